Source: an optimization exercise on an open RTL-to-GDS flow (aim: small area, a short achievable clock period and few clock cycles). Production flows keep margins and buffers that such runs may drop.
Function was checked by simulation only, so behaviour that the tests miss may differ from the original.
The runs stand in the order in which they began. Some may have run side by side, so a run need not build on the results above it, and the first need not be the original design.
The series may have gaps, and a smaller design here may also do less where the tests do not look.

===== flow/config.mk =====
export PLATFORM = sky130hd
export DESIGN_NAME = mspfc_scale_alu
export DESIGN_NICKNAME = mspfc_scale_alu
export VERILOG_FILES = /design/flow/design.v
export SDC_FILE = /design/flow/constraint.sdc
export NUM_CORES = 4
export LEC_CHECK = 0
export CAP_MARGIN = 20
export CORE_MARGIN = 2
export CORE_UTILIZATION = 40
export SLEW_MARGIN = 20

===== flow/constraint.sdc =====
create_clock -name core_clock -period 11.0 [get_ports {clk}]
set_input_delay 2.2000 -clock core_clock [delete_from_list [all_inputs] [get_ports {clk}]]
set_output_delay 2.2000 -clock core_clock [all_outputs]
set_load 0.01 [all_outputs]

===== flow/design.v =====
module mspfc_mul_seq (
    input  wire         clk,
    input  wire         rst,
    input  wire         start,
    input  wire [64:0]  a,
    input  wire [63:0]  b,
    output wire         done,
    output wire [127:0] p
);
    reg        busy;
    reg [6:0]  cnt;
    reg [64:0] a_r;
    reg [64:0] hi;
    reg [63:0] lo;
    wire [65:0] sum = {1'b0, hi} + (lo[0] ? {1'b0, a_r} : 66'd0);
    assign done = busy && (cnt == 7'd0);
    assign p    = {hi[63:0], lo};
    always @(posedge clk) begin
        if (rst) begin
            busy <= 1'b0;
            cnt  <= 7'd0;
        end else if (start) begin
            busy <= 1'b1;
            cnt  <= 7'd64;
            a_r  <= a;
            hi   <= 65'd0;
            lo   <= b;
        end else if (busy) begin
            if (cnt == 7'd0) begin
                busy <= 1'b0;
            end else begin
                hi  <= sum[65:1];
                lo  <= {sum[0], lo[63:1]};
                cnt <= cnt - 7'd1;
            end
        end
    end
endmodule
module mspfc_div_seq (
    input  wire        clk,
    input  wire        rst,
    input  wire        start,
    input  wire [64:0] dividend,
    input  wire [63:0] divisor,
    output wire        done,
    output wire [64:0] q,
    output wire [64:0] r,
    output wire [63:0] dvs_o
);
    reg        busy;
    reg [6:0]  cnt;
    reg [63:0] dvs;
    reg [64:0] rem;
    reg [64:0] quo;
    wire [64:0] trial = {rem[63:0], quo[64]};
    wire        fits  = (trial >= {1'b0, dvs});
    wire [64:0] diff  = trial - {1'b0, dvs};
    assign done = busy && (cnt == 7'd0);
    assign q    = quo;
    assign r    = rem;
    assign dvs_o = dvs;
    always @(posedge clk) begin
        if (rst) begin
            busy <= 1'b0;
            cnt  <= 7'd0;
        end else if (start) begin
            busy <= 1'b1;
            cnt  <= 7'd65;
            dvs  <= divisor;
            rem  <= 65'd0;
            quo  <= dividend;
        end else if (busy) begin
            if (cnt == 7'd0) begin
                busy <= 1'b0;
            end else begin
                rem <= fits ? diff : trial;
                quo <= {quo[63:0], fits};
                cnt <= cnt - 7'd1;
            end
        end
    end
endmodule
module mspfc_scale_alu (
    input  wire        clk,
    input  wire        rst,
    input  wire        in_valid,
    output wire        in_ready,
    input  wire        in_unpack,    
    input  wire [2:0]  in_ty,        
    input  wire        in_rnd,       
    input  wire [63:0] in_v,         
    input  wire [63:0] in_s,         
    input  wire [63:0] in_o,         
    input  wire [31:0] in_n,         
    output reg         out_valid,
    output reg  [2:0]  out_status,
    output reg  [63:0] out_data
);
    localparam [2:0] ST_OK    = 3'd0;
    localparam [2:0] ST_ARG   = 3'd2;
    localparam [2:0] ST_RANGE = 3'd5;
    localparam [1:0] S_IDLE = 2'd0;
    localparam [1:0] S_RUN  = 2'd1;
    localparam [1:0] S_FIN  = 2'd2;
    reg  [1:0]  state;
    reg         op_unpack;
    reg  [2:0]  ty;
    reg         rnd;
    reg         bad;
    reg         neg;             
    reg  [63:0] off;
    assign in_ready = (state == S_IDLE);
    wire accept = in_valid && in_ready;
    wire        s_neg  = in_s[63];
    wire [63:0] s_mag  = s_neg ? (~in_s + 64'd1) : in_s;       
    wire        s_zero = (in_s == 64'd0);
    wire [64:0] d      = {in_v[63], in_v} - {in_o[63], in_o};
    wire        d_neg  = d[64];
    wire [64:0] d_mag  = d_neg ? (~d + 65'd1) : d;              
    reg  [32:0] n_ext;
    always @(*) begin
        case (in_ty[2:1])
            2'd0:    n_ext = {{25{in_ty[0] & in_n[7]}},  in_n[7:0]};
            2'd1:    n_ext = {{17{in_ty[0] & in_n[15]}}, in_n[15:0]};
            default: n_ext = {{1{in_ty[0] & in_n[31]}},  in_n[31:0]};
        endcase
    end
    wire        n_neg  = n_ext[32];
    wire [32:0] n_mag  = n_neg ? (~n_ext + 33'd1) : n_ext;      
    wire        ty_bad = (in_ty[2:1] == 2'd3);
    wire         mul_start = accept && !in_unpack && !(s_zero || ty_bad);
    wire         div_start = accept &&  in_unpack && !(s_zero || ty_bad);
    wire         mul_done, div_done;
    wire [127:0] prod;      
    wire [64:0]  quo;
    wire [64:0]  rem;
    wire [63:0]  dvs;
    mspfc_mul_seq u_mul (
        .clk   (clk),
        .rst   (rst),
        .start (mul_start),
        .a     (d_mag),
        .b     (s_mag),
        .done  (mul_done),
        .p     (prod)
    );
    mspfc_div_seq u_div (
        .clk      (clk),
        .rst      (rst),
        .start    (div_start),
        .dividend ({n_mag, 32'd0}),
        .divisor  (s_mag),
        .done     (div_done),
        .q        (quo),
        .r        (rem),
        .dvs_o    (dvs)
    );
    wire [95:0] pk_mag = rnd ? prod[127:32]
                             : (prod[127:32] + {95'd0, prod[31]});
    wire        pk_zero = (pk_mag == 96'd0);
    reg  [32:0] pk_lim;      
    always @(*) begin
        case (ty[2:1])
            2'd0:    pk_lim = neg ? (ty[0] ? 33'h80 : 33'd0)
                                  : (ty[0] ? 33'h7F : 33'hFF);
            2'd1:    pk_lim = neg ? (ty[0] ? 33'h8000 : 33'd0)
                                  : (ty[0] ? 33'h7FFF : 33'hFFFF);
            default: pk_lim = neg ? (ty[0] ? 33'h80000000 : 33'd0)
                                  : (ty[0] ? 33'h7FFFFFFF : 33'hFFFFFFFF);
        endcase
    end
    wire        pk_ovf = !pk_zero && (pk_mag > {63'd0, pk_lim});
    wire [31:0] pk_n   = neg ? (~pk_mag[31:0] + 32'd1) : pk_mag[31:0];
    reg  [31:0] pk_bytes;
    always @(*) begin
        case (ty[2:1])
            2'd0:    pk_bytes = {24'd0, pk_n[7:0]};
            2'd1:    pk_bytes = {16'd0, pk_n[15:0]};
            default: pk_bytes = pk_n;
        endcase
    end
    wire [65:0] up_q   = {1'b0, quo} + {65'd0, ({rem, 1'b0} >= {2'b00, dvs})};
    wire [67:0] up_t   = neg ? (~{2'b00, up_q} + 68'd1) : {2'b00, up_q};
    wire [67:0] up_r   = up_t + {{4{off[63]}}, off};
    wire        up_ovf = (up_r[67:63] != {5{up_r[63]}});
    always @(posedge clk) begin
        if (rst) begin
            state     <= S_IDLE;
            out_valid <= 1'b0;
        end else begin
            out_valid <= 1'b0;
            case (state)
                S_IDLE: begin
                    if (accept) begin
                        op_unpack <= in_unpack;
                        ty        <= in_ty;
                        rnd       <= in_rnd;
                        off       <= in_o;
                        bad       <= s_zero || ty_bad;
                        neg       <= in_unpack ? (n_neg ^ s_neg) : (d_neg ^ s_neg);
                        state     <= (s_zero || ty_bad) ? S_FIN : S_RUN;
                    end
                end
                S_RUN: begin
                    if (op_unpack ? div_done : mul_done)
                        state <= S_FIN;
                end
                default: begin
                    out_valid <= 1'b1;
                    if (bad) begin
                        out_status <= ST_ARG;
                        out_data   <= 64'd0;
                    end else if (op_unpack) begin
                        out_status <= up_ovf ? ST_RANGE : ST_OK;
                        out_data   <= up_ovf ? 64'd0 : up_r[63:0];
                    end else begin
                        out_status <= pk_ovf ? ST_RANGE : ST_OK;
                        out_data   <= pk_ovf ? 64'd0 : {32'd0, pk_bytes};
                    end
                    state <= S_IDLE;
                end
            endcase
        end
    end
endmodule

===== flow/run.sh =====
#!/bin/bash
# synth_recipe.tcl (not shown) runs the flow's synth.tcl, then flattens the netlist and writes it again
# the make line also repeats each setting of config.mk as NAME=value (left out here)
make -C /OpenROAD-flow-scripts/flow DESIGN_CONFIG=/design/flow/config.mk WORK_HOME=/design/flow/orfs CLKGATE_MAP_FILE= SYNTH_SCRIPT=/design/flow/synth_recipe.tcl finish

==> flow_summary.json, run 1 <==
{
  "outcome": "complete, no violations",
  "initial_core_util_pct": 40.39,
  "ir_worst_vdd_uv": 118.9,
  "core_um2": 118100,
  "clock_skew_ns": 0.03127,
  "worstMarginPinSlew_ns": 1.137,
  "ant_nets": 0,
  "numPortBuffers": 300,
  "finalInstanceArea_um2": 54470,
  "multiInputGateArea_um2": 29780,
  "nets": 6199,
  "p_per_area_nw_per_um2": 123.8,
  "total_leakage_power_nw": 20.97,
  "synth_area_leaders": "edfxtp_1, ha_1, xnor2_1",
  "chipHeight_um": 349.3,
  "crit_path_start_kind": "flip-flop",
  "crit_top_cell": "o21ai_0",
  "htree_levels": 3,
  "min-delay-start": "state[1]$_SDFFE_PP0P_",
  "place_ws_ns": 0.3592,
  "cts_tree": "built",
  "cts-root-buf": "clkbuf_16",
  "worst_slack_ns": 0.7432,
  "synthesis.area_um2": 47690,
  "async_reset_ff_share_pct": 0,
  "viasPerCell": 5.945,
  "fillers": 11378,
  "fin_total_pwr_mw": 6.743,
  "rows": 126,
  "syn-num-nets": 6028,
  "dpl.hpwl_um": 127700,
  "drc": 0,
  "cts_sinks": 544,
  "finalCritPeriodShare_pct": 93.24,
  "grt_max_degree": 130,
  "maxSlewHeadroom_pct": 22.24,
  "holdCritPathClass": "reg -> reg",
  "routed_wl_um": 162800,
  "ys_seq_area_share_pct": 33.86,
  "die_area_um2": 122000,
  "drtIter0Drc": 3790,
  "synth_ff_type": "edfxtp_1",
  "seq_area_um2": 16150,
  "synth_edf_count": 525,
  "synthCells": 5487,
  "cp_slowest_cell": "nor4_4",
  "grt_usage_pct": 25.88,
  "cp-end-kind": "flip-flop",
  "whs_endpoint": "state[1]$_SDFFE_PP0P_",
  "clock_latency_ns": 0.65,
  "cts_buffers": 68,
  "die_w_um": 349.3,
  "setup_violations": 0,
  "whs_ns": 0.4493,
  "cts_buffer_depth": 3,
  "ys_types": 100,
  "slowest_delay_ns": 0.63,
  "r2r_start": "u_div.rem[0]$_SDFFCE_PP0P_",
  "pin_count": 301,
  "place_area_um2": 52080,
  "ys_ff_latch": 544,
  "synth.yosys.warnings": 3,
  "first_global_vias": 39785,
  "slew_viol_final": 0,
  "holdPathStages": 1,
  "clkTransAtPathRegs_ns": 0.06,
  "crit_fanout": 31,
  "vias": 43078,
  "synth.avg_cell_area_um2": 8.691,
  "overflow": 0,
  "ctsHoldBuffers": 0,
  "regToRegSetupSlack_ns": 0.74,
  "hold_violations": 0,
  "drv_cap": 0,
  "grt_pass1_wl_um": 244400,
  "wl_per_cell_um": 22.46,
  "crit_arrival_ns": 10.71,
  "r2r-end": "out_data[37]$_SDFFCE_PP0P_",
  "layout_min_cycle_time_ns": 10.26,
  "final.setup.tns_ns": 0,
  "antenna_found_initial": 11,
  "area_delta_synth_final_pct": 14.21,
  "first_pass_iters": 6,
  "drive_gt1_share_pct": 5.258,
  "path_class": "reg -> reg",
  "r2r_cells": 42,
  "place_congestion": 0.9701,
  "yosysTopAreaCellShare_pct": 33.06,
  "fmax_mhz": 97.50,
  "synth_largest_area_cell": "edfxtp_1",
  "cp.required_ns": 11.45
}
## report_power, final
part / switching [mW] / internal [mW]
clock: 0.962 / 1.38
sequential: 0.0874 / 2.42
combinational: 1.16 / 0.731
total: 2.21 / 4.53
## cell usage in the layout (no fill, tap or decap), drive strengths merged, types with 229 or more instances in the layout
cell / netlist / routed
nor2: 564 / 564
edfxtp: 525 / 525
xnor2: 377 / 377
inv: 257 / 261
nand2: 427 / 427
o21ai: 294 / 294
a21o: 229 / 229
clkdlybuf4s50: 0 / 299
a21oi: 367 / 367
ha: 305 / 305
## stage by stage
stage / cells / utilization (%)
after floorplan: 5487 / -
after global placement: 7124 / 44.11
after detailed placement: 7124 / 44.11
after CTS: 7242 / 46.02
after global routing: 7245 / 46.13
final: 7246 / 46.13
## metal layers
metal  global-route usage [%]  routed length (um)  part of all wire (%)  vias up
li1                         -                   -                     -    20521
met1                    38.52               76310                    47    20812
met2                    38.57               69960                    43     1552
met3                    4.029               12420                   7.6      191
met4                    6.993                4058                   2.5        2
met5                        0                   7                0.0043        -
## logic make-up (layout without fill, tap and decap cells)
group / Yosys count / after routing / synth area share, %
other cells: 0 / 4 / 0
flops: 544 / 544 / 33.86
mux: 69 / 69 / 1.461
buf+inv: 506 / 725 / 4.156
simple gates: 2018 / 2018 / 21.35
xor+xnor: 603 / 603 / 11.07
fa+ha+maj: 309 / 309 / 8.170
compound gates: 1438 / 1438 / 19.93
## cell usage after synthesis (10+ instances only)
cell type,number
nand2_1,427
o21ai_0,291
mux2i_1,64
clkbuf_1,196
ha_1,305
nor3_1,158
xor2_1,226
a21oi_1,367
and4_1,44
buf_2,27
nand2b_1,38
o211ai_1,24
a41oi_1,13
nor2_1,564
o31ai_1,61
o32ai_2,17
dfxtp_1,19
a21o_1,229
nor4_1,57
a211o_1,11
a2111oi_0,14
edfxtp_1,525
buf_1,12
and2_1,147
or4_1,24
inv_1,257
o22ai_1,25
o21bai_1,63
a31o_2,16
o21a_1,42
nor2b_1,43
o31a_1,13
a21boi_0,12
a311oi_1,10
nand4_1,127
nand3_1,162
or2_2,35
o41ai_1,23
xnor2_1,377
and3_1,78
o2111ai_1,13
a211oi_1,45
a31oi_1,61
or3_1,42
## state kept, by name, indices dropped and copies added (netlist names), 3 cells and up
register and flops:
u_mul.cnt 7, out_data 64, ty 3, u_mul.hi 65
u_div.quo 65, u_mul.lo 64, u_mul.a_r 65, u_div.cnt 7
u_div.rem 65, u_div.dvs 64, off 64
## worst max-delay path by stage
stage                                 end                  startpoint
2_1_floorplan   u_mul.hi[0]$_SDFFCE_PP0P_                     in_s[0]
4_1_cts        out_data[37]$_SDFFCE_PP0P_  u_div.rem[0]$_SDFFCE_PP0P_
3_3_place_gp    out_data[5]$_SDFFCE_PP0P_  u_div.rem[0]$_SDFFCE_PP0P_
6_report       out_data[37]$_SDFFCE_PP0P_  u_div.rem[0]$_SDFFCE_PP0P_
3_5_place_dp    out_data[3]$_SDFFCE_PP0P_  u_div.rem[0]$_SDFFCE_PP0P_
5_1_grt         out_data[5]$_SDFFCE_PP0P_      u_div.dvs[1]$_DFFE_PP_
## final cells by class
type | count | share of cell area, %
Inverter | 259 | 1.785
Tap cell | 1536 | 3.528
Clock inverter | 41 | 0.8752
Sequential cell | 544 | 29.64
Multi-Input combinational cell | 4437 | 54.67
Antenna cell | 4 | 0.01838
Timing Repair Buffer | 348 | 6.212
Clock buffer | 77 | 3.264
## critical path: cells and delay by family (launching register included)
kind | cells | cell delay [ns]
compound gates | 18 | 3.30
simple gates | 15 | 4.00
xor+xnor | 3 | 0.79
flops | 1 | 0.42
buf+inv | 3 | 0.61
fa+ha+maj | 3 | 0.91
## what timing repair did
action / 4_1_cts / 5_1_grt
gates resized for setup: 0 / 25
setup buffers: 0 / 0
setup endpoints to repair: 0 / 65
Testbench counts, summed over its fixed seeds: cycles 161,999.
==> run 2: changes to the inputs <==
==> flow/design.v (replaced) <==
module mspfc_scale_alu (
    input  wire        clk,
    input  wire        rst,
    input  wire        in_valid,
    output wire        in_ready,
    input  wire        in_unpack,
    input  wire [2:0]  in_ty,
    input  wire        in_rnd,
    input  wire [63:0] in_v,
    input  wire [63:0] in_s,
    input  wire [63:0] in_o,
    input  wire [31:0] in_n,
    output reg         out_valid,
    output reg  [2:0]  out_status,
    output reg  [63:0] out_data
);
    localparam integer W     = 24;    
    localparam integer NSTEP = 4;     
    localparam [2:0] ST_OK    = 3'd0;
    localparam [2:0] ST_ARG   = 3'd2;
    localparam [2:0] ST_RANGE = 3'd5;
    localparam [1:0] S_IDLE = 2'd0;
    localparam [1:0] S_RUN  = 2'd1;
    localparam [1:0] S_FIN  = 2'd2;
    reg  [1:0]  state;
    reg         op_unpack;
    reg  [2:0]  ty;
    reg         rnd;
    reg         bad;
    reg         neg;         
    reg         dneg;        
    reg         narrow;      
    reg  [2:0]  t8;
    reg  [5:0]  cnt;
    reg         big;         
    reg  [64:0] a;           
    reg  [63:0] k;           
    reg  [65:0] acc;         
    reg  [63:0] q;           
    wire fin     = (state == S_FIN);
    assign in_ready = (state == S_IDLE) || fin;
    wire accept  = in_valid && in_ready;
    wire        s_neg  = in_s[63];
    wire        s_zero = (in_s == 64'd0);
    wire        ty_bad = (in_ty[2:1] == 2'd3);
    wire        i_bad  = s_zero || ty_bad;
    wire [2:0]  i_t8 = (in_s[7:0]   != 8'd0) ? 3'd0 :
                       (in_s[15:8]  != 8'd0) ? 3'd1 :
                       (in_s[23:16] != 8'd0) ? 3'd2 :
                       (in_s[31:24] != 8'd0) ? 3'd3 : 3'd4;
    wire [95:0] s_se   = {{32{s_neg}}, in_s} >> {i_t8, 3'b000};
    wire [63:0] s_sh   = s_se[63:0];
    wire [63:0] i_k    = s_neg ? (~s_sh + 64'd1) : s_sh;
    wire        i_narrow = (i_k[63:W] == {(64-W){1'b0}});
    wire        i_one  = (i_k == 64'd1);
    wire [63:0] s_x    = in_s ^ {64{s_neg}};
    reg  [6:0]  s_len;
    integer     j;
    always @(*) begin
        s_len = 7'd0;
        for (j = 0; j < 64; j = j + 1)
            if (s_x[j]) s_len = j + 1;
    end
    wire [6:0]  s_top  = s_neg ? s_len : (s_len - 7'd1);
    wire [4:0]  i_hid  = s_top[6:2] - {1'b0, i_t8, 1'b0};
    wire [64:0] d      = {in_v[63], in_v} - {in_o[63], in_o};
    wire        d_neg  = d[64];
    reg  [31:0] n_ext;
    always @(*) begin
        case (in_ty[2:1])
            2'd0:    n_ext = {{24{in_ty[0] & in_n[7]}},  in_n[7:0]};
            2'd1:    n_ext = {{16{in_ty[0] & in_n[15]}}, in_n[15:0]};
            default: n_ext = in_n;
        endcase
    end
    wire        n_neg  = in_ty[0] & n_ext[31];
    wire [31:0] n_mag  = n_neg ? (~n_ext + 32'd1) : n_ext;
    reg  [63:0] q_div;
    always @(*) begin
        case (in_ty[2:1])
            2'd0:    q_div = {n_mag[7:0],  56'd0};
            2'd1:    q_div = {n_mag[15:0], 48'd0};
            default: q_div = {n_mag,       32'd0};
        endcase
    end
    wire [63:0] q_one  = {32'd0, n_mag} << (6'd32 - {i_t8, 3'b000});
    reg  [5:0]  w8;
    always @(*) begin
        case (in_ty[2:1])
            2'd0:    w8 = 6'd8;
            2'd1:    w8 = 6'd16;
            default: w8 = 6'd32;
        endcase
    end
    wire [6:0]  nsteps = {1'b0, w8} + 7'd32 - {1'b0, i_t8, 3'b000};
    wire [3:0]  dig    = k[{cnt[3:0], 2'b00} +: 4];
    wire [69:0] pp0    = dig[0] ? {5'd0, a}      : 70'd0;
    wire [69:0] pp1    = dig[1] ? {4'd0, a, 1'b0} : 70'd0;
    wire [69:0] pp2    = dig[2] ? {3'd0, a, 2'b0} : 70'd0;
    wire [69:0] pp3    = dig[3] ? {2'd0, a, 3'b0} : 70'd0;
    wire [69:0] msum   = {acc, (dneg ? dig : 4'd0)} + pp0 + pp1 + pp2 + pp3;
    wire        wbit   = fin ? 1'b0 : q[63];
    wire [66:0] wdiff  = {acc, wbit} - {3'd0, k};
    wire        wfits  = !wdiff[66];
    reg  [W-1:0] nr;
    reg  [63:0]  nq;
    reg  [W:0]   nt;
    reg  [W+1:0] nd;
    integer      i;
    always @(*) begin
        nr = acc[W-1:0];
        nq = q;
        for (i = 0; i < NSTEP; i = i + 1) begin
            nt = {nr, nq[63]};
            nd = {1'b0, nt} - {2'b00, k[W-1:0]};
            nq = {nq[62:0], !nd[W+1]};
            nr = nd[W+1] ? nt[W-1:0] : nd[W-1:0];
        end
    end
    wire        up_rb  = wfits;
    wire [65:0] up_r   = {{2{a[63]}}, a[63:0]} + ({2'b00, q} ^ {66{neg}})
                         + {65'd0, neg ^ up_rb};
    wire        up_ovf = (up_r[65:63] != 3'b000) && (up_r[65:63] != 3'b111);
    reg  [32:0] pk_w;        
    reg         pk_hi;       
    reg         pk_rb;       
    always @(*) begin
        case (t8)
            3'd0:    begin pk_w = acc[64:32]; pk_hi = acc[65];          pk_rb = acc[31]; end
            3'd1:    begin pk_w = acc[56:24]; pk_hi = |acc[65:57];      pk_rb = acc[23]; end
            3'd2:    begin pk_w = acc[48:16]; pk_hi = |acc[65:49];      pk_rb = acc[15]; end
            3'd3:    begin pk_w = acc[40:8];  pk_hi = |acc[65:41];      pk_rb = acc[7];  end
            default: begin pk_w = acc[32:0];  pk_hi = |acc[65:33];      pk_rb = 1'b0;    end
        endcase
    end
    wire [33:0] pk_mag = {1'b0, pk_w} + {33'd0, pk_rb & !rnd};
    reg  [32:0] pk_lim;
    always @(*) begin
        case (ty[2:1])
            2'd0:    pk_lim = neg ? (ty[0] ? 33'h80 : 33'd0)
                                  : (ty[0] ? 33'h7F : 33'hFF);
            2'd1:    pk_lim = neg ? (ty[0] ? 33'h8000 : 33'd0)
                                  : (ty[0] ? 33'h7FFF : 33'hFFFF);
            default: pk_lim = neg ? (ty[0] ? 33'h80000000 : 33'd0)
                                  : (ty[0] ? 33'h7FFFFFFF : 33'hFFFFFFFF);
        endcase
    end
    wire        pk_ovf = big || pk_hi || (pk_mag > {1'b0, pk_lim});
    wire [31:0] pk_n   = neg ? (~pk_mag[31:0] + 32'd1) : pk_mag[31:0];
    reg  [31:0] pk_bytes;
    always @(*) begin
        case (ty[2:1])
            2'd0:    pk_bytes = {24'd0, pk_n[7:0]};
            2'd1:    pk_bytes = {16'd0, pk_n[15:0]};
            default: pk_bytes = pk_n;
        endcase
    end
    always @(posedge clk) begin
        if (rst) begin
            state     <= S_IDLE;
            out_valid <= 1'b0;
        end else begin
            out_valid <= fin;
            if (fin) begin
                if (bad) begin
                    out_status <= ST_ARG;
                    out_data   <= 64'd0;
                end else if (op_unpack) begin
                    out_status <= up_ovf ? ST_RANGE : ST_OK;
                    out_data   <= up_ovf ? 64'd0 : up_r[63:0];
                end else begin
                    out_status <= pk_ovf ? ST_RANGE : ST_OK;
                    out_data   <= pk_ovf ? 64'd0 : {32'd0, pk_bytes};
                end
            end
            if (accept) begin
                op_unpack <= in_unpack;
                ty        <= in_ty;
                rnd       <= in_rnd;
                bad       <= i_bad;
                t8        <= i_t8;
                k         <= i_k;
                narrow    <= i_narrow;
                big       <= 1'b0;
                acc       <= 66'd0;
                if (in_unpack) begin
                    neg   <= n_neg ^ s_neg;
                    a     <= {in_o[63], in_o};
                    q     <= i_one ? q_one : q_div;
                    cnt   <= i_narrow ? (nsteps[6:2] - 6'd1) : (nsteps[5:0] - 6'd1);
                    state <= (i_bad || i_one) ? S_FIN : S_RUN;
                end else begin
                    neg   <= d_neg ^ s_neg;
                    dneg  <= d_neg;
                    a     <= d ^ {65{d_neg}};
                    cnt   <= {1'b0, i_hid};
                    state <= i_bad ? S_FIN : S_RUN;
                end
            end else if (fin) begin
                state <= S_IDLE;
            end else if (state == S_RUN) begin
                if (!op_unpack) begin
                    acc <= msum[65:0];
                    big <= big | (msum[69:66] != 4'd0);
                end else if (narrow) begin
                    acc <= {{(66-W){1'b0}}, nr};
                    q   <= nq;
                end else begin
                    acc <= wfits ? wdiff[65:0] : {acc[64:0], wbit};
                    q   <= {q[62:0], wfits};
                end
                cnt <= cnt - 6'd1;
                if (cnt == 6'd0)
                    state <= S_FIN;
            end
        end
    end
endmodule
==> flow_summary.json, run 2 <==
{
  "core_um2": 127700,
  "cts-root-buf": "clkbuf_16",
  "outcome": "complete, no violations",
  "whs_ns": 0.5852,
  "syn-num-nets": 6984,
  "overflow": 0,
  "finalInstanceArea_um2": 60370,
  "rows": 131,
  "cp.required_ns": 11.38,
  "viasPerCell": 6.143,
  "ys_ff_latch": 347,
  "htree_levels": 2,
  "slowest_delay_ns": 0.53,
  "holdCritPathClass": "reg -> reg",
  "synth_edf_count": 344,
  "crit_path_start_kind": "flip-flop",
  "die_w_um": 362.9,
  "final_common_cell": "nand2_1",
  "dpl.hpwl_um": 165400,
  "synthesis.area_um2": 51530,
  "yosysTopAreaCellShare_pct": 20.05,
  "drtIter0Drc": 6182,
  "clkTransAtPathRegs_ns": 0.07,
  "finalCritPeriodShare_pct": 96.65,
  "cts_buffer_depth": 3,
  "drc": 0,
  "crit_fanout": 8,
  "largest_register_ffs": 66,
  "chipHeight_um": 362.9,
  "reg.largest.list": "acc x66, a x65",
  "r2r-end": "acc[6]$_SDFFCE_PP0P_",
  "fillers": 12419,
  "whs_endpoint": "state[0]$_SDFFE_PP0P_",
  "min-delay-start": "state[1]$_SDFFE_PP0P_",
  "first_pass_iters": 9,
  "fin_util_pct": 47.28,
  "cp-end-kind": "flip-flop",
  "area_delta_synth_final_pct": 17.14,
  "clock_skew_ns": 0.04844,
  "path_class": "reg -> reg",
  "vias": 50786,
  "setup_violations": 0,
  "critical-path-top-delay-family": "compound AO/OA/AOI/OAI gates",
  "path_buf_inv": 4,
  "crit_top_cell": "o21ai_2",
  "place_congestion": 0.9992,
  "layout_common_cells": "nand2_1, a21oi_1, nor2_1",
  "wl_per_cell_um": 25.23,
  "synth.yosys.warnings": 1,
  "crit_arrival_ns": 11.01,
  "antenna_found_initial": 9,
  "cts_sinks": 347,
  "synth_area_leaders": "edfxtp_1, ha_1, fa_1",
  "routed_wl_um": 208600,
  "numPortBuffers": 300,
  "slew_viol_final": 0,
  "synthCells": 6157,
  "synth_most_common_cell": "nand2_1",
  "fmax_mhz": 94.06,
  "grt_usage_pct": 30.61,
  "maxSlewHeadroom_pct": 18.83,
  "grt_max_degree": 92,
  "largest_register": "acc",
  "ys_types": 120,
  "holdPathStages": 2,
  "regToRegSetupSlack_ns": 0.37,
  "cts_buffers": 46,
  "grt_pass1_wl_um": 305900,
  "worstMarginPinSlew_ns": 1.205,
  "yosys-top-cells-count": "nand2_1, a21oi_1, nor2_1",
  "synth_largest_area_cell": "edfxtp_1",
  "nets": 7395,
  "first_global_vias": 47283,
  "pin_count": 301,
  "initial_core_util_pct": 40.36,
  "layout_min_cycle_time_ns": 10.63,
  "r2r_start": "acc[14]$_SDFFCE_PP0P_",
  "drive_gt1_share_pct": 10.79,
  "cp_slowest_cell": "or4_4",
  "hold_violations": 0,
  "r2r_cells": 54,
  "cts_tree": "built",
  "ys_seq_area_share_pct": 20.16,
  "drv_cap": 0,
  "async_reset_ff_share_pct": 0,
  "ant_nets": 0,
  "place_area_um2": 58140,
  "synth_ff_type": "edfxtp_1",
  "clock_latency_ns": 0.67,
  "die_area_um2": 131700,
  "synth.avg_cell_area_um2": 8.370
}
-- run 2: kinds of logic (layout without fill, tap and decap cells) --
group / count (synthesis) / count (layout) / synth area share, %
AO/OA/AOI/OAI: 1864 / 1864 / 23.29
XOR/XNOR: 574 / 574 / 9.782
adder cells (fa/ha/maj): 595 / 595 / 17.40
buffers and inverters: 608 / 1052 / 4.640
flip-flops: 347 / 347 / 20.16
multiplexers: 191 / 191 / 5.092
other: 1 / 5 / 0.007277
AND/OR/NAND/NOR: 1977 / 1977 / 19.62
-- run 2: area by class of cell --
type	count	area, um2	share of cell area, %
clock inverter	29	282.8	0.4684
sequential	347	10390	17.21
timing repair buffer	685	6053	10.03
inverter	286	1074	1.778
tap	1662	2079	3.445
multi-input combinational	5202	39280	65.07
antenna	4	10.01	0.01658
clock buffer	52	1195	1.979
-- run 2: worst min-delay path: stages (launching register included) --
cell	delay, ns
dfxtp_1	0.32
o21ai_0	0.16
a21oi_1	0.06
-- run 2: metal layers --
metal  vias to the layer above  global-route usage, %  wire length, um
li1                      23340                      -                -
met1                     24607                  43.50            89890
met2                      2445                  46.56            90380
met3                       384                  5.696            20190
met4                        10                  10.11             8058
met5                         -                      0               66
-- run 2: per-stage QoR --
stage	instances	setup WS [ns]	setup TNS, ns
global placement	8154	-0.4432	-8.877
finish	8267	0.3688	0
global route	8263	-0.07271	-1.022
CTS	8246	0.01702	0
floorplan	6157	0.01692	0
detailed placement	8154	-0.5276	-10.73
-- run 2: how the worst max path moves through the flow --
stage,start,endpoint,cells after the start
floorplan,acc[10]$_SDFFCE_PP0P_,acc[0]$_SDFFCE_PP0P_,60
global placement,acc[11]$_SDFFCE_PP0P_,acc[22]$_SDFFCE_PP0P_,54
detailed placement,acc[11]$_SDFFCE_PP0P_,acc[22]$_SDFFCE_PP0P_,54
CTS,acc[13]$_SDFFCE_PP0P_,acc[8]$_SDFFCE_PP0P_,52
global route,acc[11]$_SDFFCE_PP0P_,acc[13]$_SDFFCE_PP0P_,54
finish,acc[14]$_SDFFCE_PP0P_,acc[6]$_SDFFCE_PP0P_,54
-- run 2: what timing repair did --
action | in CTS | in global routing
endpoints found under the setup margin | 25 | 25
resized for setup | 33 | 73
pin swaps | 17 | 52
setup buffers | 11 | 14
hold buffers | 0 | 0
endpoints found under the hold margin | 0 | 0
gates cloned | 0 | 3
Testbench counts for the RTL of run 2, summed over its fixed seeds: cycles 12,832.
Power of run 2 is not shown: the default activity estimate is doubtful for this run.
==> run 3: changes to the inputs <==
==> flow/design.v (replaced) <==
module bk_add_26 (
    input  wire [25:0] a,
    input  wire [25:0] b,
    input  wire        cin,
    output wire [25:0] s,
    output wire        cout
);
    wire [25:0] hp = a ^ b;
    wire [25:0] hg = a & b;
    wire g_0 = hg[0] | (hp[0] & cin);
    wire g_1 = hg[2] | (hp[2] & hg[1]);
    wire p_1 = hp[2] & hp[1];
    wire g_2 = hg[4] | (hp[4] & hg[3]);
    wire p_2 = hp[4] & hp[3];
    wire g_3 = hg[6] | (hp[6] & hg[5]);
    wire p_3 = hp[6] & hp[5];
    wire g_4 = hg[8] | (hp[8] & hg[7]);
    wire p_4 = hp[8] & hp[7];
    wire g_5 = hg[10] | (hp[10] & hg[9]);
    wire p_5 = hp[10] & hp[9];
    wire g_6 = hg[12] | (hp[12] & hg[11]);
    wire p_6 = hp[12] & hp[11];
    wire g_7 = hg[14] | (hp[14] & hg[13]);
    wire p_7 = hp[14] & hp[13];
    wire g_8 = hg[16] | (hp[16] & hg[15]);
    wire p_8 = hp[16] & hp[15];
    wire g_9 = hg[18] | (hp[18] & hg[17]);
    wire p_9 = hp[18] & hp[17];
    wire g_10 = hg[20] | (hp[20] & hg[19]);
    wire p_10 = hp[20] & hp[19];
    wire g_11 = hg[22] | (hp[22] & hg[21]);
    wire p_11 = hp[22] & hp[21];
    wire g_12 = hg[24] | (hp[24] & hg[23]);
    wire p_12 = hp[24] & hp[23];
    wire g_13 = g_1 | (p_1 & g_0);
    wire g_14 = g_3 | (p_3 & g_2);
    wire p_14 = p_3 & p_2;
    wire g_15 = g_5 | (p_5 & g_4);
    wire p_15 = p_5 & p_4;
    wire g_16 = g_7 | (p_7 & g_6);
    wire p_16 = p_7 & p_6;
    wire g_17 = g_9 | (p_9 & g_8);
    wire p_17 = p_9 & p_8;
    wire g_18 = g_11 | (p_11 & g_10);
    wire p_18 = p_11 & p_10;
    wire g_19 = g_14 | (p_14 & g_13);
    wire g_20 = g_16 | (p_16 & g_15);
    wire p_20 = p_16 & p_15;
    wire g_21 = g_18 | (p_18 & g_17);
    wire p_21 = p_18 & p_17;
    wire g_22 = g_20 | (p_20 & g_19);
    wire g_23 = g_21 | (p_21 & g_22);
    wire g_24 = g_15 | (p_15 & g_19);
    wire g_25 = g_17 | (p_17 & g_22);
    wire g_26 = g_2 | (p_2 & g_13);
    wire g_27 = g_4 | (p_4 & g_19);
    wire g_28 = g_6 | (p_6 & g_24);
    wire g_29 = g_8 | (p_8 & g_22);
    wire g_30 = g_10 | (p_10 & g_25);
    wire g_31 = g_12 | (p_12 & g_23);
    wire g_32 = hg[1] | (hp[1] & g_0);
    wire g_33 = hg[3] | (hp[3] & g_13);
    wire g_34 = hg[5] | (hp[5] & g_26);
    wire g_35 = hg[7] | (hp[7] & g_19);
    wire g_36 = hg[9] | (hp[9] & g_27);
    wire g_37 = hg[11] | (hp[11] & g_24);
    wire g_38 = hg[13] | (hp[13] & g_28);
    wire g_39 = hg[15] | (hp[15] & g_22);
    wire g_40 = hg[17] | (hp[17] & g_29);
    wire g_41 = hg[19] | (hp[19] & g_25);
    wire g_42 = hg[21] | (hp[21] & g_30);
    wire g_43 = hg[23] | (hp[23] & g_23);
    wire g_44 = hg[25] | (hp[25] & g_31);
    assign s[0] = hp[0] ^ cin;
    assign s[1] = hp[1] ^ g_0;
    assign s[2] = hp[2] ^ g_32;
    assign s[3] = hp[3] ^ g_13;
    assign s[4] = hp[4] ^ g_33;
    assign s[5] = hp[5] ^ g_26;
    assign s[6] = hp[6] ^ g_34;
    assign s[7] = hp[7] ^ g_19;
    assign s[8] = hp[8] ^ g_35;
    assign s[9] = hp[9] ^ g_27;
    assign s[10] = hp[10] ^ g_36;
    assign s[11] = hp[11] ^ g_24;
    assign s[12] = hp[12] ^ g_37;
    assign s[13] = hp[13] ^ g_28;
    assign s[14] = hp[14] ^ g_38;
    assign s[15] = hp[15] ^ g_22;
    assign s[16] = hp[16] ^ g_39;
    assign s[17] = hp[17] ^ g_29;
    assign s[18] = hp[18] ^ g_40;
    assign s[19] = hp[19] ^ g_25;
    assign s[20] = hp[20] ^ g_41;
    assign s[21] = hp[21] ^ g_30;
    assign s[22] = hp[22] ^ g_42;
    assign s[23] = hp[23] ^ g_23;
    assign s[24] = hp[24] ^ g_43;
    assign s[25] = hp[25] ^ g_31;
    assign cout = g_44;
endmodule
module bk_add_27 (
    input  wire [26:0] a,
    input  wire [26:0] b,
    input  wire        cin,
    output wire [26:0] s,
    output wire        cout
);
    wire [26:0] hp = a ^ b;
    wire [26:0] hg = a & b;
    wire g_0 = hg[0] | (hp[0] & cin);
    wire g_1 = hg[2] | (hp[2] & hg[1]);
    wire p_1 = hp[2] & hp[1];
    wire g_2 = hg[4] | (hp[4] & hg[3]);
    wire p_2 = hp[4] & hp[3];
    wire g_3 = hg[6] | (hp[6] & hg[5]);
    wire p_3 = hp[6] & hp[5];
    wire g_4 = hg[8] | (hp[8] & hg[7]);
    wire p_4 = hp[8] & hp[7];
    wire g_5 = hg[10] | (hp[10] & hg[9]);
    wire p_5 = hp[10] & hp[9];
    wire g_6 = hg[12] | (hp[12] & hg[11]);
    wire p_6 = hp[12] & hp[11];
    wire g_7 = hg[14] | (hp[14] & hg[13]);
    wire p_7 = hp[14] & hp[13];
    wire g_8 = hg[16] | (hp[16] & hg[15]);
    wire p_8 = hp[16] & hp[15];
    wire g_9 = hg[18] | (hp[18] & hg[17]);
    wire p_9 = hp[18] & hp[17];
    wire g_10 = hg[20] | (hp[20] & hg[19]);
    wire p_10 = hp[20] & hp[19];
    wire g_11 = hg[22] | (hp[22] & hg[21]);
    wire p_11 = hp[22] & hp[21];
    wire g_12 = hg[24] | (hp[24] & hg[23]);
    wire p_12 = hp[24] & hp[23];
    wire g_13 = hg[26] | (hp[26] & hg[25]);
    wire p_13 = hp[26] & hp[25];
    wire g_14 = g_1 | (p_1 & g_0);
    wire g_15 = g_3 | (p_3 & g_2);
    wire p_15 = p_3 & p_2;
    wire g_16 = g_5 | (p_5 & g_4);
    wire p_16 = p_5 & p_4;
    wire g_17 = g_7 | (p_7 & g_6);
    wire p_17 = p_7 & p_6;
    wire g_18 = g_9 | (p_9 & g_8);
    wire p_18 = p_9 & p_8;
    wire g_19 = g_11 | (p_11 & g_10);
    wire p_19 = p_11 & p_10;
    wire g_20 = g_13 | (p_13 & g_12);
    wire p_20 = p_13 & p_12;
    wire g_21 = g_15 | (p_15 & g_14);
    wire g_22 = g_17 | (p_17 & g_16);
    wire p_22 = p_17 & p_16;
    wire g_23 = g_19 | (p_19 & g_18);
    wire p_23 = p_19 & p_18;
    wire g_24 = g_22 | (p_22 & g_21);
    wire g_25 = g_23 | (p_23 & g_24);
    wire g_26 = g_16 | (p_16 & g_21);
    wire g_27 = g_18 | (p_18 & g_24);
    wire g_28 = g_20 | (p_20 & g_25);
    wire g_29 = g_2 | (p_2 & g_14);
    wire g_30 = g_4 | (p_4 & g_21);
    wire g_31 = g_6 | (p_6 & g_26);
    wire g_32 = g_8 | (p_8 & g_24);
    wire g_33 = g_10 | (p_10 & g_27);
    wire g_34 = g_12 | (p_12 & g_25);
    wire g_35 = hg[1] | (hp[1] & g_0);
    wire g_36 = hg[3] | (hp[3] & g_14);
    wire g_37 = hg[5] | (hp[5] & g_29);
    wire g_38 = hg[7] | (hp[7] & g_21);
    wire g_39 = hg[9] | (hp[9] & g_30);
    wire g_40 = hg[11] | (hp[11] & g_26);
    wire g_41 = hg[13] | (hp[13] & g_31);
    wire g_42 = hg[15] | (hp[15] & g_24);
    wire g_43 = hg[17] | (hp[17] & g_32);
    wire g_44 = hg[19] | (hp[19] & g_27);
    wire g_45 = hg[21] | (hp[21] & g_33);
    wire g_46 = hg[23] | (hp[23] & g_25);
    wire g_47 = hg[25] | (hp[25] & g_34);
    assign s[0] = hp[0] ^ cin;
    assign s[1] = hp[1] ^ g_0;
    assign s[2] = hp[2] ^ g_35;
    assign s[3] = hp[3] ^ g_14;
    assign s[4] = hp[4] ^ g_36;
    assign s[5] = hp[5] ^ g_29;
    assign s[6] = hp[6] ^ g_37;
    assign s[7] = hp[7] ^ g_21;
    assign s[8] = hp[8] ^ g_38;
    assign s[9] = hp[9] ^ g_30;
    assign s[10] = hp[10] ^ g_39;
    assign s[11] = hp[11] ^ g_26;
    assign s[12] = hp[12] ^ g_40;
    assign s[13] = hp[13] ^ g_31;
    assign s[14] = hp[14] ^ g_41;
    assign s[15] = hp[15] ^ g_24;
    assign s[16] = hp[16] ^ g_42;
    assign s[17] = hp[17] ^ g_32;
    assign s[18] = hp[18] ^ g_43;
    assign s[19] = hp[19] ^ g_27;
    assign s[20] = hp[20] ^ g_44;
    assign s[21] = hp[21] ^ g_33;
    assign s[22] = hp[22] ^ g_45;
    assign s[23] = hp[23] ^ g_25;
    assign s[24] = hp[24] ^ g_46;
    assign s[25] = hp[25] ^ g_34;
    assign s[26] = hp[26] ^ g_47;
    assign cout = g_28;
endmodule
module bk_add_32 (
    input  wire [31:0] a,
    input  wire [31:0] b,
    input  wire        cin,
    output wire [31:0] s,
    output wire        cout
);
    wire [31:0] hp = a ^ b;
    wire [31:0] hg = a & b;
    wire g_0 = hg[0] | (hp[0] & cin);
    wire g_1 = hg[2] | (hp[2] & hg[1]);
    wire p_1 = hp[2] & hp[1];
    wire g_2 = hg[4] | (hp[4] & hg[3]);
    wire p_2 = hp[4] & hp[3];
    wire g_3 = hg[6] | (hp[6] & hg[5]);
    wire p_3 = hp[6] & hp[5];
    wire g_4 = hg[8] | (hp[8] & hg[7]);
    wire p_4 = hp[8] & hp[7];
    wire g_5 = hg[10] | (hp[10] & hg[9]);
    wire p_5 = hp[10] & hp[9];
    wire g_6 = hg[12] | (hp[12] & hg[11]);
    wire p_6 = hp[12] & hp[11];
    wire g_7 = hg[14] | (hp[14] & hg[13]);
    wire p_7 = hp[14] & hp[13];
    wire g_8 = hg[16] | (hp[16] & hg[15]);
    wire p_8 = hp[16] & hp[15];
    wire g_9 = hg[18] | (hp[18] & hg[17]);
    wire p_9 = hp[18] & hp[17];
    wire g_10 = hg[20] | (hp[20] & hg[19]);
    wire p_10 = hp[20] & hp[19];
    wire g_11 = hg[22] | (hp[22] & hg[21]);
    wire p_11 = hp[22] & hp[21];
    wire g_12 = hg[24] | (hp[24] & hg[23]);
    wire p_12 = hp[24] & hp[23];
    wire g_13 = hg[26] | (hp[26] & hg[25]);
    wire p_13 = hp[26] & hp[25];
    wire g_14 = hg[28] | (hp[28] & hg[27]);
    wire p_14 = hp[28] & hp[27];
    wire g_15 = hg[30] | (hp[30] & hg[29]);
    wire p_15 = hp[30] & hp[29];
    wire g_16 = g_1 | (p_1 & g_0);
    wire g_17 = g_3 | (p_3 & g_2);
    wire p_17 = p_3 & p_2;
    wire g_18 = g_5 | (p_5 & g_4);
    wire p_18 = p_5 & p_4;
    wire g_19 = g_7 | (p_7 & g_6);
    wire p_19 = p_7 & p_6;
    wire g_20 = g_9 | (p_9 & g_8);
    wire p_20 = p_9 & p_8;
    wire g_21 = g_11 | (p_11 & g_10);
    wire p_21 = p_11 & p_10;
    wire g_22 = g_13 | (p_13 & g_12);
    wire p_22 = p_13 & p_12;
    wire g_23 = g_15 | (p_15 & g_14);
    wire p_23 = p_15 & p_14;
    wire g_24 = g_17 | (p_17 & g_16);
    wire g_25 = g_19 | (p_19 & g_18);
    wire p_25 = p_19 & p_18;
    wire g_26 = g_21 | (p_21 & g_20);
    wire p_26 = p_21 & p_20;
    wire g_27 = g_23 | (p_23 & g_22);
    wire p_27 = p_23 & p_22;
    wire g_28 = g_25 | (p_25 & g_24);
    wire g_29 = g_27 | (p_27 & g_26);
    wire p_29 = p_27 & p_26;
    wire g_30 = g_29 | (p_29 & g_28);
    wire g_31 = g_26 | (p_26 & g_28);
    wire g_32 = g_18 | (p_18 & g_24);
    wire g_33 = g_20 | (p_20 & g_28);
    wire g_34 = g_22 | (p_22 & g_31);
    wire g_35 = g_2 | (p_2 & g_16);
    wire g_36 = g_4 | (p_4 & g_24);
    wire g_37 = g_6 | (p_6 & g_32);
    wire g_38 = g_8 | (p_8 & g_28);
    wire g_39 = g_10 | (p_10 & g_33);
    wire g_40 = g_12 | (p_12 & g_31);
    wire g_41 = g_14 | (p_14 & g_34);
    wire g_42 = hg[1] | (hp[1] & g_0);
    wire g_43 = hg[3] | (hp[3] & g_16);
    wire g_44 = hg[5] | (hp[5] & g_35);
    wire g_45 = hg[7] | (hp[7] & g_24);
    wire g_46 = hg[9] | (hp[9] & g_36);
    wire g_47 = hg[11] | (hp[11] & g_32);
    wire g_48 = hg[13] | (hp[13] & g_37);
    wire g_49 = hg[15] | (hp[15] & g_28);
    wire g_50 = hg[17] | (hp[17] & g_38);
    wire g_51 = hg[19] | (hp[19] & g_33);
    wire g_52 = hg[21] | (hp[21] & g_39);
    wire g_53 = hg[23] | (hp[23] & g_31);
    wire g_54 = hg[25] | (hp[25] & g_40);
    wire g_55 = hg[27] | (hp[27] & g_34);
    wire g_56 = hg[29] | (hp[29] & g_41);
    wire g_57 = hg[31] | (hp[31] & g_30);
    assign s[0] = hp[0] ^ cin;
    assign s[1] = hp[1] ^ g_0;
    assign s[2] = hp[2] ^ g_42;
    assign s[3] = hp[3] ^ g_16;
    assign s[4] = hp[4] ^ g_43;
    assign s[5] = hp[5] ^ g_35;
    assign s[6] = hp[6] ^ g_44;
    assign s[7] = hp[7] ^ g_24;
    assign s[8] = hp[8] ^ g_45;
    assign s[9] = hp[9] ^ g_36;
    assign s[10] = hp[10] ^ g_46;
    assign s[11] = hp[11] ^ g_32;
    assign s[12] = hp[12] ^ g_47;
    assign s[13] = hp[13] ^ g_37;
    assign s[14] = hp[14] ^ g_48;
    assign s[15] = hp[15] ^ g_28;
    assign s[16] = hp[16] ^ g_49;
    assign s[17] = hp[17] ^ g_38;
    assign s[18] = hp[18] ^ g_50;
    assign s[19] = hp[19] ^ g_33;
    assign s[20] = hp[20] ^ g_51;
    assign s[21] = hp[21] ^ g_39;
    assign s[22] = hp[22] ^ g_52;
    assign s[23] = hp[23] ^ g_31;
    assign s[24] = hp[24] ^ g_53;
    assign s[25] = hp[25] ^ g_40;
    assign s[26] = hp[26] ^ g_54;
    assign s[27] = hp[27] ^ g_34;
    assign s[28] = hp[28] ^ g_55;
    assign s[29] = hp[29] ^ g_41;
    assign s[30] = hp[30] ^ g_56;
    assign s[31] = hp[31] ^ g_30;
    assign cout = g_57;
endmodule
module bk_add_64 (
    input  wire [63:0] a,
    input  wire [63:0] b,
    input  wire        cin,
    output wire [63:0] s,
    output wire        cout
);
    wire [63:0] hp = a ^ b;
    wire [63:0] hg = a & b;
    wire g_0 = hg[0] | (hp[0] & cin);
    wire g_1 = hg[2] | (hp[2] & hg[1]);
    wire p_1 = hp[2] & hp[1];
    wire g_2 = hg[4] | (hp[4] & hg[3]);
    wire p_2 = hp[4] & hp[3];
    wire g_3 = hg[6] | (hp[6] & hg[5]);
    wire p_3 = hp[6] & hp[5];
    wire g_4 = hg[8] | (hp[8] & hg[7]);
    wire p_4 = hp[8] & hp[7];
    wire g_5 = hg[10] | (hp[10] & hg[9]);
    wire p_5 = hp[10] & hp[9];
    wire g_6 = hg[12] | (hp[12] & hg[11]);
    wire p_6 = hp[12] & hp[11];
    wire g_7 = hg[14] | (hp[14] & hg[13]);
    wire p_7 = hp[14] & hp[13];
    wire g_8 = hg[16] | (hp[16] & hg[15]);
    wire p_8 = hp[16] & hp[15];
    wire g_9 = hg[18] | (hp[18] & hg[17]);
    wire p_9 = hp[18] & hp[17];
    wire g_10 = hg[20] | (hp[20] & hg[19]);
    wire p_10 = hp[20] & hp[19];
    wire g_11 = hg[22] | (hp[22] & hg[21]);
    wire p_11 = hp[22] & hp[21];
    wire g_12 = hg[24] | (hp[24] & hg[23]);
    wire p_12 = hp[24] & hp[23];
    wire g_13 = hg[26] | (hp[26] & hg[25]);
    wire p_13 = hp[26] & hp[25];
    wire g_14 = hg[28] | (hp[28] & hg[27]);
    wire p_14 = hp[28] & hp[27];
    wire g_15 = hg[30] | (hp[30] & hg[29]);
    wire p_15 = hp[30] & hp[29];
    wire g_16 = hg[32] | (hp[32] & hg[31]);
    wire p_16 = hp[32] & hp[31];
    wire g_17 = hg[34] | (hp[34] & hg[33]);
    wire p_17 = hp[34] & hp[33];
    wire g_18 = hg[36] | (hp[36] & hg[35]);
    wire p_18 = hp[36] & hp[35];
    wire g_19 = hg[38] | (hp[38] & hg[37]);
    wire p_19 = hp[38] & hp[37];
    wire g_20 = hg[40] | (hp[40] & hg[39]);
    wire p_20 = hp[40] & hp[39];
    wire g_21 = hg[42] | (hp[42] & hg[41]);
    wire p_21 = hp[42] & hp[41];
    wire g_22 = hg[44] | (hp[44] & hg[43]);
    wire p_22 = hp[44] & hp[43];
    wire g_23 = hg[46] | (hp[46] & hg[45]);
    wire p_23 = hp[46] & hp[45];
    wire g_24 = hg[48] | (hp[48] & hg[47]);
    wire p_24 = hp[48] & hp[47];
    wire g_25 = hg[50] | (hp[50] & hg[49]);
    wire p_25 = hp[50] & hp[49];
    wire g_26 = hg[52] | (hp[52] & hg[51]);
    wire p_26 = hp[52] & hp[51];
    wire g_27 = hg[54] | (hp[54] & hg[53]);
    wire p_27 = hp[54] & hp[53];
    wire g_28 = hg[56] | (hp[56] & hg[55]);
    wire p_28 = hp[56] & hp[55];
    wire g_29 = hg[58] | (hp[58] & hg[57]);
    wire p_29 = hp[58] & hp[57];
    wire g_30 = hg[60] | (hp[60] & hg[59]);
    wire p_30 = hp[60] & hp[59];
    wire g_31 = hg[62] | (hp[62] & hg[61]);
    wire p_31 = hp[62] & hp[61];
    wire g_32 = g_1 | (p_1 & g_0);
    wire g_33 = g_3 | (p_3 & g_2);
    wire p_33 = p_3 & p_2;
    wire g_34 = g_5 | (p_5 & g_4);
    wire p_34 = p_5 & p_4;
    wire g_35 = g_7 | (p_7 & g_6);
    wire p_35 = p_7 & p_6;
    wire g_36 = g_9 | (p_9 & g_8);
    wire p_36 = p_9 & p_8;
    wire g_37 = g_11 | (p_11 & g_10);
    wire p_37 = p_11 & p_10;
    wire g_38 = g_13 | (p_13 & g_12);
    wire p_38 = p_13 & p_12;
    wire g_39 = g_15 | (p_15 & g_14);
    wire p_39 = p_15 & p_14;
    wire g_40 = g_17 | (p_17 & g_16);
    wire p_40 = p_17 & p_16;
    wire g_41 = g_19 | (p_19 & g_18);
    wire p_41 = p_19 & p_18;
    wire g_42 = g_21 | (p_21 & g_20);
    wire p_42 = p_21 & p_20;
    wire g_43 = g_23 | (p_23 & g_22);
    wire p_43 = p_23 & p_22;
    wire g_44 = g_25 | (p_25 & g_24);
    wire p_44 = p_25 & p_24;
    wire g_45 = g_27 | (p_27 & g_26);
    wire p_45 = p_27 & p_26;
    wire g_46 = g_29 | (p_29 & g_28);
    wire p_46 = p_29 & p_28;
    wire g_47 = g_31 | (p_31 & g_30);
    wire p_47 = p_31 & p_30;
    wire g_48 = g_33 | (p_33 & g_32);
    wire g_49 = g_35 | (p_35 & g_34);
    wire p_49 = p_35 & p_34;
    wire g_50 = g_37 | (p_37 & g_36);
    wire p_50 = p_37 & p_36;
    wire g_51 = g_39 | (p_39 & g_38);
    wire p_51 = p_39 & p_38;
    wire g_52 = g_41 | (p_41 & g_40);
    wire p_52 = p_41 & p_40;
    wire g_53 = g_43 | (p_43 & g_42);
    wire p_53 = p_43 & p_42;
    wire g_54 = g_45 | (p_45 & g_44);
    wire p_54 = p_45 & p_44;
    wire g_55 = g_47 | (p_47 & g_46);
    wire p_55 = p_47 & p_46;
    wire g_56 = g_49 | (p_49 & g_48);
    wire g_57 = g_51 | (p_51 & g_50);
    wire p_57 = p_51 & p_50;
    wire g_58 = g_53 | (p_53 & g_52);
    wire p_58 = p_53 & p_52;
    wire g_59 = g_55 | (p_55 & g_54);
    wire p_59 = p_55 & p_54;
    wire g_60 = g_57 | (p_57 & g_56);
    wire g_61 = g_59 | (p_59 & g_58);
    wire p_61 = p_59 & p_58;
    wire g_62 = g_61 | (p_61 & g_60);
    wire g_63 = g_58 | (p_58 & g_60);
    wire g_64 = g_50 | (p_50 & g_56);
    wire g_65 = g_52 | (p_52 & g_60);
    wire g_66 = g_54 | (p_54 & g_63);
    wire g_67 = g_34 | (p_34 & g_48);
    wire g_68 = g_36 | (p_36 & g_56);
    wire g_69 = g_38 | (p_38 & g_64);
    wire g_70 = g_40 | (p_40 & g_60);
    wire g_71 = g_42 | (p_42 & g_65);
    wire g_72 = g_44 | (p_44 & g_63);
    wire g_73 = g_46 | (p_46 & g_66);
    wire g_74 = g_2 | (p_2 & g_32);
    wire g_75 = g_4 | (p_4 & g_48);
    wire g_76 = g_6 | (p_6 & g_67);
    wire g_77 = g_8 | (p_8 & g_56);
    wire g_78 = g_10 | (p_10 & g_68);
    wire g_79 = g_12 | (p_12 & g_64);
    wire g_80 = g_14 | (p_14 & g_69);
    wire g_81 = g_16 | (p_16 & g_60);
    wire g_82 = g_18 | (p_18 & g_70);
    wire g_83 = g_20 | (p_20 & g_65);
    wire g_84 = g_22 | (p_22 & g_71);
    wire g_85 = g_24 | (p_24 & g_63);
    wire g_86 = g_26 | (p_26 & g_72);
    wire g_87 = g_28 | (p_28 & g_66);
    wire g_88 = g_30 | (p_30 & g_73);
    wire g_89 = hg[1] | (hp[1] & g_0);
    wire g_90 = hg[3] | (hp[3] & g_32);
    wire g_91 = hg[5] | (hp[5] & g_74);
    wire g_92 = hg[7] | (hp[7] & g_48);
    wire g_93 = hg[9] | (hp[9] & g_75);
    wire g_94 = hg[11] | (hp[11] & g_67);
    wire g_95 = hg[13] | (hp[13] & g_76);
    wire g_96 = hg[15] | (hp[15] & g_56);
    wire g_97 = hg[17] | (hp[17] & g_77);
    wire g_98 = hg[19] | (hp[19] & g_68);
    wire g_99 = hg[21] | (hp[21] & g_78);
    wire g_100 = hg[23] | (hp[23] & g_64);
    wire g_101 = hg[25] | (hp[25] & g_79);
    wire g_102 = hg[27] | (hp[27] & g_69);
    wire g_103 = hg[29] | (hp[29] & g_80);
    wire g_104 = hg[31] | (hp[31] & g_60);
    wire g_105 = hg[33] | (hp[33] & g_81);
    wire g_106 = hg[35] | (hp[35] & g_70);
    wire g_107 = hg[37] | (hp[37] & g_82);
    wire g_108 = hg[39] | (hp[39] & g_65);
    wire g_109 = hg[41] | (hp[41] & g_83);
    wire g_110 = hg[43] | (hp[43] & g_71);
    wire g_111 = hg[45] | (hp[45] & g_84);
    wire g_112 = hg[47] | (hp[47] & g_63);
    wire g_113 = hg[49] | (hp[49] & g_85);
    wire g_114 = hg[51] | (hp[51] & g_72);
    wire g_115 = hg[53] | (hp[53] & g_86);
    wire g_116 = hg[55] | (hp[55] & g_66);
    wire g_117 = hg[57] | (hp[57] & g_87);
    wire g_118 = hg[59] | (hp[59] & g_73);
    wire g_119 = hg[61] | (hp[61] & g_88);
    wire g_120 = hg[63] | (hp[63] & g_62);
    assign s[0] = hp[0] ^ cin;
    assign s[1] = hp[1] ^ g_0;
    assign s[2] = hp[2] ^ g_89;
    assign s[3] = hp[3] ^ g_32;
    assign s[4] = hp[4] ^ g_90;
    assign s[5] = hp[5] ^ g_74;
    assign s[6] = hp[6] ^ g_91;
    assign s[7] = hp[7] ^ g_48;
    assign s[8] = hp[8] ^ g_92;
    assign s[9] = hp[9] ^ g_75;
    assign s[10] = hp[10] ^ g_93;
    assign s[11] = hp[11] ^ g_67;
    assign s[12] = hp[12] ^ g_94;
    assign s[13] = hp[13] ^ g_76;
    assign s[14] = hp[14] ^ g_95;
    assign s[15] = hp[15] ^ g_56;
    assign s[16] = hp[16] ^ g_96;
    assign s[17] = hp[17] ^ g_77;
    assign s[18] = hp[18] ^ g_97;
    assign s[19] = hp[19] ^ g_68;
    assign s[20] = hp[20] ^ g_98;
    assign s[21] = hp[21] ^ g_78;
    assign s[22] = hp[22] ^ g_99;
    assign s[23] = hp[23] ^ g_64;
    assign s[24] = hp[24] ^ g_100;
    assign s[25] = hp[25] ^ g_79;
    assign s[26] = hp[26] ^ g_101;
    assign s[27] = hp[27] ^ g_69;
    assign s[28] = hp[28] ^ g_102;
    assign s[29] = hp[29] ^ g_80;
    assign s[30] = hp[30] ^ g_103;
    assign s[31] = hp[31] ^ g_60;
    assign s[32] = hp[32] ^ g_104;
    assign s[33] = hp[33] ^ g_81;
    assign s[34] = hp[34] ^ g_105;
    assign s[35] = hp[35] ^ g_70;
    assign s[36] = hp[36] ^ g_106;
    assign s[37] = hp[37] ^ g_82;
    assign s[38] = hp[38] ^ g_107;
    assign s[39] = hp[39] ^ g_65;
    assign s[40] = hp[40] ^ g_108;
    assign s[41] = hp[41] ^ g_83;
    assign s[42] = hp[42] ^ g_109;
    assign s[43] = hp[43] ^ g_71;
    assign s[44] = hp[44] ^ g_110;
    assign s[45] = hp[45] ^ g_84;
    assign s[46] = hp[46] ^ g_111;
    assign s[47] = hp[47] ^ g_63;
    assign s[48] = hp[48] ^ g_112;
    assign s[49] = hp[49] ^ g_85;
    assign s[50] = hp[50] ^ g_113;
    assign s[51] = hp[51] ^ g_72;
    assign s[52] = hp[52] ^ g_114;
    assign s[53] = hp[53] ^ g_86;
    assign s[54] = hp[54] ^ g_115;
    assign s[55] = hp[55] ^ g_66;
    assign s[56] = hp[56] ^ g_116;
    assign s[57] = hp[57] ^ g_87;
    assign s[58] = hp[58] ^ g_117;
    assign s[59] = hp[59] ^ g_73;
    assign s[60] = hp[60] ^ g_118;
    assign s[61] = hp[61] ^ g_88;
    assign s[62] = hp[62] ^ g_119;
    assign s[63] = hp[63] ^ g_62;
    assign cout = g_120;
endmodule
module bk_add_65 (
    input  wire [64:0] a,
    input  wire [64:0] b,
    input  wire        cin,
    output wire [64:0] s,
    output wire        cout
);
    wire [64:0] hp = a ^ b;
    wire [64:0] hg = a & b;
    wire g_0 = hg[0] | (hp[0] & cin);
    wire g_1 = hg[2] | (hp[2] & hg[1]);
    wire p_1 = hp[2] & hp[1];
    wire g_2 = hg[4] | (hp[4] & hg[3]);
    wire p_2 = hp[4] & hp[3];
    wire g_3 = hg[6] | (hp[6] & hg[5]);
    wire p_3 = hp[6] & hp[5];
    wire g_4 = hg[8] | (hp[8] & hg[7]);
    wire p_4 = hp[8] & hp[7];
    wire g_5 = hg[10] | (hp[10] & hg[9]);
    wire p_5 = hp[10] & hp[9];
    wire g_6 = hg[12] | (hp[12] & hg[11]);
    wire p_6 = hp[12] & hp[11];
    wire g_7 = hg[14] | (hp[14] & hg[13]);
    wire p_7 = hp[14] & hp[13];
    wire g_8 = hg[16] | (hp[16] & hg[15]);
    wire p_8 = hp[16] & hp[15];
    wire g_9 = hg[18] | (hp[18] & hg[17]);
    wire p_9 = hp[18] & hp[17];
    wire g_10 = hg[20] | (hp[20] & hg[19]);
    wire p_10 = hp[20] & hp[19];
    wire g_11 = hg[22] | (hp[22] & hg[21]);
    wire p_11 = hp[22] & hp[21];
    wire g_12 = hg[24] | (hp[24] & hg[23]);
    wire p_12 = hp[24] & hp[23];
    wire g_13 = hg[26] | (hp[26] & hg[25]);
    wire p_13 = hp[26] & hp[25];
    wire g_14 = hg[28] | (hp[28] & hg[27]);
    wire p_14 = hp[28] & hp[27];
    wire g_15 = hg[30] | (hp[30] & hg[29]);
    wire p_15 = hp[30] & hp[29];
    wire g_16 = hg[32] | (hp[32] & hg[31]);
    wire p_16 = hp[32] & hp[31];
    wire g_17 = hg[34] | (hp[34] & hg[33]);
    wire p_17 = hp[34] & hp[33];
    wire g_18 = hg[36] | (hp[36] & hg[35]);
    wire p_18 = hp[36] & hp[35];
    wire g_19 = hg[38] | (hp[38] & hg[37]);
    wire p_19 = hp[38] & hp[37];
    wire g_20 = hg[40] | (hp[40] & hg[39]);
    wire p_20 = hp[40] & hp[39];
    wire g_21 = hg[42] | (hp[42] & hg[41]);
    wire p_21 = hp[42] & hp[41];
    wire g_22 = hg[44] | (hp[44] & hg[43]);
    wire p_22 = hp[44] & hp[43];
    wire g_23 = hg[46] | (hp[46] & hg[45]);
    wire p_23 = hp[46] & hp[45];
    wire g_24 = hg[48] | (hp[48] & hg[47]);
    wire p_24 = hp[48] & hp[47];
    wire g_25 = hg[50] | (hp[50] & hg[49]);
    wire p_25 = hp[50] & hp[49];
    wire g_26 = hg[52] | (hp[52] & hg[51]);
    wire p_26 = hp[52] & hp[51];
    wire g_27 = hg[54] | (hp[54] & hg[53]);
    wire p_27 = hp[54] & hp[53];
    wire g_28 = hg[56] | (hp[56] & hg[55]);
    wire p_28 = hp[56] & hp[55];
    wire g_29 = hg[58] | (hp[58] & hg[57]);
    wire p_29 = hp[58] & hp[57];
    wire g_30 = hg[60] | (hp[60] & hg[59]);
    wire p_30 = hp[60] & hp[59];
    wire g_31 = hg[62] | (hp[62] & hg[61]);
    wire p_31 = hp[62] & hp[61];
    wire g_32 = hg[64] | (hp[64] & hg[63]);
    wire p_32 = hp[64] & hp[63];
    wire g_33 = g_1 | (p_1 & g_0);
    wire g_34 = g_3 | (p_3 & g_2);
    wire p_34 = p_3 & p_2;
    wire g_35 = g_5 | (p_5 & g_4);
    wire p_35 = p_5 & p_4;
    wire g_36 = g_7 | (p_7 & g_6);
    wire p_36 = p_7 & p_6;
    wire g_37 = g_9 | (p_9 & g_8);
    wire p_37 = p_9 & p_8;
    wire g_38 = g_11 | (p_11 & g_10);
    wire p_38 = p_11 & p_10;
    wire g_39 = g_13 | (p_13 & g_12);
    wire p_39 = p_13 & p_12;
    wire g_40 = g_15 | (p_15 & g_14);
    wire p_40 = p_15 & p_14;
    wire g_41 = g_17 | (p_17 & g_16);
    wire p_41 = p_17 & p_16;
    wire g_42 = g_19 | (p_19 & g_18);
    wire p_42 = p_19 & p_18;
    wire g_43 = g_21 | (p_21 & g_20);
    wire p_43 = p_21 & p_20;
    wire g_44 = g_23 | (p_23 & g_22);
    wire p_44 = p_23 & p_22;
    wire g_45 = g_25 | (p_25 & g_24);
    wire p_45 = p_25 & p_24;
    wire g_46 = g_27 | (p_27 & g_26);
    wire p_46 = p_27 & p_26;
    wire g_47 = g_29 | (p_29 & g_28);
    wire p_47 = p_29 & p_28;
    wire g_48 = g_31 | (p_31 & g_30);
    wire p_48 = p_31 & p_30;
    wire g_49 = g_34 | (p_34 & g_33);
    wire g_50 = g_36 | (p_36 & g_35);
    wire p_50 = p_36 & p_35;
    wire g_51 = g_38 | (p_38 & g_37);
    wire p_51 = p_38 & p_37;
    wire g_52 = g_40 | (p_40 & g_39);
    wire p_52 = p_40 & p_39;
    wire g_53 = g_42 | (p_42 & g_41);
    wire p_53 = p_42 & p_41;
    wire g_54 = g_44 | (p_44 & g_43);
    wire p_54 = p_44 & p_43;
    wire g_55 = g_46 | (p_46 & g_45);
    wire p_55 = p_46 & p_45;
    wire g_56 = g_48 | (p_48 & g_47);
    wire p_56 = p_48 & p_47;
    wire g_57 = g_50 | (p_50 & g_49);
    wire g_58 = g_52 | (p_52 & g_51);
    wire p_58 = p_52 & p_51;
    wire g_59 = g_54 | (p_54 & g_53);
    wire p_59 = p_54 & p_53;
    wire g_60 = g_56 | (p_56 & g_55);
    wire p_60 = p_56 & p_55;
    wire g_61 = g_58 | (p_58 & g_57);
    wire g_62 = g_60 | (p_60 & g_59);
    wire p_62 = p_60 & p_59;
    wire g_63 = g_62 | (p_62 & g_61);
    wire g_64 = g_59 | (p_59 & g_61);
    wire g_65 = g_51 | (p_51 & g_57);
    wire g_66 = g_53 | (p_53 & g_61);
    wire g_67 = g_55 | (p_55 & g_64);
    wire g_68 = g_35 | (p_35 & g_49);
    wire g_69 = g_37 | (p_37 & g_57);
    wire g_70 = g_39 | (p_39 & g_65);
    wire g_71 = g_41 | (p_41 & g_61);
    wire g_72 = g_43 | (p_43 & g_66);
    wire g_73 = g_45 | (p_45 & g_64);
    wire g_74 = g_47 | (p_47 & g_67);
    wire g_75 = g_2 | (p_2 & g_33);
    wire g_76 = g_4 | (p_4 & g_49);
    wire g_77 = g_6 | (p_6 & g_68);
    wire g_78 = g_8 | (p_8 & g_57);
    wire g_79 = g_10 | (p_10 & g_69);
    wire g_80 = g_12 | (p_12 & g_65);
    wire g_81 = g_14 | (p_14 & g_70);
    wire g_82 = g_16 | (p_16 & g_61);
    wire g_83 = g_18 | (p_18 & g_71);
    wire g_84 = g_20 | (p_20 & g_66);
    wire g_85 = g_22 | (p_22 & g_72);
    wire g_86 = g_24 | (p_24 & g_64);
    wire g_87 = g_26 | (p_26 & g_73);
    wire g_88 = g_28 | (p_28 & g_67);
    wire g_89 = g_30 | (p_30 & g_74);
    wire g_90 = g_32 | (p_32 & g_63);
    wire g_91 = hg[1] | (hp[1] & g_0);
    wire g_92 = hg[3] | (hp[3] & g_33);
    wire g_93 = hg[5] | (hp[5] & g_75);
    wire g_94 = hg[7] | (hp[7] & g_49);
    wire g_95 = hg[9] | (hp[9] & g_76);
    wire g_96 = hg[11] | (hp[11] & g_68);
    wire g_97 = hg[13] | (hp[13] & g_77);
    wire g_98 = hg[15] | (hp[15] & g_57);
    wire g_99 = hg[17] | (hp[17] & g_78);
    wire g_100 = hg[19] | (hp[19] & g_69);
    wire g_101 = hg[21] | (hp[21] & g_79);
    wire g_102 = hg[23] | (hp[23] & g_65);
    wire g_103 = hg[25] | (hp[25] & g_80);
    wire g_104 = hg[27] | (hp[27] & g_70);
    wire g_105 = hg[29] | (hp[29] & g_81);
    wire g_106 = hg[31] | (hp[31] & g_61);
    wire g_107 = hg[33] | (hp[33] & g_82);
    wire g_108 = hg[35] | (hp[35] & g_71);
    wire g_109 = hg[37] | (hp[37] & g_83);
    wire g_110 = hg[39] | (hp[39] & g_66);
    wire g_111 = hg[41] | (hp[41] & g_84);
    wire g_112 = hg[43] | (hp[43] & g_72);
    wire g_113 = hg[45] | (hp[45] & g_85);
    wire g_114 = hg[47] | (hp[47] & g_64);
    wire g_115 = hg[49] | (hp[49] & g_86);
    wire g_116 = hg[51] | (hp[51] & g_73);
    wire g_117 = hg[53] | (hp[53] & g_87);
    wire g_118 = hg[55] | (hp[55] & g_67);
    wire g_119 = hg[57] | (hp[57] & g_88);
    wire g_120 = hg[59] | (hp[59] & g_74);
    wire g_121 = hg[61] | (hp[61] & g_89);
    wire g_122 = hg[63] | (hp[63] & g_63);
    assign s[0] = hp[0] ^ cin;
    assign s[1] = hp[1] ^ g_0;
    assign s[2] = hp[2] ^ g_91;
    assign s[3] = hp[3] ^ g_33;
    assign s[4] = hp[4] ^ g_92;
    assign s[5] = hp[5] ^ g_75;
    assign s[6] = hp[6] ^ g_93;
    assign s[7] = hp[7] ^ g_49;
    assign s[8] = hp[8] ^ g_94;
    assign s[9] = hp[9] ^ g_76;
    assign s[10] = hp[10] ^ g_95;
    assign s[11] = hp[11] ^ g_68;
    assign s[12] = hp[12] ^ g_96;
    assign s[13] = hp[13] ^ g_77;
    assign s[14] = hp[14] ^ g_97;
    assign s[15] = hp[15] ^ g_57;
    assign s[16] = hp[16] ^ g_98;
    assign s[17] = hp[17] ^ g_78;
    assign s[18] = hp[18] ^ g_99;
    assign s[19] = hp[19] ^ g_69;
    assign s[20] = hp[20] ^ g_100;
    assign s[21] = hp[21] ^ g_79;
    assign s[22] = hp[22] ^ g_101;
    assign s[23] = hp[23] ^ g_65;
    assign s[24] = hp[24] ^ g_102;
    assign s[25] = hp[25] ^ g_80;
    assign s[26] = hp[26] ^ g_103;
    assign s[27] = hp[27] ^ g_70;
    assign s[28] = hp[28] ^ g_104;
    assign s[29] = hp[29] ^ g_81;
    assign s[30] = hp[30] ^ g_105;
    assign s[31] = hp[31] ^ g_61;
    assign s[32] = hp[32] ^ g_106;
    assign s[33] = hp[33] ^ g_82;
    assign s[34] = hp[34] ^ g_107;
    assign s[35] = hp[35] ^ g_71;
    assign s[36] = hp[36] ^ g_108;
    assign s[37] = hp[37] ^ g_83;
    assign s[38] = hp[38] ^ g_109;
    assign s[39] = hp[39] ^ g_66;
    assign s[40] = hp[40] ^ g_110;
    assign s[41] = hp[41] ^ g_84;
    assign s[42] = hp[42] ^ g_111;
    assign s[43] = hp[43] ^ g_72;
    assign s[44] = hp[44] ^ g_112;
    assign s[45] = hp[45] ^ g_85;
    assign s[46] = hp[46] ^ g_113;
    assign s[47] = hp[47] ^ g_64;
    assign s[48] = hp[48] ^ g_114;
    assign s[49] = hp[49] ^ g_86;
    assign s[50] = hp[50] ^ g_115;
    assign s[51] = hp[51] ^ g_73;
    assign s[52] = hp[52] ^ g_116;
    assign s[53] = hp[53] ^ g_87;
    assign s[54] = hp[54] ^ g_117;
    assign s[55] = hp[55] ^ g_67;
    assign s[56] = hp[56] ^ g_118;
    assign s[57] = hp[57] ^ g_88;
    assign s[58] = hp[58] ^ g_119;
    assign s[59] = hp[59] ^ g_74;
    assign s[60] = hp[60] ^ g_120;
    assign s[61] = hp[61] ^ g_89;
    assign s[62] = hp[62] ^ g_121;
    assign s[63] = hp[63] ^ g_63;
    assign s[64] = hp[64] ^ g_122;
    assign cout = g_90;
endmodule
module bk_add_67 (
    input  wire [66:0] a,
    input  wire [66:0] b,
    input  wire        cin,
    output wire [66:0] s,
    output wire        cout
);
    wire [66:0] hp = a ^ b;
    wire [66:0] hg = a & b;
    wire g_0 = hg[0] | (hp[0] & cin);
    wire g_1 = hg[2] | (hp[2] & hg[1]);
    wire p_1 = hp[2] & hp[1];
    wire g_2 = hg[4] | (hp[4] & hg[3]);
    wire p_2 = hp[4] & hp[3];
    wire g_3 = hg[6] | (hp[6] & hg[5]);
    wire p_3 = hp[6] & hp[5];
    wire g_4 = hg[8] | (hp[8] & hg[7]);
    wire p_4 = hp[8] & hp[7];
    wire g_5 = hg[10] | (hp[10] & hg[9]);
    wire p_5 = hp[10] & hp[9];
    wire g_6 = hg[12] | (hp[12] & hg[11]);
    wire p_6 = hp[12] & hp[11];
    wire g_7 = hg[14] | (hp[14] & hg[13]);
    wire p_7 = hp[14] & hp[13];
    wire g_8 = hg[16] | (hp[16] & hg[15]);
    wire p_8 = hp[16] & hp[15];
    wire g_9 = hg[18] | (hp[18] & hg[17]);
    wire p_9 = hp[18] & hp[17];
    wire g_10 = hg[20] | (hp[20] & hg[19]);
    wire p_10 = hp[20] & hp[19];
    wire g_11 = hg[22] | (hp[22] & hg[21]);
    wire p_11 = hp[22] & hp[21];
    wire g_12 = hg[24] | (hp[24] & hg[23]);
    wire p_12 = hp[24] & hp[23];
    wire g_13 = hg[26] | (hp[26] & hg[25]);
    wire p_13 = hp[26] & hp[25];
    wire g_14 = hg[28] | (hp[28] & hg[27]);
    wire p_14 = hp[28] & hp[27];
    wire g_15 = hg[30] | (hp[30] & hg[29]);
    wire p_15 = hp[30] & hp[29];
    wire g_16 = hg[32] | (hp[32] & hg[31]);
    wire p_16 = hp[32] & hp[31];
    wire g_17 = hg[34] | (hp[34] & hg[33]);
    wire p_17 = hp[34] & hp[33];
    wire g_18 = hg[36] | (hp[36] & hg[35]);
    wire p_18 = hp[36] & hp[35];
    wire g_19 = hg[38] | (hp[38] & hg[37]);
    wire p_19 = hp[38] & hp[37];
    wire g_20 = hg[40] | (hp[40] & hg[39]);
    wire p_20 = hp[40] & hp[39];
    wire g_21 = hg[42] | (hp[42] & hg[41]);
    wire p_21 = hp[42] & hp[41];
    wire g_22 = hg[44] | (hp[44] & hg[43]);
    wire p_22 = hp[44] & hp[43];
    wire g_23 = hg[46] | (hp[46] & hg[45]);
    wire p_23 = hp[46] & hp[45];
    wire g_24 = hg[48] | (hp[48] & hg[47]);
    wire p_24 = hp[48] & hp[47];
    wire g_25 = hg[50] | (hp[50] & hg[49]);
    wire p_25 = hp[50] & hp[49];
    wire g_26 = hg[52] | (hp[52] & hg[51]);
    wire p_26 = hp[52] & hp[51];
    wire g_27 = hg[54] | (hp[54] & hg[53]);
    wire p_27 = hp[54] & hp[53];
    wire g_28 = hg[56] | (hp[56] & hg[55]);
    wire p_28 = hp[56] & hp[55];
    wire g_29 = hg[58] | (hp[58] & hg[57]);
    wire p_29 = hp[58] & hp[57];
    wire g_30 = hg[60] | (hp[60] & hg[59]);
    wire p_30 = hp[60] & hp[59];
    wire g_31 = hg[62] | (hp[62] & hg[61]);
    wire p_31 = hp[62] & hp[61];
    wire g_32 = hg[64] | (hp[64] & hg[63]);
    wire p_32 = hp[64] & hp[63];
    wire g_33 = hg[66] | (hp[66] & hg[65]);
    wire p_33 = hp[66] & hp[65];
    wire g_34 = g_1 | (p_1 & g_0);
    wire g_35 = g_3 | (p_3 & g_2);
    wire p_35 = p_3 & p_2;
    wire g_36 = g_5 | (p_5 & g_4);
    wire p_36 = p_5 & p_4;
    wire g_37 = g_7 | (p_7 & g_6);
    wire p_37 = p_7 & p_6;
    wire g_38 = g_9 | (p_9 & g_8);
    wire p_38 = p_9 & p_8;
    wire g_39 = g_11 | (p_11 & g_10);
    wire p_39 = p_11 & p_10;
    wire g_40 = g_13 | (p_13 & g_12);
    wire p_40 = p_13 & p_12;
    wire g_41 = g_15 | (p_15 & g_14);
    wire p_41 = p_15 & p_14;
    wire g_42 = g_17 | (p_17 & g_16);
    wire p_42 = p_17 & p_16;
    wire g_43 = g_19 | (p_19 & g_18);
    wire p_43 = p_19 & p_18;
    wire g_44 = g_21 | (p_21 & g_20);
    wire p_44 = p_21 & p_20;
    wire g_45 = g_23 | (p_23 & g_22);
    wire p_45 = p_23 & p_22;
    wire g_46 = g_25 | (p_25 & g_24);
    wire p_46 = p_25 & p_24;
    wire g_47 = g_27 | (p_27 & g_26);
    wire p_47 = p_27 & p_26;
    wire g_48 = g_29 | (p_29 & g_28);
    wire p_48 = p_29 & p_28;
    wire g_49 = g_31 | (p_31 & g_30);
    wire p_49 = p_31 & p_30;
    wire g_50 = g_33 | (p_33 & g_32);
    wire p_50 = p_33 & p_32;
    wire g_51 = g_35 | (p_35 & g_34);
    wire g_52 = g_37 | (p_37 & g_36);
    wire p_52 = p_37 & p_36;
    wire g_53 = g_39 | (p_39 & g_38);
    wire p_53 = p_39 & p_38;
    wire g_54 = g_41 | (p_41 & g_40);
    wire p_54 = p_41 & p_40;
    wire g_55 = g_43 | (p_43 & g_42);
    wire p_55 = p_43 & p_42;
    wire g_56 = g_45 | (p_45 & g_44);
    wire p_56 = p_45 & p_44;
    wire g_57 = g_47 | (p_47 & g_46);
    wire p_57 = p_47 & p_46;
    wire g_58 = g_49 | (p_49 & g_48);
    wire p_58 = p_49 & p_48;
    wire g_59 = g_52 | (p_52 & g_51);
    wire g_60 = g_54 | (p_54 & g_53);
    wire p_60 = p_54 & p_53;
    wire g_61 = g_56 | (p_56 & g_55);
    wire p_61 = p_56 & p_55;
    wire g_62 = g_58 | (p_58 & g_57);
    wire p_62 = p_58 & p_57;
    wire g_63 = g_60 | (p_60 & g_59);
    wire g_64 = g_62 | (p_62 & g_61);
    wire p_64 = p_62 & p_61;
    wire g_65 = g_64 | (p_64 & g_63);
    wire g_66 = g_61 | (p_61 & g_63);
    wire g_67 = g_53 | (p_53 & g_59);
    wire g_68 = g_55 | (p_55 & g_63);
    wire g_69 = g_57 | (p_57 & g_66);
    wire g_70 = g_36 | (p_36 & g_51);
    wire g_71 = g_38 | (p_38 & g_59);
    wire g_72 = g_40 | (p_40 & g_67);
    wire g_73 = g_42 | (p_42 & g_63);
    wire g_74 = g_44 | (p_44 & g_68);
    wire g_75 = g_46 | (p_46 & g_66);
    wire g_76 = g_48 | (p_48 & g_69);
    wire g_77 = g_50 | (p_50 & g_65);
    wire g_78 = g_2 | (p_2 & g_34);
    wire g_79 = g_4 | (p_4 & g_51);
    wire g_80 = g_6 | (p_6 & g_70);
    wire g_81 = g_8 | (p_8 & g_59);
    wire g_82 = g_10 | (p_10 & g_71);
    wire g_83 = g_12 | (p_12 & g_67);
    wire g_84 = g_14 | (p_14 & g_72);
    wire g_85 = g_16 | (p_16 & g_63);
    wire g_86 = g_18 | (p_18 & g_73);
    wire g_87 = g_20 | (p_20 & g_68);
    wire g_88 = g_22 | (p_22 & g_74);
    wire g_89 = g_24 | (p_24 & g_66);
    wire g_90 = g_26 | (p_26 & g_75);
    wire g_91 = g_28 | (p_28 & g_69);
    wire g_92 = g_30 | (p_30 & g_76);
    wire g_93 = g_32 | (p_32 & g_65);
    wire g_94 = hg[1] | (hp[1] & g_0);
    wire g_95 = hg[3] | (hp[3] & g_34);
    wire g_96 = hg[5] | (hp[5] & g_78);
    wire g_97 = hg[7] | (hp[7] & g_51);
    wire g_98 = hg[9] | (hp[9] & g_79);
    wire g_99 = hg[11] | (hp[11] & g_70);
    wire g_100 = hg[13] | (hp[13] & g_80);
    wire g_101 = hg[15] | (hp[15] & g_59);
    wire g_102 = hg[17] | (hp[17] & g_81);
    wire g_103 = hg[19] | (hp[19] & g_71);
    wire g_104 = hg[21] | (hp[21] & g_82);
    wire g_105 = hg[23] | (hp[23] & g_67);
    wire g_106 = hg[25] | (hp[25] & g_83);
    wire g_107 = hg[27] | (hp[27] & g_72);
    wire g_108 = hg[29] | (hp[29] & g_84);
    wire g_109 = hg[31] | (hp[31] & g_63);
    wire g_110 = hg[33] | (hp[33] & g_85);
    wire g_111 = hg[35] | (hp[35] & g_73);
    wire g_112 = hg[37] | (hp[37] & g_86);
    wire g_113 = hg[39] | (hp[39] & g_68);
    wire g_114 = hg[41] | (hp[41] & g_87);
    wire g_115 = hg[43] | (hp[43] & g_74);
    wire g_116 = hg[45] | (hp[45] & g_88);
    wire g_117 = hg[47] | (hp[47] & g_66);
    wire g_118 = hg[49] | (hp[49] & g_89);
    wire g_119 = hg[51] | (hp[51] & g_75);
    wire g_120 = hg[53] | (hp[53] & g_90);
    wire g_121 = hg[55] | (hp[55] & g_69);
    wire g_122 = hg[57] | (hp[57] & g_91);
    wire g_123 = hg[59] | (hp[59] & g_76);
    wire g_124 = hg[61] | (hp[61] & g_92);
    wire g_125 = hg[63] | (hp[63] & g_65);
    wire g_126 = hg[65] | (hp[65] & g_93);
    assign s[0] = hp[0] ^ cin;
    assign s[1] = hp[1] ^ g_0;
    assign s[2] = hp[2] ^ g_94;
    assign s[3] = hp[3] ^ g_34;
    assign s[4] = hp[4] ^ g_95;
    assign s[5] = hp[5] ^ g_78;
    assign s[6] = hp[6] ^ g_96;
    assign s[7] = hp[7] ^ g_51;
    assign s[8] = hp[8] ^ g_97;
    assign s[9] = hp[9] ^ g_79;
    assign s[10] = hp[10] ^ g_98;
    assign s[11] = hp[11] ^ g_70;
    assign s[12] = hp[12] ^ g_99;
    assign s[13] = hp[13] ^ g_80;
    assign s[14] = hp[14] ^ g_100;
    assign s[15] = hp[15] ^ g_59;
    assign s[16] = hp[16] ^ g_101;
    assign s[17] = hp[17] ^ g_81;
    assign s[18] = hp[18] ^ g_102;
    assign s[19] = hp[19] ^ g_71;
    assign s[20] = hp[20] ^ g_103;
    assign s[21] = hp[21] ^ g_82;
    assign s[22] = hp[22] ^ g_104;
    assign s[23] = hp[23] ^ g_67;
    assign s[24] = hp[24] ^ g_105;
    assign s[25] = hp[25] ^ g_83;
    assign s[26] = hp[26] ^ g_106;
    assign s[27] = hp[27] ^ g_72;
    assign s[28] = hp[28] ^ g_107;
    assign s[29] = hp[29] ^ g_84;
    assign s[30] = hp[30] ^ g_108;
    assign s[31] = hp[31] ^ g_63;
    assign s[32] = hp[32] ^ g_109;
    assign s[33] = hp[33] ^ g_85;
    assign s[34] = hp[34] ^ g_110;
    assign s[35] = hp[35] ^ g_73;
    assign s[36] = hp[36] ^ g_111;
    assign s[37] = hp[37] ^ g_86;
    assign s[38] = hp[38] ^ g_112;
    assign s[39] = hp[39] ^ g_68;
    assign s[40] = hp[40] ^ g_113;
    assign s[41] = hp[41] ^ g_87;
    assign s[42] = hp[42] ^ g_114;
    assign s[43] = hp[43] ^ g_74;
    assign s[44] = hp[44] ^ g_115;
    assign s[45] = hp[45] ^ g_88;
    assign s[46] = hp[46] ^ g_116;
    assign s[47] = hp[47] ^ g_66;
    assign s[48] = hp[48] ^ g_117;
    assign s[49] = hp[49] ^ g_89;
    assign s[50] = hp[50] ^ g_118;
    assign s[51] = hp[51] ^ g_75;
    assign s[52] = hp[52] ^ g_119;
    assign s[53] = hp[53] ^ g_90;
    assign s[54] = hp[54] ^ g_120;
    assign s[55] = hp[55] ^ g_69;
    assign s[56] = hp[56] ^ g_121;
    assign s[57] = hp[57] ^ g_91;
    assign s[58] = hp[58] ^ g_122;
    assign s[59] = hp[59] ^ g_76;
    assign s[60] = hp[60] ^ g_123;
    assign s[61] = hp[61] ^ g_92;
    assign s[62] = hp[62] ^ g_124;
    assign s[63] = hp[63] ^ g_65;
    assign s[64] = hp[64] ^ g_125;
    assign s[65] = hp[65] ^ g_93;
    assign s[66] = hp[66] ^ g_126;
    assign cout = g_77;
endmodule
module bk_add_70 (
    input  wire [69:0] a,
    input  wire [69:0] b,
    input  wire        cin,
    output wire [69:0] s,
    output wire        cout
);
    wire [69:0] hp = a ^ b;
    wire [69:0] hg = a & b;
    wire g_0 = hg[0] | (hp[0] & cin);
    wire g_1 = hg[2] | (hp[2] & hg[1]);
    wire p_1 = hp[2] & hp[1];
    wire g_2 = hg[4] | (hp[4] & hg[3]);
    wire p_2 = hp[4] & hp[3];
    wire g_3 = hg[6] | (hp[6] & hg[5]);
    wire p_3 = hp[6] & hp[5];
    wire g_4 = hg[8] | (hp[8] & hg[7]);
    wire p_4 = hp[8] & hp[7];
    wire g_5 = hg[10] | (hp[10] & hg[9]);
    wire p_5 = hp[10] & hp[9];
    wire g_6 = hg[12] | (hp[12] & hg[11]);
    wire p_6 = hp[12] & hp[11];
    wire g_7 = hg[14] | (hp[14] & hg[13]);
    wire p_7 = hp[14] & hp[13];
    wire g_8 = hg[16] | (hp[16] & hg[15]);
    wire p_8 = hp[16] & hp[15];
    wire g_9 = hg[18] | (hp[18] & hg[17]);
    wire p_9 = hp[18] & hp[17];
    wire g_10 = hg[20] | (hp[20] & hg[19]);
    wire p_10 = hp[20] & hp[19];
    wire g_11 = hg[22] | (hp[22] & hg[21]);
    wire p_11 = hp[22] & hp[21];
    wire g_12 = hg[24] | (hp[24] & hg[23]);
    wire p_12 = hp[24] & hp[23];
    wire g_13 = hg[26] | (hp[26] & hg[25]);
    wire p_13 = hp[26] & hp[25];
    wire g_14 = hg[28] | (hp[28] & hg[27]);
    wire p_14 = hp[28] & hp[27];
    wire g_15 = hg[30] | (hp[30] & hg[29]);
    wire p_15 = hp[30] & hp[29];
    wire g_16 = hg[32] | (hp[32] & hg[31]);
    wire p_16 = hp[32] & hp[31];
    wire g_17 = hg[34] | (hp[34] & hg[33]);
    wire p_17 = hp[34] & hp[33];
    wire g_18 = hg[36] | (hp[36] & hg[35]);
    wire p_18 = hp[36] & hp[35];
    wire g_19 = hg[38] | (hp[38] & hg[37]);
    wire p_19 = hp[38] & hp[37];
    wire g_20 = hg[40] | (hp[40] & hg[39]);
    wire p_20 = hp[40] & hp[39];
    wire g_21 = hg[42] | (hp[42] & hg[41]);
    wire p_21 = hp[42] & hp[41];
    wire g_22 = hg[44] | (hp[44] & hg[43]);
    wire p_22 = hp[44] & hp[43];
    wire g_23 = hg[46] | (hp[46] & hg[45]);
    wire p_23 = hp[46] & hp[45];
    wire g_24 = hg[48] | (hp[48] & hg[47]);
    wire p_24 = hp[48] & hp[47];
    wire g_25 = hg[50] | (hp[50] & hg[49]);
    wire p_25 = hp[50] & hp[49];
    wire g_26 = hg[52] | (hp[52] & hg[51]);
    wire p_26 = hp[52] & hp[51];
    wire g_27 = hg[54] | (hp[54] & hg[53]);
    wire p_27 = hp[54] & hp[53];
    wire g_28 = hg[56] | (hp[56] & hg[55]);
    wire p_28 = hp[56] & hp[55];
    wire g_29 = hg[58] | (hp[58] & hg[57]);
    wire p_29 = hp[58] & hp[57];
    wire g_30 = hg[60] | (hp[60] & hg[59]);
    wire p_30 = hp[60] & hp[59];
    wire g_31 = hg[62] | (hp[62] & hg[61]);
    wire p_31 = hp[62] & hp[61];
    wire g_32 = hg[64] | (hp[64] & hg[63]);
    wire p_32 = hp[64] & hp[63];
    wire g_33 = hg[66] | (hp[66] & hg[65]);
    wire p_33 = hp[66] & hp[65];
    wire g_34 = hg[68] | (hp[68] & hg[67]);
    wire p_34 = hp[68] & hp[67];
    wire g_35 = g_1 | (p_1 & g_0);
    wire g_36 = g_3 | (p_3 & g_2);
    wire p_36 = p_3 & p_2;
    wire g_37 = g_5 | (p_5 & g_4);
    wire p_37 = p_5 & p_4;
    wire g_38 = g_7 | (p_7 & g_6);
    wire p_38 = p_7 & p_6;
    wire g_39 = g_9 | (p_9 & g_8);
    wire p_39 = p_9 & p_8;
    wire g_40 = g_11 | (p_11 & g_10);
    wire p_40 = p_11 & p_10;
    wire g_41 = g_13 | (p_13 & g_12);
    wire p_41 = p_13 & p_12;
    wire g_42 = g_15 | (p_15 & g_14);
    wire p_42 = p_15 & p_14;
    wire g_43 = g_17 | (p_17 & g_16);
    wire p_43 = p_17 & p_16;
    wire g_44 = g_19 | (p_19 & g_18);
    wire p_44 = p_19 & p_18;
    wire g_45 = g_21 | (p_21 & g_20);
    wire p_45 = p_21 & p_20;
    wire g_46 = g_23 | (p_23 & g_22);
    wire p_46 = p_23 & p_22;
    wire g_47 = g_25 | (p_25 & g_24);
    wire p_47 = p_25 & p_24;
    wire g_48 = g_27 | (p_27 & g_26);
    wire p_48 = p_27 & p_26;
    wire g_49 = g_29 | (p_29 & g_28);
    wire p_49 = p_29 & p_28;
    wire g_50 = g_31 | (p_31 & g_30);
    wire p_50 = p_31 & p_30;
    wire g_51 = g_33 | (p_33 & g_32);
    wire p_51 = p_33 & p_32;
    wire g_52 = g_36 | (p_36 & g_35);
    wire g_53 = g_38 | (p_38 & g_37);
    wire p_53 = p_38 & p_37;
    wire g_54 = g_40 | (p_40 & g_39);
    wire p_54 = p_40 & p_39;
    wire g_55 = g_42 | (p_42 & g_41);
    wire p_55 = p_42 & p_41;
    wire g_56 = g_44 | (p_44 & g_43);
    wire p_56 = p_44 & p_43;
    wire g_57 = g_46 | (p_46 & g_45);
    wire p_57 = p_46 & p_45;
    wire g_58 = g_48 | (p_48 & g_47);
    wire p_58 = p_48 & p_47;
    wire g_59 = g_50 | (p_50 & g_49);
    wire p_59 = p_50 & p_49;
    wire g_60 = g_53 | (p_53 & g_52);
    wire g_61 = g_55 | (p_55 & g_54);
    wire p_61 = p_55 & p_54;
    wire g_62 = g_57 | (p_57 & g_56);
    wire p_62 = p_57 & p_56;
    wire g_63 = g_59 | (p_59 & g_58);
    wire p_63 = p_59 & p_58;
    wire g_64 = g_61 | (p_61 & g_60);
    wire g_65 = g_63 | (p_63 & g_62);
    wire p_65 = p_63 & p_62;
    wire g_66 = g_65 | (p_65 & g_64);
    wire g_67 = g_62 | (p_62 & g_64);
    wire g_68 = g_54 | (p_54 & g_60);
    wire g_69 = g_56 | (p_56 & g_64);
    wire g_70 = g_58 | (p_58 & g_67);
    wire g_71 = g_37 | (p_37 & g_52);
    wire g_72 = g_39 | (p_39 & g_60);
    wire g_73 = g_41 | (p_41 & g_68);
    wire g_74 = g_43 | (p_43 & g_64);
    wire g_75 = g_45 | (p_45 & g_69);
    wire g_76 = g_47 | (p_47 & g_67);
    wire g_77 = g_49 | (p_49 & g_70);
    wire g_78 = g_51 | (p_51 & g_66);
    wire g_79 = g_2 | (p_2 & g_35);
    wire g_80 = g_4 | (p_4 & g_52);
    wire g_81 = g_6 | (p_6 & g_71);
    wire g_82 = g_8 | (p_8 & g_60);
    wire g_83 = g_10 | (p_10 & g_72);
    wire g_84 = g_12 | (p_12 & g_68);
    wire g_85 = g_14 | (p_14 & g_73);
    wire g_86 = g_16 | (p_16 & g_64);
    wire g_87 = g_18 | (p_18 & g_74);
    wire g_88 = g_20 | (p_20 & g_69);
    wire g_89 = g_22 | (p_22 & g_75);
    wire g_90 = g_24 | (p_24 & g_67);
    wire g_91 = g_26 | (p_26 & g_76);
    wire g_92 = g_28 | (p_28 & g_70);
    wire g_93 = g_30 | (p_30 & g_77);
    wire g_94 = g_32 | (p_32 & g_66);
    wire g_95 = g_34 | (p_34 & g_78);
    wire g_96 = hg[1] | (hp[1] & g_0);
    wire g_97 = hg[3] | (hp[3] & g_35);
    wire g_98 = hg[5] | (hp[5] & g_79);
    wire g_99 = hg[7] | (hp[7] & g_52);
    wire g_100 = hg[9] | (hp[9] & g_80);
    wire g_101 = hg[11] | (hp[11] & g_71);
    wire g_102 = hg[13] | (hp[13] & g_81);
    wire g_103 = hg[15] | (hp[15] & g_60);
    wire g_104 = hg[17] | (hp[17] & g_82);
    wire g_105 = hg[19] | (hp[19] & g_72);
    wire g_106 = hg[21] | (hp[21] & g_83);
    wire g_107 = hg[23] | (hp[23] & g_68);
    wire g_108 = hg[25] | (hp[25] & g_84);
    wire g_109 = hg[27] | (hp[27] & g_73);
    wire g_110 = hg[29] | (hp[29] & g_85);
    wire g_111 = hg[31] | (hp[31] & g_64);
    wire g_112 = hg[33] | (hp[33] & g_86);
    wire g_113 = hg[35] | (hp[35] & g_74);
    wire g_114 = hg[37] | (hp[37] & g_87);
    wire g_115 = hg[39] | (hp[39] & g_69);
    wire g_116 = hg[41] | (hp[41] & g_88);
    wire g_117 = hg[43] | (hp[43] & g_75);
    wire g_118 = hg[45] | (hp[45] & g_89);
    wire g_119 = hg[47] | (hp[47] & g_67);
    wire g_120 = hg[49] | (hp[49] & g_90);
    wire g_121 = hg[51] | (hp[51] & g_76);
    wire g_122 = hg[53] | (hp[53] & g_91);
    wire g_123 = hg[55] | (hp[55] & g_70);
    wire g_124 = hg[57] | (hp[57] & g_92);
    wire g_125 = hg[59] | (hp[59] & g_77);
    wire g_126 = hg[61] | (hp[61] & g_93);
    wire g_127 = hg[63] | (hp[63] & g_66);
    wire g_128 = hg[65] | (hp[65] & g_94);
    wire g_129 = hg[67] | (hp[67] & g_78);
    wire g_130 = hg[69] | (hp[69] & g_95);
    assign s[0] = hp[0] ^ cin;
    assign s[1] = hp[1] ^ g_0;
    assign s[2] = hp[2] ^ g_96;
    assign s[3] = hp[3] ^ g_35;
    assign s[4] = hp[4] ^ g_97;
    assign s[5] = hp[5] ^ g_79;
    assign s[6] = hp[6] ^ g_98;
    assign s[7] = hp[7] ^ g_52;
    assign s[8] = hp[8] ^ g_99;
    assign s[9] = hp[9] ^ g_80;
    assign s[10] = hp[10] ^ g_100;
    assign s[11] = hp[11] ^ g_71;
    assign s[12] = hp[12] ^ g_101;
    assign s[13] = hp[13] ^ g_81;
    assign s[14] = hp[14] ^ g_102;
    assign s[15] = hp[15] ^ g_60;
    assign s[16] = hp[16] ^ g_103;
    assign s[17] = hp[17] ^ g_82;
    assign s[18] = hp[18] ^ g_104;
    assign s[19] = hp[19] ^ g_72;
    assign s[20] = hp[20] ^ g_105;
    assign s[21] = hp[21] ^ g_83;
    assign s[22] = hp[22] ^ g_106;
    assign s[23] = hp[23] ^ g_68;
    assign s[24] = hp[24] ^ g_107;
    assign s[25] = hp[25] ^ g_84;
    assign s[26] = hp[26] ^ g_108;
    assign s[27] = hp[27] ^ g_73;
    assign s[28] = hp[28] ^ g_109;
    assign s[29] = hp[29] ^ g_85;
    assign s[30] = hp[30] ^ g_110;
    assign s[31] = hp[31] ^ g_64;
    assign s[32] = hp[32] ^ g_111;
    assign s[33] = hp[33] ^ g_86;
    assign s[34] = hp[34] ^ g_112;
    assign s[35] = hp[35] ^ g_74;
    assign s[36] = hp[36] ^ g_113;
    assign s[37] = hp[37] ^ g_87;
    assign s[38] = hp[38] ^ g_114;
    assign s[39] = hp[39] ^ g_69;
    assign s[40] = hp[40] ^ g_115;
    assign s[41] = hp[41] ^ g_88;
    assign s[42] = hp[42] ^ g_116;
    assign s[43] = hp[43] ^ g_75;
    assign s[44] = hp[44] ^ g_117;
    assign s[45] = hp[45] ^ g_89;
    assign s[46] = hp[46] ^ g_118;
    assign s[47] = hp[47] ^ g_67;
    assign s[48] = hp[48] ^ g_119;
    assign s[49] = hp[49] ^ g_90;
    assign s[50] = hp[50] ^ g_120;
    assign s[51] = hp[51] ^ g_76;
    assign s[52] = hp[52] ^ g_121;
    assign s[53] = hp[53] ^ g_91;
    assign s[54] = hp[54] ^ g_122;
    assign s[55] = hp[55] ^ g_70;
    assign s[56] = hp[56] ^ g_123;
    assign s[57] = hp[57] ^ g_92;
    assign s[58] = hp[58] ^ g_124;
    assign s[59] = hp[59] ^ g_77;
    assign s[60] = hp[60] ^ g_125;
    assign s[61] = hp[61] ^ g_93;
    assign s[62] = hp[62] ^ g_126;
    assign s[63] = hp[63] ^ g_66;
    assign s[64] = hp[64] ^ g_127;
    assign s[65] = hp[65] ^ g_94;
    assign s[66] = hp[66] ^ g_128;
    assign s[67] = hp[67] ^ g_78;
    assign s[68] = hp[68] ^ g_129;
    assign s[69] = hp[69] ^ g_95;
    assign cout = g_130;
endmodule
module mspfc_scale_alu (
    input  wire        clk,
    input  wire        rst,
    input  wire        in_valid,
    output wire        in_ready,
    input  wire        in_unpack,
    input  wire [2:0]  in_ty,
    input  wire        in_rnd,
    input  wire [63:0] in_v,
    input  wire [63:0] in_s,
    input  wire [63:0] in_o,
    input  wire [31:0] in_n,
    output reg         out_valid,
    output wire [2:0]  out_status,
    output wire [63:0] out_data
);
    localparam integer W = 24;        
    localparam [2:0] ST_OK    = 3'd0;
    localparam [2:0] ST_ARG   = 3'd2;
    localparam [2:0] ST_RANGE = 3'd5;
    localparam [1:0] S_IDLE = 2'd0;
    localparam [1:0] S_RUN  = 2'd1;
    localparam [1:0] S_FIN  = 2'd2;
    reg  [1:0]  state;
    reg         first;       
    reg  [6:0]  cnt;
    reg  [3:0]  dig;         
    reg         op_unpack;
    reg  [2:0]  ty;
    reg         rnd;
    reg         bad;
    reg         neg;         
    reg         dneg;        
    reg         narrow;      
    reg  [2:0]  t8;
    reg  [64:0] a;           
    reg  [63:0] k;           
    reg  [W+1:0] k3;         
    reg         big;         
    reg  [65:0] acc;         
    reg  [W-1:0] rn;         
    reg  [64:0] q;           
    wire fin     = (state == S_FIN);
    wire run     = (state == S_RUN);
    wire pk_last = run && !op_unpack && (cnt[3:0] == {t8[1:0], 1'b0} + {t8[2], 3'b000});
    wire up_last = run && op_unpack && (cnt == 7'd0);
    assign in_ready = (state == S_IDLE) || fin || pk_last || up_last;
    wire accept  = in_valid && in_ready;
    wire        s_neg  = in_s[63];
    wire        s_zero = (in_s == 64'd0);
    wire        ty_bad = (in_ty[2:1] == 2'd3);
    wire        i_bad  = s_zero || ty_bad;
    wire [2:0]  i_t8 = (in_s[7:0]   != 8'd0) ? 3'd0 :
                       (in_s[15:8]  != 8'd0) ? 3'd1 :
                       (in_s[23:16] != 8'd0) ? 3'd2 :
                       (in_s[31:24] != 8'd0) ? 3'd3 : 3'd4;
    wire [63:0] s_x    = in_s ^ {64{s_neg}};       
    wire [63:0] s_mag;
    wire        s_mag_co;
    bk_add_64 u_smag (.a(s_x), .b(64'd0), .cin(s_neg), .s(s_mag), .cout(s_mag_co));
    reg         i_narrow;
    reg         i_one;
    reg  [W-1:0] i_kn;
    always @(*) begin
        case (i_t8)
            3'd0:    begin i_narrow = (s_x[63:W]    == 0) && !(s_neg && &s_x[W-1:0]);
                           i_one    = s_neg ? (s_x == 64'h0)        : (in_s == 64'h1);
                           i_kn     = s_mag[W-1:0];    end
            3'd1:    begin i_narrow = (s_x[63:W+8]  == 0) && !(s_neg && &s_x[W+7:0]);
                           i_one    = s_neg ? (s_x == 64'hFF)       : (in_s == 64'h100);
                           i_kn     = s_mag[W+7:8];    end
            3'd2:    begin i_narrow = (s_x[63:W+16] == 0) && !(s_neg && &s_x[W+15:0]);
                           i_one    = s_neg ? (s_x == 64'hFFFF)     : (in_s == 64'h10000);
                           i_kn     = s_mag[W+15:16];  end
            3'd3:    begin i_narrow = (s_x[63:W+24] == 0) && !(s_neg && &s_x[W+23:0]);
                           i_one    = s_neg ? (s_x == 64'hFFFFFF)   : (in_s == 64'h1000000);
                           i_kn     = s_mag[W+23:24];  end
            default: begin i_narrow = (s_x[63:W+32] == 0) && !(s_neg && &s_x[W+31:0]);
                           i_one    = s_neg ? (s_x == 64'hFFFFFFFF) : (in_s == 64'h100000000);
                           i_kn     = s_mag[W+31:32];  end
        endcase
    end
    wire [W+1:0] i_k3;
    wire        i_k3_co;
    bk_add_26 u_k3 (.a({2'b00, i_kn}), .b({1'b0, i_kn, 1'b0}), .cin(1'b0), .s(i_k3), .cout(i_k3_co));
    wire [15:0] s_nz;
    genvar g;
    generate
        for (g = 0; g < 16; g = g + 1) begin : g_nz
            assign s_nz[g] = |s_mag[4*g+3:4*g];
        end
    endgenerate
    reg  [3:0]  i_hid;
    integer     j;
    always @(*) begin
        i_hid = 4'd0;
        for (j = 1; j < 16; j = j + 1)
            if (s_nz[j]) i_hid = j;
    end
    wire [3:0]  i_dig  = s_mag[{i_hid, 2'b00} +: 4];
    wire [15:0] x_nz;
    wire [15:0] x_one;
    generate
        for (g = 0; g < 16; g = g + 1) begin : g_x
            assign x_nz[g]  = |s_x[4*g+3:4*g];
            assign x_one[g] = (s_x[4*g+3:4*g] == 4'd1);
        end
    endgenerate
    reg  [3:0]  x_hid;
    reg         x_top1;      
    always @(*) begin
        x_hid  = 4'd0;
        x_top1 = x_one[0] || !x_nz[0];
        for (j = 1; j < 16; j = j + 1)
            if (x_nz[j]) begin
                x_hid  = j;
                x_top1 = x_one[j];
            end
    end
    wire [4:0]  i_cr   = {1'b0, x_hid} - {2'b00, i_t8[1:0], 1'b0} - {4'd0, x_top1};
    wire        i_csk  = !i_cr[4] && !i_t8[2] && !(&i_t8[1:0]);
    wire [3:0]  i_c    = i_csk ? i_cr[3:0] : 4'd0;
    wire [64:0] d;
    wire        d_co;
    bk_add_65 u_d (.a({in_v[63], in_v}), .b(~{in_o[63], in_o}), .cin(1'b1), .s(d), .cout(d_co));
    wire        d_neg  = d[64];
    reg  [31:0] n_ext;
    always @(*) begin
        case (in_ty[2:1])
            2'd0:    n_ext = {{24{in_ty[0] & in_n[7]}},  in_n[7:0]};
            2'd1:    n_ext = {{16{in_ty[0] & in_n[15]}}, in_n[15:0]};
            default: n_ext = in_n;
        endcase
    end
    wire        n_neg  = in_ty[0] & n_ext[31];
    wire [31:0] n_mag;
    wire        n_mag_co;
    bk_add_32 u_nmag (.a(n_ext ^ {32{n_neg}}), .b(32'd0), .cin(n_neg), .s(n_mag), .cout(n_mag_co));
    wire [52:0] n_sk   = {20'd0, n_mag, 1'b0} << {i_c[2:0], 2'b00};
    reg  [87:0] rq_ld;
    always @(*) begin
        case (in_ty[2:1])
            2'd0:    rq_ld = {n_sk[28:0], 59'd0} >> 3;
            2'd1:    rq_ld = {n_sk[36:0], 51'd0} >> 3;
            default: rq_ld = {n_sk, 35'd0} >> 3;
        endcase
    end
    reg  [64:0] q_ld;
    reg  [W-1:0] r_ld;
    always @(*) begin
        r_ld = {W{1'b0}};
        if (i_one)                   
            q_ld = {32'd0, n_mag, 1'b0} << (6'd32 - {i_t8, 3'b000});
        else if (!i_narrow)          
            q_ld = {1'b0, n_mag, 32'd0};
        else begin
            q_ld = {1'b0, rq_ld[63:0]};
            r_ld = rq_ld[87:64];
        end
    end
    reg  [6:0]  i_dcnt;
    reg  [4:0]  w2p7;
    always @(*) begin
        case (in_ty[2:1])
            2'd0:    w2p7 = 5'd9;
            2'd1:    w2p7 = 5'd11;
            default: w2p7 = 5'd15;
        endcase
        if (!i_narrow)
            i_dcnt = 7'd65;
        else if (i_csk)
            i_dcnt = {2'b00, w2p7 - {1'b0, x_hid} + {4'd0, x_top1}};
        else
            i_dcnt = {2'b00, w2p7 - {1'b0, i_t8, 1'b0}};
    end
    wire [65:0] acc_in = first ? 66'd0 : acc;
    wire        wneg   = acc_in[65];
    wire        wbit   = q[63];
    wire [3:0]  pdig   = op_unpack ? 4'd0 : dig;
    wire [69:0] op1    = op_unpack ? {{3{wneg}}, acc_in, wbit} : {acc_in, (dneg ? pdig : 4'd0)};
    wire [69:0] pp0    = op_unpack ? ({6'd0, k} ^ {70{!wneg}}) : (pdig[0] ? {5'd0, a} : 70'd0);
    wire [69:0] pp1    = pdig[1] ? {4'd0, a, 1'b0} : 70'd0;
    wire [69:0] pp2    = pdig[2] ? {3'd0, a, 2'b0} : 70'd0;
    wire [69:0] pp3    = pdig[3] ? {2'd0, a, 3'b0} : 70'd0;
    reg  [69:0] rc;          
    always @(*) begin
        rc = {69'd0, op_unpack && !wneg};
        if (pk_last && !rnd)
            case (t8)
                3'd0:    rc[31] = 1'b1;
                3'd1:    rc[23] = 1'b1;
                3'd2:    rc[15] = 1'b1;
                3'd3:    rc[7]  = 1'b1;
                default: rc = 70'd0;
            endcase
    end
    wire [69:0] cs1s   = op1 ^ pp0 ^ pp1;
    wire [69:0] cs1c   = ((op1 & pp0) | (op1 & pp1) | (pp0 & pp1)) << 1;
    wire [69:0] cs2s   = pp2 ^ pp3 ^ rc;
    wire [69:0] cs2c   = ((pp2 & pp3) | (pp2 & rc) | (pp3 & rc)) << 1;
    wire [69:0] cs3s   = cs1s ^ cs1c ^ cs2s;
    wire [69:0] cs3c   = ((cs1s & cs1c) | (cs1s & cs2s) | (cs1c & cs2s)) << 1;
    wire [69:0] cs4s   = cs3s ^ cs3c ^ cs2c;
    wire [69:0] cs4c   = ((cs3s & cs3c) | (cs3s & cs2c) | (cs3c & cs2c)) << 1;
    wire [69:0] msum;
    wire        msum_co;
    bk_add_70 u_msum (.a(cs4s), .b(cs4c), .cin(1'b0), .s(msum), .cout(msum_co));
    wire [W-1:0] kn  = k[W-1:0];
    wire [W+2:0] nk1 = ~{3'b000, kn};
    wire [W+2:0] nk2 = ~{2'b00, kn, 1'b0};
    wire [W+2:0] nk3 = ~{1'b0, k3};
    wire [W+1:0] nt0 = {rn, q[63:62]};
    wire [W+2:0] s01, s02, s03;
    wire         c01, c02, c03;
    bk_add_27 u_s01 (.a({1'b0, nt0}), .b(nk1), .cin(1'b1), .s(s01), .cout(c01));
    bk_add_27 u_s02 (.a({1'b0, nt0}), .b(nk2), .cin(1'b1), .s(s02), .cout(c02));
    bk_add_27 u_s03 (.a({1'b0, nt0}), .b(nk3), .cin(1'b1), .s(s03), .cout(c03));
    wire [1:0]   qd0 = !s03[W+2] ? 2'd3 : !s02[W+2] ? 2'd2 : !s01[W+2] ? 2'd1 : 2'd0;
    wire [W-1:0] nr0 = !s03[W+2] ? s03[W-1:0] : !s02[W+2] ? s02[W-1:0]
                     : !s01[W+2] ? s01[W-1:0] : nt0[W-1:0];
    wire [W+1:0] nt1 = {nr0, q[61:60]};
    wire [W+2:0] s11, s12, s13;
    wire         c11, c12, c13;
    bk_add_27 u_s11 (.a({1'b0, nt1}), .b(nk1), .cin(1'b1), .s(s11), .cout(c11));
    bk_add_27 u_s12 (.a({1'b0, nt1}), .b(nk2), .cin(1'b1), .s(s12), .cout(c12));
    bk_add_27 u_s13 (.a({1'b0, nt1}), .b(nk3), .cin(1'b1), .s(s13), .cout(c13));
    wire [1:0]   qd1 = !s13[W+2] ? 2'd3 : !s12[W+2] ? 2'd2 : !s11[W+2] ? 2'd1 : 2'd0;
    wire [W-1:0] nr  = !s13[W+2] ? s13[W-1:0] : !s12[W+2] ? s12[W-1:0]
                     : !s11[W+2] ? s11[W-1:0] : nt1[W-1:0];
    wire [64:0]  nq  = {q[60:0], qd0, qd1};
    wire [64:0] q_run  = narrow ? nq : {q[63:0], !first && !acc[65]};
    reg  [64:0] res;         
    reg  [63:0] o_h;
    reg         up_h;        
    reg         bad_h;
    reg         neg_h;
    reg  [2:0]  ty_h;
    wire [66:0] up_s;
    wire        up_co;
    bk_add_67 u_up (.a({{2{o_h[63]}}, o_h, res[0]}), .b({neg_h, neg_h, res}), .cin(1'b0), .s(up_s), .cout(up_co));
    wire [65:0] up_r   = up_s[66:1];
    wire        up_ovf = (up_r[65:63] != 3'b000) && (up_r[65:63] != 3'b111);
    reg  [32:0] pk_w;
    reg         pk_hi;
    always @(*) begin
        case (t8)
            3'd0:    begin pk_w = msum[64:32]; pk_hi = |msum[69:65]; end
            3'd1:    begin pk_w = msum[56:24]; pk_hi = |msum[69:57]; end
            3'd2:    begin pk_w = msum[48:16]; pk_hi = |msum[69:49]; end
            3'd3:    begin pk_w = msum[40:8];  pk_hi = |msum[69:41]; end
            default: begin pk_w = msum[32:0];  pk_hi = |msum[69:33]; end
        endcase
    end
    wire [32:0] pk_n33 = res[32:0];
    wire        pk_big = (!first && big) || (acc_in[65:62] != 4'd0) || (msum[69:66] != 4'd0);
    reg  [32:0] pk_lim;
    always @(*) begin
        case (ty_h[2:1])
            2'd0:    pk_lim = neg_h ? (ty_h[0] ? 33'h80 : 33'd0)
                                    : (ty_h[0] ? 33'h7F : 33'hFF);
            2'd1:    pk_lim = neg_h ? (ty_h[0] ? 33'h8000 : 33'd0)
                                    : (ty_h[0] ? 33'h7FFF : 33'hFFFF);
            default: pk_lim = neg_h ? (ty_h[0] ? 33'h80000000 : 33'd0)
                                    : (ty_h[0] ? 33'h7FFFFFFF : 33'hFFFFFFFF);
        endcase
    end
    wire        pk_ovf = res[33] || (pk_n33 > pk_lim);
    wire [31:0] pk_n;
    wire        pk_n_co;
    bk_add_32 u_pkn (.a(pk_n33[31:0] ^ {32{neg_h}}), .b(32'd0), .cin(neg_h), .s(pk_n), .cout(pk_n_co));
    reg  [31:0] pk_bytes;
    always @(*) begin
        case (ty_h[2:1])
            2'd0:    pk_bytes = {24'd0, pk_n[7:0]};
            2'd1:    pk_bytes = {16'd0, pk_n[15:0]};
            default: pk_bytes = pk_n;
        endcase
    end
    assign out_status = !up_h ? (pk_ovf ? ST_RANGE : ST_OK)
                      : bad_h ? ST_ARG : up_ovf ? ST_RANGE : ST_OK;
    assign out_data   = !up_h ? (pk_ovf ? 64'd0 : {32'd0, pk_bytes})
                      : (bad_h || up_ovf) ? 64'd0 : up_r[63:0];
    always @(posedge clk) begin
        if (rst) begin
            state     <= S_IDLE;
            out_valid <= 1'b0;
        end else begin
            out_valid <= fin || pk_last || up_last;
            if (accept)
                state <= (i_bad || (in_unpack && i_one)) ? S_FIN : S_RUN;
            else if (fin || pk_last || up_last)
                state <= S_IDLE;
        end
        first <= accept;
        if (in_ready) begin
            op_unpack <= in_unpack;
            ty        <= in_ty;
            rnd       <= in_rnd;
            bad       <= i_bad;
            t8        <= i_t8;
            narrow    <= i_narrow;
            k         <= {s_mag[63:W], (in_unpack && i_narrow) ? i_kn : s_mag[W-1:0]};
            k3        <= i_k3;
            neg       <= in_unpack ? (n_neg ^ s_neg) : (d_neg ^ s_neg);
            dneg      <= d_neg;
            a         <= in_unpack ? {in_o[63], in_o} : (d ^ {65{d_neg}});
        end
        if (accept) begin
            rn  <= r_ld;
            q   <= q_ld;
            cnt <= in_unpack ? i_dcnt : {3'b000, i_hid};
            dig <= i_dig;
        end else begin
            rn  <= nr;
            q   <= q_run;
            cnt <= cnt - 7'd1;
            dig <= k[{cnt[3:0] - 4'd1, 2'b00} +: 4];
        end
        big <= pk_big;
        acc <= msum[65:0];
        res   <= pk_last ? {31'd0, pk_big || pk_hi, pk_w}
                 : (fin ? q : q_run) ^ {65{neg}};
        o_h   <= a[63:0];
        up_h  <= op_unpack || bad;
        bad_h <= bad;
        neg_h <= neg;
        ty_h  <= ty;
    end
endmodule
--- a/flow/config.mk
+++ b/flow/config.mk
@@ -7,5 +7,6 @@
 export LEC_CHECK = 0
 export CAP_MARGIN = 20
 export CORE_MARGIN = 2
-export CORE_UTILIZATION = 40
+export CORE_UTILIZATION = 55
+export SETUP_SLACK_MARGIN = 3.5
 export SLEW_MARGIN = 20
==> flow_summary.json, run 3 <==
{
  "regToRegSetupSlack_ns": 3.49,
  "routed_wl_um": 215900,
  "cp.required_ns": 8.80,
  "place_area_um2": 60990,
  "path_class": "reg -> out",
  "clock_latency_ns": 0.71,
  "viasPerCell": 6.324,
  "r2r_cells": 29,
  "largest_register": "acc",
  "yosysTopAreaCellShare_pct": 13.31,
  "cp-end-kind": "primary output",
  "vias": 51739,
  "maxSlewHeadroom_pct": 22.76,
  "synthCells": 6471,
  "grt_max_degree": 144,
  "setup_violations": 0,
  "synth_most_common_cell": "ha_1",
  "clkTransAtPathRegs_ns": 0.06,
  "ys_types": 104,
  "synth_mux_area_share_pct": 6.305,
  "grt_usage_pct": 39.55,
  "synthesis.area_um2": 56540,
  "clock_skew_ns": 0.04876,
  "critical_path.endpoint": "out_data[50]",
  "ys_ff_latch": 473,
  "synth_compound_area_share_pct": 18.70,
  "async_reset_ff_share_pct": 0,
  "holdCritPathClass": "reg -> reg",
  "crit_path_start_kind": "flip-flop",
  "nets": 7918,
  "synth-simple-area-share_pct": 14.89,
  "rows": 117,
  "pin_count": 301,
  "synth_comb_area_leader": "adder cells",
  "grt_pass1_wl_um": 317300,
  "drv_cap": 0,
  "cts_sinks": 473,
  "place_ws_ns": 1.511,
  "numPortBuffers": 300,
  "hold_violations": 0,
  "drive_gt1_share_pct": 14.90,
  "die_area_um2": 105400,
  "rsz0062_at_grt": "yes",
  "fmax_mhz": 129.6,
  "dpl.hpwl_um": 166400,
  "place_congestion": 1.011,
  "die_w_um": 324.6,
  "initial_core_util_pct": 55.49,
  "cts_tree": "built",
  "layout_min_cycle_time_ns": 7.715,
  "antenna_found_initial": 14,
  "area_delta_synth_final_pct": 19.02,
  "synth_ff_type": "dfxtp_1",
  "worst_slack_ns": 3.285,
  "crit_fanout": 5,
  "fillers": 8678,
  "synth_area_leaders": "fa_1, ha_1, dfxtp_1",
  "cts_buffer_depth": 3,
  "cts-root-buf": "clkbuf_16",
  "layout_common_cells": "nand2_1, ha_1, inv_1",
  "overflow": 0,
  "slew_viol_final": 0,
  "ys_seq_area_share_pct": 19.70,
  "final_common_cell": "nand2_1",
  "synth-xor-area-share_pct": 9.075,
  "synth_edf_count": 167,
  "cp-startpoint": "res[6]$_DFF_P_",
  "synth_largest_area_cell": "fa_1",
  "r2r_start": "t8[2]$_DFFE_PN_",
  "largest_register_ffs": 66,
  "worstMarginPinSlew_ns": 1.150,
  "crit_arrival_ns": 5.51,
  "yosys-top-cells-count": "ha_1, nand2_1, inv_1",
  "syn-num-nets": 7628,
  "htree_levels": 2,
  "first_pass_iters": 8,
  "finalInstanceArea_um2": 67290,
  "r2r-end": "res[33]$_DFF_P_",
  "synth.avg_cell_area_um2": 8.737,
  "chipHeight_um": 324.6,
  "outcome": "complete, no violations",
  "synthAdderAreaFrac_pct": 25.46,
  "finalCritPeriodShare_pct": 70.13,
  "cts_buffers": 57,
  "synth.yosys.warnings": 1,
  "ant_nets": 0,
  "core_um2": 101900,
  "wl_per_cell_um": 26.39,
  "drc": 0,
  "first_global_vias": 49724,
  "drtIter0Drc": 5532
}
run 3: logic make-up (layout without fill, tap and decap cells):
group	count (synthesis)	count (layout)
multiplexers	322	322
other	0	4
XOR/XNOR	553	553
flip-flops	473	473
adder cells (fa/ha/maj)	925	925
AO/OA/AOI/OAI	1619	1619
buffers and inverters	859	1194
AND/OR/NAND/NOR	1720	1724
run 3: timing repair:
item                       in CTS  in global routing
setup endpoints to repair     291                164
pin swaps                      64                121
cloned                         11                  8
hold buffers                    0                  0
setup buffers                  86                 87
gates resized for setup       549                309
run 3: metal layers:
| layer | GRT usage, % | part of all wire (%) | vias up |
|---|---|---|---|
| li1 | - | - | 23437 |
| met1 | 51.43 | 40 | 25097 |
| met2 | 61.16 | 44 | 2500 |
| met3 | 7.346 | 8.8 | 691 |
| met4 | 24.04 | 7.2 | 14 |
| met5 | 0 | 0.043 | - |
run 3: area by class of cell:
type	count	area, um2	area share [%]
multi-input cells	5143	44520	66.15
flip-flops and latches	473	11190	16.62
repair buffers	591	5926	8.806
inverters	495	1887	2.804
well taps	1368	1712	2.544
clock buffers	66	1523	2.263
clock inverters	42	534.3	0.7939
diodes	4	10.01	0.01487
run 3: worst max-delay path, cell delays in order (launching register included):
cell,delay (ns)
dfxtp_2,0.34
ha_4,0.28
o21a_1,0.12
o211ai_1,0.11
or3b_4,0.42
o22ai_4,0.15
o211ai_1,0.13
buf_4,0.18
a2111oi_4,0.42
o211ai_1,0.19
a21o_1,0.21
a211oi_2,0.20
nor2_2,0.10
o21ai_2,0.16
fa_1,0.43
nand3b_1,0.20
o21ai_2,0.10
nor3b_4,0.25
buf_12,0.16
buf_12,0.10
buf_16,0.11
buf_12,0.12
and2_4,0.20
buf_6,0.12
run 3: through the flow:
step	std cells	TNS, ns	hold slack (ns)	utilization, %
after floorplan	6471	-72.34	0.3233	-
after global placement	7878	0	0.3284	59.86
after detailed placement	7878	0	0.3302	59.86
after CTS	8083	0	0.3446	64.17
after global routing	8179	0	0.3491	66.04
final	8182	0	0.3443	66.05
run 3: worst min-delay path by stage:
stage | depth (start not counted) | from | endpoint | slack [ns]
2_1_floorplan | 0 | ty[0]$_DFFE_PN_ | ty_h[0]$_DFF_P_ | 0.32
3_3_place_gp | 0 | ty[2]$_DFFE_PN_ | ty_h[2]$_DFF_P_ | 0.33
3_5_place_dp | 0 | ty[1]$_DFFE_PN_ | ty_h[1]$_DFF_P_ | 0.33
4_1_cts | 0 | ty[1]$_DFFE_PN_ | ty_h[1]$_DFF_P_ | 0.34
5_1_grt | 0 | ty[1]$_DFFE_PN_ | ty_h[1]$_DFF_P_ | 0.35
6_report | 0 | ty[1]$_DFFE_PN_ | ty_h[1]$_DFF_P_ | 0.34
Testbench counts for the RTL of run 3, summed over its fixed seeds: cycles 9,689.
Power of run 3 is not shown: the default activity estimate is doubtful for this run.
==> run 4: changes to the inputs <==
--- a/flow/design.v
+++ b/flow/design.v
@@ -1,211 +1,3 @@
-module bk_add_26 (
-    input  wire [25:0] a,
-    input  wire [25:0] b,
-    input  wire        cin,
-    output wire [25:0] s,
-    output wire        cout
-);
-    wire [25:0] hp = a ^ b;
-    wire [25:0] hg = a & b;
-    wire g_0 = hg[0] | (hp[0] & cin);
-    wire g_1 = hg[2] | (hp[2] & hg[1]);
-    wire p_1 = hp[2] & hp[1];
-    wire g_2 = hg[4] | (hp[4] & hg[3]);
-    wire p_2 = hp[4] & hp[3];
-    wire g_3 = hg[6] | (hp[6] & hg[5]);
-    wire p_3 = hp[6] & hp[5];
-    wire g_4 = hg[8] | (hp[8] & hg[7]);
-    wire p_4 = hp[8] & hp[7];
-    wire g_5 = hg[10] | (hp[10] & hg[9]);
-    wire p_5 = hp[10] & hp[9];
-    wire g_6 = hg[12] | (hp[12] & hg[11]);
-    wire p_6 = hp[12] & hp[11];
-    wire g_7 = hg[14] | (hp[14] & hg[13]);
-    wire p_7 = hp[14] & hp[13];
-    wire g_8 = hg[16] | (hp[16] & hg[15]);
-    wire p_8 = hp[16] & hp[15];
-    wire g_9 = hg[18] | (hp[18] & hg[17]);
-    wire p_9 = hp[18] & hp[17];
-    wire g_10 = hg[20] | (hp[20] & hg[19]);
-    wire p_10 = hp[20] & hp[19];
-    wire g_11 = hg[22] | (hp[22] & hg[21]);
-    wire p_11 = hp[22] & hp[21];
-    wire g_12 = hg[24] | (hp[24] & hg[23]);
-    wire p_12 = hp[24] & hp[23];
-    wire g_13 = g_1 | (p_1 & g_0);
-    wire g_14 = g_3 | (p_3 & g_2);
-    wire p_14 = p_3 & p_2;
-    wire g_15 = g_5 | (p_5 & g_4);
-    wire p_15 = p_5 & p_4;
-    wire g_16 = g_7 | (p_7 & g_6);
-    wire p_16 = p_7 & p_6;
-    wire g_17 = g_9 | (p_9 & g_8);
-    wire p_17 = p_9 & p_8;
-    wire g_18 = g_11 | (p_11 & g_10);
-    wire p_18 = p_11 & p_10;
-    wire g_19 = g_14 | (p_14 & g_13);
-    wire g_20 = g_16 | (p_16 & g_15);
-    wire p_20 = p_16 & p_15;
-    wire g_21 = g_18 | (p_18 & g_17);
-    wire p_21 = p_18 & p_17;
-    wire g_22 = g_20 | (p_20 & g_19);
-    wire g_23 = g_21 | (p_21 & g_22);
-    wire g_24 = g_15 | (p_15 & g_19);
-    wire g_25 = g_17 | (p_17 & g_22);
-    wire g_26 = g_2 | (p_2 & g_13);
-    wire g_27 = g_4 | (p_4 & g_19);
-    wire g_28 = g_6 | (p_6 & g_24);
-    wire g_29 = g_8 | (p_8 & g_22);
-    wire g_30 = g_10 | (p_10 & g_25);
-    wire g_31 = g_12 | (p_12 & g_23);
-    wire g_32 = hg[1] | (hp[1] & g_0);
-    wire g_33 = hg[3] | (hp[3] & g_13);
-    wire g_34 = hg[5] | (hp[5] & g_26);
-    wire g_35 = hg[7] | (hp[7] & g_19);
-    wire g_36 = hg[9] | (hp[9] & g_27);
-    wire g_37 = hg[11] | (hp[11] & g_24);
-    wire g_38 = hg[13] | (hp[13] & g_28);
-    wire g_39 = hg[15] | (hp[15] & g_22);
-    wire g_40 = hg[17] | (hp[17] & g_29);
-    wire g_41 = hg[19] | (hp[19] & g_25);
-    wire g_42 = hg[21] | (hp[21] & g_30);
-    wire g_43 = hg[23] | (hp[23] & g_23);
-    wire g_44 = hg[25] | (hp[25] & g_31);
-    assign s[0] = hp[0] ^ cin;
-    assign s[1] = hp[1] ^ g_0;
-    assign s[2] = hp[2] ^ g_32;
-    assign s[3] = hp[3] ^ g_13;
-    assign s[4] = hp[4] ^ g_33;
-    assign s[5] = hp[5] ^ g_26;
-    assign s[6] = hp[6] ^ g_34;
-    assign s[7] = hp[7] ^ g_19;
-    assign s[8] = hp[8] ^ g_35;
-    assign s[9] = hp[9] ^ g_27;
-    assign s[10] = hp[10] ^ g_36;
-    assign s[11] = hp[11] ^ g_24;
-    assign s[12] = hp[12] ^ g_37;
-    assign s[13] = hp[13] ^ g_28;
-    assign s[14] = hp[14] ^ g_38;
-    assign s[15] = hp[15] ^ g_22;
-    assign s[16] = hp[16] ^ g_39;
-    assign s[17] = hp[17] ^ g_29;
-    assign s[18] = hp[18] ^ g_40;
-    assign s[19] = hp[19] ^ g_25;
-    assign s[20] = hp[20] ^ g_41;
-    assign s[21] = hp[21] ^ g_30;
-    assign s[22] = hp[22] ^ g_42;
-    assign s[23] = hp[23] ^ g_23;
-    assign s[24] = hp[24] ^ g_43;
-    assign s[25] = hp[25] ^ g_31;
-    assign cout = g_44;
-endmodule
-module bk_add_27 (
-    input  wire [26:0] a,
-    input  wire [26:0] b,
-    input  wire        cin,
-    output wire [26:0] s,
-    output wire        cout
-);
-    wire [26:0] hp = a ^ b;
-    wire [26:0] hg = a & b;
-    wire g_0 = hg[0] | (hp[0] & cin);
-    wire g_1 = hg[2] | (hp[2] & hg[1]);
-    wire p_1 = hp[2] & hp[1];
-    wire g_2 = hg[4] | (hp[4] & hg[3]);
-    wire p_2 = hp[4] & hp[3];
-    wire g_3 = hg[6] | (hp[6] & hg[5]);
-    wire p_3 = hp[6] & hp[5];
-    wire g_4 = hg[8] | (hp[8] & hg[7]);
-    wire p_4 = hp[8] & hp[7];
-    wire g_5 = hg[10] | (hp[10] & hg[9]);
-    wire p_5 = hp[10] & hp[9];
-    wire g_6 = hg[12] | (hp[12] & hg[11]);
-    wire p_6 = hp[12] & hp[11];
-    wire g_7 = hg[14] | (hp[14] & hg[13]);
-    wire p_7 = hp[14] & hp[13];
-    wire g_8 = hg[16] | (hp[16] & hg[15]);
-    wire p_8 = hp[16] & hp[15];
-    wire g_9 = hg[18] | (hp[18] & hg[17]);
-    wire p_9 = hp[18] & hp[17];
-    wire g_10 = hg[20] | (hp[20] & hg[19]);
-    wire p_10 = hp[20] & hp[19];
-    wire g_11 = hg[22] | (hp[22] & hg[21]);
-    wire p_11 = hp[22] & hp[21];
-    wire g_12 = hg[24] | (hp[24] & hg[23]);
-    wire p_12 = hp[24] & hp[23];
-    wire g_13 = hg[26] | (hp[26] & hg[25]);
-    wire p_13 = hp[26] & hp[25];
-    wire g_14 = g_1 | (p_1 & g_0);
-    wire g_15 = g_3 | (p_3 & g_2);
-    wire p_15 = p_3 & p_2;
-    wire g_16 = g_5 | (p_5 & g_4);
-    wire p_16 = p_5 & p_4;
-    wire g_17 = g_7 | (p_7 & g_6);
-    wire p_17 = p_7 & p_6;
-    wire g_18 = g_9 | (p_9 & g_8);
-    wire p_18 = p_9 & p_8;
-    wire g_19 = g_11 | (p_11 & g_10);
-    wire p_19 = p_11 & p_10;
-    wire g_20 = g_13 | (p_13 & g_12);
-    wire p_20 = p_13 & p_12;
-    wire g_21 = g_15 | (p_15 & g_14);
-    wire g_22 = g_17 | (p_17 & g_16);
-    wire p_22 = p_17 & p_16;
-    wire g_23 = g_19 | (p_19 & g_18);
-    wire p_23 = p_19 & p_18;
-    wire g_24 = g_22 | (p_22 & g_21);
-    wire g_25 = g_23 | (p_23 & g_24);
-    wire g_26 = g_16 | (p_16 & g_21);
-    wire g_27 = g_18 | (p_18 & g_24);
-    wire g_28 = g_20 | (p_20 & g_25);
-    wire g_29 = g_2 | (p_2 & g_14);
-    wire g_30 = g_4 | (p_4 & g_21);
-    wire g_31 = g_6 | (p_6 & g_26);
-    wire g_32 = g_8 | (p_8 & g_24);
-    wire g_33 = g_10 | (p_10 & g_27);
-    wire g_34 = g_12 | (p_12 & g_25);
-    wire g_35 = hg[1] | (hp[1] & g_0);
-    wire g_36 = hg[3] | (hp[3] & g_14);
-    wire g_37 = hg[5] | (hp[5] & g_29);
-    wire g_38 = hg[7] | (hp[7] & g_21);
-    wire g_39 = hg[9] | (hp[9] & g_30);
-    wire g_40 = hg[11] | (hp[11] & g_26);
-    wire g_41 = hg[13] | (hp[13] & g_31);
-    wire g_42 = hg[15] | (hp[15] & g_24);
-    wire g_43 = hg[17] | (hp[17] & g_32);
-    wire g_44 = hg[19] | (hp[19] & g_27);
-    wire g_45 = hg[21] | (hp[21] & g_33);
-    wire g_46 = hg[23] | (hp[23] & g_25);
-    wire g_47 = hg[25] | (hp[25] & g_34);
-    assign s[0] = hp[0] ^ cin;
-    assign s[1] = hp[1] ^ g_0;
-    assign s[2] = hp[2] ^ g_35;
-    assign s[3] = hp[3] ^ g_14;
-    assign s[4] = hp[4] ^ g_36;
-    assign s[5] = hp[5] ^ g_29;
-    assign s[6] = hp[6] ^ g_37;
-    assign s[7] = hp[7] ^ g_21;
-    assign s[8] = hp[8] ^ g_38;
-    assign s[9] = hp[9] ^ g_30;
-    assign s[10] = hp[10] ^ g_39;
-    assign s[11] = hp[11] ^ g_26;
-    assign s[12] = hp[12] ^ g_40;
-    assign s[13] = hp[13] ^ g_31;
-    assign s[14] = hp[14] ^ g_41;
-    assign s[15] = hp[15] ^ g_24;
-    assign s[16] = hp[16] ^ g_42;
-    assign s[17] = hp[17] ^ g_32;
-    assign s[18] = hp[18] ^ g_43;
-    assign s[19] = hp[19] ^ g_27;
-    assign s[20] = hp[20] ^ g_44;
-    assign s[21] = hp[21] ^ g_33;
-    assign s[22] = hp[22] ^ g_45;
-    assign s[23] = hp[23] ^ g_25;
-    assign s[24] = hp[24] ^ g_46;
-    assign s[25] = hp[25] ^ g_34;
-    assign s[26] = hp[26] ^ g_47;
-    assign cout = g_28;
-endmodule
 module bk_add_32 (
     input  wire [31:0] a,
     input  wire [31:0] b,
@@ -843,271 +635,6 @@
     assign s[64] = hp[64] ^ g_122;
     assign cout = g_90;
 endmodule
-module bk_add_67 (
-    input  wire [66:0] a,
-    input  wire [66:0] b,
-    input  wire        cin,
-    output wire [66:0] s,
-    output wire        cout
-);
-    wire [66:0] hp = a ^ b;
-    wire [66:0] hg = a & b;
-    wire g_0 = hg[0] | (hp[0] & cin);
-    wire g_1 = hg[2] | (hp[2] & hg[1]);
-    wire p_1 = hp[2] & hp[1];
-    wire g_2 = hg[4] | (hp[4] & hg[3]);
-    wire p_2 = hp[4] & hp[3];
-    wire g_3 = hg[6] | (hp[6] & hg[5]);
-    wire p_3 = hp[6] & hp[5];
-    wire g_4 = hg[8] | (hp[8] & hg[7]);
-    wire p_4 = hp[8] & hp[7];
-    wire g_5 = hg[10] | (hp[10] & hg[9]);
-    wire p_5 = hp[10] & hp[9];
-    wire g_6 = hg[12] | (hp[12] & hg[11]);
-    wire p_6 = hp[12] & hp[11];
-    wire g_7 = hg[14] | (hp[14] & hg[13]);
-    wire p_7 = hp[14] & hp[13];
-    wire g_8 = hg[16] | (hp[16] & hg[15]);
-    wire p_8 = hp[16] & hp[15];
-    wire g_9 = hg[18] | (hp[18] & hg[17]);
-    wire p_9 = hp[18] & hp[17];
-    wire g_10 = hg[20] | (hp[20] & hg[19]);
-    wire p_10 = hp[20] & hp[19];
-    wire g_11 = hg[22] | (hp[22] & hg[21]);
-    wire p_11 = hp[22] & hp[21];
-    wire g_12 = hg[24] | (hp[24] & hg[23]);
-    wire p_12 = hp[24] & hp[23];
-    wire g_13 = hg[26] | (hp[26] & hg[25]);
-    wire p_13 = hp[26] & hp[25];
-    wire g_14 = hg[28] | (hp[28] & hg[27]);
-    wire p_14 = hp[28] & hp[27];
-    wire g_15 = hg[30] | (hp[30] & hg[29]);
-    wire p_15 = hp[30] & hp[29];
-    wire g_16 = hg[32] | (hp[32] & hg[31]);
-    wire p_16 = hp[32] & hp[31];
-    wire g_17 = hg[34] | (hp[34] & hg[33]);
-    wire p_17 = hp[34] & hp[33];
-    wire g_18 = hg[36] | (hp[36] & hg[35]);
-    wire p_18 = hp[36] & hp[35];
-    wire g_19 = hg[38] | (hp[38] & hg[37]);
-    wire p_19 = hp[38] & hp[37];
-    wire g_20 = hg[40] | (hp[40] & hg[39]);
-    wire p_20 = hp[40] & hp[39];
-    wire g_21 = hg[42] | (hp[42] & hg[41]);
-    wire p_21 = hp[42] & hp[41];
-    wire g_22 = hg[44] | (hp[44] & hg[43]);
-    wire p_22 = hp[44] & hp[43];
-    wire g_23 = hg[46] | (hp[46] & hg[45]);
-    wire p_23 = hp[46] & hp[45];
-    wire g_24 = hg[48] | (hp[48] & hg[47]);
-    wire p_24 = hp[48] & hp[47];
-    wire g_25 = hg[50] | (hp[50] & hg[49]);
-    wire p_25 = hp[50] & hp[49];
-    wire g_26 = hg[52] | (hp[52] & hg[51]);
-    wire p_26 = hp[52] & hp[51];
-    wire g_27 = hg[54] | (hp[54] & hg[53]);
-    wire p_27 = hp[54] & hp[53];
-    wire g_28 = hg[56] | (hp[56] & hg[55]);
-    wire p_28 = hp[56] & hp[55];
-    wire g_29 = hg[58] | (hp[58] & hg[57]);
-    wire p_29 = hp[58] & hp[57];
-    wire g_30 = hg[60] | (hp[60] & hg[59]);
-    wire p_30 = hp[60] & hp[59];
-    wire g_31 = hg[62] | (hp[62] & hg[61]);
-    wire p_31 = hp[62] & hp[61];
-    wire g_32 = hg[64] | (hp[64] & hg[63]);
-    wire p_32 = hp[64] & hp[63];
-    wire g_33 = hg[66] | (hp[66] & hg[65]);
-    wire p_33 = hp[66] & hp[65];
-    wire g_34 = g_1 | (p_1 & g_0);
-    wire g_35 = g_3 | (p_3 & g_2);
-    wire p_35 = p_3 & p_2;
-    wire g_36 = g_5 | (p_5 & g_4);
-    wire p_36 = p_5 & p_4;
-    wire g_37 = g_7 | (p_7 & g_6);
-    wire p_37 = p_7 & p_6;
-    wire g_38 = g_9 | (p_9 & g_8);
-    wire p_38 = p_9 & p_8;
-    wire g_39 = g_11 | (p_11 & g_10);
-    wire p_39 = p_11 & p_10;
-    wire g_40 = g_13 | (p_13 & g_12);
-    wire p_40 = p_13 & p_12;
-    wire g_41 = g_15 | (p_15 & g_14);
-    wire p_41 = p_15 & p_14;
-    wire g_42 = g_17 | (p_17 & g_16);
-    wire p_42 = p_17 & p_16;
-    wire g_43 = g_19 | (p_19 & g_18);
-    wire p_43 = p_19 & p_18;
-    wire g_44 = g_21 | (p_21 & g_20);
-    wire p_44 = p_21 & p_20;
-    wire g_45 = g_23 | (p_23 & g_22);
-    wire p_45 = p_23 & p_22;
-    wire g_46 = g_25 | (p_25 & g_24);
-    wire p_46 = p_25 & p_24;
-    wire g_47 = g_27 | (p_27 & g_26);
-    wire p_47 = p_27 & p_26;
-    wire g_48 = g_29 | (p_29 & g_28);
-    wire p_48 = p_29 & p_28;
-    wire g_49 = g_31 | (p_31 & g_30);
-    wire p_49 = p_31 & p_30;
-    wire g_50 = g_33 | (p_33 & g_32);
-    wire p_50 = p_33 & p_32;
-    wire g_51 = g_35 | (p_35 & g_34);
-    wire g_52 = g_37 | (p_37 & g_36);
-    wire p_52 = p_37 & p_36;
-    wire g_53 = g_39 | (p_39 & g_38);
-    wire p_53 = p_39 & p_38;
-    wire g_54 = g_41 | (p_41 & g_40);
-    wire p_54 = p_41 & p_40;
-    wire g_55 = g_43 | (p_43 & g_42);
-    wire p_55 = p_43 & p_42;
-    wire g_56 = g_45 | (p_45 & g_44);
-    wire p_56 = p_45 & p_44;
-    wire g_57 = g_47 | (p_47 & g_46);
-    wire p_57 = p_47 & p_46;
-    wire g_58 = g_49 | (p_49 & g_48);
-    wire p_58 = p_49 & p_48;
-    wire g_59 = g_52 | (p_52 & g_51);
-    wire g_60 = g_54 | (p_54 & g_53);
-    wire p_60 = p_54 & p_53;
-    wire g_61 = g_56 | (p_56 & g_55);
-    wire p_61 = p_56 & p_55;
-    wire g_62 = g_58 | (p_58 & g_57);
-    wire p_62 = p_58 & p_57;
-    wire g_63 = g_60 | (p_60 & g_59);
-    wire g_64 = g_62 | (p_62 & g_61);
-    wire p_64 = p_62 & p_61;
-    wire g_65 = g_64 | (p_64 & g_63);
-    wire g_66 = g_61 | (p_61 & g_63);
-    wire g_67 = g_53 | (p_53 & g_59);
-    wire g_68 = g_55 | (p_55 & g_63);
-    wire g_69 = g_57 | (p_57 & g_66);
-    wire g_70 = g_36 | (p_36 & g_51);
-    wire g_71 = g_38 | (p_38 & g_59);
-    wire g_72 = g_40 | (p_40 & g_67);
-    wire g_73 = g_42 | (p_42 & g_63);
-    wire g_74 = g_44 | (p_44 & g_68);
-    wire g_75 = g_46 | (p_46 & g_66);
-    wire g_76 = g_48 | (p_48 & g_69);
-    wire g_77 = g_50 | (p_50 & g_65);
-    wire g_78 = g_2 | (p_2 & g_34);
-    wire g_79 = g_4 | (p_4 & g_51);
-    wire g_80 = g_6 | (p_6 & g_70);
-    wire g_81 = g_8 | (p_8 & g_59);
-    wire g_82 = g_10 | (p_10 & g_71);
-    wire g_83 = g_12 | (p_12 & g_67);
-    wire g_84 = g_14 | (p_14 & g_72);
-    wire g_85 = g_16 | (p_16 & g_63);
-    wire g_86 = g_18 | (p_18 & g_73);
-    wire g_87 = g_20 | (p_20 & g_68);
-    wire g_88 = g_22 | (p_22 & g_74);
-    wire g_89 = g_24 | (p_24 & g_66);
-    wire g_90 = g_26 | (p_26 & g_75);
-    wire g_91 = g_28 | (p_28 & g_69);
-    wire g_92 = g_30 | (p_30 & g_76);
-    wire g_93 = g_32 | (p_32 & g_65);
-    wire g_94 = hg[1] | (hp[1] & g_0);
-    wire g_95 = hg[3] | (hp[3] & g_34);
-    wire g_96 = hg[5] | (hp[5] & g_78);
-    wire g_97 = hg[7] | (hp[7] & g_51);
-    wire g_98 = hg[9] | (hp[9] & g_79);
-    wire g_99 = hg[11] | (hp[11] & g_70);
-    wire g_100 = hg[13] | (hp[13] & g_80);
-    wire g_101 = hg[15] | (hp[15] & g_59);
-    wire g_102 = hg[17] | (hp[17] & g_81);
-    wire g_103 = hg[19] | (hp[19] & g_71);
-    wire g_104 = hg[21] | (hp[21] & g_82);
-    wire g_105 = hg[23] | (hp[23] & g_67);
-    wire g_106 = hg[25] | (hp[25] & g_83);
-    wire g_107 = hg[27] | (hp[27] & g_72);
-    wire g_108 = hg[29] | (hp[29] & g_84);
-    wire g_109 = hg[31] | (hp[31] & g_63);
-    wire g_110 = hg[33] | (hp[33] & g_85);
-    wire g_111 = hg[35] | (hp[35] & g_73);
-    wire g_112 = hg[37] | (hp[37] & g_86);
-    wire g_113 = hg[39] | (hp[39] & g_68);
-    wire g_114 = hg[41] | (hp[41] & g_87);
-    wire g_115 = hg[43] | (hp[43] & g_74);
-    wire g_116 = hg[45] | (hp[45] & g_88);
-    wire g_117 = hg[47] | (hp[47] & g_66);
-    wire g_118 = hg[49] | (hp[49] & g_89);
-    wire g_119 = hg[51] | (hp[51] & g_75);
-    wire g_120 = hg[53] | (hp[53] & g_90);
-    wire g_121 = hg[55] | (hp[55] & g_69);
-    wire g_122 = hg[57] | (hp[57] & g_91);
-    wire g_123 = hg[59] | (hp[59] & g_76);
-    wire g_124 = hg[61] | (hp[61] & g_92);
-    wire g_125 = hg[63] | (hp[63] & g_65);
-    wire g_126 = hg[65] | (hp[65] & g_93);
-    assign s[0] = hp[0] ^ cin;
-    assign s[1] = hp[1] ^ g_0;
-    assign s[2] = hp[2] ^ g_94;
-    assign s[3] = hp[3] ^ g_34;
-    assign s[4] = hp[4] ^ g_95;
-    assign s[5] = hp[5] ^ g_78;
-    assign s[6] = hp[6] ^ g_96;
-    assign s[7] = hp[7] ^ g_51;
-    assign s[8] = hp[8] ^ g_97;
-    assign s[9] = hp[9] ^ g_79;
-    assign s[10] = hp[10] ^ g_98;
-    assign s[11] = hp[11] ^ g_70;
-    assign s[12] = hp[12] ^ g_99;
-    assign s[13] = hp[13] ^ g_80;
-    assign s[14] = hp[14] ^ g_100;
-    assign s[15] = hp[15] ^ g_59;
-    assign s[16] = hp[16] ^ g_101;
-    assign s[17] = hp[17] ^ g_81;
-    assign s[18] = hp[18] ^ g_102;
-    assign s[19] = hp[19] ^ g_71;
-    assign s[20] = hp[20] ^ g_103;
-    assign s[21] = hp[21] ^ g_82;
-    assign s[22] = hp[22] ^ g_104;
-    assign s[23] = hp[23] ^ g_67;
-    assign s[24] = hp[24] ^ g_105;
-    assign s[25] = hp[25] ^ g_83;
-    assign s[26] = hp[26] ^ g_106;
-    assign s[27] = hp[27] ^ g_72;
-    assign s[28] = hp[28] ^ g_107;
-    assign s[29] = hp[29] ^ g_84;
-    assign s[30] = hp[30] ^ g_108;
-    assign s[31] = hp[31] ^ g_63;
-    assign s[32] = hp[32] ^ g_109;
-    assign s[33] = hp[33] ^ g_85;
-    assign s[34] = hp[34] ^ g_110;
-    assign s[35] = hp[35] ^ g_73;
-    assign s[36] = hp[36] ^ g_111;
-    assign s[37] = hp[37] ^ g_86;
-    assign s[38] = hp[38] ^ g_112;
-    assign s[39] = hp[39] ^ g_68;
-    assign s[40] = hp[40] ^ g_113;
-    assign s[41] = hp[41] ^ g_87;
-    assign s[42] = hp[42] ^ g_114;
-    assign s[43] = hp[43] ^ g_74;
-    assign s[44] = hp[44] ^ g_115;
-    assign s[45] = hp[45] ^ g_88;
-    assign s[46] = hp[46] ^ g_116;
-    assign s[47] = hp[47] ^ g_66;
-    assign s[48] = hp[48] ^ g_117;
-    assign s[49] = hp[49] ^ g_89;
-    assign s[50] = hp[50] ^ g_118;
-    assign s[51] = hp[51] ^ g_75;
-    assign s[52] = hp[52] ^ g_119;
-    assign s[53] = hp[53] ^ g_90;
-    assign s[54] = hp[54] ^ g_120;
-    assign s[55] = hp[55] ^ g_69;
-    assign s[56] = hp[56] ^ g_121;
-    assign s[57] = hp[57] ^ g_91;
-    assign s[58] = hp[58] ^ g_122;
-    assign s[59] = hp[59] ^ g_76;
-    assign s[60] = hp[60] ^ g_123;
-    assign s[61] = hp[61] ^ g_92;
-    assign s[62] = hp[62] ^ g_124;
-    assign s[63] = hp[63] ^ g_65;
-    assign s[64] = hp[64] ^ g_125;
-    assign s[65] = hp[65] ^ g_93;
-    assign s[66] = hp[66] ^ g_126;
-    assign cout = g_77;
-endmodule
 module bk_add_70 (
     input  wire [69:0] a,
     input  wire [69:0] b,
@@ -1443,29 +970,28 @@
     bk_add_64 u_smag (.a(s_x), .b(64'd0), .cin(s_neg), .s(s_mag), .cout(s_mag_co));
     reg         i_narrow;
     reg         i_one;
-    reg  [W-1:0] i_kn;
+    reg  [W-1:0] i_kx;
     always @(*) begin
         case (i_t8)
             3'd0:    begin i_narrow = (s_x[63:W]    == 0) && !(s_neg && &s_x[W-1:0]);
                            i_one    = s_neg ? (s_x == 64'h0)        : (in_s == 64'h1);
-                           i_kn     = s_mag[W-1:0];    end
+                           i_kx     = s_x[W-1:0];    end
             3'd1:    begin i_narrow = (s_x[63:W+8]  == 0) && !(s_neg && &s_x[W+7:0]);
                            i_one    = s_neg ? (s_x == 64'hFF)       : (in_s == 64'h100);
-                           i_kn     = s_mag[W+7:8];    end
+                           i_kx     = s_x[W+7:8];    end
             3'd2:    begin i_narrow = (s_x[63:W+16] == 0) && !(s_neg && &s_x[W+15:0]);
                            i_one    = s_neg ? (s_x == 64'hFFFF)     : (in_s == 64'h10000);
-                           i_kn     = s_mag[W+15:16];  end
+                           i_kx     = s_x[W+15:16];  end
             3'd3:    begin i_narrow = (s_x[63:W+24] == 0) && !(s_neg && &s_x[W+23:0]);
                            i_one    = s_neg ? (s_x == 64'hFFFFFF)   : (in_s == 64'h1000000);
-                           i_kn     = s_mag[W+23:24];  end
+                           i_kx     = s_x[W+23:24];  end
             default: begin i_narrow = (s_x[63:W+32] == 0) && !(s_neg && &s_x[W+31:0]);
                            i_one    = s_neg ? (s_x == 64'hFFFFFFFF) : (in_s == 64'h100000000);
-                           i_kn     = s_mag[W+31:32];  end
+                           i_kx     = s_x[W+31:32];  end
         endcase
     end
-    wire [W+1:0] i_k3;
-    wire        i_k3_co;
-    bk_add_26 u_k3 (.a({2'b00, i_kn}), .b({1'b0, i_kn, 1'b0}), .cin(1'b0), .s(i_k3), .cout(i_k3_co));
+    wire [W-1:0] i_kn  = i_kx + {{(W-1){1'b0}}, s_neg};
+    wire [W+1:0] i_k3  = {2'b00, i_kx} + {1'b0, i_kx, 1'b0} + {24'd0, s_neg, s_neg};
     wire [15:0] s_nz;
     genvar g;
     generate
@@ -1589,24 +1115,17 @@
     wire        msum_co;
     bk_add_70 u_msum (.a(cs4s), .b(cs4c), .cin(1'b0), .s(msum), .cout(msum_co));
     wire [W-1:0] kn  = k[W-1:0];
-    wire [W+2:0] nk1 = ~{3'b000, kn};
-    wire [W+2:0] nk2 = ~{2'b00, kn, 1'b0};
-    wire [W+2:0] nk3 = ~{1'b0, k3};
     wire [W+1:0] nt0 = {rn, q[63:62]};
-    wire [W+2:0] s01, s02, s03;
-    wire         c01, c02, c03;
-    bk_add_27 u_s01 (.a({1'b0, nt0}), .b(nk1), .cin(1'b1), .s(s01), .cout(c01));
-    bk_add_27 u_s02 (.a({1'b0, nt0}), .b(nk2), .cin(1'b1), .s(s02), .cout(c02));
-    bk_add_27 u_s03 (.a({1'b0, nt0}), .b(nk3), .cin(1'b1), .s(s03), .cout(c03));
+    wire [W+2:0] s01 = {1'b0, nt0} - {3'b000, kn};
+    wire [W+2:0] s02 = {1'b0, nt0} - {2'b00, kn, 1'b0};
+    wire [W+2:0] s03 = {1'b0, nt0} - {1'b0, k3};
     wire [1:0]   qd0 = !s03[W+2] ? 2'd3 : !s02[W+2] ? 2'd2 : !s01[W+2] ? 2'd1 : 2'd0;
     wire [W-1:0] nr0 = !s03[W+2] ? s03[W-1:0] : !s02[W+2] ? s02[W-1:0]
                      : !s01[W+2] ? s01[W-1:0] : nt0[W-1:0];
     wire [W+1:0] nt1 = {nr0, q[61:60]};
-    wire [W+2:0] s11, s12, s13;
-    wire         c11, c12, c13;
-    bk_add_27 u_s11 (.a({1'b0, nt1}), .b(nk1), .cin(1'b1), .s(s11), .cout(c11));
-    bk_add_27 u_s12 (.a({1'b0, nt1}), .b(nk2), .cin(1'b1), .s(s12), .cout(c12));
-    bk_add_27 u_s13 (.a({1'b0, nt1}), .b(nk3), .cin(1'b1), .s(s13), .cout(c13));
+    wire [W+2:0] s11 = {1'b0, nt1} - {3'b000, kn};
+    wire [W+2:0] s12 = {1'b0, nt1} - {2'b00, kn, 1'b0};
+    wire [W+2:0] s13 = {1'b0, nt1} - {1'b0, k3};
     wire [1:0]   qd1 = !s13[W+2] ? 2'd3 : !s12[W+2] ? 2'd2 : !s11[W+2] ? 2'd1 : 2'd0;
     wire [W-1:0] nr  = !s13[W+2] ? s13[W-1:0] : !s12[W+2] ? s12[W-1:0]
                      : !s11[W+2] ? s11[W-1:0] : nt1[W-1:0];
@@ -1618,9 +1137,7 @@
     reg         bad_h;
     reg         neg_h;
     reg  [2:0]  ty_h;
-    wire [66:0] up_s;
-    wire        up_co;
-    bk_add_67 u_up (.a({{2{o_h[63]}}, o_h, res[0]}), .b({neg_h, neg_h, res}), .cin(1'b0), .s(up_s), .cout(up_co));
+    wire [66:0] up_s   = {{2{o_h[63]}}, o_h, res[0]} + {neg_h, neg_h, res};
     wire [65:0] up_r   = up_s[66:1];
     wire        up_ovf = (up_r[65:63] != 3'b000) && (up_r[65:63] != 3'b111);
     reg  [32:0] pk_w;
==> flow_summary.json, run 4 <==
{
  "outcome": "complete, no violations",
  "die_w_um": 329.5,
  "nets": 8298,
  "crit_path_start_kind": "input pin",
  "wl_per_cell_um": 26.54,
  "place_ws_ns": 1.283,
  "antenna_found_initial": 18,
  "synth_edf_count": 167,
  "synthesis.area_um2": 58270,
  "htree_levels": 2,
  "crit_fanout": 12,
  "synth_area_leaders": "ha_1, dfxtp_1, fa_1",
  "cts_buffer_depth": 3,
  "cp-end-kind": "flip-flop",
  "largest_register": "acc",
  "dpl.hpwl_um": 180600,
  "drv_cap": 0,
  "async_reset_ff_share_pct": 0,
  "area_delta_synth_final_pct": 14.57,
  "clock_skew_ns": 0.07430,
  "finalCritPeriodShare_pct": 68.20,
  "ys_ff_latch": 473,
  "initial_core_util_pct": 55.43,
  "synth_most_common_cell": "nand2_1",
  "hold_violations": 0,
  "layout_common_cells": "nand2_1, ha_1, nor2_1",
  "core_um2": 105100,
  "place_area_um2": 62430,
  "yosysTopAreaCellShare_pct": 12.28,
  "synth.avg_cell_area_um2": 8.270,
  "pin_count": 301,
  "dp_cells": 8435,
  "maxSlewHeadroom_pct": 11.34,
  "first_pass_iters": 6,
  "grt_pass1_wl_um": 335200,
  "grt_usage_pct": 40.96,
  "worstMarginPinSlew_ns": 1.312,
  "place_congestion": 1.054,
  "crit_arrival_ns": 7.92,
  "first_global_vias": 52708,
  "cts_tree": "built",
  "ys_seq_area_share_pct": 19.12,
  "setup_violations": 0,
  "synth_largest_area_cell": "ha_1",
  "cp.required_ns": 11.42,
  "yosys-top-cells-count": "nand2_1, ha_1, nor2_1",
  "die_area_um2": 108600,
  "worst_slack_ns": 3.498,
  "drive_gt1_share_pct": 9.993,
  "drtIter0Drc": 6170,
  "final_common_cell": "nand2_1",
  "holdCritPathClass": "reg -> reg",
  "routed_wl_um": 230000,
  "grt_max_degree": 135,
  "cts-root-buf": "clkbuf_16",
  "overflow": 0,
  "synth.yosys.warnings": 1,
  "ant_nets": 0,
  "finalInstanceArea_um2": 66760,
  "synthCells": 7046,
  "ys_types": 107,
  "rows": 119,
  "vias": 56077,
  "fin_cells": 8664,
  "viasPerCell": 6.472,
  "layout_min_cycle_time_ns": 7.502,
  "clkTransAtPathRegs_ns": 0.07,
  "cts_sinks": 473,
  "synth_ff_type": "dfxtp_1",
  "clock_latency_ns": 0.73,
  "drc": 0,
  "path_class": "in -> reg",
  "chipHeight_um": 329.5,
  "slew_viol_final": 0,
  "fillers": 9284,
  "fmax_mhz": 133.3,
  "numPortBuffers": 300,
  "rsz0062_at_grt": "yes",
  "cts_buffers": 56,
  "syn-num-nets": 8126,
  "largest_register_ffs": 66
}
run 4: cell types whose count changed after synthesis, moves of 22 or more:
cell,change
xnor2_1,+109
o21ai_0,+46
o22ai_1,+42
a21oi_1,+108
mux2_2,-23
buf_2,+22
nor3_1,+49
nor2_1,+107
a21o_1,-52
o21a_1,+27
fa_1,-100
ha_1,+23
nand2_1,+49
run 4: critical path, stage by stage:
cell       delay, ns
clkbuf_4        0.21
or4_4           0.55
nor3_4          0.22
o41a_1          0.19
nand2b_4        0.18
clkinv_4        0.08
ha_4            0.17
or3_4           0.40
a21oi_4         0.23
a221o_1         0.18
o21ai_1         0.07
o2111ai_2       0.14
fa_2            0.53
ha_4            0.18
a21o_1          0.18
a21oi_2         0.16
o21ai_2         0.09
a21oi_2         0.16
o21ai_2         0.09
a41o_1          0.26
o41a_1          0.42
a41o_1          0.24
o41ai_4         0.43
o21bai_1        0.13
a21oi_2         0.15
xnor2_1         0.07
run 4: metrics by stage:
step	TNS (ns)	hold slack (ns)	util [%]
floorplan	-132.21	0.3233	-
global placement	0	0.3271	59.39
CTS	0	0.3657	62.43
finish	0	0.3640	63.51
detailed placement	0	0.3429	59.39
global route	0	0.3876	63.50
run 4: cells by family (layout without fill, tap and decap cells):
family	Yosys count	in the layout	synth area share, %
xor gates and xnor gates	652	652	9.978
adders and majority gates	848	848	21.76
DFF	473	473	19.12
muxes	300	300	5.733
buffers and inverters	888	1103	5.903
AOI/OAI and AO/OA	1879	1880	20.84
other	1	9	0.006436
and+or+nand+nor	2005	2008	16.66
run 4: final timing paths:
kind	cells past startpoint	slack [ns]	to	start
setup reg to reg	30	3.57	res[33]$_DFF_P_	t8[2]$_DFFE_PN_
hold reg to reg	0	0.36	ty_h[2]$_DFF_P_	ty[2]$_DFFE_PN_
hold / removal	0	0.36	ty_h[2]$_DFF_P_	ty[2]$_DFFE_PN_
setup / recovery	26	3.50	k3[22]$_DFFE_PN_	in_s[30]
run 4: final cells by class:
type | instances | area, um2 | share of cell area (%)
antenna | 8 | 20.02 | 0.02999
clock buffer | 66 | 1491 | 2.234
clock inverter | 39 | 535.5 | 0.8022
inverter | 509 | 1942 | 2.909
multi-input combinational | 5689 | 45200 | 67.70
sequential | 473 | 11150 | 16.70
tap | 1391 | 1740 | 2.607
timing repair buffer | 489 | 4682 | 7.013
run 4: what timing repair did:
action,4_1_cts,5_1_grt
gates cloned,3,1
setup buffers,68,44
endpoints found under the setup margin,194,165
pin swaps,40,57
hold buffers,0,0
gates resized for setup,192,252
run 4: layer usage:
| metal | track usage [%] | share of wire (%) | up-vias |
|---|---|---|---|
| li1 | - | - | 25497 |
| met3 | 8.027 | 9.8 | 678 |
| met2 | 61.66 | 43 | 3007 |
| met5 | 0 | 0.050 | - |
| met4 | 26.75 | 7.7 | 16 |
| met1 | 53.59 | 40 | 26879 |
Testbench counts for the RTL of run 4, summed over its fixed seeds: cycles 9,689.
Power of run 4 is not shown: the default activity estimate is doubtful for this run.
==> run 5: changes to the inputs <==
--- a/flow/config.mk
+++ b/flow/config.mk
@@ -5,8 +5,9 @@
 export SDC_FILE = /design/flow/constraint.sdc
 export NUM_CORES = 4
 export LEC_CHECK = 0
-export CAP_MARGIN = 20
+export CAP_MARGIN = 10
 export CORE_MARGIN = 2
 export CORE_UTILIZATION = 55
 export SETUP_SLACK_MARGIN = 3.5
-export SLEW_MARGIN = 20
+export SLEW_MARGIN = 10
+export TNS_END_PERCENT = 20
==> flow_summary.json, run 5 <==
{
  "outcome": "complete, no violations",
  "ant_nets": 0,
  "synthesis.area_um2": 58270,
  "final.setup.tns_ns": 0,
  "whs_endpoint": "ty_h[0]$_DFF_P_",
  "cts_buffers": 54,
  "layout_min_cycle_time_ns": 7.595,
  "clock_skew_ns": 0.06696,
  "numPortBuffers": 300,
  "die_area_um2": 108600,
  "slowest_delay_ns": 0.61,
  "cts_sinks": 473,
  "cp_slowest_cell": "or4_4",
  "cts_buffer_depth": 3,
  "htree_levels": 2,
  "ctsHoldBuffers": 0,
  "place_congestion": 1.034,
  "drc": 0,
  "yosysTopAreaCellShare_pct": 12.28,
  "synth_area_leaders": "ha_1, dfxtp_1, fa_1",
  "ys_types": 107,
  "maxSlewHeadroom_pct": 21.10,
  "crit_arrival_ns": 7.97,
  "path_buf_inv": 3,
  "slew_viol_final": 0,
  "synth.avg_cell_area_um2": 8.270,
  "initial_core_util_pct": 55.43,
  "fin_util_pct": 63.70,
  "drtIter0Drc": 6556,
  "path_class": "in -> reg",
  "routed_wl_um": 232800,
  "synth.yosys.warnings": 1,
  "first_global_vias": 53676,
  "setup_violations": 0,
  "hold_violations": 0,
  "cts_tree": "built",
  "holdPathStages": 0,
  "pin_count": 301,
  "yosys-top-cells-count": "nand2_1, ha_1, nor2_1",
  "clock_latency_ns": 0.69,
  "largest_register_ffs": 66,
  "chipHeight_um": 329.5,
  "first_pass_iters": 7,
  "dpl.hpwl_um": 183100,
  "largest_register": "acc",
  "ys_seq_area_share_pct": 19.12,
  "cp-end-kind": "flip-flop",
  "syn-num-nets": 8126,
  "vias": 56685,
  "holdCritPathClass": "reg -> reg",
  "r2r_cells": 24,
  "layout_common_cells": "nand2_1, ha_1, nor2_1",
  "finalCritPeriodShare_pct": 69.05,
  "worstMarginPinSlew_ns": 1.168,
  "finalInstanceArea_um2": 66960,
  "core_um2": 105100,
  "min-delay-start": "ty[0]$_DFFE_PN_",
  "grt_usage_pct": 41.49,
  "ys_ff_latch": 473,
  "crit_top_cell": "a21oi_2",
  "synthCells": 7046,
  "dp_cells": 8455,
  "place_area_um2": 62360,
  "clkTransAtPathRegs_ns": 0.06,
  "cp.required_ns": 11.37,
  "synth_edf_count": 167,
  "grt_max_degree": 118,
  "rows": 119,
  "die_w_um": 329.5,
  "async_reset_ff_share_pct": 0,
  "viasPerCell": 6.513,
  "grt_pass1_wl_um": 339700,
  "fin_cells": 8703,
  "cts-root-buf": "clkbuf_16",
  "nets": 8341,
  "antenna_found_initial": 11,
  "regToRegSetupSlack_ns": 3.42,
  "synth_largest_area_cell": "ha_1",
  "crit_fanout": 8,
  "r2r_start": "t8[1]$_DFFE_PN_",
  "drv_cap": 0,
  "cp-startpoint": "in_s[4]",
  "wl_per_cell_um": 26.75,
  "fmax_mhz": 131.7,
  "overflow": 0,
  "area_delta_synth_final_pct": 14.91,
  "drive_gt1_share_pct": 9.927,
  "crit_path_start_kind": "input pin",
  "final_common_cell": "nand2_1",
  "critical-path-top-delay-family": "compound AO/OA/AOI/OAI gates",
  "synth_most_common_cell": "nand2_1",
  "rsz0062_at_grt": "yes",
  "r2r-end": "res[30]$_DFF_P_",
  "synth_ff_type": "dfxtp_1"
}
run 5: cell counts after synthesis:
Identical to the previous run, type by type.
run 5: metal layers:
metal  vias up  share of wire [%]  GRT usage (%)  routed length [um]
met1     27173                 39          54.09               91110
met4         2                8.5          29.30               19780
met3       747                9.7          6.949               22670
met2      3186                 43          62.56               99190
li1      25577                  -              -                   -
met5         -             0.0047              0                  11
run 5: stage by stage:
| stage | hold slack, ns | setup WS (ns) |
|---|---|---|
| after floorplan | 0.3233 | -1.475 |
| after global placement | 0.3272 | 0.8340 |
| after detailed placement | 0.3485 | 0.7385 |
| after CTS | 0.3596 | 3.358 |
| after global routing | 0.3507 | 3.224 |
| final | 0.3538 | 3.405 |
run 5: timing repair:
| item | CTS | global route |
|---|---|---|
| cloned | 11 | 1 |
| setup buffers | 79 | 50 |
| gates resized for setup | 237 | 151 |
| pin swaps | 47 | 58 |
| hold endpoints to repair | 0 | 0 |
| endpoints found under the setup margin | 223 | 177 |
run 5: cell families (layout without fill, tap and decap cells):
logic type | count (synthesis) | in the layout | synth area share (%)
fa+ha+maj | 848 | 848 | 21.76
simple gates | 2005 | 2010 | 16.66
other cells | 1 | 10 | 0.006436
compound gates | 1879 | 1880 | 20.84
mux | 300 | 300 | 5.733
buf+inv | 888 | 1139 | 5.903
xor+xnor | 652 | 652 | 9.978
flops | 473 | 473 | 19.12
run 5: worst max-delay path by stage:
| stage | slack [ns] | cells after the start | endpoint |
|---|---|---|---|
| global placement | 0.83 | 29 | k3[24]$_DFFE_PN_ |
| finish | 3.40 | 26 | k3[22]$_DFFE_PN_ |
| detailed placement | 0.74 | 29 | k3[24]$_DFFE_PN_ |
| global route | 3.22 | 35 | res[33]$_DFF_P_ |
| CTS | 3.36 | 29 | rn[8]$_DFF_P_ |
| floorplan | -1.48 | 14 | rn[10]$_DFF_P_ |
run 5: area by class of cell:
cell class	count	area (um2)
diodes	9	22.52
fillers	9150	38160
flip-flops and latches	473	11150
clock buffers	75	1612
inverters	509	1936
well taps	1391	1740
multi-input cells	5691	45150
clock inverters	23	284.0
repair buffers	532	5070
Power of run 5 is not shown: the default activity estimate is doubtful for this run.
==> run 6: changes to the inputs <==
==> flow/config.mk (replaced) <==
export PLATFORM = sky130hd
export DESIGN_NAME = mspfc_scale_alu
export DESIGN_NICKNAME = mspfc_scale_alu
export VERILOG_FILES = /design/flow/design.v
export SDC_FILE = /design/flow/constraint.sdc
export NUM_CORES = 4
export LEC_CHECK = 0
export CAP_MARGIN = 20
export CORE_MARGIN = 2
export CORE_UTILIZATION = 55
export SETUP_SLACK_MARGIN = 3.75
export SLEW_MARGIN = 20
==> flow_summary.json, run 6 <==
{
  "crit_fanout": 5,
  "overflow": 0,
  "r2r_start": "op_unpack$_DFFE_PN_",
  "yosys-top-cells-count": "nand2_1, ha_1, nor2_1",
  "maxSlewHeadroom_pct": 18.95,
  "viasPerCell": 6.508,
  "grt_usage_pct": 41.76,
  "crit_arrival_ns": 8.09,
  "ys_types": 107,
  "chipHeight_um": 329.5,
  "core_um2": 105100,
  "fin_util_pct": 65.22,
  "vias": 56935,
  "holdPathStages": 0,
  "drv_cap": 0,
  "worstMarginPinSlew_ns": 1.207,
  "clkTransAtPathRegs_ns": 0.07,
  "initial_core_util_pct": 55.43,
  "crit_path_start_kind": "flip-flop",
  "hold_violations": 0,
  "layout_min_cycle_time_ns": 7.479,
  "syn-num-nets": 8126,
  "synth.yosys.warnings": 1,
  "area_delta_synth_final_pct": 17.66,
  "r2r-end": "res[33]$_DFF_P_",
  "clock_latency_ns": 0.71,
  "drive_gt1_share_pct": 12.23,
  "ant_nets": 0,
  "rsz0062_at_grt": "yes",
  "finalCritPeriodShare_pct": 67.99,
  "whs_endpoint": "ty_h[1]$_DFF_P_",
  "min-delay-start": "ty[1]$_DFFE_PN_",
  "pin_count": 301,
  "ys_ff_latch": 473,
  "async_reset_ff_share_pct": 0,
  "cts_buffers": 56,
  "slew_viol_final": 0,
  "holdCritPathClass": "reg -> reg",
  "rows": 119,
  "outcome": "complete, no violations",
  "synth_most_common_cell": "nand2_1",
  "r2r_cells": 30,
  "drtIter0Drc": 6402,
  "regToRegSetupSlack_ns": 3.52,
  "numPortBuffers": 300,
  "cts-root-buf": "clkbuf_16",
  "die_w_um": 329.5,
  "grt_pass1_wl_um": 341200,
  "ys_seq_area_share_pct": 19.12,
  "synth_largest_area_cell": "ha_1",
  "largest_register_ffs": 66,
  "first_global_vias": 53570,
  "synth_area_leaders": "ha_1, dfxtp_1, fa_1",
  "die_area_um2": 108600,
  "layout_common_cells": "nand2_1, ha_1, nor2_1",
  "largest_register": "acc",
  "place_congestion": 1.037,
  "cts_sinks": 473,
  "nets": 8385,
  "yosysTopAreaCellShare_pct": 12.28,
  "fmax_mhz": 133.7,
  "routed_wl_um": 234800,
  "path_class": "reg -> reg",
  "clock_skew_ns": 0.07987,
  "first_pass_iters": 6,
  "cts_buffer_depth": 3,
  "synth_edf_count": 167,
  "antenna_found_initial": 12,
  "ctsHoldBuffers": 0,
  "dpl.hpwl_um": 181800,
  "synthesis.area_um2": 58270,
  "cp-end-kind": "flip-flop",
  "setup_violations": 0,
  "synth_ff_type": "dfxtp_1",
  "fin_cells": 8749,
  "place_area_um2": 62500,
  "synthCells": 7046,
  "wl_per_cell_um": 26.83,
  "htree_levels": 2,
  "slowest_delay_ns": 0.56,
  "final_common_cell": "nand2_1",
  "cts_tree": "built",
  "grt_max_degree": 132,
  "cp.required_ns": 11.61,
  "synth.avg_cell_area_um2": 8.270,
  "dp_cells": 8438,
  "drc": 0,
  "finalInstanceArea_um2": 68560,
  "cp_slowest_cell": "fa_1"
}
[run 6: final cells by class]
class	count	area [um2]
Multi-Input combinational cell	5692	46000
Fill cell	9110	36560
Sequential cell	473	11150
Timing Repair Buffer	573	5663
Inverter	509	1952
Tap cell	1391	1740
Clock buffer	71	1531
Clock inverter	35	513.0
Antenna cell	5	12.51
[run 6: worst max-delay path: cells and delay by family (launching register included)]
family / cells / cell delay, ns
compound gates: 10 / 1.91
fa+ha+maj: 5 / 2.25
buf+inv: 3 / 0.58
flops: 1 / 0.51
simple gates: 12 / 2.16
[run 6: what timing repair did]
action | CTS | global route
setup buffers | 132 | 52
resized for setup | 385 | 267
endpoints found under the setup margin | 265 | 214
hold endpoints to repair | 0 | 0
pin swaps | 95 | 77
cloned | 11 | 5
[run 6: worst max path at each step]
stage | cells after the start | slack, ns | to | from
2_1_floorplan | 14 | -1.48 | rn[10]$_DFF_P_ | cnt[0]$_DFF_P_
5_1_grt | 30 | 3.34 | res[33]$_DFF_P_ | op_unpack$_DFFE_PN_
4_1_cts | 32 | 3.48 | res[33]$_DFF_P_ | t8[2]$_DFFE_PN_
3_3_place_gp | 27 | 1.33 | k3[24]$_DFFE_PN_ | in_s[28]
3_5_place_dp | 26 | 1.28 | k3[24]$_DFFE_PN_ | in_s[10]
6_report | 30 | 3.52 | res[33]$_DFF_P_ | op_unpack$_DFFE_PN_
[run 6: cells by family (layout without fill, tap and decap cells)]
family	Yosys count	in the layout	share of synthesized area, %
AO/OA/AOI/OAI	1879	1880	20.84
XOR/XNOR	652	652	9.978
adder cells (fa/ha/maj)	848	848	21.76
buffers and inverters	888	1188	5.903
flip-flops	473	473	19.12
multiplexers	300	300	5.733
other	1	6	0.006436
AND/OR/NAND/NOR	2005	2011	16.66
[run 6: metal layers]
| layer | share of wire (%) | GRT usage (%) |
|---|---|---|
| met1 | 39 | 54.10 |
| met2 | 43 | 63.32 |
| met3 | 9.7 | 7.738 |
| met4 | 8.4 | 28.40 |
| met5 | 0.029 | 0 |
[run 6: stage by stage]
stage	worst slack [ns]	setup TNS, ns	hold WS (ns)
2_1_floorplan	-1.475	-132.21	0.3233
3_3_place_gp	1.334	0	0.4118
3_5_place_dp	1.280	0	0.4361
4_1_cts	3.481	0	0.3970
5_1_grt	3.335	0	0.4077
6_report	3.521	0	0.4233
Power of run 6 is not shown: the default activity estimate is doubtful for this run.
==> run 7: changes to the inputs <==
--- a/flow/config.mk
+++ b/flow/config.mk
@@ -7,6 +7,6 @@
 export LEC_CHECK = 0
 export CAP_MARGIN = 20
 export CORE_MARGIN = 2
-export CORE_UTILIZATION = 55
-export SETUP_SLACK_MARGIN = 3.75
+export CORE_UTILIZATION = 45
+export SETUP_SLACK_MARGIN = 3.5
 export SLEW_MARGIN = 20
==> flow_summary.json, run 7 <==
{
  "outcome": "complete, no violations",
  "fmax_mhz": 133.0,
  "overflow": 0,
  "cts_buffers": 58,
  "layout_common_cells": "nand2_1, ha_1, nor2_1",
  "synthesis.area_um2": 58270,
  "die_w_um": 363.8,
  "hold_violations": 0,
  "holdCritPathClass": "reg -> reg",
  "yosysTopAreaCellShare_pct": 12.28,
  "cts_buffer_depth": 3,
  "cp_slowest_cell": "or4_1",
  "cts-root-buf": "clkbuf_16",
  "first_pass_iters": 7,
  "pin_count": 301,
  "largest_register_ffs": 66,
  "crit_arrival_ns": 8.09,
  "worstMarginPinSlew_ns": 1.181,
  "clkTransAtPathRegs_ns": 0.06,
  "path_buf_inv": 5,
  "clock_latency_ns": 0.68,
  "final.setup.tns_ns": 0,
  "cp.required_ns": 11.57,
  "crit_chain": "nor2b_4, buf_4, buf_6, xnor2_1, a22oi_2, fa_1, fa_1, inv_1, fa_1, ha_1, nand4_1, or4_1, o21ba_4, buf_4, fa_1, xor2_1, inv_1, or4_1, nor4_2, a21oi_2, o31a_1",
  "die_area_um2": 132400,
  "synthCells": 7046,
  "drc": 0,
  "setup_violations": 0,
  "dp_cells": 8795,
  "clock_skew_ns": 0.02139,
  "vias": 55851,
  "path_class": "reg -> reg",
  "finalCritPeriodShare_pct": 68.35,
  "cts_tree": "built",
  "ys_ff_latch": 473,
  "initial_core_util_pct": 45.17,
  "synth_largest_area_cell": "ha_1",
  "viasPerCell": 6.149,
  "fin_cells": 9083,
  "layout_min_cycle_time_ns": 7.519,
  "r2r_start": "acc[65]$_DFF_P_",
  "ys_types": 107,
  "rows": 132,
  "synth.yosys.warnings": 1,
  "drive_gt1_share_pct": 10.90,
  "final_common_cell": "nand2_1",
  "core_um2": 129000,
  "htree_levels": 2,
  "slowest_delay_ns": 0.61,
  "rsz0062_at_grt": "yes",
  "crit_fanout": 28,
  "crit_top_cell": "fa_1",
  "cp-end-kind": "flip-flop",
  "cts_sinks": 473,
  "antenna_found_initial": 15,
  "drtIter0Drc": 5882,
  "wl_per_cell_um": 26.91,
  "synth_area_leaders": "ha_1, dfxtp_1, fa_1",
  "ys_seq_area_share_pct": 19.12,
  "maxSlewHeadroom_pct": 20.21,
  "min-delay-start": "ty[1]$_DFFE_PN_",
  "ant_nets": 0,
  "slew_viol_final": 0,
  "dpl.hpwl_um": 193200,
  "drv_cap": 0,
  "grt_pass1_wl_um": 351100,
  "largest_register": "acc",
  "synth_edf_count": 167,
  "syn-num-nets": 8126,
  "routed_wl_um": 244400,
  "synth_most_common_cell": "nand2_1",
  "chipHeight_um": 363.8,
  "async_reset_ff_share_pct": 0,
  "synth_ff_type": "dfxtp_1",
  "grt_usage_pct": 35.55,
  "cp-startpoint": "acc[65]$_DFF_P_",
  "critical-path-top-delay-family": "adder cells",
  "nets": 8364,
  "yosys-top-cells-count": "nand2_1, ha_1, nor2_1",
  "crit_path_start_kind": "flip-flop",
  "grt_max_degree": 126,
  "first_global_vias": 53173,
  "numPortBuffers": 300,
  "synth.avg_cell_area_um2": 8.270,
  "place_congestion": 1.028,
  "area_delta_synth_final_pct": 16.61
}
## run 7: cell counts after synthesis
Identical to the previous run, type by type.
## run 7: area by class of cell
cell class / count / area [um2]
sequential: 473 / 11140
fill: 12146 / 61040
inverter: 509 / 1958
clock inverter: 32 / 376.6
timing repair buffer: 551 / 5216
multi-input combinational: 5691 / 45410
clock buffer: 76 / 1637
tap: 1742 / 2180
antenna: 9 / 22.52
## run 7: worst paths after layout
check	endpoint	slack, ns	cells past startpoint
max	res[33]$_DFF_P_	3.48	21
min	ty_h[1]$_DFF_P_	0.34	0
max reg2reg	res[33]$_DFF_P_	3.48	21
min reg2reg	ty_h[1]$_DFF_P_	0.34	0
## run 7: logic make-up (layout without fill, tap and decap cells)
kind of cell,after synthesis,after routing,share of synthesized area [%]
and+or+nand+nor,2005,2009,16.66
AOI/OAI and AO/OA,1879,1881,20.84
buffers and inverters,888,1168,5.903
adders and majority gates,848,848,21.76
xor gates and xnor gates,652,652,9.978
DFF,473,473,19.12
muxes,300,300,5.733
other,1,10,0.006436
## run 7: metal layers
metal,wire [um],share of wire [%],GRT usage [%],up-vias
met5,91,0.037,0,-
met4,18350,7.5,22.94,14
met3,19100,7.8,5.530,614
met2,108600,44,56.00,2754
met1,98210,40,45.32,26827
li1,-,-,-,25642
## run 7: repair_timing
item,4_1_cts,5_1_grt
endpoints found under the hold margin,0,0
gates resized for setup,219,209
hold buffers,0,0
endpoints found under the setup margin,237,181
setup buffers,101,60
pin swaps,49,101
cloned,7,3
## run 7: worst reg2reg max path, stage by stage (launching register included)
cell and delay, ns:
dfxtp_1 0.49, nor2b_4 0.27, buf_4 0.20, buf_6 0.30
xnor2_1 0.39, a22oi_2 0.18, fa_1 0.52, fa_1 0.49
inv_1 0.05, fa_1 0.48, ha_1 0.32, nand4_1 0.15
or4_1 0.58, o21ba_4 0.25, buf_4 0.14, fa_1 0.42
xor2_1 0.56, inv_1 0.22, or4_1 0.61, nor4_2 0.34
a21oi_2 0.16, o31a_1 0.32
## run 7: stage by stage
stage	util, %	hold slack, ns	setup WS, ns	cell area (um2)
finish	52.68	0.3438	3.481	67950
global route	52.67	0.3591	3.208	67940
CTS	51.71	0.3462	3.504	66700
detailed placement	48.81	0.3329	1.210	62950
global placement	48.81	0.3279	1.258	62950
floorplan	-	0.3233	-1.475	58800
Power of run 7 is not shown: the default activity estimate is doubtful for this run.
==> run 8: changes to the inputs <==
--- a/flow/design.v
+++ b/flow/design.v
@@ -1091,29 +1091,16 @@
     wire [69:0] pp1    = pdig[1] ? {4'd0, a, 1'b0} : 70'd0;
     wire [69:0] pp2    = pdig[2] ? {3'd0, a, 2'b0} : 70'd0;
     wire [69:0] pp3    = pdig[3] ? {2'd0, a, 3'b0} : 70'd0;
-    reg  [69:0] rc;          
-    always @(*) begin
-        rc = {69'd0, op_unpack && !wneg};
-        if (pk_last && !rnd)
-            case (t8)
-                3'd0:    rc[31] = 1'b1;
-                3'd1:    rc[23] = 1'b1;
-                3'd2:    rc[15] = 1'b1;
-                3'd3:    rc[7]  = 1'b1;
-                default: rc = 70'd0;
-            endcase
-    end
+    wire        wcin   = op_unpack && !wneg;     
     wire [69:0] cs1s   = op1 ^ pp0 ^ pp1;
     wire [69:0] cs1c   = ((op1 & pp0) | (op1 & pp1) | (pp0 & pp1)) << 1;
-    wire [69:0] cs2s   = pp2 ^ pp3 ^ rc;
-    wire [69:0] cs2c   = ((pp2 & pp3) | (pp2 & rc) | (pp3 & rc)) << 1;
-    wire [69:0] cs3s   = cs1s ^ cs1c ^ cs2s;
-    wire [69:0] cs3c   = ((cs1s & cs1c) | (cs1s & cs2s) | (cs1c & cs2s)) << 1;
-    wire [69:0] cs4s   = cs3s ^ cs3c ^ cs2c;
-    wire [69:0] cs4c   = ((cs3s & cs3c) | (cs3s & cs2c) | (cs3c & cs2c)) << 1;
+    wire [69:0] cs2s   = cs1s ^ cs1c ^ pp2;
+    wire [69:0] cs2c   = ((cs1s & cs1c) | (cs1s & pp2) | (cs1c & pp2)) << 1;
+    wire [69:0] cs3s   = cs2s ^ cs2c ^ pp3;
+    wire [69:0] cs3c   = ((cs2s & cs2c) | (cs2s & pp3) | (cs2c & pp3)) << 1;
     wire [69:0] msum;
     wire        msum_co;
-    bk_add_70 u_msum (.a(cs4s), .b(cs4c), .cin(1'b0), .s(msum), .cout(msum_co));
+    bk_add_70 u_msum (.a(cs3s), .b(cs3c), .cin(wcin), .s(msum), .cout(msum_co));
     wire [W-1:0] kn  = k[W-1:0];
     wire [W+1:0] nt0 = {rn, q[63:62]};
     wire [W+2:0] s01 = {1'b0, nt0} - {3'b000, kn};
@@ -1142,16 +1129,18 @@
     wire        up_ovf = (up_r[65:63] != 3'b000) && (up_r[65:63] != 3'b111);
     reg  [32:0] pk_w;
     reg         pk_hi;
+    reg         pk_rb;
     always @(*) begin
         case (t8)
-            3'd0:    begin pk_w = msum[64:32]; pk_hi = |msum[69:65]; end
-            3'd1:    begin pk_w = msum[56:24]; pk_hi = |msum[69:57]; end
-            3'd2:    begin pk_w = msum[48:16]; pk_hi = |msum[69:49]; end
-            3'd3:    begin pk_w = msum[40:8];  pk_hi = |msum[69:41]; end
-            default: begin pk_w = msum[32:0];  pk_hi = |msum[69:33]; end
+            3'd0:    begin pk_w = msum[64:32]; pk_hi = |msum[69:65]; pk_rb = msum[31]; end
+            3'd1:    begin pk_w = msum[56:24]; pk_hi = |msum[69:57]; pk_rb = msum[23]; end
+            3'd2:    begin pk_w = msum[48:16]; pk_hi = |msum[69:49]; pk_rb = msum[15]; end
+            3'd3:    begin pk_w = msum[40:8];  pk_hi = |msum[69:41]; pk_rb = msum[7];  end
+            default: begin pk_w = msum[32:0];  pk_hi = |msum[69:33]; pk_rb = 1'b0;     end
         endcase
     end
     wire [32:0] pk_n33 = res[32:0];
+    wire        pk_r   = res[34];      
     wire        pk_big = (!first && big) || (acc_in[65:62] != 4'd0) || (msum[69:66] != 4'd0);
     reg  [32:0] pk_lim;
     always @(*) begin
@@ -1164,10 +1153,10 @@
                                     : (ty_h[0] ? 33'h7FFFFFFF : 33'hFFFFFFFF);
         endcase
     end
-    wire        pk_ovf = res[33] || (pk_n33 > pk_lim);
+    wire        pk_ovf = res[33] || (pk_r ? (pk_n33 >= pk_lim) : (pk_n33 > pk_lim));
     wire [31:0] pk_n;
     wire        pk_n_co;
-    bk_add_32 u_pkn (.a(pk_n33[31:0] ^ {32{neg_h}}), .b(32'd0), .cin(neg_h), .s(pk_n), .cout(pk_n_co));
+    bk_add_32 u_pkn (.a(pk_n33[31:0] ^ {32{neg_h}}), .b(32'd0), .cin(neg_h ^ pk_r), .s(pk_n), .cout(pk_n_co));
     reg  [31:0] pk_bytes;
     always @(*) begin
         case (ty_h[2:1])
@@ -1218,7 +1207,7 @@
         end
         big <= pk_big;
         acc <= msum[65:0];
-        res   <= pk_last ? {31'd0, pk_big || pk_hi, pk_w}
+        res   <= pk_last ? {30'd0, pk_rb && !rnd, pk_big || pk_hi, pk_w}
                  : (fin ? q : q_run) ^ {65{neg}};
         o_h   <= a[63:0];
         up_h  <= op_unpack || bad;
--- a/flow/config.mk
+++ b/flow/config.mk
@@ -7,6 +7,6 @@
 export LEC_CHECK = 0
 export CAP_MARGIN = 20
 export CORE_MARGIN = 2
-export CORE_UTILIZATION = 45
+export CORE_UTILIZATION = 60
 export SETUP_SLACK_MARGIN = 3.5
 export SLEW_MARGIN = 20
==> flow_summary.json, run 8 <==
{
  "outcome": "complete, no violations",
  "fillers": 7877,
  "clock_latency_ns": 0.69,
  "synth_edf_count": 167,
  "r2r-end": "res[20]$_DFF_P_",
  "antenna_found_initial": 13,
  "core_um2": 96280,
  "regToRegSetupSlack_ns": 3.45,
  "worstMarginPinSlew_ns": 1.153,
  "setup_violations": 0,
  "final_common_cell": "nand2_1",
  "place_congestion": 1.046,
  "syn-num-nets": 8062,
  "path_class": "in -> reg",
  "die_area_um2": 99380,
  "whs_ns": 0.3446,
  "viasPerCell": 6.718,
  "yosysTopAreaCellShare_pct": 11.00,
  "initial_core_util_pct": 60.37,
  "clkTransAtPathRegs_ns": 0.07,
  "pin_count": 301,
  "synth.yosys.warnings": 1,
  "ys_types": 110,
  "die_w_um": 315.2,
  "crit_path_start_kind": "input pin",
  "crit_arrival_ns": 8.10,
  "ys_ff_latch": 473,
  "crit_fanout": 18,
  "grt_max_degree": 71,
  "drtIter0Drc": 7558,
  "cts_buffers": 55,
  "overflow": 0,
  "largest_register": "acc",
  "cp.required_ns": 11.52,
  "ys_seq_area_share_pct": 19.17,
  "cts-root-buf": "clkbuf_16",
  "holdCritPathClass": "reg -> reg",
  "wl_per_cell_um": 27.29,
  "synth_ff_type": "dfxtp_1",
  "drive_gt1_share_pct": 10.56,
  "critical_path.endpoint": "rn[5]$_DFF_P_",
  "r2r_cells": 22,
  "synthesis.area_um2": 58120,
  "grt_usage_pct": 45.42,
  "grt_pass1_wl_um": 340400,
  "cp-end-kind": "flip-flop",
  "slew_viol_final": 0,
  "area_delta_synth_final_pct": 15.59,
  "first_pass_iters": 9,
  "yosys-top-cells-count": "nand2_1, inv_1, ha_1",
  "final.setup.tns_ns": 0,
  "finalCritPeriodShare_pct": 68.98,
  "cts_sinks": 473,
  "first_global_vias": 54029,
  "synth_area_leaders": "ha_1, dfxtp_1, fa_1",
  "rows": 114,
  "maxSlewHeadroom_pct": 22.59,
  "synth.avg_cell_area_um2": 8.248,
  "numPortBuffers": 300,
  "fin_util_pct": 69.78,
  "drc": 0,
  "synthCells": 7047,
  "largest_register_ffs": 66,
  "r2r_start": "op_unpack$_DFFE_PN_",
  "synth_most_common_cell": "nand2_1",
  "nets": 8288,
  "cts_buffer_depth": 3,
  "chipHeight_um": 315.2,
  "vias": 57775,
  "synth_largest_area_cell": "ha_1",
  "async_reset_ff_share_pct": 0,
  "cts_tree": "built",
  "fmax_mhz": 131.8,
  "clock_skew_ns": 0.09012,
  "htree_levels": 2,
  "cp-startpoint": "in_n[31]",
  "rsz0062_at_grt": "yes",
  "hold_violations": 0,
  "drv_cap": 0,
  "layout_common_cells": "nand2_1, inv_1, nor2_1",
  "routed_wl_um": 234700,
  "dpl.hpwl_um": 177700,
  "layout_min_cycle_time_ns": 7.587,
  "ant_nets": 0
}
run 8: cell types whose count changed after synthesis, moves of 17 or more:
| cell | delta |
|---|---|
| nand2_1 | +49 |
| o211ai_1 | +28 |
| buf_2 | -17 |
| nand3_1 | +17 |
| xnor2_1 | -31 |
| a21oi_1 | -48 |
| inv_1 | +18 |
| a21o_1 | +38 |
| ha_1 | -61 |
| and2_1 | -65 |
| clkbuf_1 | +30 |
run 8: layout make-up:
type	count	area, um2	share of cell area (%)
inverters	529	2044	3.043
repair buffers	547	5404	8.043
flip-flops and latches	473	11150	16.59
diodes	5	12.51	0.01862
well taps	1276	1597	2.376
clock inverters	30	360.3	0.5363
repair inverters	2	13.76	0.02049
multi-input cells	5665	45030	67.02
clock buffers	73	1578	2.348
run 8: critical path, stage by stage:
cell and delay (ns):
clkdlybuf4s50_1 0.45, buf_4 0.17, nand2b_1 0.12, o211ai_1 0.12
buf_6 0.20, clkinv_8 0.12, ha_2 0.23, or4b_1 0.45
or4_1 0.47, mux2i_2 0.26, and3_1 0.21, and2_1 0.18
nor3b_4 0.27, buf_4 0.15, ha_1 0.15, xnor2_1 0.50
mux2i_1 0.28, a21oi_2 0.27, o22ai_2 0.15, mux2_2 0.30
o211ai_1 0.59, o221ai_2 0.23
run 8: repair_timing:
item	4_1_cts	5_1_grt
setup endpoints to repair	274	215
hold buffers	0	0
cloned	10	8
endpoints found under the hold margin	0	0
setup buffers	78	58
pin swaps	37	50
gates resized for setup	178	219
run 8: cells by family after synthesis:
logic type	count (synthesis)	synth area share, %
buf+inv	913	6.146
xor+xnor	650	10.30
compound gates	1933	21.86
fa+ha+maj	783	20.37
mux	300	5.705
flops	473	19.17
simple gates	1994	16.44
other cells	1	0.006452
run 8: how the worst min path moves through the flow:
stage	from	end	slack, ns	cells after the start
after detailed placement	ty[0]$_DFFE_PN_	ty_h[0]$_DFF_P_	0.33	0
after CTS	ty[2]$_DFFE_PN_	ty_h[2]$_DFF_P_	0.35	0
final	ty[2]$_DFFE_PN_	ty_h[2]$_DFF_P_	0.34	0
after floorplan	ty[0]$_DFFE_PN_	ty_h[0]$_DFF_P_	0.32	0
after global routing	ty[0]$_DFFE_PN_	ty_h[0]$_DFF_P_	0.35	0
after global placement	ty[1]$_DFFE_PN_	ty_h[1]$_DFF_P_	0.33	0
run 8: metal layers:
| metal | share of wire (%) | vias to the layer above | global-route usage, % |
|---|---|---|---|
| met5 | 0.024 | - | 0 |
| met3 | 11 | 1024 | 11.76 |
| met4 | 9.4 | 8 | 34.65 |
| li1 | - | 25685 | - |
| met2 | 43 | 3772 | 68.53 |
| met1 | 37 | 27286 | 55.53 |
run 8: through the flow:
stage	std cells	cell area (um2)	setup WS, ns
after floorplan	7047	58670	-0.8658
after global placement	8336	62260	1.246
after detailed placement	8336	62260	1.255
after CTS	8527	65640	3.455
after global routing	8595	67170	3.320
final	8600	67190	3.413
Testbench counts for the RTL of run 8, summed over its fixed seeds: cycles 9,689.
Power of run 8 is not shown: the default activity estimate is doubtful for this run.
==> run 9: changes to the inputs <==
--- a/flow/config.mk
+++ b/flow/config.mk
@@ -7,6 +7,6 @@
 export LEC_CHECK = 0
 export CAP_MARGIN = 20
 export CORE_MARGIN = 2
-export CORE_UTILIZATION = 60
+export CORE_UTILIZATION = 55
 export SETUP_SLACK_MARGIN = 3.5
 export SLEW_MARGIN = 20
==> flow_summary.json, run 9 <==
{
  "grt_usage_pct": 42.36,
  "wl_met2_um": 101500,
  "wl_met3_um": 23960,
  "finalCritPeriodShare_pct": 67.96,
  "routed_wl_um": 235900,
  "fin_cells": 8733,
  "crit_arrival_ns": 8.05,
  "layout_min_cycle_time_ns": 7.476,
  "path_class": "reg -> reg",
  "dpl.hpwl_um": 181200,
  "clock_skew_ns": 0.07080,
  "clkTransAtPathRegs_ns": 0.07,
  "synth.avg_cell_area_um2": 8.248,
  "rows": 119,
  "first_global_vias": 53559,
  "slowest_delay_ns": 0.65,
  "fmax_mhz": 133.8,
  "vias": 57159,
  "ys_seq_area_share_pct": 19.17,
  "cts-root-buf": "clkbuf_16",
  "yosys-top-cells-count": "nand2_1, inv_1, ha_1",
  "cts_tree": "built",
  "synth_largest_area_cell": "ha_1",
  "cp-end-kind": "flip-flop",
  "die_w_um": 329.1,
  "area_delta_synth_final_pct": 15.51,
  "viasPerCell": 6.545,
  "core_um2": 105100,
  "clock_latency_ns": 0.70,
  "async_reset_ff_share_pct": 0,
  "synth.yosys.warnings": 1,
  "crit_fanout": 21,
  "synth_edf_count": 167,
  "ys_types": 110,
  "crit_top_cell": "nor2_1",
  "pin_count": 301,
  "cts_buffers": 57,
  "layout_common_cells": "nand2_1, inv_1, nor2_1",
  "die_area_um2": 108300,
  "path_buf_inv": 4,
  "synthCells": 7047,
  "outcome": "complete, no violations",
  "cp.required_ns": 11.57,
  "chipHeight_um": 329.1,
  "wl_met1_um": 90370,
  "synthesis.area_um2": 58120,
  "antenna_found_initial": 16,
  "cts_buffer_depth": 3,
  "overflow": 0,
  "htree_levels": 2,
  "synth_ff_type": "dfxtp_1",
  "drc": 0,
  "holdCritPathClass": "reg -> reg",
  "ctsHoldBuffers": 0,
  "rsz0062_at_grt": "yes",
  "top_layer": "met5",
  "slew_viol_final": 0,
  "critical-path-top-delay-family": "compound AO/OA/AOI/OAI gates",
  "hold_violations": 0,
  "maxSlewHeadroom_pct": 25.95,
  "wl_per_cell_um": 27.01,
  "crit_path_start_kind": "flip-flop",
  "first_pass_iters": 10,
  "ant_nets": 0,
  "synth_most_common_cell": "nand2_1",
  "fillers": 9381,
  "dp_cells": 8446,
  "ys_ff_latch": 473,
  "place_congestion": 1.057,
  "drtIter0Drc": 7363,
  "nets": 8296,
  "yosysTopAreaCellShare_pct": 11.00,
  "numPortBuffers": 300,
  "drive_gt1_share_pct": 10.25,
  "drv_cap": 0,
  "grt_pass1_wl_um": 345800,
  "largest_register": "acc",
  "setup_violations": 0,
  "largest_register_ffs": 66,
  "initial_core_util_pct": 55.29,
  "cp_slowest_cell": "edfxtp_1",
  "worstMarginPinSlew_ns": 1.108,
  "final_common_cell": "nand2_1",
  "syn-num-nets": 8062,
  "synth_area_leaders": "ha_1, dfxtp_1, fa_1",
  "grt_max_degree": 132,
  "cts_sinks": 473
}
[run 9: per-layer routing]
metal	global-route usage, %	vias to the layer above
met1	53.61	27240
li1	-	25715
met4	29.31	4
met5	0.3913	-
met2	64.50	3360
met3	9.189	840
[run 9: timing repair]
item / 4_1_cts / 5_1_grt
resized for setup: 139 / 182
endpoints found under the setup margin: 268 / 169
pin swaps: 40 / 52
setup buffers: 92 / 61
cloned: 8 / 5
[run 9: worst paths after layout]
check	startpoint	to	slack, ns	depth (start not counted)
max	k[1]$_DFFE_PN_	rn[0]$_DFF_P_	3.52	25
min	ty[0]$_DFFE_PN_	ty_h[0]$_DFF_P_	0.35	0
max reg2reg	k[1]$_DFFE_PN_	rn[0]$_DFF_P_	3.52	25
min reg2reg	ty[0]$_DFFE_PN_	ty_h[0]$_DFF_P_	0.35	0
[run 9: cells by family (layout without fill, tap and decap cells)]
group	Yosys count	in the layout	synth area share [%]
AND/OR/NAND/NOR	1994	1997	16.44
multiplexers	300	300	5.705
other	1	13	0.006452
buffers and inverters	913	1192	6.146
adder cells (fa/ha/maj)	783	783	20.37
flip-flops	473	473	19.17
XOR/XNOR	650	650	10.30
AO/OA/AOI/OAI	1933	1934	21.86
[run 9: layout make-up]
class                      count  area, um2  area share [%]
sequential                   473      11150           16.61
antenna                       12      30.03         0.04473
timing repair inverter         1      8.758         0.01305
clock buffer                  75       1672           2.490
tap                         1391       1740           2.592
multi-input combinational   5665      44790           66.72
clock inverter                33      362.8          0.5405
inverter                     529       2044           3.045
timing repair buffer         554       5334           7.945
[run 9: through the flow]
step	hold WS [ns]	setup slack (ns)	setup TNS (ns)	utilization (%)	cell area (um2)
4_1_cts	0.3472	3.499	0	62.65	65860
2_1_floorplan	0.3233	-0.8658	-54.78	-	58670
3_3_place_gp	0.3358	1.185	0	59.37	62410
5_1_grt	0.3577	3.381	0	63.84	67110
3_5_place_dp	0.3478	1.123	0	59.38	62420
6_report	0.3529	3.524	0	63.87	67140
Power of run 9 is not shown: the default activity estimate is doubtful for this run.
==> run 10: changes to the inputs <==
==> flow/design.v: back to that of run 4 <==
--- a/flow/config.mk
+++ b/flow/config.mk
@@ -7,6 +7,6 @@
 export LEC_CHECK = 0
 export CAP_MARGIN = 20
 export CORE_MARGIN = 2
-export CORE_UTILIZATION = 55
+export CORE_UTILIZATION = 50
 export SETUP_SLACK_MARGIN = 3.5
 export SLEW_MARGIN = 20
==> flow_summary.json, run 10 <==
{
  "grt_usage_pct": 38.90,
  "ys_types": 107,
  "viasPerCell": 6.340,
  "first_pass_iters": 6,
  "chipHeight_um": 345.4,
  "crit_path_start_kind": "flip-flop",
  "final_common_cell": "nand2_1",
  "fin_cells": 8849,
  "wl_per_cell_um": 27.25,
  "yosysTopAreaCellShare_pct": 12.28,
  "cp.required_ns": 11.61,
  "maxSlewHeadroom_pct": 10.96,
  "holdCritPathClass": "reg -> reg",
  "drc": 0,
  "routed_wl_um": 241200,
  "cts-root-buf": "clkbuf_16",
  "cts_sinks": 473,
  "fmax_mhz": 133.0,
  "finalCritPeriodShare_pct": 68.33,
  "outcome": "complete, no violations",
  "largest_register": "acc",
  "synth_most_common_cell": "nand2_1",
  "initial_core_util_pct": 50.28,
  "largest_register_ffs": 66,
  "fillers": 10693,
  "slew_viol_final": 0,
  "fin_util_pct": 58.09,
  "synth_ff_type": "dfxtp_1",
  "worstMarginPinSlew_ns": 1.326,
  "grt_pass1_wl_um": 351400,
  "pin_count": 301,
  "path_class": "reg -> reg",
  "clock_latency_ns": 0.72,
  "slowest_delay_ns": 0.59,
  "hold_violations": 0,
  "crit_fanout": 16,
  "numPortBuffers": 300,
  "async_reset_ff_share_pct": 0,
  "ant_nets": 0,
  "wl_met2_um": 106100,
  "top_layer": "met5",
  "wl_met1_um": 97240,
  "area_delta_synth_final_pct": 15.53,
  "synth.yosys.warnings": 1,
  "synth_largest_area_cell": "ha_1",
  "antenna_found_initial": 12,
  "ctsHoldBuffers": 0,
  "wl_met3_um": 20230,
  "ys_seq_area_share_pct": 19.12,
  "cp_slowest_cell": "xnor2_1",
  "crit_arrival_ns": 8.12,
  "first_global_vias": 53470,
  "syn-num-nets": 8126,
  "die_area_um2": 119300,
  "yosys-top-cells-count": "nand2_1, ha_1, nor2_1",
  "synth.avg_cell_area_um2": 8.270,
  "cp-end-kind": "flip-flop",
  "dp_cells": 8573,
  "nets": 8347,
  "rsz0062_at_grt": "yes",
  "drtIter0Drc": 6267,
  "rows": 125,
  "synthCells": 7046,
  "clkTransAtPathRegs_ns": 0.07,
  "layout_min_cycle_time_ns": 7.516,
  "ys_ff_latch": 473,
  "synth_edf_count": 167,
  "core_um2": 115900,
  "grt_max_degree": 97,
  "cts_tree": "built",
  "synth_area_leaders": "ha_1, dfxtp_1, fa_1",
  "dpl.hpwl_um": 191000,
  "crit_top_cell": "fa_1",
  "layout_common_cells": "nand2_1, ha_1, nor2_1",
  "drive_gt1_share_pct": 10.44,
  "die_w_um": 345.4,
  "htree_levels": 2,
  "cts_buffers": 58,
  "cts_buffer_depth": 3,
  "setup_violations": 0,
  "clock_skew_ns": 0.07948,
  "overflow": 0,
  "drv_cap": 0,
  "synthesis.area_um2": 58270,
  "place_congestion": 1.032,
  "vias": 56101
}
-- run 10: cell types whose count changed in the layout (fill, tap and decap cells not counted), sizes merged, moves of 14 or more --
cell | before | now
nand2 | 639 | 591
a21oi | 440 | 488
a21o | 172 | 134
xor2 | 241 | 225
nand3 | 139 | 123
xnor2 | 389 | 420
and2 | 126 | 193
ha | 511 | 572
o211ai | 74 | 47
o2bb2ai | 17 | 3
a22oi | 92 | 75
inv | 530 | 512
-- run 10: per-layer routing --
metal	track usage, %	vias to the layer above
li1	-	25597
met1	50.37	27044
met5	0	-
met4	24.48	4
met2	60.74	2859
met3	6.019	597
-- run 10: cell families (layout without fill, tap and decap cells) --
kind of cell / Yosys count / after routing / synth area share (%)
DFF: 473 / 473 / 19.12
AOI/OAI and AO/OA: 1879 / 1881 / 20.84
and+or+nand+nor: 2005 / 2013 / 16.66
buffers and inverters: 888 / 1148 / 5.903
other: 1 / 10 / 0.006436
xor gates and xnor gates: 652 / 652 / 9.978
adders and majority gates: 848 / 848 / 21.76
muxes: 300 / 300 / 5.733
-- run 10: final timing paths --
kind                                        end            start  cells after the start  slack, ns
worst max register to register  res[33]$_DFF_P_  acc[65]$_DFF_P_                     27       3.48
worst min register to register  ty_h[2]$_DFF_P_  ty[2]$_DFFE_PN_                      0       0.43
worst max-delay path            res[33]$_DFF_P_  acc[65]$_DFF_P_                     27       3.48
worst min-delay path            ty_h[2]$_DFF_P_  ty[2]$_DFFE_PN_                      0       0.43
-- run 10: final cells by class --
| cell class | instances | area, um2 | share of cell area [%] |
|---|---|---|---|
| Clock inverter | 35 | 452.9 | 0.6728 |
| Multi-Input combinational cell | 5695 | 45240 | 67.21 |
| Inverter | 509 | 1958 | 2.909 |
| Clock buffer | 74 | 1583 | 2.351 |
| Tap cell | 1524 | 1907 | 2.832 |
| Sequential cell | 473 | 11160 | 16.57 |
| Timing Repair Buffer | 530 | 4997 | 7.423 |
| Antenna cell | 9 | 22.52 | 0.03345 |
-- run 10: worst max-delay path, delay by kind of cell, from the launching register on --
kind                     cells  cell delay, ns
AND/OR/NAND/NOR              7            1.27
XOR/XNOR                     2            0.83
AO/OA/AOI/OAI                9            2.20
adder cells (fa/ha/maj)      5            2.24
buffers and inverters        4            0.46
flip-flops                   1            0.39
-- run 10: through the flow --
step	setup slack (ns)	hold slack (ns)	instance area, um2	TNS (ns)
after CTS	3.424	0.4149	66200	0
after global placement	1.313	0.4239	62670	0
final	3.484	0.4341	67320	0
after detailed placement	1.254	0.4161	62670	0
after global routing	3.242	0.4231	67310	0
after floorplan	-1.475	0.3233	58800	-132.21
-- run 10: repair_timing --
action,CTS,global route
gates cloned,10,2
setup buffers,86,60
hold endpoints to repair,0,0
resized for setup,201,230
endpoints found under the setup margin,209,159
pin swaps,47,58
Testbench counts for the RTL of run 10, summed over its fixed seeds: cycles 9,689.
Power of run 10 is not shown: the default activity estimate is doubtful for this run.
==> run 11: changes to the inputs <==
--- a/flow/config.mk
+++ b/flow/config.mk
@@ -7,6 +7,6 @@
 export LEC_CHECK = 0
 export CAP_MARGIN = 20
 export CORE_MARGIN = 2
-export CORE_UTILIZATION = 50
-export SETUP_SLACK_MARGIN = 3.5
+export CORE_UTILIZATION = 55
+export SETUP_SLACK_MARGIN = 3.4
 export SLEW_MARGIN = 20
==> flow_summary.json, run 11 <==
{
  "outcome": "complete, no violations",
  "cts_tree": "built",
  "largest_register_ffs": 66,
  "hold_violations": 0,
  "rsz0062_at_grt": "yes",
  "dpl.hpwl_um": 181200,
  "viasPerCell": 6.486,
  "htree_levels": 2,
  "drc": 0,
  "path_class": "reg -> reg",
  "yosysTopAreaCellShare_pct": 12.28,
  "cp.required_ns": 11.61,
  "r2r_cells": 31,
  "grt_usage_pct": 41.24,
  "ys_seq_area_share_pct": 19.12,
  "synth.avg_cell_area_um2": 8.270,
  "cts_sinks": 473,
  "place_congestion": 1.041,
  "holdCritPathClass": "reg -> reg",
  "cts-root-buf": "clkbuf_16",
  "finalCritPeriodShare_pct": 68.91,
  "ant_nets": 0,
  "largest_register": "acc",
  "grt_pass1_wl_um": 337100,
  "setup_violations": 0,
  "synth_most_common_cell": "nand2_1",
  "yosys-top-cells-count": "nand2_1, ha_1, nor2_1",
  "ys_types": 107,
  "initial_core_util_pct": 55.43,
  "path_buf_inv": 6,
  "overflow": 0,
  "fmax_mhz": 131.9,
  "pin_count": 301,
  "synth_edf_count": 167,
  "ctsHoldBuffers": 0,
  "worst_slack_ns": 3.420,
  "slew_viol_final": 0,
  "clkTransAtPathRegs_ns": 0.07,
  "clock_skew_ns": 0.06645,
  "numPortBuffers": 300,
  "critical-path-top-delay-family": "adder cells",
  "synthCells": 7046,
  "async_reset_ff_share_pct": 0,
  "holdPathStages": 0,
  "layout_min_cycle_time_ns": 7.580,
  "grt_max_degree": 140,
  "first_global_vias": 53052,
  "slowest_delay_ns": 0.50,
  "cp_slowest_cell": "fa_1",
  "drv_cap": 0,
  "crit_top_cell": "fa_1",
  "synth_largest_area_cell": "ha_1",
  "antenna_found_initial": 12,
  "worstMarginPinSlew_ns": 1.126,
  "die_area_um2": 108600,
  "rows": 119,
  "drive_gt1_share_pct": 9.329,
  "wl_per_cell_um": 26.62,
  "vias": 56246,
  "crit_arrival_ns": 8.19,
  "area_delta_synth_final_pct": 14.17,
  "die_w_um": 329.5,
  "final_common_cell": "nand2_1",
  "cts_buffers": 55,
  "cp-end-kind": "flip-flop",
  "crit_fanout": 67,
  "crit_path_start_kind": "flip-flop",
  "place_ws_ns": 1.217,
  "synth_ff_type": "dfxtp_1",
  "first_pass_iters": 9,
  "nets": 8311,
  "routed_wl_um": 230900,
  "synthesis.area_um2": 58270,
  "clock_latency_ns": 0.71,
  "core_um2": 105100,
  "drtIter0Drc": 6568,
  "chipHeight_um": 329.5,
  "maxSlewHeadroom_pct": 24.65,
  "layout_common_cells": "nand2_1, ha_1, nor2_1",
  "synth.yosys.warnings": 1,
  "synth_area_leaders": "ha_1, dfxtp_1, fa_1",
  "syn-num-nets": 8126,
  "cts_buffer_depth": 3,
  "crit_cells": 31,
  "ys_ff_latch": 473
}
run 11: kinds of logic after synthesis:
logic type,share of synthesized area [%]
flops,19.12
compound gates,20.84
fa+ha+maj,21.76
simple gates,16.66
buf+inv,5.903
mux,5.733
xor+xnor,9.978
other cells,0.006436
run 11: per-stage QoR:
step / cell area [um2] / cells / utilization (%) / hold WS (ns) / TNS (ns)
after floorplan: 58800 / 7046 / - / 0.3233 / -132.21
after global placement: 62440 / 8434 / 59.40 / 0.3294 / 0
after detailed placement: 62440 / 8434 / 59.40 / 0.3404 / 0
after CTS: 65580 / 8614 / 62.39 / 0.3539 / 0
after global routing: 66530 / 8672 / 63.29 / 0.3700 / 0
final: 66530 / 8672 / 63.29 / 0.3474 / 0
run 11: cell type report:
type                            instances  area [um2]
Antenna cell                            3       7.507
Clock buffer                           72        1520
Clock inverter                         32       509.2
Fill cell                            9285       38590
Inverter                              509        1948
Multi-Input combinational cell       5691       44900
Sequential cell                       473       11150
Tap cell                             1391        1740
Timing Repair Buffer                  501        4758
run 11: final timing paths:
path                   startpoint         endpoint  slack [ns]
setup / recovery  t8[2]$_DFFE_PN_  res[33]$_DFF_P_        3.42
hold reg to reg   ty[2]$_DFFE_PN_  ty_h[2]$_DFF_P_        0.35
setup reg to reg  t8[2]$_DFFE_PN_  res[33]$_DFF_P_        3.42
hold / removal    ty[2]$_DFFE_PN_  ty_h[2]$_DFF_P_        0.35
run 11: layer usage:
layer | wire, um | GRT usage, % | vias to the layer above
li1 | - | - | 25529
met1 | 91490 | 54.09 | 26852
met2 | 98050 | 61.86 | 3148
met3 | 22180 | 7.220 | 713
met4 | 19130 | 28.45 | 4
met5 | 27 | 0 | -
run 11: repair_timing:
item | CTS | global route
endpoints found under the setup margin | 200 | 163
cloned | 7 | 4
setup buffers | 69 | 51
pin swaps | 26 | 49
resized for setup | 175 | 166
run 11: worst register-to-register path: cells and delay by family, from the launching register on:
kind	cells	cell delay, ns
adder cells (fa/ha/maj)	5	2.09
buffers and inverters	6	0.79
XOR/XNOR	1	0.31
flip-flops	1	0.40
AND/OR/NAND/NOR	8	1.79
AO/OA/AOI/OAI	11	2.09
Power of run 11 is not shown: the default activity estimate is doubtful for this run.

re-timing with driven ports:
The flow's constraints put no driver on any port. The routed layouts listed below were extracted and timed again, unchanged, in two steps. Step 1 assumes that a clkbuf_16 drives the clock port and a buf_2 every other input. Step 2 times the ports against the registers' clock, not the clock port: input delays grow and output delays shrink by t, the midpoint of the rising clock arrivals with the driver on. a / b / c = ideal ports / drivers / drivers and shift; a / b = the first two.
run	shift t [ns]	setup WS [ns]	worst setup path after step 2	cell pins on the clock port's net
run 1	0.708	0.743 / 0.743 / 0.743	register to register	1
run 2	0.723	0.369 / 0.369 / 0.369	register to register	1
run 3	0.766	3.285 / 3.205 / 2.854	input to register	1
run 4	0.764	3.498 / 3.513 / 2.767	input to register	1
run 5	0.730	3.405 / 3.412 / 2.723	input to register	1
run 6	0.745	3.521 / 3.521 / 2.872	input to register	1
run 7	0.758	3.481 / 3.481 / 2.819	input to register	1
run 8	0.716	3.413 / 3.451 / 2.738	input to register	1
run 9	0.732	3.524 / 3.524 / 2.935	input to register	1
run 10	0.763	3.484 / 3.470 / 2.839	input to register	1
run 11	0.756	3.420 / 3.359 / 2.739	input to register	1
After both steps setup and hold are still met in every run listed. For run 4, which loses most, drivers alone change the setup slack by +0.015 ns; drivers and shift together by -0.731 ns.
